From an optimization exercise on the open Yosys and OpenROAD flow, aimed at small area, a short achievable clock period and few clock cycles per item; shortcuts taken in it are not production practice. RTL that was checked went through simulation tests only; none was proved equivalent to the original. The runs stand in the order in which they began. Some may have run side by side, so a run need not build on the results above it, and the first need not be the original design. The series may have gaps, and a smaller design here may also do less where the tests do not look. For runs 1 to 6, 12 to 15 and 17 to 19, only the layout was checked, not whether the RTL still works. No activity file was given, so power comes from the tool's default toggle rates.

**flow/config.mk**
```make
export PLATFORM = sky130hd
export DESIGN_NAME = cobsr_encoder
export DESIGN_NICKNAME = cobsr_encoder
export VERILOG_FILES = /design/flow/design.v
export SDC_FILE = /design/flow/constraint.sdc
export NUM_CORES = 4
export LEC_CHECK = 0
export CAP_MARGIN = 20
export CORE_MARGIN = 2
export CORE_UTILIZATION = 40
export SLEW_MARGIN = 20
```
**flow/constraint.sdc**
```tcl
create_clock -name core_clock -period 9.0 [get_ports {clk}]
set_input_delay 1.8000 -clock core_clock [delete_from_list [all_inputs] [get_ports {clk}]]
set_output_delay 1.8000 -clock core_clock [all_outputs]
set_load 0.01 [all_outputs]
```
**flow/design.v**
```verilog
module cobsr_encoder (
    input  wire       clk,
    input  wire       rst,         
    input  wire       in_valid,
    output wire       in_ready,
    input  wire [7:0] in_data,
    input  wire       in_last,
    output wire       out_valid,
    input  wire       out_ready,
    output wire [7:0] out_data,
    output wire       out_last
);
    localparam [7:0] MAX_RUN = 8'd254;
    localparam [1:0] ACCUM = 2'd0,
                     CODE  = 2'd1,
                     DATA  = 2'd2,
                     DELIM = 2'd3;
    reg [1:0] phase;
    reg [7:0] e_len;      
    reg [7:0] e_code;     
    reg [7:0] e_n;        
    reg [7:0] e_pos;      
    reg       e_final;    
    reg       last_seen;  
    reg [7:0] e_buf [0:MAX_RUN-1];
    wire [7:0] last_byte = e_buf[e_len - 8'd1];
    wire       reduced   = (e_len != 8'd0) && (last_byte >= e_len + 8'd1);
    assign in_ready  = (phase == ACCUM) && !last_seen && (e_len != MAX_RUN);
    assign out_valid = (phase == CODE) || (phase == DELIM) ||
                       ((phase == DATA) && (e_pos != e_n));
    assign out_data  = (phase == CODE) ? e_code :
                       (phase == DATA) ? e_buf[e_pos] : 8'h00;
    assign out_last  = (phase == DELIM);
    wire take = in_valid && in_ready;
    wire give = out_valid && out_ready;
    always @(posedge clk) begin
        if (take && in_data != 8'h00)
            e_buf[e_len] <= in_data;
    end
    always @(posedge clk) begin
        if (rst) begin
            phase     <= ACCUM;
            e_len     <= 8'd0;
            e_code    <= 8'd0;
            e_n       <= 8'd0;
            e_pos     <= 8'd0;
            e_final   <= 1'b0;
            last_seen <= 1'b0;
        end else begin
            case (phase)
                ACCUM: begin
                    if (last_seen) begin
                        last_seen <= 1'b0;
                        e_final   <= 1'b1;
                        e_pos     <= 8'd0;
                        phase     <= CODE;
                        if (reduced) begin
                            e_code <= last_byte;
                            e_n    <= e_len - 8'd1;
                        end else begin
                            e_code <= e_len + 8'd1;
                            e_n    <= e_len;
                        end
                    end else if (e_len == MAX_RUN) begin
                        e_code  <= 8'hFF;
                        e_n     <= MAX_RUN;
                        e_pos   <= 8'd0;
                        e_final <= 1'b0;
                        phase   <= CODE;
                    end else if (take) begin
                        last_seen <= in_last;
                        if (in_data == 8'h00) begin
                            e_code  <= e_len + 8'd1;
                            e_n     <= e_len;
                            e_pos   <= 8'd0;
                            e_final <= 1'b0;
                            phase   <= CODE;
                        end else begin
                            e_len <= e_len + 8'd1;
                        end
                    end
                end
                CODE: begin
                    if (give) begin
                        e_pos <= 8'd0;
                        phase <= DATA;
                    end
                end
                DATA: begin
                    if (e_pos != e_n) begin
                        if (give)
                            e_pos <= e_pos + 8'd1;
                    end else begin
                        e_len <= 8'd0;
                        if (e_final) begin
                            phase <= DELIM;
                        end else begin
                            e_code <= 8'd0;
                            e_n    <= 8'd0;
                            e_pos  <= 8'd0;
                            phase  <= ACCUM;
                        end
                    end
                end
                DELIM: begin
                    if (give) begin
                        phase   <= ACCUM;
                        e_len   <= 8'd0;
                        e_code  <= 8'd0;
                        e_n     <= 8'd0;
                        e_pos   <= 8'd0;
                        e_final <= 1'b0;
                    end
                end
            endcase
        end
    end
endmodule
```
**flow/run.sh**
```bash
#!/bin/bash
# synth_recipe.tcl (not shown) runs the flow's synth.tcl, then flattens the netlist and writes it again
# the make line also repeats each setting of config.mk as NAME=value (left out here)
make -C /OpenROAD-flow-scripts/flow DESIGN_CONFIG=/design/flow/config.mk WORK_HOME=/design/flow/orfs CLKGATE_MAP_FILE= SYNTH_SCRIPT=/design/flow/synth_recipe.tcl finish
```
==> flow_metrics.tcl, run 1 <==
set metrics [dict create \
    p_per_area_nw_per_um2 271.5 \
    drc_errors 0 \
    routed_via_density 6.662 \
    fill_cells 20561 \
    synth_nets 4882 \
    ant_nets 0 \
    async_flop_share_pct 0 \
    cts_setup_buffers 0 \
    synth_area_um2 97750 \
    cap_violations 0 \
    hold_buffers 0 \
    required_ns 7.20 \
    status "complete, no violations" \
    yosysSeqAreaShare_pct 63.32 \
    min_period_ns 7.764 \
    multi_input_area_um2 34010 \
    tns_ns 0 \
    place_area_um2 101600 \
    max_freq_mhz 128.8 \
    synthCells 4851 \
    synth_most_common_cell "edfxtp_1" \
    cts_resized 0 \
    yosys.area.top_type "edfxtp_1" \
    tightest_slew_ns 1.290 \
    grt_antenna_before_repair 12 \
    setup_viol 0 \
    crit_arrival_ns 5.96 \
    cts.path.max_buffers 3 \
    path_class "flop to output port" \
    insertion_delay_ns 0.90 \
    r2r_start "e_len[0]" \
    seq_area_um2 61920 \
    grt_pass1_wl_um 436700 \
    routedWlPerCell_um 37.53 \
    drt_iter0_markers 7588 \
    h-tree-depth 4 \
    synth-edff-count 2032 \
    fin_crit_sh_pct 86.26 \
    hold_violations 0 \
    rsz0062_at_grt "false" \
    initial_core_util_pct 40.19 \
    endpoint_kind "output port" \
    place.gp.congestion 0.9644 \
    critPathMostFrequentCell "mux4_2" \
    syn_avg_cell_area_um2 20.15 \
    drive_gt1_share_pct 34.70 \
    first_pass_iters 6 \
    hp-class "flop to flop" \
    io_pins 24 \
    crit_path_max_incr_delay_ns 0.95 \
    fin_hold_ws_ns 0.4608 \
    synth_flop_cell "edfxtp_1" \
    final_nets 4882 \
    grt_max_degree 191 \
    dieArea_um2 248300 \
    fp-row-count 181 \
    start_kind "flop" \
    cts-root-buf "clkbuf_16" \
    min-delay-start "e_code[0]" \
    maxSlewHeadroom_pct 13.22 \
    synth.distinct_cells 79 \
    dieWidth_um 498.3 \
    synth_commonest_cells "2,032 x edfxtp_1, 1,202 x mux4_2, 315 x nor2_1" \
    worstPathCellList "buf_12, mux4_2, mux4_2, mux4_2, nand2b_1, a32oi_1, o21ai_0, clkdlybuf4s50_1" \
    hpwl_um 198100 \
    clkSinkCount 2076 \
    power_leakage_nw 31.96 \
    grt_pass1_vias 54818 \
    die_h_um 498.3 \
    grtUsageTotal_pct 24.72 \
    netlist.area_leader.share_pct 62.42 \
    cp_slowest_cell "dfxtp_4" \
    path_max_fanout 61 \
    wirelength_um 309200 \
    vias 54880 \
    synth-seq-cells 2076 \
    ir_drop_mv 0.2852 \
    final_area_um2 108700 \
    yosysWarnings 1 \
    portBuffers 23 \
    ys_top_cells_by_area "edfxtp_1 62%, mux4_2 28%, nor2_1 1.2%" \
    area_growth_pct 11.17 \
    cts_tree "done" \
    overflow 0 \
    maxSlewViolCount 0 \
    cts_buffers 216 \
    critPathBufInv 2 \
    finClkSkew_ns 0.07705 \
    cp_top_family "multiplexers" \
    core_um2 243200 \
    clk_pin_slew_ns 0.06 \
]
[worst min-delay path, stage by stage (launching register included)]
cell     delay, ns
dfxtp_1       0.33
nand2_1       0.05
o21ai_0       0.05
[final cells by class]
class | count | share of cell area [%]
antenna | 5 | 0.01151
clock buffer | 253 | 5.121
clock inverter | 145 | 1.316
inverter | 18 | 0.06217
multi-input combinational | 2377 | 31.30
sequential | 2076 | 56.98
tap | 3202 | 3.687
timing repair buffer | 162 | 1.522
[sequential cells by signal, indices dropped and copies added, names as in the netlist, named ones only]
| register | cells |
|---|---|
| phase | 2 |
| e_buf | 2032 |
| e_len | 8 |
| e_final | 1 |
| last_seen | 1 |
| e_n | 8 |
| e_pos | 8 |
| e_code | 8 |
[routing by layer]
metal  GRT usage (%)  part of all wire, %  routed length, um  vias to the layer above
met4           9.932                  4.5              13940                        8
met2           37.50                   46             142600                     3370
met1           34.64                   39             121700                    29967
met3           5.779                   10              30940                      603
li1                -                    -                  -                    20932
met5               0                0.017                 54                        -
[path summary, 6_finish.rpt]
check	endpoint	slack [ns]	cells after the start
hold / removal	e_code[0]	0.46	2
setup reg to reg	e_code[2]	1.71	20
setup / recovery	out_data[7]	1.24	8
hold reg to reg	e_code[0]	0.46	2
[metrics by stage]
stage / power, mW / setup WS (ns) / cells / util [%]
floorplan: 16.94 / 3.042 / 4851 / -
global placement: 20.71 / 1.846 / 7831 / 41.76
detailed placement: 20.65 / 1.777 / 7834 / 41.78
CTS: 29.52 / 1.245 / 8232 / 44.66
global route: 30.26 / 1.254 / 8235 / 44.68
finish: 29.50 / 1.236 / 8238 / 44.68
[placed cells by master (no fill, tap or decap), types with 8 or more instances in the layout]
cell type	n
dfxtp_1	37
clkbuf_16	217
clkinvlp_4	9
a31oi_1	14
mux4_2	1202
mux2_2	20
and2_1	12
a21oi_1	78
and3_1	12
ha_1	17
nor2_1	301
clkdlybuf4s50_1	15
edfxtp_1	2032
xor2_1	16
clkbuf_1	36
o211ai_1	9
buf_4	111
o21ai_0	13
clkinv_2	36
nor2_2	16
xnor2_1	13
a211oi_1	11
buf_12	28
nand4_1	11
nor2b_1	8
mux2i_1	94
clkinv_1	63
nand3_1	46
nor4_1	15
nand2b_1	12
bufinv_16	21
a22oi_1	18
o21ai_1	10
a32oi_1	20
o22ai_1	22
clkbuf_8	8
nor3_1	16
inv_1	15
nand2_2	12
nand2_1	244
[cells by family (layout without fill, tap and decap cells)]
logic type	after synthesis	in the layout	share of synthesized area, %
xor+xnor	35	35	0.3136
compound gates	274	274	1.948
mux	1316	1316	28.89
flops	2076	2076	63.32
buf+inv	398	578	2.118
simple gates	734	734	3.178
other cells	0	5	0
fa+ha+maj	18	18	0.2304
[report_power, final]
| part | switching (mW) | leakage (nW) | internal, mW |
|---|---|---|---|
| registers | 0.0833 | 18.6 | 10.7 |
| logic | 6.01 | 9.95 | 3.82 |
| clock network | 3.91 | 3.39 | 5.03 |
| total | 10.0 | 32.0 | 19.5 |
==> run 2, diff against run 1 <==
==> flow/design.v (replaced) <==
module cobsr_encoder (
    input  wire       clk,
    input  wire       rst,         
    input  wire       in_valid,
    output wire       in_ready,
    input  wire [7:0] in_data,
    input  wire       in_last,
    output wire       out_valid,
    input  wire       out_ready,
    output wire [7:0] out_data,
    output wire       out_last
);
    localparam integer N  = 257;   
    localparam integer Q  = 8;     
    localparam integer QB = 3;     
    reg  [8:0] ring [0:N-1];       
    wire [8:0] tap = ring[N-1];    
    reg        wr_en;
    reg  [8:0] wr_word;
    integer i;
    always @(posedge clk) begin
        ring[0] <= wr_en ? wr_word : tap;
        for (i = 1; i < N; i = i + 1)
            ring[i] <= ring[i-1];
    end
    function [8:0] inc;
        input [8:0] x;
        inc = (x == N - 1) ? 9'd0 : x + 9'd1;
    endfunction
    reg  [8:0] acc;                
    reg  [8:0] wp;                 
    reg  [8:0] rp;                 
    reg  [8:0] cnt;                
    wire [8:0] acc1 = inc(acc);
    wire [255:0] mk;
    assign mk[0] = 1'b0;
    genvar g;
    generate
        for (g = 1; g < 256; g = g + 1) begin : g_mk
            assign mk[g] = ring[N-2-g][8];
        end
    endgenerate
    function [8:0] first1;         
        input [255:0] m;
        reg   [255:0]  vv;
        reg   [2047:0] ix;             
        integer l, k;
        begin
            vv = m;
            ix = 2048'd0;
            for (l = 0; l < 8; l = l + 1) begin
                for (k = 0; k < 128; k = k + 1) begin
                    if (k < (128 >> l)) begin
                        ix[8*k +: 8] = vv[2*k] ? ix[16*k +: 8]
                                               : (ix[16*k+8 +: 8] | (8'd1 << l));
                        vv[k] = vv[2*k] | vv[2*k+1];
                    end
                end
            end
            first1 = {vv[0], ix[7:0]};
        end
    endfunction
    wire [8:0] enc = first1(mk);
    reg  [7:0] code_r;             
    reg        closed_r;           
    reg        av, bv;
    reg  [7:0] ad, bd;
    reg        al, bl;
    assign in_ready = !bv;
    wire take_in = in_valid && !bv;
    reg  consume;
    reg        msg_open;           
    reg        dpend;              
    reg  [7:0] rlen;               
    reg  [8:0] cur_c;              
    reg  [8:0] fin_f;              
    reg  [8:0] q_f [0:Q-1];
    reg        q_red [0:Q-1];
    reg  [7:0] q_v [0:Q-1];
    reg  [QB-1:0] q_hd, q_tl;
    reg  [QB:0]   q_n;
    reg        q_push, q_pop;
    reg  [8:0] push_f;
    reg        push_red;
    reg  [7:0] push_v;
    reg        ov, sv;
    reg  [7:0] od, sd;
    reg        ol, sl;
    assign out_valid = ov;
    assign out_data  = od;
    assign out_last  = ol;
    wire take_out = ov && out_ready;
    reg        ofinal;             
    wire fin_now = (q_n != 0) && (q_f[q_hd] == rp);
    wire tap_ok  = !tap[8] || ofinal || closed_r;
    wire hole    = (tap == 9'h000);     
    wire rd      = (rp == acc) && (cnt != 9'd0) && !sv && tap_ok;
    reg  [7:0] rd_byte;
    reg        rd_last;
    always @* begin
        if (!tap[8]) begin
            rd_byte = tap[7:0];
            rd_last = 1'b0;
        end else if (ofinal) begin
            rd_byte = 8'h00;
            rd_last = 1'b1;
        end else begin
            rd_byte = (fin_now && q_red[q_hd]) ? q_v[q_hd] : code_r;
            rd_last = 1'b0;
        end
    end
    wire can_wr = (wp == acc) && ((cnt != N) || rd);
    wire reduce = (ad > rlen + 8'd1);
    always @* begin
        wr_en    = 1'b0;
        wr_word  = {1'b0, ad};
        consume  = 1'b0;
        q_push   = 1'b0;
        push_f   = fin_f;
        push_red = 1'b0;
        push_v   = ad;
        if (can_wr) begin
            if (dpend) begin
                wr_en   = 1'b1;
                wr_word = 9'h100;
                q_push  = 1'b1;
            end else if (av && !msg_open) begin
                wr_en   = 1'b1;
                wr_word = (q_n != Q) ? 9'h100 : 9'h000;    
            end else if (av && rlen == 8'd254) begin
                wr_en   = 1'b1;
                wr_word = 9'h100;
            end else if (av) begin
                wr_en   = 1'b1;
                consume = 1'b1;
                if (ad == 8'h00) begin
                    wr_word = 9'h100;
                end else if (al && reduce) begin
                    wr_word  = 9'h100;
                    q_push   = 1'b1;
                    push_f   = cur_c;
                    push_red = 1'b1;
                end else begin
                    wr_word = {1'b0, ad};
                end
            end
        end
    end
    always @(posedge clk) begin
        if (rst) begin
            acc      <= 9'd0;
            wp       <= 9'd0;
            rp       <= 9'd0;
            cnt      <= 9'd0;
            closed_r <= 1'b0;
            av       <= 1'b0;
            bv       <= 1'b0;
            msg_open <= 1'b0;
            dpend    <= 1'b0;
            rlen     <= 8'd0;
            q_hd     <= {QB{1'b0}};
            q_tl     <= {QB{1'b0}};
            q_n      <= {(QB+1){1'b0}};
            ov       <= 1'b0;
            sv       <= 1'b0;
            ofinal   <= 1'b0;
        end else begin
            acc <= acc1;
            closed_r <= !(msg_open && cur_c == acc1);
            code_r   <= enc[7:0];
            if (wr_en) wp <= inc(wp);
            if (rd)    rp <= inc(rp);
            if (cnt == 9'd0 && !wr_en) begin
                wp <= acc1;
                rp <= acc1;
            end
            cnt <= cnt + {8'd0, wr_en} - {8'd0, rd};
            if (consume) begin
                if (bv) begin
                    ad <= bd; al <= bl; bv <= 1'b0;
                end else if (take_in) begin
                    ad <= in_data; al <= in_last;
                end else begin
                    av <= 1'b0;
                end
            end else if (take_in) begin
                if (av) begin
                    bd <= in_data; bl <= in_last; bv <= 1'b1;
                end else begin
                    ad <= in_data; al <= in_last; av <= 1'b1;
                end
            end
            if (wr_en) begin
                if (dpend) begin
                    dpend    <= 1'b0;
                    msg_open <= 1'b0;
                end else if (!msg_open) begin
                    msg_open <= (q_n != Q);
                    cur_c    <= wp;
                    rlen     <= 8'd0;
                end else if (!consume || ad == 8'h00) begin
                    cur_c <= wp;
                    rlen  <= 8'd0;
                    if (consume && al) begin
                        dpend <= 1'b1;
                        fin_f <= wp;
                    end
                end else if (al && reduce) begin
                    msg_open <= 1'b0;
                end else begin
                    rlen <= rlen + 8'd1;
                    if (al) begin
                        dpend <= 1'b1;
                        fin_f <= cur_c;
                    end
                end
            end
            if (q_push) begin
                q_f[q_tl]   <= push_f;
                q_red[q_tl] <= push_red;
                q_v[q_tl]   <= push_v;
                q_tl        <= q_tl + 1'b1;
            end
            if (q_pop)
                q_hd <= q_hd + 1'b1;
            q_n <= q_n + {{QB{1'b0}}, q_push} - {{QB{1'b0}}, q_pop};
            if (rd) begin
                if (tap[8])
                    ofinal <= !ofinal && fin_now;
            end
            if (sv) begin
                if (take_out) begin
                    od <= sd; ol <= sl; sv <= 1'b0;
                end
            end else if (rd && !hole) begin
                if (!ov || take_out) begin
                    od <= rd_byte; ol <= rd_last; ov <= 1'b1;
                end else begin
                    sd <= rd_byte; sl <= rd_last; sv <= 1'b1;
                end
            end else if (take_out) begin
                ov <= 1'b0;
            end
        end
    end
    always @* q_pop = rd && tap[8] && ofinal;
endmodule
==> run 2 against run 1 <==
  * Final cell count fell by 25%
  * Design area fell by 33%
  * Largest power group unchanged
  * Critical path type is now flop to flop
  * Still clean
  * Critical path depth rose by 9
  * Clock power rose by 14%
  * Count of clock-buffer cells in the layout rose by 50
==> flow_metrics.tcl, run 2 <==
set metrics [dict create \
    status "complete, no violations" \
    regMostFlops "ring" \
    synth.distinct_cells 86 \
    ys_top_cells_by_area "dfxtp_1 77%, edfxtp_1 10%, mux4_2 0.95%" \
    syn_avg_cell_area_um2 16.58 \
    drive_gt1_share_pct 11.71 \
    path_class "flop to flop" \
    grt_antenna_before_repair 2 \
    cts-root-buf "clkbuf_16" \
    portBuffers 23 \
    min_period_ns 4.884 \
    hpwl_um 47510 \
    final_nets 3969 \
    clkSinkCount 2584 \
    synth-seq-cells 2584 \
    area_growth_pct 17.83 \
    wirelength_um 84610 \
    insertion_delay_ns 0.85 \
    cts_resized 0 \
    synth_area_um2 61440 \
    clk_pin_slew_ns 0.06 \
    io_pins 24 \
    maxSlewViolCount 0 \
    hold_buffers 0 \
    yosys.area.top_type "dfxtp_1" \
    dieWidth_um 395.9 \
    netlist.area_leader.share_pct 77.49 \
    p_int_mw 18.13 \
    synth_nets 3758 \
    clock_power_share_pct 45.1 \
    met2_wirelength_um 33690 \
    fin_cells 6141 \
    pwr-share-seq_pct 52.5 \
    hp-class "flop to flop" \
    p_sw_share_pct 20.11 \
    path_max_fanout 15 \
    top_layer "met4" \
    fp-row-count 143 \
    reg.largest.list "ring (2313), q_f (72), q_v (64)" \
    synth_flop_cell "dfxtp_1" \
    yosysSeqAreaShare_pct 87.56 \
    routedWlPerCell_um 13.78 \
    place.gp.congestion 0.8455 \
    power_leakage_nw 27.69 \
    start_kind "flop" \
    routed_via_density 4.230 \
    comb_power_share_pct 2.4 \
    overflow 0 \
    synth-edff-count 206 \
    dp.cells 5721 \
    maxSlewHeadroom_pct 29.06 \
    met1Wirelength_um 44050 \
    core_um2 152300 \
    required_ns 9.72 \
    drc_errors 0 \
    largest_register_ffs 2313 \
    cap_violations 0 \
    dr_wl_met3_um 4292 \
    max_freq_mhz 204.7 \
    vias 25977 \
    synth_commonest_cells "2,378 x dfxtp_1, 206 x edfxtp_1, 124 x nor2_1" \
    rsz0062_at_grt "false" \
    p_per_area_nw_per_um2 313.5 \
    h-tree-depth 4 \
    grt_pass1_vias 25865 \
    grt_max_degree 50 \
    tns_ns 0 \
    cts_tree "done" \
    grtUsageTotal_pct 10.88 \
    setup_viol 0 \
    die_h_um 395.9 \
    initial_core_util_pct 40.35 \
    grt_pass1_wl_um 137400 \
    ant_nets 0 \
    first_pass_iters 5 \
    synthCells 3706 \
    hold_violations 0 \
    dieArea_um2 156700 \
    async_flop_share_pct 0 \
    ir_drop_mv 0.2262 \
    cts_buffers 220 \
    final_cell_mix "2,377 x dfxtp_1, 222 x clkbuf_16, 206 x edfxtp_1" \
    fin_crit_sh_pct 54.27 \
    power.switching_mw 4.562 \
    finClkSkew_ns 0.07371 \
    endpoint_kind "flop" \
    cts.path.max_buffers 3 \
    yosysWarnings 2 \
    crit_arrival_ns 5.60 \
    drt_iter0_markers 1322 \
    cts_setup_buffers 0 \
    synth_most_common_cell "dfxtp_1" \
    final_common_cell "dfxtp_1" \
    tightest_slew_ns 1.061 \
]
run 2: changes by cell type after synthesis, moves of 75 or more:
cell	before	now
buf_2	132	13
clkbuf_1	128	23
dfxtp_1	44	2378
edfxtp_1	2032	206
inv_1	15	90
mux4_2	1202	26
nand2_1	259	80
nor2_1	315	124
run 2: routing by layer:
metal	track usage (%)	vias up
met1	16.04	12381
met5	0	-
met4	4.671	0
met3	2.852	197
li1	-	12916
met2	14.98	483
run 2: worst paths after layout:
kind | startpoint | slack (ns) | endpoint | cells past startpoint
max | ring[256][8] | 4.12 | cnt[8] | 17
min | ring[45][3] | 0.26 | ring[46][3] | 0
max reg2reg | ring[256][8] | 4.12 | cnt[8] | 17
min reg2reg | ring[45][3] | 0.26 | ring[46][3] | 0
run 2: cell type report:
cell class              count  area [um^2]
clock inverters           111         1921
flip-flops and latches   2584        53790
well taps                2030         2540
multi-input cells         980         7069
inverters                  91        342.8
fillers                 12822        79870
clock buffers             303         6360
diodes                      2        5.005
repair buffers             40        360.3
run 2: per-stage QoR:
step,hold WS (ns),utilization (%),worst slack (ns),cell area (um^2),power (mW)
floorplan,0.3096,-,4.138,61440,12.52
global route,0.2603,47.54,3.610,72390,23.52
detailed placement,0.3121,42.08,4.172,64070,12.72
global placement,0.3096,42.08,4.392,64070,12.71
finish,0.2597,47.54,4.116,72390,22.69
CTS,0.2554,47.52,4.146,72350,22.97
run 2: logic make-up (layout without fill, tap and decap cells):
logic type	Yosys count	count (layout)	synth area share [%]
other	0	2	0
buffers and inverters	142	545	1.006
adders and majority gates	39	39	0.8187
xor gates and xnor gates	63	63	0.8981
and+or+nand+nor	471	471	4.016
DFF	2584	2584	87.56
AOI/OAI and AO/OA	322	322	3.468
muxes	85	85	2.236
run 2: power by group through the flow:
stage          clock network [mW]  logic, mW  registers (mW)
6_report                     10.2      0.551            11.9
2_1_floorplan                   0      0.408            12.1
3_3_place_gp                    0      0.543            12.2
5_1_grt                      11.0      0.621            11.9
4_1_cts                      10.5      0.552            11.9
3_5_place_dp                    0      0.548            12.2
run 2: worst max-delay path, cell delays in order (launching register included):
cell and delay (ns):
dfxtp_1 0.61, nand2b_1 0.36, o2111a_1 0.37, nand4_2 0.26, clkinv_2 0.25, o211ai_2 0.64
inv_1 0.39, ha_1 0.33, inv_1 0.08, fa_1 0.20, nand2b_1 0.11, a21oi_1 0.07
o21ai_0 0.20, a21oi_1 0.12, o21ai_0 0.22, a21oi_1 0.11, or3_1 0.34, a21oi_1 0.14
==> run 3, diff against run 2 <==
--- a/flow/config.mk
+++ b/flow/config.mk
@@ -9,3 +9,4 @@
 export CORE_MARGIN = 2
 export CORE_UTILIZATION = 40
+export SETUP_SLACK_MARGIN = 5
 export SLEW_MARGIN = 20
==> run 3 against run 2 <==
  * Via count shrank 0.30%
  * Combinational power grew 3%
  * Maximum frequency grew 28%
  * Count of clock-buffer cells in the layout grew 19
  * Setup slack gained 1.1 ns
  * Design area shrank 0.63%
  * Clock skew grew 0.012 ns
  * Global-route usage shrank 0.078 points
  * Synthesized cell count is the same
  * Still clean on timing, DRC and antenna
  * Sequential power is essentially flat
  * Wire length shrank 1.6%
  * Largest cell class unchanged
  * Power shrank 2.8%
==> flow_metrics.tcl, run 3 <==
set metrics [dict create \
    largest_register_ffs 2313 \
    hold_violations 0 \
    max_freq_mhz 261.2 \
    routed_via_density 4.222 \
    tns_ns 0 \
    status "complete, no violations" \
    fin_crit_sh_pct 42.54 \
    grtUsageTotal_pct 10.80 \
    clkSinkCount 2584 \
    multi_input_area_um2 7132 \
    final_nets 3979 \
    place.gp.congestion 0.8182 \
    reg.largest.list "ring (2313), q_f (72), q_v (64)" \
    grt_pass1_wl_um 136900 \
    first_pass_iters 5 \
    endpoint_kind "output port" \
    setup_viol 0 \
    synth_area_um2 61440 \
    dp.cells 5720 \
    async_flop_share_pct 0 \
    grt_antenna_before_repair 2 \
    cp_top_family "buffers and inverters" \
    area_growth_pct 17.09 \
    drt_iter0_markers 1365 \
    cts_tree "done" \
    grt_pass1_vias 25714 \
    synth_commonest_cells "2,378 x dfxtp_1, 206 x edfxtp_1, 124 x nor2_1" \
    p_per_area_nw_per_um2 306.7 \
    postLayoutCoreUtil_pct 47.25 \
    grt_max_degree 64 \
    synth.distinct_cells 86 \
    synthCells 3706 \
    start_kind "flop" \
    worstPathCellList "clkdlybuf4s50_1" \
    finClkSkew_ns 0.08590 \
    synth_flop_cell "dfxtp_1" \
    io_pins 24 \
    yosysWarnings 2 \
    yosys.area.top_type "dfxtp_1" \
    cp_slowest_cell "clkdlybuf4s50_1" \
    ys_top_cells_by_area "dfxtp_1 77%, edfxtp_1 10%, mux4_2 0.95%" \
    die_h_um 395.9 \
    synth-seq-cells 2584 \
    critPathBufInv 1 \
    seq_area_um2 53790 \
    rsz0062_at_grt "true" \
    path_max_fanout 7 \
    crit_arrival_ns 2.03 \
    cts-root-buf "clkbuf_16" \
    cts.path.max_buffers 3 \
    synth_nets 3758 \
    syn_avg_cell_area_um2 16.58 \
    drc_errors 0 \
    path_class "flop to output port" \
    vias 25899 \
    synth_most_common_cell "dfxtp_1" \
    ant_nets 0 \
    fin_hold_ws_ns 0.2732 \
    hp-class "flop to flop" \
    synth-edff-count 206 \
    tightest_slew_ns 1.102 \
    routedWlPerCell_um 13.57 \
    dieWidth_um 395.9 \
    ir_drop_mv 0.2587 \
    netlist.area_leader.share_pct 77.49 \
    h-tree-depth 4 \
    portBuffers 23 \
    crit_path_max_incr_delay_ns 0.72 \
    overflow 0 \
    hold_buffers 0 \
    clk_pin_slew_ns 0.07 \
    wirelength_um 83220 \
    yosysSeqAreaShare_pct 87.56 \
    cts_buffers 220 \
    final_common_cell "dfxtp_1" \
    fp-row-count 143 \
    regMostFlops "ring" \
    power_leakage_nw 27.46 \
    required_ns 7.20 \
    core_um2 152300 \
    maxSlewHeadroom_pct 26.53 \
    fill_cells 12833 \
    maxSlewViolCount 0 \
    final_cell_mix "2,377 x dfxtp_1, 226 x clkbuf_16, 206 x edfxtp_1" \
    initial_core_util_pct 40.35 \
    min_period_ns 3.829 \
    hpwl_um 46640 \
    drive_gt1_share_pct 11.43 \
    cap_violations 0 \
    insertion_delay_ns 0.82 \
    dieArea_um2 156700 \
    fin_cells 6135 \
]
run 3: cell count changes in the layout (fill, tap and decap cells not counted), moves of 2 or more:
| cell | before | now |
|---|---|---|
| clkinv_16 | 13 | 11 |
| bufinv_16 | 39 | 19 |
| clkbuf_8 | 50 | 45 |
| inv_6 | 2 | 4 |
| clkbuf_1 | 31 | 50 |
| clkinv_4 | 7 | 1 |
| clkinv_1 | 7 | 0 |
| clkbuf_16 | 222 | 226 |
| buf_4 | 14 | 24 |
| clkinvlp_4 | 9 | 6 |
| clkinv_8 | 0 | 2 |
run 3: worst paths after layout:
path | cells past startpoint | startpoint | to | slack [ns]
max | 1 | ov | out_valid | 5.17
min | 0 | ring[2][7] | ring[3][7] | 0.27
max reg2reg | 7 | wp[6] | fin_f[8] | 5.21
min reg2reg | 0 | ring[2][7] | ring[3][7] | 0.27
run 3: final cells by class:
| cell class | instances | area share (%) |
|---|---|---|
| flip-flops and latches | 2584 | 74.78 |
| multi-input cells | 980 | 9.914 |
| clock buffers | 322 | 8.990 |
| well taps | 2030 | 3.531 |
| clock inverters | 77 | 1.677 |
| repair buffers | 50 | 0.6227 |
| inverters | 91 | 0.4835 |
| diodes | 1 | 0.003479 |
run 3: cell families (layout without fill, tap and decap cells):
logic type / after synthesis / count (layout) / share of synthesized area (%)
simple gates: 471 / 471 / 4.016
xor+xnor: 63 / 63 / 0.8981
compound gates: 322 / 322 / 3.468
other cells: 0 / 1 / 0
mux: 85 / 85 / 2.236
fa+ha+maj: 39 / 39 / 0.8187
flops: 2584 / 2584 / 87.56
buf+inv: 142 / 540 / 1.006
run 3: through the flow:
stage	setup WS, ns	power, mW	cell area, um^2
2_1_floorplan	4.216	12.52	61460
3_3_place_gp	4.348	12.72	64070
3_5_place_dp	4.253	12.72	64070
4_1_cts	4.782	22.33	71800
5_1_grt	4.926	22.91	71930
6_report	5.171	22.06	71940
run 3: timing repair:
item	CTS	global route
gates cloned	0	0
gates resized for setup	2	8
setup endpoints to repair	39	96
setup buffers	3	11
pin swaps	2	2
run 3: report_power, final:
group / total (mW) / internal [mW] / switching (mW)
sequential: 11.9 / 11.8 / 0.130
combinational: 0.570 / 0.236 / 0.334
clock: 9.57 / 5.57 / 4.01
total: 22.1 / 17.6 / 4.47
run 3: layer usage:
layer / track usage, % / vias up / routed length [um]
met5: 0 / - / 0
met4: 4.447 / 0 / 2262
met3: 2.593 / 179 / 4139
met2: 14.98 / 456 / 33280
met1: 16.07 / 12341 / 43540
li1: - / 12923 / -
==> run 4, diff against run 3 <==
--- a/flow/config.mk
+++ b/flow/config.mk
@@ -6,4 +6,5 @@
 export NUM_CORES = 4
 export LEC_CHECK = 0
+export ABC_CLOCK_PERIOD_IN_PS = 3000
 export CAP_MARGIN = 20
 export CORE_MARGIN = 2
==> run 4 against run 3 <==
  * Sequential share of layout area unchanged
  * Utilization unchanged
  * Hold slack unchanged
  * Largest power group unchanged
  * Maximum frequency unchanged
  * Non-clock buffer count unchanged
  * Synthesized cell count unchanged
  * Register-to-register slack about the same
  * Clock power about the same
  * Wire length unchanged
  * Global-route usage unchanged
  * Sequential cell count unchanged
  * Synthesized area unchanged
==> flow_metrics.tcl, run 4 <==
set metrics [dict create \
    status "complete, no violations" \
    required_ns 7.20 \
    cp_top_family "buffers and inverters" \
    synth_area_um2 61440 \
    rr_endpoint "fin_f[8]" \
    cts-root-buf "clkbuf_16" \
    fp-row-count 143 \
    netlist.area_leader.share_pct 77.49 \
    yosysSeqAreaShare_pct 87.56 \
    p_int_mw 17.59 \
    synth_commonest_cells "2,378 x dfxtp_1, 206 x edfxtp_1, 124 x nor2_1" \
    final_nets 3979 \
    ys_top_cells_by_area "dfxtp_1 77%, edfxtp_1 10%, mux4_2 0.95%" \
    r2r_slack_ns 5.21 \
    io_pins 24 \
    maxSlewViolCount 0 \
    crit_path_max_incr_delay_ns 0.72 \
    ant_nets 0 \
    drt_iter0_markers 1365 \
    finClkSkew_ns 0.08590 \
    p_per_area_nw_per_um2 306.7 \
    endpoint_kind "output port" \
    fin_crit_sh_pct 42.54 \
    overflow 0 \
    grt_pass1_wl_um 136900 \
    async_flop_share_pct 0 \
    tightest_slew_ns 1.102 \
    max_freq_mhz 261.2 \
    synth.distinct_cells 86 \
    min-delay-start "ring[2][7]" \
    dieArea_um2 156700 \
    min_period_ns 3.829 \
    synth-edff-count 206 \
    fin_cells 6135 \
    path_max_fanout 7 \
    synthCells 3706 \
    portBuffers 23 \
    tns_ns 0 \
    maxSlewHeadroom_pct 26.53 \
    p_sw_share_pct 20.27 \
    final_common_cell "dfxtp_1" \
    hpwl_um 46640 \
    cts_buffers 220 \
    routedWlPerCell_um 13.57 \
    reg.largest.list "ring (2313), q_f (72), q_v (64)" \
    start_kind "flop" \
    hold_violations 0 \
    synth_nets 3758 \
    hold_buffers 0 \
    power.switching_mw 4.472 \
    place.gp.congestion 0.8182 \
    cts.path.max_buffers 3 \
    yosysWarnings 2 \
    ir_drop_mv 0.2587 \
    holdPathStages 0 \
    largest_register_ffs 2313 \
    path_class "flop to output port" \
    cp_slowest_cell "clkdlybuf4s50_1" \
    setup_viol 0 \
    yosys.area.top_type "dfxtp_1" \
    rsz0062_at_grt "true" \
    first_pass_iters 5 \
    regMostFlops "ring" \
    cp.depth 1 \
    synth-seq-cells 2584 \
    clock_power_share_pct 43.4 \
    grt_max_degree 64 \
    fin_hold_ws_ns 0.2732 \
    critPathBufInv 1 \
    synth_flop_cell "dfxtp_1" \
    final_cell_mix "2,377 x dfxtp_1, 226 x clkbuf_16, 206 x edfxtp_1" \
    worstPathCellList "clkdlybuf4s50_1" \
    wirelength_um 83220 \
    grt_pass1_vias 25714 \
    comb_power_share_pct 2.6 \
    grt_antenna_before_repair 2 \
    area_growth_pct 17.09 \
    cap_violations 0 \
    drive_gt1_share_pct 11.43 \
    syn_avg_cell_area_um2 16.58 \
    r2r_cells 7 \
    die_h_um 395.9 \
    clk_pin_slew_ns 0.07 \
    cts_tree "done" \
    initial_core_util_pct 40.35 \
    r2r_start "wp[6]" \
    insertion_delay_ns 0.82 \
    h-tree-depth 4 \
    hold_end "ring[3][7]" \
    synth_most_common_cell "dfxtp_1" \
    clkSinkCount 2584 \
    routed_via_density 4.222 \
    power_leakage_nw 27.46 \
    drc_errors 0 \
    pwr-share-seq_pct 54.0 \
    dieWidth_um 395.9 \
    vias 25899 \
    core_um2 152300 \
    crit_arrival_ns 2.03 \
    dp.cells 5720 \
    grtUsageTotal_pct 10.80 \
    hp-class "flop to flop" \
]
==> run 4: cell counts after synthesis <==
No cell type changed its count.
==> run 4: final cells by class <==
| cell class | instances | area [um^2] |
|---|---|---|
| antenna | 1 | 2.502 |
| clock buffer | 322 | 6467 |
| clock inverter | 77 | 1206 |
| fill | 12833 | 80330 |
| inverter | 91 | 347.8 |
| multi-input combinational | 980 | 7132 |
| sequential | 2584 | 53790 |
| tap | 2030 | 2540 |
| timing repair buffer | 50 | 447.9 |
==> run 4: power groups by stage <==
| stage | clock (mW) | sequential [mW] | combinational, mW |
|---|---|---|---|
| 6_report | 9.57 | 11.9 | 0.570 |
| 4_1_cts | 9.86 | 11.9 | 0.557 |
| 3_3_place_gp | 0 | 12.2 | 0.550 |
| 2_1_floorplan | 0 | 12.1 | 0.408 |
| 3_5_place_dp | 0 | 12.2 | 0.549 |
| 5_1_grt | 10.3 | 11.9 | 0.635 |
==> run 4: worst reg2reg max path, stage by stage, from the launching register on <==
cell	delay (ns)
dfxtp_1	0.52
xnor2_1	0.18
nand3_1	0.10
nor4_1	0.67
o21ai_2	0.33
or3_1	0.61
a211o_1	0.35
nor2_1	0.66
==> run 4: cells by family (layout without fill, tap and decap cells) <==
family / after synthesis / after routing / share of synthesized area, %
AO/OA/AOI/OAI: 322 / 322 / 3.468
AND/OR/NAND/NOR: 471 / 471 / 4.016
buffers and inverters: 142 / 540 / 1.006
adder cells (fa/ha/maj): 39 / 39 / 0.8187
flip-flops: 2584 / 2584 / 87.56
other: 0 / 1 / 0
multiplexers: 85 / 85 / 2.236
XOR/XNOR: 63 / 63 / 0.8981
==> run 4: how the worst max path moves through the flow <==
stage                 start        end  slack (ns)
floorplan           rlen[2]  q_f[0][0]        4.22
global placement     cnt[7]     cnt[8]        4.35
detailed placement   cnt[7]     cnt[8]        4.25
CTS                  cnt[4]     cnt[8]        4.78
global route         cnt[7]     cnt[8]        4.93
finish                   ov  out_valid        5.17
==> run 4: per-layer routing <==
metal / track usage [%] / share of wire [%] / vias up / routed length (um)
li1: - / - / 12923 / -
met1: 16.07 / 52 / 12341 / 43540
met5: 0 / 0 / - / 0
met2: 14.98 / 40 / 456 / 33280
met4: 4.447 / 2.7 / 0 / 2262
met3: 2.593 / 5.0 / 179 / 4139
==> run 4: repair_timing <==
action	4_1_cts	5_1_grt
pin swaps	2	2
setup buffers	3	11
endpoints found under the hold margin	0	0
endpoints found under the setup margin	39	96
gates resized for setup	2	8
==> run 4: stage by stage <==
step | power (mW) | cell area (um^2) | setup WS [ns] | utilization (%)
after global routing | 22.91 | 71930 | 4.926 | 47.24
after global placement | 12.72 | 64070 | 4.348 | 42.08
after detailed placement | 12.72 | 64070 | 4.253 | 42.08
final | 22.06 | 71940 | 5.171 | 47.25
after CTS | 22.33 | 71800 | 4.782 | 47.15
after floorplan | 12.52 | 61460 | 4.216 | -
==> run 5, diff against run 4 <==
==> flow/design.v (replaced) <==
module cobsr_encoder (
    input  wire       clk,
    input  wire       rst,         
    input  wire       in_valid,
    output wire       in_ready,
    input  wire [7:0] in_data,
    input  wire       in_last,
    output wire       out_valid,
    input  wire       out_ready,
    output wire [7:0] out_data,
    output wire       out_last
);
    localparam integer N  = 257;   
    localparam integer Q  = 8;     
    localparam integer QB = 3;     
    function [8:0] inc;            
        input [8:0] x;
        inc = (x == N - 1) ? 9'd0 : x + 9'd1;
    endfunction
    reg  [7:0] ring [0:N-1];
    wire [7:0] tap = ring[N-1];    
    reg        tap_mk;             
    reg        wr_en;
    reg        wr_mk;              
    integer i;
    always @(posedge clk) begin
        ring[0] <= !wr_en ? tap : (wr_mk ? 8'h00 : ad);
        for (i = 1; i < N; i = i + 1)
            ring[i] <= ring[i-1];
        tap_mk <= (ring[N-2] == 8'h00);
    end
    reg  [8:0] acc;                
    reg  [8:0] wp;                 
    reg  [8:0] rp;                 
    reg        w_at, r_at;         
    reg  [8:0] cnt;                
    reg        empty, full;        
    wire [8:0] acc1 = inc(acc);
    wire [255:0] mk;
    assign mk[0] = 1'b0;
    genvar g;
    generate
        for (g = 1; g < 256; g = g + 1) begin : g_mk
            assign mk[g] = (ring[N-2-g] == 8'h00);
        end
    endgenerate
    function [7:0] first1;
        input [255:0] m;
        reg   [255:0]  vv;
        reg   [2047:0] ix;             
        integer l, k;
        begin
            vv = m;
            ix = 2048'd0;
            for (l = 0; l < 8; l = l + 1) begin
                for (k = 0; k < 128; k = k + 1) begin
                    if (k < (128 >> l)) begin
                        ix[8*k +: 8] = vv[2*k] ? ix[16*k +: 8]
                                               : (ix[16*k+8 +: 8] | (8'd1 << l));
                        vv[k] = vv[2*k] | vv[2*k+1];
                    end
                end
            end
            first1 = ix[7:0];
        end
    endfunction
    reg  [7:0] code_r;             
    reg        closed_r;           
    reg        av, bv;
    reg  [7:0] ad, bd;
    reg        al, bl;
    reg        az, bz;             
    assign in_ready = !bv;
    wire take_in = in_valid && !bv;
    reg  consume;
    reg        msg_open;           
    reg        dpend;              
    reg  [7:0] rlen;               
    reg        full_run;           
    reg  [8:0] cur_c;              
    reg  [8:0] fin_f;              
    reg  [8:0] q_f [0:Q-1];
    reg  [7:0] q_v [0:Q-1];        
    reg  [QB-1:0] q_hd, q_tl;
    reg  [QB:0]   q_n;
    reg        q_full;
    reg        q_push, q_pop;
    reg  [8:0] push_f;
    reg  [7:0] push_v;
    reg        ov, sv;
    reg  [7:0] od, sd;
    reg        ol, sl;
    assign out_valid = ov;
    assign out_data  = od;
    assign out_last  = ol;
    wire take_out = ov && out_ready;
    reg        ofinal;             
    wire [8:0] hd_f = q_f[q_hd];
    wire [7:0] hd_v = q_v[q_hd];
    wire fin_now = (q_n != 0) && (hd_f == acc);
    wire rd      = r_at && !empty && !sv && (!tap_mk || ofinal || closed_r);
    reg  [7:0] rd_byte;
    reg        rd_last;
    always @* begin
        if (!tap_mk) begin
            rd_byte = tap;
            rd_last = 1'b0;
        end else if (ofinal) begin
            rd_byte = 8'h00;
            rd_last = 1'b1;
        end else begin
            rd_byte = (fin_now && hd_v != 8'h00) ? hd_v : code_r;
            rd_last = 1'b0;
        end
    end
    wire can_wr = w_at && (!full || !sv);
    wire reduce = al && !az && (ad > rlen + 8'd1);
    always @* begin
        wr_en   = 1'b0;
        wr_mk   = 1'b1;
        consume = 1'b0;
        q_push  = 1'b0;
        push_f  = fin_f;
        push_v  = 8'h00;
        if (can_wr) begin
            if (dpend) begin
                wr_en  = 1'b1;
                q_push = 1'b1;
            end else if (av && !msg_open) begin
                wr_en  = !q_full;
            end else if (av && full_run) begin
                wr_en  = 1'b1;
            end else if (av) begin
                wr_en   = 1'b1;
                consume = 1'b1;
                wr_mk   = az || reduce;
                if (reduce) begin
                    q_push = 1'b1;
                    push_f = cur_c;
                    push_v = ad;
                end
            end
        end
    end
    wire inc_c = wr_en && !rd;
    wire dec_c = rd && !wr_en;
    always @(posedge clk) begin
        closed_r <= !(msg_open && cur_c == acc1);
        code_r   <= first1(mk);
        if (rst) begin
            acc      <= 9'd0;
            wp       <= 9'd0;
            rp       <= 9'd0;
            w_at     <= 1'b1;
            r_at     <= 1'b1;
            cnt      <= 9'd0;
            empty    <= 1'b1;
            full     <= 1'b0;
            av       <= 1'b0;
            bv       <= 1'b0;
            msg_open <= 1'b0;
            dpend    <= 1'b0;
            q_hd     <= {QB{1'b0}};
            q_tl     <= {QB{1'b0}};
            q_n      <= {(QB+1){1'b0}};
            q_full   <= 1'b0;
            ov       <= 1'b0;
            sv       <= 1'b0;
            ofinal   <= 1'b0;
        end else begin
            acc <= acc1;
            if (wr_en) wp <= inc(wp);
            if (rd)    rp <= inc(rp);
            if (empty && !wr_en) begin
                wp <= acc1;
                rp <= acc1;
            end
            w_at <= wr_en || empty || (wp == acc1);
            r_at <= rd || (empty && !wr_en) || (rp == acc1);
            if (inc_c) begin
                cnt   <= cnt + 9'd1;
                empty <= 1'b0;
                full  <= (cnt == N - 1);
            end else if (dec_c) begin
                cnt   <= cnt - 9'd1;
                empty <= (cnt == 9'd1);
                full  <= 1'b0;
            end
            if (consume) begin
                if (bv) begin
                    ad <= bd; al <= bl; az <= bz; bv <= 1'b0;
                end else if (take_in) begin
                    ad <= in_data; al <= in_last; az <= (in_data == 8'h00);
                end else begin
                    av <= 1'b0;
                end
            end else if (take_in) begin
                if (av) begin
                    bd <= in_data; bl <= in_last; bz <= (in_data == 8'h00);
                    bv <= 1'b1;
                end else begin
                    ad <= in_data; al <= in_last; az <= (in_data == 8'h00);
                    av <= 1'b1;
                end
            end
            if (wr_en) begin
                if (dpend) begin
                    dpend    <= 1'b0;
                    msg_open <= 1'b0;
                end else if (!msg_open || !consume || az) begin
                    msg_open <= 1'b1;
                    cur_c    <= wp;
                    rlen     <= 8'd0;
                    full_run <= 1'b0;
                    if (consume && al) begin
                        dpend <= 1'b1;
                        fin_f <= wp;
                    end
                end else if (reduce) begin
                    msg_open <= 1'b0;
                end else begin
                    rlen     <= rlen + 8'd1;
                    full_run <= (rlen == 8'd253);
                    if (al) begin
                        dpend <= 1'b1;
                        fin_f <= cur_c;
                    end
                end
            end
            if (q_push) begin
                q_f[q_tl] <= push_f;
                q_v[q_tl] <= push_v;
                q_tl      <= q_tl + 1'b1;
            end
            if (q_pop)
                q_hd <= q_hd + 1'b1;
            if (q_push && !q_pop) begin
                q_n    <= q_n + 1'b1;
                q_full <= (q_n == Q - 1);
            end else if (q_pop && !q_push) begin
                q_n    <= q_n - 1'b1;
                q_full <= 1'b0;
            end
            if (rd && tap_mk)
                ofinal <= !ofinal && fin_now;
            if (sv) begin
                if (take_out) begin
                    od <= sd; ol <= sl; sv <= 1'b0;
                end
            end else if (rd) begin
                if (!ov || take_out) begin
                    od <= rd_byte; ol <= rd_last; ov <= 1'b1;
                end else begin
                    sd <= rd_byte; sl <= rd_last; sv <= 1'b1;
                end
            end else if (take_out) begin
                ov <= 1'b0;
            end
        end
    end
    always @* q_pop = rd && tap_mk && ofinal;
endmodule
--- a/flow/config.mk
+++ b/flow/config.mk
@@ -6,5 +6,4 @@
 export NUM_CORES = 4
 export LEC_CHECK = 0
-export ABC_CLOCK_PERIOD_IN_PS = 3000
 export CAP_MARGIN = 20
 export CORE_MARGIN = 2
==> run 5 against run 4 <==
  * Hold slack better by 0.032 ns
  * Wire length up 26%
  * Clock skew down 0.034 ns
  * Maximum frequency down 2.5%
  * Design area down 1.9%
  * Clock power down 7.3%
  * First-iteration DRC count up 17%
  * Power down 8.6%
  * Global-route usage up 2.7 points
  * Critical path depth up 10
  * Via count up 20%
  * Count of clock-buffer cells in the layout down 23
  * Critical endpoint is now fin_f[4]
  * Largest power group unchanged
==> flow_metrics.tcl, run 5 <==
set metrics [dict create \
    synth-seq-cells 2328 \
    hpwl_um 69600 \
    endpoint_kind "flop" \
    yosysSeqAreaShare_pct 80.15 \
    hold_violations 0 \
    hold_buffers 0 \
    ant_nets 0 \
    reg.largest.list "ring (2056), q_f (72), q_v (64)" \
    synth.distinct_cells 90 \
    netlist.area_leader.share_pct 70.20 \
    grt_max_degree 57 \
    cp_top_family "compound AO/OA/AOI/OAI gates" \
    vias 31165 \
    synth-edff-count 201 \
    core_um2 150100 \
    h-tree-depth 4 \
    synth_most_common_cell "dfxtp_1" \
    p_per_area_nw_per_um2 285.6 \
    insertion_delay_ns 0.81 \
    setup_slack_ns 5.074 \
    fp-row-count 142 \
    diodes 0 \
    yosysWarnings 2 \
    min_period_ns 3.926 \
    portBuffers 23 \
    routed_via_density 4.718 \
    final_cell_mix "2,126 x dfxtp_1, 436 x nor4_1, 316 x nand2_1" \
    drt_iter0_markers 1603 \
    pwr-share-seq_pct 54.2 \
    setup_viol 0 \
    yosys.area.top_type "dfxtp_1" \
    start_kind "flop" \
    overflow 0 \
    ir_drop_mv 0.1850 \
    power.switching_mw 4.144 \
    synthCells 4200 \
    regMostFlops "ring" \
    power_leakage_nw 26.51 \
    crit_arrival_ns 4.36 \
    drc_errors 0 \
    final_nets 4454 \
    cp.depth 11 \
    largest_register_ffs 2056 \
    finClkSkew_ns 0.05165 \
    r2r_slack_ns 5.07 \
    initial_core_util_pct 40.40 \
    p_int_mw 16.02 \
    dieWidth_um 393.4 \
    rsz0062_at_grt "true" \
    drive_gt1_share_pct 10.29 \
    hold_end "ring[165][0]" \
    cts_buffers 206 \
    synth_area_um2 60660 \
    io_pins 24 \
    min-delay-start "ring[164][0]" \
    tns_ns 0 \
    required_ns 9.43 \
    postLayoutCoreUtil_pct 47.02 \
    hp-class "flop to flop" \
    holdPathStages 0 \
    routedWlPerCell_um 15.92 \
    p_sw_share_pct 20.55 \
    clk_pin_slew_ns 0.06 \
    synth_nets 4241 \
    tightest_slew_ns 1.033 \
    critPathBufInv 1 \
    first_pass_iters 5 \
    synth_commonest_cells "2,127 x dfxtp_1, 440 x nor4_1, 316 x nand2_1" \
    worstPathCellList "ha_1, ha_1, nor2b_1, o21a_1, o21a_1, o21a_1, o21bai_1, a21oi_1, buf_4, a21oi_1, and3_1" \
    grt_pass1_vias 32106 \
    path_max_fanout 14 \
    fin_crit_sh_pct 43.62 \
    cts.path.max_buffers 3 \
    grt_antenna_before_repair 4 \
    rr_endpoint "fin_f[4]" \
    final_common_cell "dfxtp_1" \
    synth_flop_cell "dfxtp_1" \
    crit_path_max_incr_delay_ns 0.83 \
    cts_tree "done" \
    clock_power_share_pct 44.0 \
    max_freq_mhz 254.7 \
    r2r_cells 11 \
    r2r_start "rlen[0]" \
    critPathMostFrequentCell "o21a_1" \
    async_flop_share_pct 0 \
    cts-root-buf "clkbuf_16" \
    place.gp.congestion 0.7951 \
    maxSlewViolCount 0 \
    wirelength_um 105200 \
    grt_pass1_wl_um 169900 \
    syn_avg_cell_area_um2 14.44 \
    place_ws_ns 4.457 \
    dieArea_um2 154800 \
    clkSinkCount 2328 \
    ys_top_cells_by_area "dfxtp_1 70%, edfxtp_1 10%, nor4_1 4.5%" \
    area_growth_pct 16.38 \
    status "complete, no violations" \
    cap_violations 0 \
    path_class "flop to flop" \
    comb_power_share_pct 1.8 \
    maxSlewHeadroom_pct 30.19 \
    die_h_um 393.4 \
    grtUsageTotal_pct 13.47 \
    cp_slowest_cell "a21oi_1" \
]
run 5: per-stage QoR:
stage          cell area (um^2)  hold WS, ns  std cells  power, mW
6_report                  70600       0.3050       6605      20.17
5_1_grt                   70600       0.3053       6605      20.86
4_1_cts                   70570       0.3004       6602      20.36
3_5_place_dp              63430       0.3121       6217      11.51
3_3_place_gp              63430       0.3132       6217      11.51
2_1_floorplan             60680       0.3096       4200      11.35
run 5: worst reg2reg max path: stages, from the launching register on:
cell and delay (ns):
edfxtp_1 0.47, ha_1 0.34, ha_1 0.29, nor2b_1 0.13, o21a_1 0.16, o21a_1 0.16
o21a_1 0.16, o21bai_1 0.13, a21oi_1 0.08, buf_4 0.19, a21oi_1 0.83, and3_1 0.60
run 5: how the worst max path moves through the flow:
stage / end / slack, ns / startpoint
floorplan: q_f[5][0] / 4.54 / rst
global placement: q_n[3] / 4.45 / rlen[0]
detailed placement: q_n[3] / 4.46 / rlen[0]
CTS: q_n[3] / 5.04 / rlen[0]
global route: q_n[3] / 4.81 / rlen[0]
finish: fin_f[4] / 5.07 / rlen[0]
run 5: layer usage:
layer	up-vias	global-route usage, %	wire length (um)
met5	-	0	13
met4	2	4.780	2502
met3	191	2.884	4330
met2	455	20.93	46720
met1	14820	18.54	51610
li1	15697	-	-
run 5: repair_timing:
item	CTS	global route
setup buffers	1	3
endpoints found under the setup margin	3	20
resized for setup	0	2
pin swaps	1	1
run 5: final cells by class:
| class | count | area, um^2 |
|---|---|---|
| inverter | 50 | 187.7 |
| clock buffer | 299 | 6003 |
| timing repair buffer | 48 | 412.9 |
| clock inverter | 85 | 1126 |
| fill | 12995 | 79530 |
| multi-input combinational | 1779 | 11730 |
| sequential | 2328 | 48620 |
| tap | 2016 | 2522 |
run 5: logic make-up (layout without fill, tap and decap cells):
group | after synthesis | in the layout | share of synthesized area (%)
AO/OA/AOI/OAI | 344 | 344 | 3.925
XOR/XNOR | 60 | 60 | 0.8663
adder cells (fa/ha/maj) | 28 | 28 | 0.5899
buffers and inverters | 93 | 482 | 0.6559
flip-flops | 2328 | 2328 | 80.15
multiplexers | 94 | 94 | 2.411
AND/OR/NAND/NOR | 1253 | 1253 | 11.40
run 5: power by group through the flow:
stage | Clock [mW] | Sequential, mW | Combinational, mW
4_1_cts | 9.06 | 10.9 | 0.369
3_5_place_dp | 0 | 11.1 | 0.365
2_1_floorplan | 0 | 11.1 | 0.287
5_1_grt | 9.49 | 11.0 | 0.417
3_3_place_gp | 0 | 11.1 | 0.364
6_report | 8.87 | 10.9 | 0.372
==> run 6, diff against run 5 <==
--- a/flow/config.mk
+++ b/flow/config.mk
@@ -8,5 +8,6 @@
 export CAP_MARGIN = 20
 export CORE_MARGIN = 2
-export CORE_UTILIZATION = 40
+export CORE_UTILIZATION = 65
+export PLACE_DENSITY = 0.75
 export SETUP_SLACK_MARGIN = 5
 export SLEW_MARGIN = 20
==> run 6 against run 5 <==
  * Still clean on timing, DRC and antenna
  * Count of clock-buffer cells in the layout grew 7
  * Wire length up 7.8%
  * Utilization increased by 28 points
  * Sequential cell count unchanged
  * Synthesized cell count unchanged
  * Power shrank 1.8%
  * Setup slack better by 0.070 ns
  * Die area is 38% lower
  * First-iteration DRC count up 26%
  * Via count increased by 4.6%
  * Sequential power hardly changed
  * Largest cell class unchanged
==> flow_metrics.tcl, run 6 <==
set metrics [dict create \
    regMostFlops "ring" \
    synth_nets 4241 \
    status "complete, no violations" \
    dr_wl_met3_um 4973 \
    synth-edff-count 201 \
    rsz0062_at_grt "false" \
    insertion_delay_ns 0.78 \
    path_class "flop to flop" \
    die_h_um 309.5 \
    ys_top_cells_by_area "dfxtp_1 70%, edfxtp_1 10%, nor4_1 4.5%" \
    grt_antenna_before_repair 1 \
    tns_ns 0 \
    h-tree-depth 4 \
    synth_area_um2 60660 \
    yosysWarnings 2 \
    endpoint_kind "flop" \
    synth_most_common_cell "dfxtp_1" \
    yosysSeqAreaShare_pct 80.15 \
    final_common_cell "dfxtp_1" \
    max_freq_mhz 259.3 \
    met2_wirelength_um 54690 \
    drc_errors 0 \
    dieWidth_um 309.5 \
    cts-root-buf "clkbuf_16" \
    grt_pass1_wl_um 180300 \
    hold_buffers 0 \
    critPathBufInv 1 \
    path_max_fanout 16 \
    clk_pin_slew_ns 0.06 \
    hpwl_um 70500 \
    top_layer "met4" \
    cp_slowest_cell "dfxtp_1" \
    cp_top_family "simple AND/OR/NAND/NOR gates" \
    required_ns 9.63 \
    power_leakage_nw 26.41 \
    syn_avg_cell_area_um2 14.44 \
    synth-seq-cells 2328 \
    maxSlewHeadroom_pct 29.03 \
    synth.distinct_cells 90 \
    drt_iter0_markers 2014 \
    yosys.area.top_type "dfxtp_1" \
    dieArea_um2 95780 \
    min_period_ns 3.856 \
    hold_violations 0 \
    worstPathCellList "nand2_1, and2_1, nand2b_1, inv_1, ha_1, or3_1, or4_1, o21ai_0, xnor2_1, nor2_1" \
    async_flop_share_pct 0 \
    core_um2 92910 \
    cts_buffers 201 \
    fin_hold_ws_ns 0.3251 \
    place.gp.congestion 0.8226 \
    hp-class "flop to flop" \
    p_per_area_nw_per_um2 285.4 \
    vias 32591 \
    area_growth_pct 14.36 \
    grt_pass1_vias 34236 \
    routedWlPerCell_um 19.41 \
    setup_viol 0 \
    first_pass_iters 5 \
    crit_arrival_ns 4.49 \
    portBuffers 23 \
    finClkSkew_ns 0.03021 \
    met1Wirelength_um 51080 \
    fp-row-count 112 \
    ant_nets 0 \
    crit_path_max_incr_delay_ns 0.82 \
    final_nets 4459 \
    cts.path.max_buffers 3 \
    synth_commonest_cells "2,127 x dfxtp_1, 440 x nor4_1, 316 x nand2_1" \
    fin_crit_sh_pct 42.84 \
    initial_core_util_pct 65.29 \
    synth_flop_cell "dfxtp_1" \
    tightest_slew_ns 1.038 \
    grtUsageTotal_pct 23.81 \
    diodes 0 \
    overflow 0 \
    ir_drop_mv 0.2088 \
    drive_gt1_share_pct 10.44 \
    reg.largest.list "ring (2056), q_f (72), q_v (64)" \
    start_kind "flop" \
    cts_tree "done" \
    cap_violations 0 \
    maxSlewViolCount 0 \
    grt_max_degree 57 \
    clkSinkCount 2328 \
    fill_cells 5515 \
    netlist.area_leader.share_pct 70.20 \
    largest_register_ffs 2056 \
    wirelength_um 113400 \
    final_cell_mix "2,126 x dfxtp_1, 437 x nor4_1, 316 x nand2_1" \
    io_pins 24 \
    synthCells 4200 \
    routed_via_density 5.579 \
]
[run 6: through the flow]
step	setup WS [ns]	cells	area (um^2)	total power [mW]	utilization [%]
after floorplan	4.540	4200	60680	11.35	-
after global placement	4.442	5456	62490	11.50	67.26
after detailed placement	4.355	5456	62490	11.51	67.26
after CTS	5.014	5832	69250	19.90	74.53
after global routing	4.983	5842	69370	20.39	74.66
final	5.144	5842	69370	19.80	74.66
[run 6: layer usage]
layer	GRT usage, %	up-vias
met5	0	-
met4	7.552	0
met3	3.737	217
met2	39.90	746
met1	32.03	15961
li1	-	15667
[run 6: cells by family (layout without fill, tap and decap cells)]
family	count (synthesis)	after routing	share of synthesized area [%]
buffers and inverters	93	481	0.6559
muxes	94	94	2.411
AOI/OAI and AO/OA	344	344	3.925
adders and majority gates	28	28	0.5899
DFF	2328	2328	80.15
xor gates and xnor gates	60	60	0.8663
and+or+nand+nor	1253	1253	11.40
[run 6: final cells by class]
type                       count  area [um^2]  area share [%]
timing repair buffer          58        488.0          0.7035
clock inverter                67        605.6          0.8730
sequential                  2328        48620           70.09
multi-input combinational   1779        11790           17.00
inverter                      50        190.2          0.2742
tap                         1254         1569           2.262
clock buffer                 306         6105           8.800
[run 6: report_power, final]
part	internal (mW)	switching [mW]
Clock	4.81	3.66
Combinational	0.158	0.224
Sequential	10.7	0.208
Total	15.7	4.09
[run 6: worst register-to-register path, stage by stage, from the launching register on]
cell	delay (ns)
dfxtp_1	0.82
nand2_1	0.22
and2_1	0.26
nand2b_1	0.23
inv_1	0.38
ha_1	0.57
or3_1	0.43
or4_1	0.42
o21ai_0	0.21
xnor2_1	0.14
nor2_1	0.05
[run 6: what timing repair did]
item                       4_1_cts  5_1_grt
setup endpoints to repair        3       34
setup buffers                    3       10
pin swaps                        2       10
gates cloned                     0        0
resized for setup                4        9
[run 6: worst paths after layout]
kind	startpoint	to	cells after the start	slack (ns)
worst max register to register	sv	cnt[7]	10	5.14
worst max-delay path	sv	cnt[7]	10	5.14
worst min register to register	ring[0][4]	ring[1][4]	0	0.33
worst min-delay path	ring[0][4]	ring[1][4]	0	0.33
==> run 7, diff against run 6 <==
--- a/flow/design.v
+++ b/flow/design.v
@@ -34,5 +34,4 @@
     reg  [8:0] rp;                 
     reg        w_at, r_at;         
-    reg  [8:0] cnt;                
     reg        empty, full;        
     wire [8:0] acc1 = inc(acc);
@@ -83,9 +82,13 @@
     reg  [7:0] q_v [0:Q-1];        
     reg  [QB-1:0] q_hd, q_tl;
-    reg  [QB:0]   q_n;
-    reg        q_full;
+    reg        q_empty;
+    reg  [QB:0]   nfl;             
+    reg        fl_full;            
     reg        q_push, q_pop;
     reg  [8:0] push_f;
     reg  [7:0] push_v;
+    reg        pu_r;               
+    reg  [8:0] pu_f;
+    reg  [7:0] pu_v;
     reg        ov, sv;
     reg  [7:0] od, sd;
@@ -98,5 +101,5 @@
     wire [8:0] hd_f = q_f[q_hd];
     wire [7:0] hd_v = q_v[q_hd];
-    wire fin_now = (q_n != 0) && (hd_f == acc);
+    wire fin_now = !q_empty && (hd_f == acc);
     wire rd      = r_at && !empty && !sv && (!tap_mk || ofinal || closed_r);
     reg  [7:0] rd_byte;
@@ -128,5 +131,5 @@
                 q_push = 1'b1;
             end else if (av && !msg_open) begin
-                wr_en  = !q_full;
+                wr_en  = !fl_full;
             end else if (av && full_run) begin
                 wr_en  = 1'b1;
@@ -145,4 +148,7 @@
     wire inc_c = wr_en && !rd;
     wire dec_c = rd && !wr_en;
+    wire [8:0] wp1 = inc(wp);
+    wire [8:0] rp1 = inc(rp);
+    wire start = wr_en && !dpend && !msg_open;
     always @(posedge clk) begin
         closed_r <= !(msg_open && cur_c == acc1);
@@ -154,5 +160,4 @@
             w_at     <= 1'b1;
             r_at     <= 1'b1;
-            cnt      <= 9'd0;
             empty    <= 1'b1;
             full     <= 1'b0;
@@ -163,6 +168,8 @@
             q_hd     <= {QB{1'b0}};
             q_tl     <= {QB{1'b0}};
-            q_n      <= {(QB+1){1'b0}};
-            q_full   <= 1'b0;
+            q_empty  <= 1'b1;
+            nfl      <= {(QB+1){1'b0}};
+            fl_full  <= 1'b0;
+            pu_r     <= 1'b0;
             ov       <= 1'b0;
             sv       <= 1'b0;
@@ -170,6 +177,6 @@
         end else begin
             acc <= acc1;
-            if (wr_en) wp <= inc(wp);
-            if (rd)    rp <= inc(rp);
+            if (wr_en) wp <= wp1;
+            if (rd)    rp <= rp1;
             if (empty && !wr_en) begin
                 wp <= acc1;
@@ -179,10 +186,8 @@
             r_at <= rd || (empty && !wr_en) || (rp == acc1);
             if (inc_c) begin
-                cnt   <= cnt + 9'd1;
                 empty <= 1'b0;
-                full  <= (cnt == N - 1);
+                full  <= (wp1 == rp);
             end else if (dec_c) begin
-                cnt   <= cnt - 9'd1;
-                empty <= (cnt == 9'd1);
+                empty <= (rp1 == wp);
                 full  <= 1'b0;
             end
@@ -228,17 +233,24 @@
                 end
             end
-            if (q_push) begin
-                q_f[q_tl] <= push_f;
-                q_v[q_tl] <= push_v;
+            pu_r <= q_push;
+            pu_f <= push_f;
+            pu_v <= push_v;
+            if (pu_r) begin
+                q_f[q_tl] <= pu_f;
+                q_v[q_tl] <= pu_v;
                 q_tl      <= q_tl + 1'b1;
             end
             if (q_pop)
                 q_hd <= q_hd + 1'b1;
-            if (q_push && !q_pop) begin
-                q_n    <= q_n + 1'b1;
-                q_full <= (q_n == Q - 1);
-            end else if (q_pop && !q_push) begin
-                q_n    <= q_n - 1'b1;
-                q_full <= 1'b0;
+            if (pu_r && !q_pop)
+                q_empty <= 1'b0;
+            else if (q_pop && !pu_r)
+                q_empty <= (q_hd + 1'b1 == q_tl);
+            if (start && !q_pop) begin
+                nfl     <= nfl + 1'b1;
+                fl_full <= (nfl == Q - 1);
+            end else if (q_pop && !start) begin
+                nfl     <= nfl - 1'b1;
+                fl_full <= 1'b0;
             end
             if (rd && tap_mk)
==> run 7 against run 6 <==
  * Global-route usage fell by 0.10 points
  * Die area rose by 0.87%
  * First-iteration DRC count rose by 8.2%
  * Power fell by 0.29%
  * Register-to-register slack improved by 0.27 ns
  * Non-clock buffer count fell by 14
  * Clock power rose by 2%
  * Combinational power rose by 8.6%
  * Wire length rose by 1.4%
  * Sequential power barely moved
  * Maximum frequency rose by 3.2%
  * Critical path depth fell by 4
==> flow_metrics.tcl, run 7 <==
set metrics [dict create \
    io_pins 24 \
    rsz0062_at_grt "false" \
    largest_register_ffs 2056 \
    hold_violations 0 \
    netlist.area_leader.share_pct 69.35 \
    max_freq_mhz 267.6 \
    grt_max_degree 58 \
    drt_iter0_markers 2179 \
    synth_flop_cell "dfxtp_1" \
    synth-edff-count 218 \
    start_kind "primary input" \
    grt_pass1_vias 33903 \
    grt_antenna_before_repair 0 \
    synth_nets 4269 \
    path_max_fanout 57 \
    worstPathCellList "buf_2, buf_4, clkinv_1, nand3b_1, nor2_1, buf_4" \
    insertion_delay_ns 0.79 \
    hp-class "flop to flop" \
    critPathMostFrequentCell "buf_4" \
    min_period_ns 3.737 \
    cts_buffers 199 \
    wirelength_um 115000 \
    syn_avg_cell_area_um2 14.46 \
    grtUsageTotal_pct 23.71 \
    cp_slowest_cell "clkinv_1" \
    h-tree-depth 4 \
    crit_arrival_ns 4.26 \
    grt_pass1_wl_um 181800 \
    synth_commonest_cells "2,120 x dfxtp_1, 438 x nor4_1, 321 x nand2_1" \
    setup_viol 0 \
    cap_violations 0 \
    yosys.area.top_type "dfxtp_1" \
    cts.path.max_buffers 3 \
    reg.largest.list "ring (2056), q_f (72), q_v (64)" \
    overflow 0 \
    hpwl_um 73170 \
    cts-root-buf "clkbuf_16" \
    regMostFlops "ring" \
    initial_core_util_pct 65.57 \
    required_ns 9.52 \
    ir_drop_mv 0.1976 \
    p_per_area_nw_per_um2 282.8 \
    yosysWarnings 2 \
    fin_crit_sh_pct 41.52 \
    synth_area_um2 61190 \
    ys_top_cells_by_area "dfxtp_1 69%, edfxtp_1 11%, nor4_1 4.5%" \
    place.gp.congestion 0.8476 \
    routedWlPerCell_um 19.70 \
    status "complete, no violations" \
    portBuffers 23 \
    power_leakage_nw 26.36 \
    synthCells 4232 \
    crit_path_max_incr_delay_ns 0.90 \
    seq_area_um2 48990 \
    async_flop_share_pct 0 \
    vias 32577 \
    synth_most_common_cell "dfxtp_1" \
    path_class "primary input to flop" \
    drive_gt1_share_pct 9.389 \
    maxSlewHeadroom_pct 29.40 \
    cts_tree "done" \
    clk_pin_slew_ns 0.07 \
    ant_nets 0 \
    tns_ns 0 \
    multi_input_area_um2 11910 \
    maxSlewViolCount 0 \
    tightest_slew_ns 1.032 \
    first_pass_iters 5 \
    fp-row-count 112 \
    routed_via_density 5.583 \
    final_common_cell "dfxtp_1" \
    drc_errors 0 \
    synth.distinct_cells 88 \
    yosysSeqAreaShare_pct 80.05 \
    final_cell_mix "2,119 x dfxtp_1, 432 x nor4_1, 321 x nand2_1" \
    endpoint_kind "flop" \
    die_h_um 310.8 \
    synth-seq-cells 2338 \
    dieArea_um2 96620 \
    fill_cells 5550 \
    postLayoutCoreUtil_pct 74.79 \
    final_nets 4458 \
    clkSinkCount 2338 \
    dieWidth_um 310.8 \
    finClkSkew_ns 0.03081 \
    area_growth_pct 14.06 \
    core_um2 93330 \
]
[run 7: cells by family after synthesis]
family / Yosys count / share of synthesized area [%]
AO/OA/AOI/OAI: 335 / 3.852
XOR/XNOR: 88 / 1.259
adder cells (fa/ha/maj): 24 / 0.5030
buffers and inverters: 95 / 0.6359
flip-flops: 2338 / 80.05
multiplexers: 85 / 2.239
AND/OR/NAND/NOR: 1267 / 11.46
[run 7: what timing repair did]
action                                  4_1_cts  5_1_grt
resized for setup                             1        0
hold buffers                                  0        0
cloned                                        0        0
endpoints found under the setup margin        9        9
endpoints found under the hold margin         0        0
setup buffers                                 0        2
[run 7: through the flow]
step	cells	instance area (um^2)	setup WS, ns	hold WS (ns)	power (mW)
finish	5835	69800	5.263	0.3295	19.74
global route	5834	69800	5.013	0.3321	20.31
floorplan	4232	61210	5.088	0.3096	11.16
detailed placement	5472	62950	4.456	0.3180	11.30
global placement	5472	62940	4.493	0.3138	11.28
CTS	5832	69750	5.035	0.3217	19.85
[run 7: worst paths after layout]
path / from / to / slack (ns) / depth (start not counted)
min reg2reg: ring[252][5] / ring[253][5] / 0.33 / 0
max: rst / q_f[1][4] / 5.26 / 6
max reg2reg: ring[45][0] / code_r[0] / 5.41 / 8
min: ring[252][5] / ring[253][5] / 0.33 / 0
[run 7: metal layers]
layer / part of all wire, % / routed length [um] / vias up / track usage (%)
met3: 4.6 / 5294 / 213 / 4.306
met1: 45 / 51930 / 15885 / 31.78
li1: - / - / 15755 / -
met2: 48 / 54820 / 724 / 39.27
met4: 2.6 / 2936 / 0 / 7.938
met5: 0 / 0 / - / 0
[run 7: where the power goes]
group | internal, mW | switching, mW | total (mW)
combinational | 0.165 | 0.250 | 0.415
sequential | 10.6 | 0.0898 | 10.7
clock | 5.01 | 3.65 | 8.66
total | 15.8 | 3.99 | 19.7
[run 7: critical path, delay by kind of cell]
family	cells	cell delay, ns
buf+inv	4	1.80
simple gates	2	0.60
[run 7: area by class of cell]
cell class | instances | area share, %
inverter | 39 | 0.2097
timing repair buffer | 44 | 0.5485
clock inverter | 64 | 1.296
clock buffer | 296 | 8.443
sequential | 2338 | 70.18
tap | 1254 | 2.248
antenna | 1 | 0.003585
multi-input combinational | 1799 | 17.07
Testbench counts for the RTL of run 7, summed over its fixed seeds: cycles 43,362, bytes 40,795.
==> run 8, diff against run 7 <==
==> flow/flow/run.sh (new file) <==
#!/bin/bash
set -euo pipefail
export SETUP_SLACK_MARGIN=6.2
bash standard.sh > standard_flow.log 2>&1
==> flow/standard.sh (new file) <==
#!/bin/bash
# synth_recipe.tcl (not shown) runs the flow's synth.tcl, then flattens the netlist and writes it again
# the make line also repeats each setting of config.mk as NAME=value (left out here)
make -C /OpenROAD-flow-scripts/flow DESIGN_CONFIG=/design/flow/config.mk WORK_HOME=/design/flow/orfs CLKGATE_MAP_FILE= SYNTH_SCRIPT=/design/flow/synth_recipe.tcl "${@:-finish}"
--- a/flow/config.mk
+++ b/flow/config.mk
@@ -10,4 +10,3 @@
 export CORE_UTILIZATION = 65
 export PLACE_DENSITY = 0.75
-export SETUP_SLACK_MARGIN = 5
 export SLEW_MARGIN = 20
removed: flow/run.sh
==> run 8 against run 7 <==
  * Critical endpoint is now out_data[7]
  * Maximum frequency increased by 18%
  * Non-clock buffer count grew 48
  * Critical path depth is 5 lower
  * Hold slack got worse by 0.016 ns
  * Still clean on timing, DRC and antenna
  * Count of clock-buffer cells in the layout is 7 higher
  * Largest power group unchanged
  * Power is 1.5% higher
  * Clock power up 2.7%
==> flow_metrics.tcl, run 8 <==
set metrics [dict create \
    r2r_cells 11 \
    maxSlewViolCount 0 \
    path_class "flop to output port" \
    synthCells 4232 \
    yosysSeqAreaShare_pct 80.05 \
    synth_comb_area_leader "simple AND/OR/NAND/NOR gates" \
    grt_util_met1_pct 33.02 \
    cts.path.max_buffers 3 \
    finClkSkew_ns 0.04790 \
    hpwl_um 73470 \
    final_common_cell "dfxtp_1" \
    crit_path_max_incr_delay_ns 0.41 \
    grt_pass1_wl_um 190000 \
    rsz0062_at_grt "true" \
    maxSlewHeadroom_pct 40.33 \
    tightest_slew_ns 0.8951 \
    synth_area_um2 61190 \
    path_max_fanout 1 \
    muxShareOfSynthArea_pct 2.239 \
    routedWlPerCell_um 20.73 \
    largest_register_ffs 2056 \
    cp.depth 1 \
    h-tree-depth 4 \
    max_freq_mhz 317.0 \
    place.gp.congestion 0.8468 \
    fin_hold_ws_ns 0.3132 \
    multi_input_area_um2 12550 \
    vias 33325 \
    routed_via_density 5.645 \
    cts_buffers 200 \
    cp_top_family "flip-flops" \
    synth_adder_area_share_pct 0.5030 \
    cts_tree "done" \
    dieArea_um2 96620 \
    cts-root-buf "clkbuf_16" \
    netlist.area_leader.share_pct 69.35 \
    final_cell_mix "2,113 x dfxtp_1, 422 x nor4_1, 317 x nand2_1" \
    holdPathStages 0 \
    synth-xor-area-share_pct 1.259 \
    required_ns 7.20 \
    insertion_delay_ns 0.79 \
    hold_buffers 0 \
    power_mw 20.04 \
    fill_cells 5329 \
    final_nets 4509 \
    hp-class "flop to flop" \
    yosysWarnings 2 \
    rr_endpoint "od[1]" \
    synth-compound-area-share_pct 3.852 \
    grtUsageTotal_pct 24.85 \
    critPathBufInv 1 \
    core_um2 93330 \
    drive_gt1_share_pct 13.38 \
    tns_ns 0 \
    hold_violations 0 \
    place_area_um2 62990 \
    synth_most_common_cell "dfxtp_1" \
    synthSimpleGateAreaFrac_pct 11.46 \
    async_flop_share_pct 0 \
    grt_antenna_before_repair 0 \
    fp-row-count 112 \
    wirelength_um 122300 \
    drc_errors 0 \
    reg.largest.list "ring (2056), q_f (72), q_v (64)" \
    worstPathCellList "buf_6" \
    synth-edff-count 218 \
    yosys.area.top_type "dfxtp_1" \
    final_area_um2 71220 \
    p_per_area_nw_per_um2 281.4 \
    synth_flop_cell "dfxtp_1" \
    overflow 0 \
    initial_core_util_pct 65.57 \
    die_h_um 310.8 \
    synth_nets 4269 \
    ant_nets 0 \
    r2r_slack_ns 6.08 \
    start_kind "flop" \
    first_pass_iters 6 \
    drt_iter0_markers 2328 \
    portBuffers 23 \
    setup_viol 0 \
    syn_avg_cell_area_um2 14.46 \
    io_pins 24 \
    seq_area_um2 49000 \
    cp_slowest_cell "edfxtp_1" \
    area_growth_pct 16.39 \
    regMostFlops "ring" \
    synth-seq-cells 2338 \
    status "complete, no violations" \
    synth.distinct_cells 88 \
    ys_top_cells_by_area "dfxtp_1 69%, edfxtp_1 11%, nor4_1 4.5%" \
    fin_crit_sh_pct 35.06 \
    crit_path_end "out_data[7]" \
    use_met2_pct 41.88 \
    worstSetupStartpoint "od[7]" \
    cap_violations 0 \
    power_leakage_nw 26.98 \
    setup_slack_ns 5.845 \
    grt_max_degree 58 \
    ir_drop_mv 0.2108 \
    top_usage_layer "met2" \
    synth_commonest_cells "2,120 x dfxtp_1, 438 x nor4_1, 321 x nand2_1" \
    grt_util_met3_pct 4.012 \
    place_ws_ns 5.200 \
    endpoint_kind "output port" \
    min_period_ns 3.155 \
    grt_pass1_vias 34981 \
    crit_arrival_ns 1.36 \
    clk_pin_slew_ns 0.06 \
    dieWidth_um 310.8 \
    clkSinkCount 2338 \
]
==> run 8: final cells by class <==
type	instances	area share, %
Clock buffer	303	8.501
Sequential cell	2338	68.80
Timing Repair Buffer	92	1.282
Multi-Input combinational cell	1801	17.62
Inverter	39	0.2284
Antenna cell	1	0.003514
Clock inverter	75	1.358
Tap cell	1254	2.203
==> run 8: repair_timing <==
action | in CTS | in global routing
pin swaps | 30 | 34
endpoints found under the hold margin | 0 | 0
endpoints found under the setup margin | 182 | 134
setup buffers | 33 | 21
gates cloned | 4 | 0
resized for setup | 147 | 87
==> run 8: cells by family (layout without fill, tap and decap cells) <==
group                      Yosys count  after routing
DFF                               2338           2338
and+or+nand+nor                   1267           1269
AOI/OAI and AO/OA                  335            335
buffers and inverters               95            509
xor gates and xnor gates            88             88
muxes                               85             85
adders and majority gates           24             24
other                                0              1
==> run 8: power breakdown <==
| part | switching, mW | internal [mW] |
|---|---|---|
| clock network | 3.71 | 5.19 |
| registers | 0.0859 | 10.6 |
| logic | 0.290 | 0.197 |
| total | 4.08 | 16.0 |
==> run 8: worst min path at each step <==
stage	startpoint	end	slack, ns
3_5_place_dp	ring[0][3]	ring[1][3]	0.31
5_1_grt	ring[41][7]	ring[42][7]	0.32
2_1_floorplan	ring[0][0]	ring[1][0]	0.31
4_1_cts	ring[234][2]	ring[235][2]	0.32
6_report	ring[234][2]	ring[235][2]	0.31
3_3_place_gp	ring[0][1]	ring[1][1]	0.31
==> run 8: stage by stage <==
step	util [%]	std cells
after floorplan	-	4232
after global routing	76.31	5902
after global placement	67.48	5466
final	76.31	5903
after detailed placement	67.49	5466
after CTS	75.71	5881
==> run 8: layer usage <==
layer	up-vias	routed length [um]
li1	15855	-
met1	16484	54610
met2	776	59830
met3	210	5040
met4	0	2865
met5	-	0
==> run 9, diff against run 8 <==
==> flow/flow/run.sh (replaced) <==
#!/bin/bash
set -euo pipefail
export SETUP_SLACK_MARGIN=6.6
bash standard.sh > standard_flow.log 2>&1
==> run 9 against run 8 <==
  * Power down 1.3%
  * Critical path depth unchanged
  * Hold slack better by 0.0098 ns
  * First-iteration DRC count up 8.6%
  * Largest cell class unchanged
  * Still clean
  * Synthesized cell count unchanged
  * Setup slack worse by 0.099 ns
  * Highest routed layer is now met5
  * Sequential cell count unchanged
  * Sequential power about the same
  * Wire length up 2.9%
==> flow_metrics.tcl, run 9 <==
set metrics [dict create \
    drc_errors 0 \
    synthCells 4232 \
    rsz0062_at_grt "true" \
    postLayoutCoreUtil_pct 77.62 \
    use_met2_pct 40.90 \
    start_kind "flop" \
    final_common_cell "dfxtp_1" \
    maxSlewViolCount 0 \
    grt_util_met1_pct 32.99 \
    async_flop_share_pct 0 \
    yosys.area.top_type "dfxtp_1" \
    final_nets 4575 \
    finClkSkew_ns 0.02864 \
    final_cell_mix "2,078 x dfxtp_1, 402 x nor4_1, 314 x nand2_1" \
    synth-edff-count 218 \
    cp_slowest_cell "edfxtp_1" \
    wirelength_um 125900 \
    fp-row-count 112 \
    synth_most_common_cell "dfxtp_1" \
    insertion_delay_ns 0.80 \
    fin_hold_ws_ns 0.3231 \
    worstPathCellList "buf_2" \
    initial_core_util_pct 65.57 \
    path_class "flop to output port" \
    place.gp.congestion 0.8314 \
    io_pins 24 \
    drt_iter0_markers 2528 \
    place_ws_ns 5.174 \
    routed_via_density 5.670 \
    r2r_slack_ns 5.97 \
    synth-seq-cells 2338 \
    holdPathStages 0 \
    cts_tree "done" \
    cp_top_family "flip-flops" \
    place_area_um2 63080 \
    routedWlPerCell_um 21.15 \
    fin_crit_sh_pct 36.16 \
    clkSinkCount 2338 \
    clk_pin_slew_ns 0.07 \
    largest_register_ffs 2056 \
    crit_path_max_incr_delay_ns 0.47 \
    cap_violations 0 \
    r2r_start "rlen[0]" \
    hp-class "flop to flop" \
    ir_drop_mv 0.1961 \
    tightest_slew_ns 0.8213 \
    final_area_um2 72440 \
    min_period_ns 3.254 \
    grt_pass1_vias 35149 \
    fill_cells 5000 \
    hold_violations 0 \
    synth.distinct_cells 88 \
    die_h_um 310.8 \
    hold_end "ring[1][3]" \
    synth_area_um2 61190 \
    ant_nets 0 \
    synth_nets 4269 \
    area_growth_pct 18.38 \
    rr_endpoint "rlen[0]" \
    syn_avg_cell_area_um2 14.46 \
    dieArea_um2 96620 \
    min-delay-start "ring[0][3]" \
    reg.largest.list "ring (2056), q_f (72), q_v (64)" \
    setup_slack_ns 5.746 \
    synth_commonest_cells "2,120 x dfxtp_1, 438 x nor4_1, 321 x nand2_1" \
    cts-root-buf "clkbuf_16" \
    p_per_area_nw_per_um2 273.0 \
    grtUsageTotal_pct 25.01 \
    setup_viol 0 \
    hold_buffers 0 \
    vias 33749 \
    required_ns 7.20 \
    path_max_fanout 1 \
    crit_arrival_ns 1.45 \
    hpwl_um 72170 \
    h-tree-depth 4 \
    cts_buffers 198 \
    dieWidth_um 310.8 \
    ys_top_cells_by_area "dfxtp_1 69%, edfxtp_1 11%, nor4_1 4.5%" \
    synth_flop_cell "dfxtp_1" \
    top_usage_layer "met2" \
    drive_gt1_share_pct 17.46 \
    power_leakage_nw 27.40 \
    grt_util_met3_pct 5.892 \
    r2r_cells 11 \
    endpoint_kind "output port" \
    grt_pass1_wl_um 190800 \
    regMostFlops "ring" \
    yosysSeqAreaShare_pct 80.05 \
    critPathBufInv 1 \
    overflow 0 \
    yosysWarnings 2 \
    netlist.area_leader.share_pct 69.35 \
    first_pass_iters 6 \
    fin_cells 5952 \
    status "complete, no violations" \
    dp.cells 5470 \
    max_freq_mhz 307.3 \
    grt_antenna_before_repair 4 \
    grt_max_degree 58 \
    core_um2 93330 \
    tns_ns 0 \
    maxSlewHeadroom_pct 45.12 \
    cts.path.max_buffers 3 \
    power_mw 19.78 \
    portBuffers 23 \
]
run 9: cell counts after synthesis:
Identical to the previous run, type by type.
run 9: final cells by class:
type                    instances  area (um^2)  share of cell area, %
clock buffers                 292         5927                  8.181
flip-flops and latches       2338        49060                  67.72
clock inverters                67        701.9                 0.9689
repair inverters                1        11.26                0.01554
multi-input cells            1802        13400                  18.50
repair buffers                158         1589                  2.193
inverters                      39        181.4                 0.2504
diodes                          1        2.502               0.003454
well taps                    1254         1569                  2.166
run 9: cell families after synthesis:
kind of cell,synth area share (%)
compound gates,3.852
xor+xnor,1.259
fa+ha+maj,0.5030
buf+inv,0.6359
flops,80.05
mux,2.239
simple gates,11.46
run 9: report_power, final:
part           switching [mW]  total (mW)  internal [mW]
Clock                    3.67        8.53           4.86
Sequential             0.0892        10.7           10.6
Combinational           0.334       0.582          0.249
Total                    4.10        19.8           15.7
run 9: worst max-delay path by stage:
stage	startpoint	endpoint	slack, ns	cells after the start
after global placement	rlen[2]	fin_f[0]	5.25	10
after CTS	od[4]	out_data[4]	5.71	1
after global routing	od[4]	out_data[4]	5.68	1
after floorplan	rst	q_f[4][0]	5.94	3
final	od[4]	out_data[4]	5.75	1
after detailed placement	rlen[0]	fin_f[4]	5.17	10
run 9: metal layers:
metal	up-vias	share of wire [%]	wire, um
met5	-	0.010	13
met4	2	2.5	3088
met3	225	5.7	7193
met2	1002	48	61000
met1	16552	43	54570
li1	15968	-	-
run 9: what timing repair did:
action,in CTS,in global routing
cloned,7,3
setup buffers,78,34
resized for setup,327,111
endpoints found under the setup margin,309,146
pin swaps,109,71
==> run 10, diff against run 9 <==
--- a/flow/config.mk
+++ b/flow/config.mk
@@ -9,4 +9,6 @@
 export CORE_MARGIN = 2
 export CORE_UTILIZATION = 65
+export CTS_CLUSTER_DIAMETER = 100
+export CTS_CLUSTER_SIZE = 30
 export PLACE_DENSITY = 0.75
 export SLEW_MARGIN = 20
==> run 10 against run 9 <==
  * Hold slack better by 0.012 ns
  * Largest cell class unchanged
  * Final cell count shrank 3.8%
  * Wire length decreased by 8.9%
  * Critical path depth is the same
  * Synthesized cell count unchanged
  * Clock power is 45% lower
  * Clock skew is 0.0011 ns lower
  * Critical path type unchanged
  * Sequential power barely moved
  * Critical endpoint is now out_data[6]
  * Still clean
  * Sequential cell count stayed put
  * Highest routed layer is now met4
  * Largest power group unchanged
  * Sequential share of layout area grew 4.2 points
  * Via count down 4.1%
  * Utilization shrank 4.5 points
==> flow_metrics.tcl, run 10 <==
set metrics [dict create \
    core_um2 93330 \
    path_class "flop to output port" \
    dieWidth_um 310.8 \
    drt_iter0_markers 2631 \
    ys_top_cells_by_area "dfxtp_1 69%, edfxtp_1 11%, nor4_1 4.5%" \
    p_int_mw 12.66 \
    reg.largest.list "ring (2056), q_f (72), q_v (64)" \
    grt_util_met1_pct 32.42 \
    synth_flop_cell "dfxtp_1" \
    final_nets 4482 \
    setup_viol 0 \
    synth-seq-cells 2338 \
    postLayoutCoreUtil_pct 73.17 \
    maxSlewViolCount 0 \
    drive_gt1_share_pct 14.10 \
    cts_tree "done" \
    multi_input_area_um2 13270 \
    top_usage_layer "met2" \
    status "complete, no violations" \
    place.gp.congestion 0.8314 \
    cts.path.max_buffers 3 \
    ant_nets 0 \
    clock_power_share_pct 29.4 \
    final_cell_mix "2,052 x dfxtp_1, 408 x nor4_1, 314 x nand2_1" \
    tightest_slew_ns 0.8151 \
    comb_power_share_pct 3.7 \
    p_sw_share_pct 20.55 \
    grtUsageTotal_pct 23.18 \
    p_per_area_nw_per_um2 233.4 \
    max_freq_mhz 314.2 \
    fin_crit_sh_pct 35.37 \
    synth-edff-count 218 \
    dp.cells 5470 \
    cap_violations 0 \
    synth.distinct_cells 88 \
    critPathBufInv 1 \
    power_leakage_nw 25.38 \
    h-tree-depth 3 \
    power.switching_mw 3.275 \
    min_period_ns 3.183 \
    routedWlPerCell_um 20.04 \
    io_pins 24 \
    tns_ns 0 \
    grt_pass1_vias 32819 \
    crit_path_max_incr_delay_ns 0.50 \
    netlist.area_leader.share_pct 69.35 \
    cts_buffers 87 \
    drc_errors 0 \
    clkSinkCount 2338 \
    yosysWarnings 2 \
    grt_antenna_before_repair 3 \
    pwr-share-seq_pct 66.9 \
    yosysSeqAreaShare_pct 80.05 \
    hp-class "flop to flop" \
    portBuffers 23 \
    synth_area_um2 61190 \
    routed_via_density 5.651 \
    area_growth_pct 11.59 \
    largest_register_ffs 2056 \
    vias 32349 \
    crit_arrival_ns 1.38 \
    maxSlewHeadroom_pct 45.53 \
    hold_buffers 0 \
    required_ns 7.20 \
    ir_drop_mv 0.2183 \
    clk_pin_slew_ns 0.11 \
    dieArea_um2 96620 \
    wirelength_um 114700 \
    start_kind "flop" \
    fill_cells 5762 \
    initial_core_util_pct 65.57 \
    seq_area_um2 49100 \
    use_met2_pct 37.19 \
    die_h_um 310.8 \
    endpoint_kind "output port" \
    fp-row-count 112 \
    yosys.area.top_type "dfxtp_1" \
    grt_pass1_wl_um 177700 \
    first_pass_iters 6 \
    power_mw 15.94 \
    synth_nets 4269 \
    path_max_fanout 1 \
    cp_top_family "flip-flops" \
    overflow 0 \
    cts-root-buf "clkbuf_16" \
    synthCells 4232 \
    final_area_um2 68290 \
    syn_avg_cell_area_um2 14.46 \
    synth_commonest_cells "2,120 x dfxtp_1, 438 x nor4_1, 321 x nand2_1" \
    regMostFlops "ring" \
    place_area_um2 63080 \
    synth_most_common_cell "dfxtp_1" \
    async_flop_share_pct 0 \
    worstPathCellList "buf_2" \
    grt_max_degree 35 \
    grt_util_met3_pct 3.912 \
    finClkSkew_ns 0.02757 \
    cp_slowest_cell "edfxtp_1" \
    hpwl_um 72170 \
    hold_violations 0 \
    final_common_cell "dfxtp_1" \
    insertion_delay_ns 0.70 \
    fin_cells 5724 \
    rsz0062_at_grt "true" \
]
-- run 10: final timing paths --
check	from	end	slack (ns)	cells after the start
max reg2reg	rlen[0]	pu_f[2]	5.97	11
min	ring[254][3]	ring[255][3]	0.34	0
min reg2reg	ring[254][3]	ring[255][3]	0.34	0
max	od[6]	out_data[6]	5.82	1
-- run 10: metal layers --
metal / vias up / share of wire, % / routed length (um)
met3: 192 / 5.8 / 6683
met4: 0 / 2.9 / 3342
met1: 15689 / 45 / 52190
li1: 15652 / - / -
met5: - / 0 / 0
met2: 816 / 46 / 52500
-- run 10: layout make-up --
type,instances,area share [%]
Timing Repair inverter,1,0.02382
Inverter,39,0.2657
Sequential cell,2338,71.90
Multi-Input combinational cell,1802,19.43
Tap cell,1254,2.298
Clock buffer,108,3.335
Timing Repair Buffer,176,2.657
Clock inverter,5,0.08795
Antenna cell,1,0.003665
-- run 10: timing repair --
item / CTS / global route
gates cloned: 14 / 0
setup endpoints to repair: 309 / 118
pin swaps: 109 / 66
resized for setup: 354 / 101
setup buffers: 90 / 36
-- run 10: power groups by stage --
stage	logic (mW)	registers [mW]	clock network, mW
detailed placement	0.411	10.9	0
floorplan	0.322	10.8	0
CTS	0.540	10.7	4.76
global route	0.638	10.7	5.11
global placement	0.404	10.9	0
finish	0.597	10.7	4.68
-- run 10: cells by family (layout without fill, tap and decap cells) --
family / Yosys count / in the layout / synth area share, %
AND/OR/NAND/NOR: 1267 / 1269 / 11.46
buffers and inverters: 95 / 329 / 0.6359
adder cells (fa/ha/maj): 24 / 24 / 0.5030
flip-flops: 2338 / 2338 / 80.05
AO/OA/AOI/OAI: 335 / 336 / 3.852
other: 0 / 1 / 0
multiplexers: 85 / 85 / 2.239
XOR/XNOR: 88 / 88 / 1.259
-- run 10: stage by stage --
| step | worst slack, ns | hold WS [ns] |
|---|---|---|
| floorplan | 5.935 | 0.3096 |
| global placement | 5.253 | 0.3121 |
| detailed placement | 5.174 | 0.3132 |
| CTS | 5.784 | 0.3359 |
| global route | 5.787 | 0.3399 |
| finish | 5.817 | 0.3355 |
==> run 11, diff against run 10 <==
--- a/flow/design.v
+++ b/flow/design.v
@@ -14,4 +14,6 @@
     localparam integer Q  = 8;     
     localparam integer QB = 3;     
+    localparam integer K  = 63;    
+    localparam integer LQ = 4;     
     function [8:0] inc;            
         input [8:0] x;
@@ -36,33 +38,38 @@
     reg        empty, full;        
     wire [8:0] acc1 = inc(acc);
-    wire [255:0] mk;
+    wire [63:0] mk;
     assign mk[0] = 1'b0;
     genvar g;
     generate
-        for (g = 1; g < 256; g = g + 1) begin : g_mk
+        for (g = 1; g < 64; g = g + 1) begin : g_mk
             assign mk[g] = (ring[N-2-g] == 8'h00);
         end
     endgenerate
-    function [7:0] first1;
-        input [255:0] m;
-        reg   [255:0]  vv;
-        reg   [2047:0] ix;             
+    function [6:0] first1;
+        input [63:0] m;
+        reg   [63:0]  vv;
+        reg   [383:0] ix;              
         integer l, k;
         begin
             vv = m;
-            ix = 2048'd0;
-            for (l = 0; l < 8; l = l + 1) begin
-                for (k = 0; k < 128; k = k + 1) begin
-                    if (k < (128 >> l)) begin
-                        ix[8*k +: 8] = vv[2*k] ? ix[16*k +: 8]
-                                               : (ix[16*k+8 +: 8] | (8'd1 << l));
+            ix = 384'd0;
+            for (l = 0; l < 6; l = l + 1) begin
+                for (k = 0; k < 32; k = k + 1) begin
+                    if (k < (32 >> l)) begin
+                        ix[6*k +: 6] = vv[2*k] ? ix[12*k +: 6]
+                                               : (ix[12*k+6 +: 6] | (6'd1 << l));
                         vv[k] = vv[2*k] | vv[2*k+1];
                     end
                 end
             end
-            first1 = ix[7:0];
+            first1 = {vv[0], ix[5:0]};
         end
     endfunction
+    wire [6:0] near = first1(mk);
+    reg  [7:0] lq [0:LQ-1];
+    reg  [1:0] lq_hd, lq_tl;
+    reg        lq_push;
     reg  [7:0] code_r;             
+    reg        near_r;             
     reg        closed_r;           
     reg        av, bv;
@@ -75,5 +82,5 @@
     reg        msg_open;           
     reg        dpend;              
-    reg  [7:0] rlen;               
+    reg  [7:0] rl1;                
     reg        full_run;           
     reg  [8:0] cur_c;              
@@ -118,5 +125,5 @@
     end
     wire can_wr = w_at && (!full || !sv);
-    wire reduce = al && !az && (ad > rlen + 8'd1);
+    wire reduce = al && !az && (ad > rl1);
     always @* begin
         wr_en   = 1'b0;
@@ -146,4 +153,5 @@
         end
     end
+    always @* lq_push = wr_en && msg_open && wr_mk && (rl1 > K);
     wire inc_c = wr_en && !rd;
     wire dec_c = rd && !wr_en;
@@ -153,5 +161,6 @@
     always @(posedge clk) begin
         closed_r <= !(msg_open && cur_c == acc1);
-        code_r   <= first1(mk);
+        near_r   <= near[6];
+        code_r   <= near[6] ? {2'b00, near[5:0]} : lq[lq_hd];
         if (rst) begin
             acc      <= 9'd0;
@@ -167,4 +176,6 @@
             dpend    <= 1'b0;
             q_hd     <= {QB{1'b0}};
+            lq_hd    <= 2'd0;
+            lq_tl    <= 2'd0;
             q_tl     <= {QB{1'b0}};
             q_empty  <= 1'b1;
@@ -216,5 +227,5 @@
                     msg_open <= 1'b1;
                     cur_c    <= wp;
-                    rlen     <= 8'd0;
+                    rl1      <= 8'd1;
                     full_run <= 1'b0;
                     if (consume && al) begin
@@ -225,6 +236,6 @@
                     msg_open <= 1'b0;
                 end else begin
-                    rlen     <= rlen + 8'd1;
-                    full_run <= (rlen == 8'd253);
+                    rl1      <= rl1 + 8'd1;
+                    full_run <= (rl1 == 8'd254);
                     if (al) begin
                         dpend <= 1'b1;
@@ -256,4 +267,10 @@
             if (rd && tap_mk)
                 ofinal <= !ofinal && fin_now;
+            if (lq_push) begin
+                lq[lq_tl] <= rl1;
+                lq_tl     <= lq_tl + 2'd1;
+            end
+            if (rd && tap_mk && !ofinal && !near_r)
+                lq_hd <= lq_hd + 2'd1;
             if (sv) begin
                 if (take_out) begin
==> run 11 against run 10 <==
  * Global-route usage shrank 3.2 points
  * Clock skew grew 0.019 ns
  * Sequential share of layout area grew 7.4 points
  * Power grew 1.4%
  * Die area shrank 6.5%
  * Via count shrank 24%
  * Count of clock-buffer cells in the layout shrank 4
  * First-iteration DRC count shrank 33%
  * Critical path type unchanged
  * Utilization shrank 0.56 points
==> flow_metrics.tcl, run 11 <==
set metrics [dict create \
    diodes 0 \
    synth_commonest_cells "2,127 x dfxtp_1, 250 x edfxtp_1, 121 x nor2_1" \
    portBuffers 23 \
    rsz0062_at_grt "true" \
    grtUsageTotal_pct 20.01 \
    final_common_cell "dfxtp_1" \
    tightest_slew_ns 0.8783 \
    grt_util_met3_pct 3.023 \
    vias 24544 \
    cap_violations 0 \
    dieArea_um2 90360 \
    worstSetupStartpoint "od[4]" \
    min_period_ns 3.143 \
    maxSlewViolCount 0 \
    path_max_fanout 1 \
    tns_ns 0 \
    first_pass_iters 5 \
    ant_nets 0 \
    synth.distinct_cells 73 \
    setup_slack_ns 5.857 \
    synth-edff-count 250 \
    maxSlewHeadroom_pct 41.25 \
    initial_core_util_pct 65.71 \
    yosys.area.top_type "dfxtp_1" \
    grt_max_degree 34 \
    fin_crit_sh_pct 34.92 \
    synth_area_um2 57180 \
    required_ns 7.20 \
    cts-root-buf "clkbuf_16" \
    p_sw_share_pct 20.51 \
    cp_top_family "flip-flops" \
    grt_pass1_wl_um 143400 \
    clkSinkCount 2377 \
    endpoint_kind "output port" \
    final_nets 3630 \
    grt_util_met1_pct 28.19 \
    pwr-share-seq_pct 67.1 \
    holdPathStages 0 \
    r2r_cells 11 \
    dieWidth_um 300.6 \
    async_flop_share_pct 0 \
    hpwl_um 49310 \
    use_met2_pct 32.66 \
    place.gp.congestion 0.8500 \
    fp-row-count 108 \
    regMostFlops "ring" \
    finClkSkew_ns 0.04674 \
    critPathBufInv 1 \
    reg.largest.list "ring (2056), q_f (72), q_v (64)" \
    io_pins 24 \
    area_growth_pct 10.50 \
    cts_tree "done" \
    final_cell_mix "2,114 x dfxtp_1, 250 x edfxtp_1, 112 x nor4_1" \
    status "complete, no violations" \
    drive_gt1_share_pct 11.89 \
    syn_avg_cell_area_um2 16.73 \
    worstPathCellList "buf_2" \
    place_ws_ns 4.803 \
    hold_end "ring[41][1]" \
    wirelength_um 90200 \
    h-tree-depth 3 \
    ir_drop_mv 0.2210 \
    clk_pin_slew_ns 0.11 \
    synth-seq-cells 2377 \
    power_leakage_nw 23.72 \
    synthCells 3418 \
    comb_power_share_pct 3.1 \
    die_h_um 300.6 \
    drt_iter0_markers 1757 \
    top_usage_layer "met2" \
    rr_endpoint "od[0]" \
    largest_register_ffs 2056 \
    min-delay-start "ring[40][1]" \
    crit_arrival_ns 1.34 \
    r2r_slack_ns 6.10 \
    cp_slowest_cell "edfxtp_1" \
    start_kind "flop" \
    synth_most_common_cell "dfxtp_1" \
    grt_antenna_before_repair 1 \
    ys_top_cells_by_area "dfxtp_1 74%, edfxtp_1 13%, nor4_1 1.3%" \
    insertion_delay_ns 0.71 \
    routed_via_density 5.152 \
    routedWlPerCell_um 18.93 \
    setup_viol 0 \
    yosysWarnings 2 \
    synth_nets 3460 \
    p_per_area_nw_per_um2 255.7 \
    crit_path_max_incr_delay_ns 0.49 \
    core_um2 87020 \
    cts_buffers 89 \
    netlist.area_leader.share_pct 74.46 \
    path_class "flop to output port" \
    clock_power_share_pct 29.8 \
    postLayoutCoreUtil_pct 72.61 \
    max_freq_mhz 318.2 \
    hp-class "flop to flop" \
    drc_errors 0 \
    cts.path.max_buffers 3 \
    hold_violations 0 \
    cp.depth 1 \
    synth_flop_cell "dfxtp_1" \
    power_mw 16.16 \
    yosysSeqAreaShare_pct 87.59 \
    power.switching_mw 3.314 \
    grt_pass1_vias 25744 \
    overflow 0 \
    p_int_mw 12.84 \
]
-- run 11: power groups by stage --
stage                     clock (mW)  combinational (mW)  sequential, mW
after floorplan                    0               0.327            11.0
after global placement             0               0.360            11.1
after detailed placement           0               0.377            11.1
after CTS                       4.93               0.455            10.8
after global routing            5.27               0.555            10.9
final                           4.81               0.505            10.8
-- run 11: layout make-up --
type                            count  area [um^2]
Sequential cell                  2377        50120
Fill cell                        5091        23840
Multi-Input combinational cell    944         7512
Clock buffer                      104         2283
Timing Repair Buffer              137         1488
Tap cell                         1155         1445
Inverter                           38        178.9
Clock inverter                      8        150.1
Timing Repair inverter              1        8.758
-- run 11: repair_timing --
item	in CTS	in global routing
pin swaps	37	33
endpoints found under the setup margin	356	219
cloned	8	5
hold buffers	0	0
resized for setup	167	76
setup buffers	68	28
-- run 11: cells by family (layout without fill, tap and decap cells) --
group | after synthesis | after routing | share of synthesized area [%]
buffers and inverters | 99 | 288 | 0.7286
multiplexers | 87 | 87 | 2.203
adder cells (fa/ha/maj) | 29 | 29 | 0.6477
AND/OR/NAND/NOR | 532 | 534 | 4.995
XOR/XNOR | 91 | 91 | 1.394
AO/OA/AOI/OAI | 203 | 203 | 2.440
flip-flops | 2377 | 2377 | 87.59
-- run 11: per-layer routing --
| layer | wire (um) | vias up | share of wire, % |
|---|---|---|---|
| li1 | - | 11848 | - |
| met1 | 40920 | 11939 | 45 |
| met2 | 42630 | 578 | 47 |
| met3 | 4334 | 177 | 4.8 |
| met4 | 2303 | 2 | 2.6 |
| met5 | 19 | - | 0.021 |
-- run 11: how the worst max path moves through the flow --
stage	to	slack, ns
4_1_cts	out_data[4]	5.81
2_1_floorplan	q_f[0][0]	5.91
3_3_place_gp	fin_f[2]	4.93
5_1_grt	out_data[5]	5.81
6_report	out_data[4]	5.86
3_5_place_dp	fin_f[3]	4.80
-- run 11: per-stage QoR --
step	instances	area (um^2)	hold WS, ns
after global placement	4541	58890	0.3096
final	4764	63190	0.3139
after global routing	4764	63190	0.3182
after detailed placement	4543	58910	0.3121
after CTS	4731	62510	0.3167
after floorplan	3418	57540	0.3096
Testbench counts for the RTL of run 11, summed over its fixed seeds: cycles 43,362, bytes 40,795.
==> run 12, diff against run 11 <==
--- a/flow/design.v
+++ b/flow/design.v
@@ -11,13 +11,9 @@
     output wire       out_last
 );
-    localparam integer N  = 257;   
+    localparam integer N  = 256;   
     localparam integer Q  = 8;     
     localparam integer QB = 3;     
     localparam integer K  = 63;    
     localparam integer LQ = 4;     
-    function [8:0] inc;            
-        input [8:0] x;
-        inc = (x == N - 1) ? 9'd0 : x + 9'd1;
-    endfunction
     reg  [7:0] ring [0:N-1];
     wire [7:0] tap = ring[N-1];    
@@ -32,10 +28,10 @@
         tap_mk <= (ring[N-2] == 8'h00);
     end
-    reg  [8:0] acc;                
-    reg  [8:0] wp;                 
-    reg  [8:0] rp;                 
+    reg  [7:0] acc;                
+    reg  [7:0] wp;                 
+    reg  [7:0] rp;                 
     reg        w_at, r_at;         
     reg        empty, full;        
-    wire [8:0] acc1 = inc(acc);
+    wire [7:0] acc1 = acc + 8'd1;
     wire [63:0] mk;
     assign mk[0] = 1'b0;
@@ -84,7 +80,7 @@
     reg  [7:0] rl1;                
     reg        full_run;           
-    reg  [8:0] cur_c;              
-    reg  [8:0] fin_f;              
-    reg  [8:0] q_f [0:Q-1];
+    reg  [7:0] cur_c;              
+    reg  [7:0] fin_f;              
+    reg  [7:0] q_f [0:Q-1];
     reg  [7:0] q_v [0:Q-1];        
     reg  [QB-1:0] q_hd, q_tl;
@@ -93,9 +89,6 @@
     reg        fl_full;            
     reg        q_push, q_pop;
-    reg  [8:0] push_f;
+    reg  [7:0] push_f;
     reg  [7:0] push_v;
-    reg        pu_r;               
-    reg  [8:0] pu_f;
-    reg  [7:0] pu_v;
     reg        ov, sv;
     reg  [7:0] od, sd;
@@ -106,5 +99,5 @@
     wire take_out = ov && out_ready;
     reg        ofinal;             
-    wire [8:0] hd_f = q_f[q_hd];
+    wire [7:0] hd_f = q_f[q_hd];
     wire [7:0] hd_v = q_v[q_hd];
     wire fin_now = !q_empty && (hd_f == acc);
@@ -156,15 +149,16 @@
     wire inc_c = wr_en && !rd;
     wire dec_c = rd && !wr_en;
-    wire [8:0] wp1 = inc(wp);
-    wire [8:0] rp1 = inc(rp);
+    wire [7:0] wp1 = wp + 8'd1;
+    wire [7:0] rp1 = rp + 8'd1;
     wire start = wr_en && !dpend && !msg_open;
     always @(posedge clk) begin
-        closed_r <= !(msg_open && cur_c == acc1);
+        closed_r <= !(msg_open && cur_c == acc1 && !(wr_en && wr_mk));
         near_r   <= near[6];
-        code_r   <= near[6] ? {2'b00, near[5:0]} : lq[lq_hd];
+        code_r   <= near[6] ? {2'b00, near[5:0]}
+                  : (lq_hd == lq_tl) ? rl1 : lq[lq_hd];
         if (rst) begin
-            acc      <= 9'd0;
-            wp       <= 9'd0;
-            rp       <= 9'd0;
+            acc      <= 8'd0;
+            wp       <= 8'd0;
+            rp       <= 8'd0;
             w_at     <= 1'b1;
             r_at     <= 1'b1;
@@ -182,5 +176,4 @@
             nfl      <= {(QB+1){1'b0}};
             fl_full  <= 1'b0;
-            pu_r     <= 1'b0;
             ov       <= 1'b0;
             sv       <= 1'b0;
@@ -244,17 +237,14 @@
                 end
             end
-            pu_r <= q_push;
-            pu_f <= push_f;
-            pu_v <= push_v;
-            if (pu_r) begin
-                q_f[q_tl] <= pu_f;
-                q_v[q_tl] <= pu_v;
+            if (q_push) begin
+                q_f[q_tl] <= push_f;
+                q_v[q_tl] <= push_v;
                 q_tl      <= q_tl + 1'b1;
             end
             if (q_pop)
                 q_hd <= q_hd + 1'b1;
-            if (pu_r && !q_pop)
+            if (q_push && !q_pop)
                 q_empty <= 1'b0;
-            else if (q_pop && !pu_r)
+            else if (q_pop && !q_push)
                 q_empty <= (q_hd + 1'b1 == q_tl);
             if (start && !q_pop) begin
==> run 12 against run 11 <==
  * Setup slack got worse by 0.074 ns
  * Utilization fell by 0.15 points
  * Synthesized cell count fell by 4.5%
  * Synthesized area fell by 3.1%
  * Sequential cell count fell by 39
  * Sequential power barely moved
  * Design area fell by 2.7%
  * Register-to-register slack got worse by 0.09 ns
  * Wire length fell by 6.1%
  * Via count fell by 4.9%
  * Clock power fell by 3%
  * Hold slack improved by 0.011 ns
==> flow_metrics.tcl, run 12 <==
set metrics [dict create \
    ir_drop_mv 0.1956 \
    area_growth_pct 10.98 \
    initial_core_util_pct 65.30 \
    hold_buffers 0 \
    final_nets 3492 \
    drive_gt1_share_pct 12.73 \
    endpoint_kind "output port" \
    r2r_cells 10 \
    synth-edff-count 223 \
    largest_register_ffs 2048 \
    routedWlPerCell_um 18.36 \
    path_class "flop to output port" \
    worstPathCellList "buf_6" \
    regMostFlops "ring" \
    core_um2 84880 \
    async_flop_share_pct 0 \
    synth_commonest_cells "2,115 x dfxtp_1, 223 x edfxtp_1, 126 x nand2_1" \
    r2r_slack_ns 6.01 \
    p_per_area_nw_per_um2 260.5 \
    ys_top_cells_by_area "dfxtp_1 76%, edfxtp_1 12%, mux4_2 1.5%" \
    cts-root-buf "clkbuf_16" \
    synthCells 3265 \
    ant_nets 0 \
    comb_power_share_pct 2.6 \
    yosysWarnings 2 \
    rsz0062_at_grt "true" \
    grt_pass1_wl_um 131600 \
    cap_violations 0 \
    min_period_ns 3.217 \
    pwr-share-seq_pct 68.2 \
    cp_top_family "flip-flops" \
    hpwl_um 47210 \
    grtUsageTotal_pct 19.14 \
    p_sw_share_pct 19.79 \
    hold_end "ring[111][4]" \
    cp_slowest_cell "edfxtp_1" \
    cts_tree "done" \
    critPathBufInv 1 \
    grt_antenna_before_repair 1 \
    power.switching_mw 3.171 \
    drt_iter0_markers 1682 \
    setup_viol 0 \
    reg.largest.list "ring (2048), q_f (64), q_v (64)" \
    diodes 0 \
    routed_via_density 5.057 \
    cts_buffers 87 \
    first_pass_iters 7 \
    grt_pass1_vias 24033 \
    die_h_um 296 \
    maxSlewHeadroom_pct 50.20 \
    path_max_fanout 1 \
    io_pins 24 \
    portBuffers 23 \
    h-tree-depth 3 \
    maxSlewViolCount 0 \
    final_common_cell "dfxtp_1" \
    grt_max_degree 59 \
    clk_pin_slew_ns 0.11 \
    drc_errors 0 \
    synth_area_um2 55420 \
    synth_flop_cell "dfxtp_1" \
    holdPathStages 0 \
    postLayoutCoreUtil_pct 72.46 \
    synth_nets 3304 \
    clock_power_share_pct 29.2 \
    wirelength_um 84740 \
    vias 23338 \
    dieWidth_um 296 \
    p_int_mw 12.85 \
    fin_crit_sh_pct 35.75 \
    yosysSeqAreaShare_pct 88.48 \
    power_leakage_nw 23.45 \
    finClkSkew_ns 0.02390 \
    netlist.area_leader.share_pct 76.40 \
    dieArea_um2 87620 \
    start_kind "flop" \
    required_ns 7.20 \
    yosys.area.top_type "dfxtp_1" \
    clkSinkCount 2338 \
    synth-seq-cells 2338 \
    cts.path.max_buffers 3 \
    hp-class "flop to flop" \
    crit_path_max_incr_delay_ns 0.56 \
    fill_cells 5065 \
    rr_endpoint "od[2]" \
    fp-row-count 107 \
    syn_avg_cell_area_um2 16.97 \
    overflow 0 \
    place.gp.congestion 0.8704 \
    max_freq_mhz 310.8 \
    final_cell_mix "2,103 x dfxtp_1, 223 x edfxtp_1, 123 x nand2_1" \
    hold_violations 0 \
    tightest_slew_ns 0.7417 \
    tns_ns 0 \
    synth.distinct_cells 66 \
    insertion_delay_ns 0.66 \
    status "complete, no violations" \
    crit_arrival_ns 1.42 \
    min-delay-start "ring[110][4]" \
    synth_most_common_cell "dfxtp_1" \
]
## run 12: routing by layer
layer	part of all wire [%]	GRT usage, %	up-vias
met4	2.8	6.258	0
li1	-	-	11262
met1	46	26.56	11344
met3	4.4	2.795	176
met5	0	0	-
met2	47	31.41	556
## run 12: metrics by stage
step / hold slack, ns / power, mW / cells / worst slack, ns / area (um^2)
finish: 0.3251 / 16.02 / 4615 / 5.783 / 61510
global route: 0.3260 / 16.54 / 4615 / 5.755 / 61510
CTS: 0.3261 / 16.10 / 4572 / 5.760 / 60740
detailed placement: 0.3121 / 11.48 / 4388 / 4.964 / 57160
global placement: 0.3095 / 11.46 / 4388 / 5.111 / 57160
floorplan: 0.3096 / 11.35 / 3265 / 5.910 / 55770
## run 12: power by group through the flow
stage	Sequential [mW]	Combinational (mW)	Clock (mW)
2_1_floorplan	11.1	0.244	0
3_3_place_gp	11.2	0.301	0
3_5_place_dp	11.2	0.307	0
4_1_cts	10.9	0.374	4.79
6_report	10.9	0.418	4.67
5_1_grt	11.0	0.448	5.13
## run 12: layout make-up
| class | count | area, um^2 | share of cell area (%) |
|---|---|---|---|
| clock buffer | 105 | 2340 | 3.804 |
| clock inverter | 2 | 32.53 | 0.05289 |
| inverter | 41 | 183.9 | 0.2990 |
| multi-input combinational | 840 | 6835 | 11.11 |
| sequential | 2338 | 49070 | 79.79 |
| tap | 1144 | 1431 | 2.327 |
| timing repair buffer | 145 | 1609 | 2.616 |
## run 12: cells by family (layout without fill, tap and decap cells)
family	count (synthesis)	in the layout	share of synthesized area (%)
simple gates	483	487	4.517
buf+inv	91	293	0.6660
fa+ha+maj	26	26	0.6005
xor+xnor	84	84	1.327
flops	2338	2338	88.48
compound gates	151	151	1.750
mux	92	92	2.659
## run 12: worst max-delay path by stage
stage / endpoint / depth (start not counted) / slack (ns) / start
4_1_cts: out_data[1] / 1 / 5.76 / od[1]
3_5_place_dp: q_v[1][3] / 4 / 4.96 / rst
6_report: out_data[1] / 1 / 5.78 / od[1]
2_1_floorplan: q_f[0][0] / 3 / 5.91 / rst
3_3_place_gp: q_v[1][1] / 4 / 5.11 / rst
5_1_grt: out_data[1] / 1 / 5.75 / od[1]
## run 12: timing repair
action / 4_1_cts / 5_1_grt
resized for setup: 180 / 79
endpoints found under the setup margin: 435 / 360
gates cloned: 8 / 6
setup buffers: 69 / 37
pin swaps: 41 / 40
==> run 13, diff against run 12 <==
--- a/flow/design.v
+++ b/flow/design.v
@@ -12,5 +12,5 @@
 );
     localparam integer N  = 256;   
-    localparam integer Q  = 8;     
+    localparam integer Q  = 7;     
     localparam integer QB = 3;     
     localparam integer K  = 63;    
@@ -81,5 +81,4 @@
     reg        full_run;           
     reg  [7:0] cur_c;              
-    reg  [7:0] fin_f;              
     reg  [7:0] q_f [0:Q-1];
     reg  [7:0] q_v [0:Q-1];        
@@ -99,4 +98,8 @@
     wire take_out = ov && out_ready;
     reg        ofinal;             
+    function [QB-1:0] qinc;
+        input [QB-1:0] x;
+        qinc = (x == Q - 1) ? {QB{1'b0}} : x + 1'b1;
+    endfunction
     wire [7:0] hd_f = q_f[q_hd];
     wire [7:0] hd_v = q_v[q_hd];
@@ -124,10 +127,9 @@
         consume = 1'b0;
         q_push  = 1'b0;
-        push_f  = fin_f;
-        push_v  = 8'h00;
+        push_f  = az ? wp : cur_c;
+        push_v  = reduce ? ad : 8'h00;
         if (can_wr) begin
             if (dpend) begin
                 wr_en  = 1'b1;
-                q_push = 1'b1;
             end else if (av && !msg_open) begin
                 wr_en  = !fl_full;
@@ -138,9 +140,5 @@
                 consume = 1'b1;
                 wr_mk   = az || reduce;
-                if (reduce) begin
-                    q_push = 1'b1;
-                    push_f = cur_c;
-                    push_v = ad;
-                end
+                q_push  = al;
             end
         end
@@ -177,4 +175,6 @@
             fl_full  <= 1'b0;
             ov       <= 1'b0;
+            od       <= 8'h00;
+            ol       <= 1'b0;
             sv       <= 1'b0;
             ofinal   <= 1'b0;
@@ -222,8 +222,6 @@
                     rl1      <= 8'd1;
                     full_run <= 1'b0;
-                    if (consume && al) begin
+                    if (consume && al)
                         dpend <= 1'b1;
-                        fin_f <= wp;
-                    end
                 end else if (reduce) begin
                     msg_open <= 1'b0;
@@ -231,8 +229,6 @@
                     rl1      <= rl1 + 8'd1;
                     full_run <= (rl1 == 8'd254);
-                    if (al) begin
+                    if (al)
                         dpend <= 1'b1;
-                        fin_f <= cur_c;
-                    end
                 end
             end
@@ -240,12 +236,12 @@
                 q_f[q_tl] <= push_f;
                 q_v[q_tl] <= push_v;
-                q_tl      <= q_tl + 1'b1;
+                q_tl      <= qinc(q_tl);
             end
             if (q_pop)
-                q_hd <= q_hd + 1'b1;
+                q_hd <= qinc(q_hd);
             if (q_push && !q_pop)
                 q_empty <= 1'b0;
             else if (q_pop && !q_push)
-                q_empty <= (q_hd + 1'b1 == q_tl);
+                q_empty <= (qinc(q_hd) == q_tl);
             if (start && !q_pop) begin
                 nfl     <= nfl + 1'b1;
@@ -278,4 +274,4 @@
         end
     end
-    always @* q_pop = rd && tap_mk && ofinal;
+    always @* q_pop = rd && tap_mk && !ofinal && fin_now;
 endmodule
==> run 13 against run 12 <==
  * Die area down 1.2%
  * Power down 2.4%
  * Combinational power up 9.1%
  * Count of clock-buffer cells in the layout down 6
  * Critical path depth up 14
  * Sequential share of layout area down 0.22 points
  * Sequential power down 4%
  * Sequential cell count down 24
  * Global-route usage up 1.0 points
  * Critical path type is now flop to flop
==> flow_metrics.tcl, run 13 <==
set metrics [dict create \
    hp-class "flop to flop" \
    cp_top_family "simple AND/OR/NAND/NOR gates" \
    path_class "flop to flop" \
    cap_violations 0 \
    synth.distinct_cells 73 \
    crit_path_max_incr_delay_ns 0.45 \
    final_area_um2 60680 \
    routedWlPerCell_um 19.03 \
    path_max_fanout 8 \
    rr_endpoint "nfl[3]" \
    rsz0062_at_grt "true" \
    status "complete, no violations" \
    diodes 0 \
    largest_register_ffs 2048 \
    fin_crit_sh_pct 40.37 \
    syn_avg_cell_area_um2 16.61 \
    drive_gt1_share_pct 12.98 \
    netlist.area_leader.share_pct 77.68 \
    grt_pass1_wl_um 137600 \
    min_period_ns 3.633 \
    place_area_um2 56490 \
    p_per_area_nw_per_um2 257.6 \
    crit_arrival_ns 4.26 \
    wirelength_um 86950 \
    yosysSeqAreaShare_pct 88.10 \
    grtUsageTotal_pct 20.18 \
    ir_drop_mv 0.2413 \
    clk_pin_slew_ns 0.12 \
    synth_commonest_cells "2,124 x dfxtp_1, 190 x edfxtp_1, 122 x nor4_1" \
    vias 23567 \
    first_pass_iters 5 \
    dieWidth_um 294.2 \
    grt_pass1_vias 24893 \
    tightest_slew_ns 0.6670 \
    area_growth_pct 10.86 \
    hold_violations 0 \
    insertion_delay_ns 0.68 \
    power_leakage_nw 23.12 \
    clock_power_share_pct 29.9 \
    fill_cells 4830 \
    reg.largest.list "ring (2048), q_f (56), q_v (56)" \
    final_nets 3509 \
    initial_core_util_pct 65.51 \
    overflow 0 \
    cp_slowest_cell "dfxtp_4" \
    endpoint_kind "flop" \
    cts_buffers 87 \
    hold_buffers 0 \
    ys_top_cells_by_area "dfxtp_1 78%, edfxtp_1 10%, nor4_1 1.4%" \
    place.gp.congestion 0.8403 \
    synth-seq-cells 2314 \
    drc_errors 0 \
    final_cell_mix "2,096 x dfxtp_1, 190 x edfxtp_1, 114 x nand2_1" \
    yosys.area.top_type "dfxtp_1" \
    hpwl_um 47310 \
    max_freq_mhz 275.2 \
    power.switching_mw 3.187 \
    synth_nets 3333 \
    r2r_slack_ns 5.37 \
    critPathBufInv 2 \
    grt_max_degree 49 \
    finClkSkew_ns 0.03029 \
    cts-root-buf "clkbuf_16" \
    clkSinkCount 2314 \
    h-tree-depth 3 \
    holdPathStages 0 \
    maxSlewViolCount 0 \
    comb_power_share_pct 2.9 \
    routed_via_density 5.158 \
    r2r_cells 15 \
    worstPathCellList "buf_6, mux2_4, o211a_1, or3_4, a211oi_4, and4_4, nand3_4, ha_4, inv_4, ha_4, a21o_1, a21oi_2, xnor2_2, or3_4, a21oi_2" \
    async_flop_share_pct 0 \
    pwr-share-seq_pct 67.2 \
    final_common_cell "dfxtp_1" \
    yosysWarnings 2 \
    die_h_um 294.2 \
    dieArea_um2 86550 \
    p_int_mw 12.44 \
    core_um2 83560 \
    cts.path.max_buffers 3 \
    cts_tree "done" \
    synth_flop_cell "dfxtp_1" \
    maxSlewHeadroom_pct 55.43 \
    synth-edff-count 190 \
    setup_viol 0 \
    synth_area_um2 54740 \
    drt_iter0_markers 1697 \
    grt_antenna_before_repair 0 \
    ant_nets 0 \
    required_ns 9.63 \
    start_kind "flop" \
    synthCells 3296 \
    synth_most_common_cell "dfxtp_1" \
    io_pins 24 \
    tns_ns 0 \
    regMostFlops "ring" \
    fp-row-count 106 \
    p_sw_share_pct 20.39 \
    hold_end "ring[146][2]" \
    portBuffers 23 \
    min-delay-start "ring[145][2]" \
]
[run 13: cell types whose count changed after synthesis, moves of 9 or more]
cell,delta
nor3_1,+19
dfxtp_1,+9
edfxtp_1,-33
mux4_2,-20
and2_1,+10
a31oi_1,+10
xnor2_1,-14
and3_1,-12
nand2b_1,+14
nand3_1,+9
[run 13: worst max path at each step]
stage,cells after the start,endpoint,slack [ns],from
after floorplan,16,nfl[3],5.58,flop
after global placement,14,nfl[3],4.60,flop
after detailed placement,14,nfl[3],4.53,flop
after CTS,14,nfl[3],5.48,flop
after global routing,15,nfl[3],5.24,flop
final,15,nfl[3],5.37,flop
[run 13: cells by family (layout without fill, tap and decap cells)]
logic type	Yosys count	after routing	synth area share, %
fa+ha+maj	24	24	0.5623
simple gates	519	519	4.914
mux	72	72	1.989
buf+inv	86	279	0.6492
xor+xnor	67	67	1.072
compound gates	214	214	2.711
flops	2314	2314	88.10
[run 13: per-layer routing]
metal	vias to the layer above	track usage (%)	part of all wire, %
li1	11373	-	-
met1	11518	26.85	44
met2	496	34.13	49
met3	180	2.847	3.6
met4	0	7.180	3.1
met5	-	0	0
[run 13: power by group through the flow]
stage	Combinational, mW	Sequential [mW]	Clock, mW
global placement	0.321	10.7	0
floorplan	0.259	10.7	0
detailed placement	0.331	10.7	0
global route	0.484	10.5	5.10
CTS	0.419	10.5	4.79
finish	0.456	10.5	4.67
[run 13: area by class of cell]
class	instances	area, um^2	area share [%]
sequential	2314	48280	79.57
multi-input combinational	896	7101	11.70
clock buffer	99	2243	3.697
timing repair buffer	140	1429	2.355
tap	1080	1351	2.227
inverter	33	148.9	0.2454
clock inverter	7	126.4	0.2082
[run 13: stage by stage]
step | setup slack, ns | hold WS [ns] | cells | utilization [%] | power (mW)
after floorplan | 5.579 | 0.3096 | 3296 | - | 10.95
after global placement | 4.601 | 0.3101 | 4352 | 67.60 | 11.05
after detailed placement | 4.534 | 0.3121 | 4353 | 67.61 | 11.06
after CTS | 5.482 | 0.3149 | 4538 | 71.94 | 15.70
after global routing | 5.242 | 0.3297 | 4569 | 72.63 | 16.10
final | 5.367 | 0.3182 | 4569 | 72.63 | 15.63
[run 13: repair_timing]
item,in CTS,in global routing
pin swaps,44,62
cloned,5,1
gates resized for setup,214,81
setup buffers,74,30
setup endpoints to repair,346,243
[run 13: worst register-to-register path: stages (launching register included)]
cell      delay, ns
dfxtp_4        0.45
buf_6          0.14
mux2_4         0.30
o211a_1        0.23
or3_4          0.38
a211oi_4       0.27
and4_4         0.29
nand3_4        0.08
ha_4           0.21
inv_4          0.08
ha_4           0.20
a21o_1         0.17
a21oi_2        0.19
xnor2_2        0.11
or3_4          0.34
a21oi_2        0.14
==> run 14, diff against run 13 <==
==> flow/flow/run.sh (replaced) <==
#!/bin/bash
set -euo pipefail
export SETUP_SLACK_MARGIN=6.8
bash standard.sh > standard_flow.log 2>&1
--- a/flow/config.mk
+++ b/flow/config.mk
@@ -8,7 +8,7 @@
 export CAP_MARGIN = 20
 export CORE_MARGIN = 2
-export CORE_UTILIZATION = 65
+export CORE_UTILIZATION = 75
 export CTS_CLUSTER_DIAMETER = 100
 export CTS_CLUSTER_SIZE = 30
-export PLACE_DENSITY = 0.75
+export PLACE_DENSITY = 0.85
 export SLEW_MARGIN = 20
==> run 14 against run 13 <==
  * The run now fails in 5_1_grt
  * Synthesized area stayed put
  * Synthesized cell count is the same
==> flow_metrics.tcl, run 14 <==
set metrics [dict create \
    initial_core_util_pct 75.41 \
    status "did not finish" \
    place.gp.congestion 0.8787 \
    cts.path.max_buffers 3 \
    cts-root-buf "clkbuf_16" \
    synth_flop_cell "dfxtp_1" \
    io_pins 24 \
    synth_area_um2 54740 \
    portBuffers 23 \
    grtUsageTotal_pct 56.56 \
    hpwl_um 62430 \
    yosys.area.top_type "dfxtp_1" \
    cts_buffers 87 \
    synthCells 3296 \
    overflow 28 \
    synth_commonest_cells "2,124 x dfxtp_1, 190 x edfxtp_1, 122 x nor4_1" \
    grt_max_degree 32 \
    yosysWarnings 2 \
    yosysSeqAreaShare_pct 88.10 \
    die_h_um 274.2 \
    fp-row-count 99 \
    syn_avg_cell_area_um2 16.61 \
    synth.distinct_cells 73 \
    h-tree-depth 3 \
    place_ws_ns 4.718 \
    clkSinkCount 2314 \
    synth_nets 3333 \
    synth-edff-count 190 \
    tool.error "[ERROR GRT-0232] Routing congestion too high. Check the congestion heatmap in the GUI." \
    stop_stage "5_1_grt" \
    netlist.area_leader.share_pct 77.68 \
    dieWidth_um 274.2 \
    synth-seq-cells 2314 \
    synth_most_common_cell "dfxtp_1" \
    ys_top_cells_by_area "dfxtp_1 78%, edfxtp_1 10%, nor4_1 1.4%" \
    worstEpCategory "register input" \
    async_flop_share_pct 0 \
    crit_endpoint "nfl[3]$_SDFFE_PP0P_/D" \
]
run 14: cell counts after synthesis:
No cell type changed its count.
run 14: stage by stage:
stage / utilization [%] / cells / cell area (um^2) / power (mW)
floorplan: - / 3296 / 55370 / 10.97
global placement: 77.78 / 4229 / 56460 / 11.06
detailed placement: 77.82 / 4231 / 56480 / 11.08
CTS: 83.99 / 4466 / 60960 / 15.89
run 14: worst max path at each step:
stage	from	endpoint	slack, ns
2_1_floorplan	flop	nfl[3]	5.58
4_1_cts	flop	nfl[3]	5.37
3_3_place_gp	flop	nfl[3]	4.73
3_5_place_dp	flop	nfl[3]	4.72
run 14: what timing repair did:
item	in CTS
gates resized for setup	296
cloned	7
setup endpoints to repair	367
setup buffers	119
pin swaps	68
hold buffers	0
run 14: power groups by stage:
stage	Clock, mW	Sequential [mW]	Combinational [mW]
after floorplan	0	10.7	0.275
after global placement	0	10.7	0.333
after detailed placement	0	10.7	0.349
after CTS	4.91	10.5	0.479
run 14: routing by layer:
metal | GRT usage (%) | GRT overflow
met3 | 37.29 | 2
met4 | 50.09 | 10
met1 | 56.70 | 0
met5 | 19.45 | 0
met2 | 77.88 | 16
run 14: kinds of logic after synthesis:
kind of cell | count (synthesis) | synth area share, %
flip-flops | 2314 | 88.10
buffers and inverters | 86 | 0.6492
XOR/XNOR | 67 | 1.072
AO/OA/AOI/OAI | 214 | 2.711
adder cells (fa/ha/maj) | 24 | 0.5623
multiplexers | 72 | 1.989
AND/OR/NAND/NOR | 519 | 4.914
==> run 15, diff against run 14 <==
--- a/flow/design.v
+++ b/flow/design.v
@@ -23,5 +23,5 @@
     integer i;
     always @(posedge clk) begin
-        ring[0] <= !wr_en ? tap : (wr_mk ? 8'h00 : ad);
+        ring[0] <= !wr_en ? tap : (wr_mk ? 8'h00 : in_data);
         for (i = 1; i < N; i = i + 1)
             ring[i] <= ring[i-1];
@@ -34,4 +34,6 @@
     reg        empty, full;        
     wire [7:0] acc1 = acc + 8'd1;
+    wire [7:0] wp1  = wp + 8'd1;
+    wire [7:0] rp1  = rp + 8'd1;
     wire [63:0] mk;
     assign mk[0] = 1'b0;
@@ -69,11 +71,5 @@
     reg        near_r;             
     reg        closed_r;           
-    reg        av, bv;
-    reg  [7:0] ad, bd;
-    reg        al, bl;
-    reg        az, bz;             
-    assign in_ready = !bv;
-    wire take_in = in_valid && !bv;
-    reg  consume;
+    reg        ir;                 
     reg        msg_open;           
     reg        dpend;              
@@ -81,4 +77,5 @@
     reg        full_run;           
     reg  [7:0] cur_c;              
+    assign in_ready = ir;
     reg  [7:0] q_f [0:Q-1];
     reg  [7:0] q_v [0:Q-1];        
@@ -90,4 +87,8 @@
     reg  [7:0] push_f;
     reg  [7:0] push_v;
+    function [QB-1:0] qinc;
+        input [QB-1:0] x;
+        qinc = (x == Q - 1) ? {QB{1'b0}} : x + 1'b1;
+    endfunction
     reg        ov, sv;
     reg  [7:0] od, sd;
@@ -98,11 +99,8 @@
     wire take_out = ov && out_ready;
     reg        ofinal;             
-    function [QB-1:0] qinc;
-        input [QB-1:0] x;
-        qinc = (x == Q - 1) ? {QB{1'b0}} : x + 1'b1;
-    endfunction
+    reg        fin_r;              
+    reg        red_r;              
     wire [7:0] hd_f = q_f[q_hd];
     wire [7:0] hd_v = q_v[q_hd];
-    wire fin_now = !q_empty && (hd_f == acc);
     wire rd      = r_at && !empty && !sv && (!tap_mk || ofinal || closed_r);
     reg  [7:0] rd_byte;
@@ -116,41 +114,65 @@
             rd_last = 1'b1;
         end else begin
-            rd_byte = (fin_now && hd_v != 8'h00) ? hd_v : code_r;
+            rd_byte = red_r ? hd_v : code_r;
             rd_last = 1'b0;
         end
     end
     wire can_wr = w_at && (!full || !sv);
-    wire reduce = al && !az && (ad > rl1);
+    wire take   = in_valid && ir;
+    wire zero   = (in_data == 8'h00);
+    wire reduce = in_last && !zero && (in_data > rl1);
     always @* begin
         wr_en   = 1'b0;
         wr_mk   = 1'b1;
-        consume = 1'b0;
-        q_push  = 1'b0;
-        push_f  = az ? wp : cur_c;
-        push_v  = reduce ? ad : 8'h00;
-        if (can_wr) begin
-            if (dpend) begin
-                wr_en  = 1'b1;
-            end else if (av && !msg_open) begin
-                wr_en  = !fl_full;
-            end else if (av && full_run) begin
-                wr_en  = 1'b1;
-            end else if (av) begin
-                wr_en   = 1'b1;
-                consume = 1'b1;
-                wr_mk   = az || reduce;
-                q_push  = al;
-            end
+        q_push  = take && in_last;
+        push_f  = zero ? wp : cur_c;
+        push_v  = reduce ? in_data : 8'h00;
+        if (take) begin
+            wr_en = 1'b1;
+            wr_mk = zero || reduce;
+        end else if (can_wr) begin
+            if (dpend)
+                wr_en = 1'b1;
+            else if (!msg_open)
+                wr_en = in_valid && !fl_full;
+            else if (full_run)
+                wr_en = 1'b1;
         end
     end
     always @* lq_push = wr_en && msg_open && wr_mk && (rl1 > K);
+    wire start = wr_en && !dpend && !msg_open;
     wire inc_c = wr_en && !rd;
     wire dec_c = rd && !wr_en;
-    wire [7:0] wp1 = wp + 8'd1;
-    wire [7:0] rp1 = rp + 8'd1;
-    wire start = wr_en && !dpend && !msg_open;
+    always @* q_pop = rd && tap_mk && !ofinal && fin_r;
+    reg  msg_open_n, dpend_n, full_run_n, full_n, sv_n;
+    wire w_at_n = wr_en || empty || (wp == acc1);
+    always @* begin
+        msg_open_n = msg_open;
+        dpend_n    = dpend;
+        full_run_n = full_run;
+        if (wr_en) begin
+            if (dpend) begin
+                dpend_n    = 1'b0;
+                msg_open_n = 1'b0;
+            end else if (!msg_open || !take || zero) begin
+                msg_open_n = 1'b1;
+                full_run_n = 1'b0;
+                dpend_n    = take && in_last;
+            end else if (reduce) begin
+                msg_open_n = 1'b0;
+            end else begin
+                full_run_n = (rl1 == 8'd254);
+                dpend_n    = in_last;
+            end
+        end
+        full_n = inc_c ? (wp1 == rp) : (dec_c ? 1'b0 : full);
+        sv_n   = sv ? !take_out : (rd && ov && !take_out);
+    end
     always @(posedge clk) begin
         closed_r <= !(msg_open && cur_c == acc1 && !(wr_en && wr_mk));
         near_r   <= near[6];
+        fin_r    <= q_empty ? (q_push && push_f == acc1) : (hd_f == acc1);
+        red_r    <= q_empty ? (q_push && push_f == acc1 && reduce)
+                            : (hd_f == acc1 && hd_v != 8'h00);
         code_r   <= near[6] ? {2'b00, near[5:0]}
                   : (lq_hd == lq_tl) ? rl1 : lq[lq_hd];
@@ -163,8 +185,8 @@
             empty    <= 1'b1;
             full     <= 1'b0;
-            av       <= 1'b0;
-            bv       <= 1'b0;
+            ir       <= 1'b0;
             msg_open <= 1'b0;
             dpend    <= 1'b0;
+            full_run <= 1'b0;
             q_hd     <= {QB{1'b0}};
             lq_hd    <= 2'd0;
@@ -187,48 +209,22 @@
                 rp <= acc1;
             end
-            w_at <= wr_en || empty || (wp == acc1);
+            w_at <= w_at_n;
             r_at <= rd || (empty && !wr_en) || (rp == acc1);
-            if (inc_c) begin
+            full <= full_n;
+            if (inc_c)
                 empty <= 1'b0;
-                full  <= (wp1 == rp);
-            end else if (dec_c) begin
+            else if (dec_c)
                 empty <= (rp1 == wp);
-                full  <= 1'b0;
-            end
-            if (consume) begin
-                if (bv) begin
-                    ad <= bd; al <= bl; az <= bz; bv <= 1'b0;
-                end else if (take_in) begin
-                    ad <= in_data; al <= in_last; az <= (in_data == 8'h00);
+            msg_open <= msg_open_n;
+            dpend    <= dpend_n;
+            full_run <= full_run_n;
+            ir       <= w_at_n && (!full_n || !sv_n) && msg_open_n &&
+                        !dpend_n && !full_run_n;
+            if (wr_en && !dpend) begin
+                if (!msg_open || !take || zero) begin
+                    cur_c <= wp;
+                    rl1   <= 8'd1;
                 end else begin
-                    av <= 1'b0;
-                end
-            end else if (take_in) begin
-                if (av) begin
-                    bd <= in_data; bl <= in_last; bz <= (in_data == 8'h00);
-                    bv <= 1'b1;
-                end else begin
-                    ad <= in_data; al <= in_last; az <= (in_data == 8'h00);
-                    av <= 1'b1;
-                end
-            end
-            if (wr_en) begin
-                if (dpend) begin
-                    dpend    <= 1'b0;
-                    msg_open <= 1'b0;
-                end else if (!msg_open || !consume || az) begin
-                    msg_open <= 1'b1;
-                    cur_c    <= wp;
-                    rl1      <= 8'd1;
-                    full_run <= 1'b0;
-                    if (consume && al)
-                        dpend <= 1'b1;
-                end else if (reduce) begin
-                    msg_open <= 1'b0;
-                end else begin
-                    rl1      <= rl1 + 8'd1;
-                    full_run <= (rl1 == 8'd254);
-                    if (al)
-                        dpend <= 1'b1;
+                    rl1   <= rl1 + 8'd1;
                 end
             end
@@ -251,6 +247,4 @@
                 fl_full <= 1'b0;
             end
-            if (rd && tap_mk)
-                ofinal <= !ofinal && fin_now;
             if (lq_push) begin
                 lq[lq_tl] <= rl1;
@@ -259,7 +253,10 @@
             if (rd && tap_mk && !ofinal && !near_r)
                 lq_hd <= lq_hd + 2'd1;
+            if (rd && tap_mk)
+                ofinal <= !ofinal && fin_r;
+            sv <= sv_n;
             if (sv) begin
                 if (take_out) begin
-                    od <= sd; ol <= sl; sv <= 1'b0;
+                    od <= sd; ol <= sl;
                 end
             end else if (rd) begin
@@ -267,5 +264,5 @@
                     od <= rd_byte; ol <= rd_last; ov <= 1'b1;
                 end else begin
-                    sd <= rd_byte; sl <= rd_last; sv <= 1'b1;
+                    sd <= rd_byte; sl <= rd_last;
                 end
             end else if (take_out) begin
@@ -274,4 +271,3 @@
         end
     end
-    always @* q_pop = rd && tap_mk && !ofinal && fin_now;
 endmodule
==> flow/flow/run.sh (replaced) <==
#!/bin/bash
set -euo pipefail
export SETUP_SLACK_MARGIN=6.6
bash standard.sh > standard_flow.log 2>&1
--- a/flow/config.mk
+++ b/flow/config.mk
@@ -8,7 +8,7 @@
 export CAP_MARGIN = 20
 export CORE_MARGIN = 2
-export CORE_UTILIZATION = 75
+export CORE_UTILIZATION = 65
 export CTS_CLUSTER_DIAMETER = 100
 export CTS_CLUSTER_SIZE = 30
-export PLACE_DENSITY = 0.85
+export PLACE_DENSITY = 0.75
 export SLEW_MARGIN = 20
==> run 15 against run 14 <==
  * Synthesized area is 1.3% lower
  * Now clean on timing, DRC and antenna
  * Synthesized cell count fell by 0.91%
==> flow_metrics.tcl, run 15 <==
set metrics [dict create \
    yosys.area.top_type "dfxtp_1" \
    place.gp.congestion 0.8449 \
    portBuffers 23 \
    grt_antenna_before_repair 0 \
    area_growth_pct 11.54 \
    cts_buffers 86 \
    cts_tree "done" \
    drive_gt1_share_pct 12.76 \
    ant_nets 0 \
    clkSinkCount 2295 \
    largest_register_ffs 2048 \
    tightest_slew_ns 0.7551 \
    grtUsageTotal_pct 18.87 \
    finClkSkew_ns 0.02604 \
    maxSlewHeadroom_pct 49.41 \
    hpwl_um 43770 \
    ys_top_cells_by_area "dfxtp_1 79%, edfxtp_1 9.4%, nor4_1 1.3%" \
    hold_violations 0 \
    die_h_um 292.3 \
    path_max_fanout 4 \
    netlist.area_leader.share_pct 78.81 \
    fp-row-count 105 \
    synth_most_common_cell "dfxtp_1" \
    async_flop_share_pct 0 \
    cts.path.max_buffers 3 \
    postLayoutCoreUtil_pct 73.36 \
    start_kind "primary input" \
    synth_area_um2 54010 \
    yosysWarnings 2 \
    routed_via_density 5.080 \
    drc_errors 0 \
    insertion_delay_ns 0.68 \
    routedWlPerCell_um 17.92 \
    synth-edff-count 169 \
    rsz0062_at_grt "true" \
    hp-class "flop to flop" \
    grt_pass1_wl_um 128700 \
    tns_ns 0 \
    ir_drop_mv 0.1964 \
    final_cell_mix "2,107 x dfxtp_1, 169 x edfxtp_1, 112 x nand2_1" \
    path_class "primary input to flop" \
    drt_iter0_markers 1312 \
    final_nets 3478 \
    fin_crit_sh_pct 38.23 \
    status "complete, no violations" \
    fill_cells 4751 \
    grt_pass1_vias 23855 \
    wirelength_um 81270 \
    synth_commonest_cells "2,126 x dfxtp_1, 169 x edfxtp_1, 121 x nand2_1" \
    vias 23037 \
    synth-seq-cells 2295 \
    power_leakage_nw 22.99 \
    power_mw 16.68 \
    required_ns 9.62 \
    io_pins 24 \
    yosysSeqAreaShare_pct 88.20 \
    synth_nets 3303 \
    overflow 0 \
    regMostFlops "ring" \
    dieArea_um2 85410 \
    p_per_area_nw_per_um2 276.9 \
    endpoint_kind "flop" \
    final_common_cell "dfxtp_1" \
    maxSlewViolCount 0 \
    max_freq_mhz 290.7 \
    dieWidth_um 292.3 \
    core_um2 82110 \
    cts-root-buf "clkbuf_16" \
    clk_pin_slew_ns 0.12 \
    grt_max_degree 49 \
    synthCells 3266 \
    synth_flop_cell "dfxtp_1" \
    setup_viol 0 \
    crit_arrival_ns 4.06 \
    initial_core_util_pct 65.77 \
    h-tree-depth 3 \
    min_period_ns 3.440 \
    syn_avg_cell_area_um2 16.54 \
    diodes 0 \
    synth.distinct_cells 70 \
    reg.largest.list "ring (2048), q_f (56), q_v (56)" \
    cap_violations 0 \
    first_pass_iters 5 \
]
-- run 15: per-stage QoR --
step / setup slack (ns) / area (um^2) / hold slack [ns] / std cells
floorplan: 5.177 / 54560 / 0.3096 / 3266
global placement: 3.913 / 55810 / 0.3096 / 4310
detailed placement: 3.767 / 55810 / 0.3121 / 4310
CTS: 5.704 / 59560 / 0.3152 / 4493
global route: 5.514 / 60240 / 0.3170 / 4535
finish: 5.560 / 60240 / 0.3129 / 4535
-- run 15: metal layers --
| layer | global-route usage (%) | wire length [um] |
|---|---|---|
| met5 | 0 | 0 |
| met4 | 7.104 | 2540 |
| met2 | 30.10 | 37570 |
| met3 | 3.149 | 3823 |
| met1 | 26.32 | 37340 |
-- run 15: timing repair --
action	CTS	global route
cloned	7	2
pin swaps	58	49
hold buffers	0	0
gates resized for setup	243	71
setup endpoints to repair	368	355
setup buffers	64	40
hold endpoints to repair	0	0
-- run 15: worst paths after layout --
check | startpoint | to | slack [ns] | cells after the start
max | in_valid | nfl[3] | 5.56 | 14
min | ring[63][1] | ring[64][1] | 0.31 | 0
max reg2reg | empty | nfl[3] | 6.04 | 13
min reg2reg | ring[63][1] | ring[64][1] | 0.31 | 0
-- run 15: power breakdown --
| group | internal, mW | total [mW] | switching (mW) |
|---|---|---|---|
| combinational | 0.423 | 0.836 | 0.413 |
| sequential | 11.0 | 11.2 | 0.258 |
| clock | 1.81 | 4.61 | 2.79 |
| total | 13.2 | 16.7 | 3.46 |
-- run 15: cell type report --
cell class,count,area (um^2),share of cell area [%]
repair buffers,139,1649,2.738
multi-input cells,885,7054,11.71
flip-flops and latches,2295,47670,79.13
well taps,1070,1339,2.222
clock inverters,9,127.6,0.2119
clock buffers,103,2237,3.714
inverters,34,162.7,0.2700
-- run 15: critical path, cell delays in order --
cell	delay, ns
buf_8	0.09
nor3b_4	0.14
o311ai_2	0.35
nand2_2	0.16
nand2b_4	0.13
nor2_4	0.04
ha_4	0.18
inv_4	0.08
ha_4	0.19
a21o_1	0.16
a21oi_2	0.17
xnor2_2	0.10
or3_1	0.32
a21oi_1	0.13
-- run 15: cell families (layout without fill, tap and decap cells) --
kind of cell	Yosys count	in the layout	share of synthesized area, %
adders and majority gates	24	24	0.5699
DFF	2295	2295	88.20
and+or+nand+nor	500	502	4.777
buffers and inverters	88	285	0.6394
xor gates and xnor gates	88	88	1.483
muxes	76	76	2.002
AOI/OAI and AO/OA	195	195	2.326
==> run 16, diff against run 15 <==
--- a/flow/design.v
+++ b/flow/design.v
@@ -82,6 +82,6 @@
     reg  [QB-1:0] q_hd, q_tl;
     reg        q_empty;
-    reg  [QB:0]   nfl;             
-    reg        fl_full;            
+    reg  [Q-1:0]  nfl;             
+    wire       fl_full = nfl[Q-1];
     reg        q_push, q_pop;
     reg  [7:0] push_f;
@@ -194,6 +194,5 @@
             q_tl     <= {QB{1'b0}};
             q_empty  <= 1'b1;
-            nfl      <= {(QB+1){1'b0}};
-            fl_full  <= 1'b0;
+            nfl      <= {Q{1'b0}};
             ov       <= 1'b0;
             od       <= 8'h00;
@@ -241,9 +240,7 @@
                 q_empty <= (qinc(q_hd) == q_tl);
             if (start && !q_pop) begin
-                nfl     <= nfl + 1'b1;
-                fl_full <= (nfl == Q - 1);
+                nfl     <= {nfl[Q-2:0], 1'b1};
             end else if (q_pop && !start) begin
-                nfl     <= nfl - 1'b1;
-                fl_full <= 1'b0;
+                nfl     <= {1'b0, nfl[Q-1:1]};
             end
             if (lq_push) begin
==> flow/flow/run.sh (replaced) <==
#!/bin/bash
set -euo pipefail
export SETUP_SLACK_MARGIN=6.1
bash standard.sh > standard_flow.log 2>&1
==> run 16 against run 15 <==
  * Still clean
  * Sequential share of layout area increased by 1.7 points
  * Die area increased by 0.43%
  * Power decreased by 5.0%
  * Via count decreased by 1.7%
  * Largest cell class unchanged
  * Largest power group unchanged
==> flow_metrics.tcl, run 16 <==
set metrics [dict create \
    io_pins 24 \
    ant_nets 0 \
    synth_flop_cell "dfxtp_1" \
    synth_nets 3299 \
    crit_path_max_incr_delay_ns 0.31 \
    met1Wirelength_um 37840 \
    area_growth_pct 8.842 \
    wirelength_um 80020 \
    hp-class "flop to flop" \
    place.gp.congestion 0.8103 \
    path_class "primary input to flop" \
    seq_area_um2 47700 \
    regMostFlops "ring" \
    hold_end "ring[63][2]" \
    first_pass_iters 5 \
    p_per_area_nw_per_um2 268.3 \
    min-delay-start "ring[62][2]" \
    pwr-share-seq_pct 67.4 \
    power_leakage_nw 22.37 \
    start_kind "primary input" \
    ir_drop_mv 0.1908 \
    synth_commonest_cells "2,128 x dfxtp_1, 169 x edfxtp_1, 111 x nand2_1" \
    h-tree-depth 3 \
    power.switching_mw 3.242 \
    cts_buffers 86 \
    top_layer "met5" \
    clock_power_share_pct 29.1 \
    synth-seq-cells 2297 \
    setup_viol 0 \
    hold_violations 0 \
    yosys.area.top_type "dfxtp_1" \
    grtUsageTotal_pct 18.92 \
    insertion_delay_ns 0.67 \
    grt_max_degree 78 \
    holdPathStages 0 \
    routed_via_density 5.066 \
    tns_ns 0 \
    vias 22650 \
    dieWidth_um 292.9 \
    cap_violations 0 \
    core_um2 82370 \
    drive_gt1_share_pct 9.441 \
    multi_input_area_um2 6676 \
    p_sw_share_pct 20.46 \
    final_nets 3416 \
    final_cell_mix "2,111 x dfxtp_1, 169 x edfxtp_1, 106 x nand2_1" \
    async_flop_share_pct 0 \
    met2_wirelength_um 36860 \
    cp_slowest_cell "a211oi_4" \
    largest_register_ffs 2048 \
    finClkSkew_ns 0.03425 \
    tightest_slew_ns 1.137 \
    synth.distinct_cells 80 \
    dieArea_um2 85780 \
    initial_core_util_pct 65.85 \
    routedWlPerCell_um 17.90 \
    r2r_slack_ns 6.20 \
    reg.largest.list "ring (2048), q_f (56), q_v (56)" \
    netlist.area_leader.share_pct 78.54 \
    crit_arrival_ns 3.62 \
    final_area_um2 59040 \
    p_int_mw 12.60 \
    ys_top_cells_by_area "dfxtp_1 79%, edfxtp_1 9.4%, nor4_1 1.2%" \
    cp_top_family "compound AO/OA/AOI/OAI gates" \
    comb_power_share_pct 3.6 \
    fp-row-count 105 \
    cts-root-buf "clkbuf_16" \
    hold_buffers 0 \
    endpoint_kind "flop" \
    drc_errors 0 \
    synthCells 3265 \
    final_common_cell "dfxtp_1" \
    maxSlewHeadroom_pct 24.08 \
    fill_cells 4957 \
    grt_pass1_vias 23573 \
    synth-edff-count 169 \
    status "complete, no violations" \
    synth_area_um2 54240 \
    drt_iter0_markers 1436 \
    cts.path.max_buffers 3 \
    rsz0062_at_grt "true" \
    dr_wl_met3_um 3493 \
    maxSlewViolCount 0 \
    yosysWarnings 2 \
    clkSinkCount 2297 \
    grt_antenna_before_repair 2 \
    overflow 0 \
    required_ns 9.61 \
    die_h_um 292.9 \
    worstPathCellList "buf_12, ha_4, nor2b_1, o21a_1, o21a_1, o21bai_4, buf_6, a211oi_4, buf_6, o211a_1, o2111a_1" \
    yosysSeqAreaShare_pct 87.89 \
    synth_most_common_cell "dfxtp_1" \
    place_area_um2 55860 \
    syn_avg_cell_area_um2 16.61 \
    hpwl_um 44760 \
    clk_pin_slew_ns 0.11 \
    portBuffers 23 \
    r2r_cells 7 \
    fin_crit_sh_pct 33.38 \
    path_max_fanout 4 \
    rr_endpoint "ir" \
    max_freq_mhz 332.8 \
    critPathBufInv 3 \
    r2r_start "acc[0]" \
    cts_tree "done" \
    min_period_ns 3.005 \
    grt_pass1_wl_um 129300 \
]
-- run 16: how the worst max path moves through the flow --
| stage | cells after the start | startpoint | end |
|---|---|---|---|
| 6_report | 11 | in_data[1] | ir |
| 4_1_cts | 1 | ov | out_valid |
| 3_5_place_dp | 9 | in_data[1] | ring[0][5] |
| 5_1_grt | 9 | in_data[4] | red_r |
| 2_1_floorplan | 7 | in_data[7] | lq[0][0] |
| 3_3_place_gp | 9 | in_data[1] | ring[0][7] |
-- run 16: cell families (layout without fill, tap and decap cells) --
logic type,count (synthesis),after routing,share of synthesized area [%]
mux,79,79,2.048
other cells,0,1,0
compound gates,194,194,2.404
xor+xnor,85,85,1.469
fa+ha+maj,21,21,0.4844
buf+inv,89,223,0.8535
simple gates,500,501,4.846
flops,2297,2297,87.89
-- run 16: through the flow --
step                      worst slack, ns  cells  hold slack, ns  util, %  power (mW)
after floorplan                     5.577   3265          0.3096        -       11.22
after detailed placement            4.382   4312          0.3121    67.82       11.36
after CTS                           5.983   4464          0.3052    71.43       15.92
after global routing                5.969   4471          0.3192    71.67       16.37
after global placement              4.491   4312          0.3101    67.82       11.34
final                               5.995   4471          0.3084    71.67       15.84
-- run 16: power groups by stage --
stage / Clock (mW) / Combinational (mW) / Sequential (mW)
after CTS: 4.71 / 0.539 / 10.7
final: 4.61 / 0.564 / 10.7
after floorplan: 0 / 0.396 / 10.8
after detailed placement: 0 / 0.460 / 10.9
after global routing: 5.06 / 0.609 / 10.7
after global placement: 0 / 0.449 / 10.9
-- run 16: area by class of cell --
class,instances,area share (%)
diodes,1,0.004239
clock inverters,5,0.1844
multi-input cells,880,11.31
flip-flops and latches,2297,80.80
well taps,1070,2.268
clock buffers,101,3.813
inverters,36,0.2543
repair inverters,1,0.01484
repair buffers,80,1.350
-- run 16: timing repair --
action / in CTS / in global routing
gates cloned: 2 / 0
endpoints found under the setup margin: 334 / 154
pin swaps: 33 / 24
setup buffers: 44 / 6
resized for setup: 153 / 37
-- run 16: worst reg2reg max path: stages (launching register included) --
cell	delay [ns]
dfxtp_2	0.58
ha_1	0.38
xnor2_4	0.21
xnor2_1	0.17
or4_1	0.52
or3_1	0.37
o31ai_2	0.28
o2111a_1	0.24
-- run 16: layer usage --
metal,up-vias,global-route usage [%]
met3,122,2.990
li1,11090,-
met1,10998,27.31
met4,2,5.578
met2,438,29.93
met5,-,0
Testbench counts for the RTL of run 16, summed over its fixed seeds: cycles 43,346, bytes 40,795.
==> run 17, diff against run 16 <==
--- a/flow/design.v
+++ b/flow/design.v
@@ -80,4 +80,5 @@
     reg  [7:0] q_f [0:Q-1];
     reg  [7:0] q_v [0:Q-1];        
+    reg        q_r [0:Q-1];        
     reg  [QB-1:0] q_hd, q_tl;
     reg        q_empty;
@@ -103,4 +104,5 @@
     wire [7:0] hd_f = q_f[q_hd];
     wire [7:0] hd_v = q_v[q_hd];
+    wire       hd_r = q_r[q_hd];
     wire rd      = r_at && !empty && !sv && (!tap_mk || ofinal || closed_r);
     reg  [7:0] rd_byte;
@@ -127,5 +129,5 @@
         q_push  = take && in_last;
         push_f  = zero ? wp : cur_c;
-        push_v  = reduce ? in_data : 8'h00;
+        push_v  = in_data;
         if (take) begin
             wr_en = 1'b1;
@@ -174,5 +176,5 @@
         fin_r    <= q_empty ? (q_push && push_f == acc1) : (hd_f == acc1);
         red_r    <= q_empty ? (q_push && push_f == acc1 && reduce)
-                            : (hd_f == acc1 && hd_v != 8'h00);
+                            : (hd_f == acc1 && hd_r);
         code_r   <= near[6] ? {2'b00, near[5:0]}
                   : (lq_hd == lq_tl) ? rl1 : lq[lq_hd];
@@ -231,4 +233,5 @@
                 q_f[q_tl] <= push_f;
                 q_v[q_tl] <= push_v;
+                q_r[q_tl] <= reduce;
                 q_tl      <= qinc(q_tl);
             end
--- a/flow/config.mk
+++ b/flow/config.mk
@@ -10,5 +10,5 @@
 export CORE_UTILIZATION = 65
 export CTS_CLUSTER_DIAMETER = 100
-export CTS_CLUSTER_SIZE = 30
+export CTS_CLUSTER_SIZE = 25
 export PLACE_DENSITY = 0.75
 export SLEW_MARGIN = 20
==> run 17 against run 16 <==
  * Combinational power rose by 6.0%
  * Highest routed layer is now met4
  * Critical path depth fell by 1
  * Maximum frequency fell by 0.79%
  * Power rose by 2.8%
  * Critical path type unchanged
  * Register-to-register slack improved by 0.06 ns
  * First-iteration DRC count fell by 7.7%
  * Design area rose by 0.88%
  * Largest cell class unchanged
  * Die area rose by 0.20%
  * Global-route usage rose by 1.3 points
==> flow_metrics.tcl, run 17 <==
set metrics [dict create \
    cp_top_family "compound AO/OA/AOI/OAI gates" \
    grt_max_degree 59 \
    crit_path_max_incr_delay_ns 0.25 \
    yosysSeqAreaShare_pct 88.10 \
    drive_gt1_share_pct 8.910 \
    place_ws_ns 4.127 \
    min_period_ns 3.028 \
    final_common_cell "dfxtp_1" \
    hold_buffers 0 \
    async_flop_share_pct 0 \
    critPathMostFrequentCell "buf_12" \
    cts.path.max_buffers 3 \
    rsz0062_at_grt "true" \
    initial_core_util_pct 65.36 \
    tns_ns 0 \
    reg.largest.list "ring (2048), q_f (56), q_v (56)" \
    fill_cells 4874 \
    synth_most_common_cell "dfxtp_1" \
    synth-edff-count 176 \
    insertion_delay_ns 0.70 \
    hold_violations 0 \
    area_growth_pct 9.569 \
    cap_violations 0 \
    netlist.area_leader.share_pct 78.38 \
    crit_arrival_ns 3.41 \
    overflow 0 \
    tightest_slew_ns 0.8197 \
    status "complete, no violations" \
    h-tree-depth 3 \
    final_nets 3440 \
    fin_crit_sh_pct 33.65 \
    dieArea_um2 85950 \
    io_pins 24 \
    synth.distinct_cells 83 \
    drc_errors 0 \
    multi_input_area_um2 6605 \
    syn_avg_cell_area_um2 16.55 \
    dieWidth_um 293.2 \
    yosysWarnings 2 \
    ant_nets 0 \
    cts_tree "done" \
    grt_pass1_vias 24519 \
    first_pass_iters 7 \
    maxSlewViolCount 0 \
    hp-class "flop to flop" \
    hpwl_um 47060 \
    grt_pass1_wl_um 136200 \
    yosys.area.top_type "dfxtp_1" \
    setup_viol 0 \
    die_h_um 293.2 \
    synth_nets 3319 \
    cts-root-buf "clkbuf_16" \
    clk_pin_slew_ns 0.09 \
    synth_flop_cell "dfxtp_1" \
    synth_commonest_cells "2,128 x dfxtp_1, 176 x edfxtp_1, 129 x nand2_1" \
    required_ns 9.38 \
    place.gp.congestion 0.8304 \
    seq_area_um2 47910 \
    finClkSkew_ns 0.04475 \
    ir_drop_mv 0.1927 \
    core_um2 83160 \
    path_class "primary input to flop" \
    maxSlewHeadroom_pct 44.93 \
    regMostFlops "ring" \
    fp-row-count 106 \
    largest_register_ffs 2048 \
    wirelength_um 85060 \
    portBuffers 23 \
    critPathBufInv 3 \
    start_kind "primary input" \
    power_leakage_nw 22.67 \
    max_freq_mhz 330.2 \
    path_max_fanout 8 \
    grtUsageTotal_pct 20.21 \
    synth_area_um2 54350 \
    worstPathCellList "buf_12, ha_4, nor2b_1, o211ai_1, a21o_1, a21oi_4, o21ai_4, buf_12, nor3b_4, buf_12" \
    synth-seq-cells 2304 \
    routed_via_density 5.073 \
    cts_buffers 102 \
    grt_antenna_before_repair 2 \
    drt_iter0_markers 1326 \
    p_per_area_nw_per_um2 273.5 \
    routedWlPerCell_um 18.89 \
    setup_slack_ns 5.972 \
    final_cell_mix "2,114 x dfxtp_1, 176 x edfxtp_1, 125 x nand2_1" \
    endpoint_kind "flop" \
    clkSinkCount 2304 \
    ys_top_cells_by_area "dfxtp_1 78%, edfxtp_1 9.7%, nor4_1 1.3%" \
    vias 22847 \
    cp_slowest_cell "ha_4" \
    synthCells 3285 \
]
## run 17: timing repair
| item | in CTS | in global routing |
|---|---|---|
| pin swaps | 27 | 22 |
| gates resized for setup | 153 | 35 |
| setup buffers | 33 | 8 |
| endpoints found under the setup margin | 273 | 76 |
## run 17: routing by layer
metal	wire [um]	track usage (%)	part of all wire [%]	vias to the layer above
met1	37560	26.49	44	11162
met4	2097	5.861	2.5	0
met2	42660	35.29	50	373
met5	0	0	0	-
li1	-	-	-	11172
met3	2746	2.852	3.2	140
## run 17: worst reg2reg max path: stages, from the launching register on
cell	delay, ns
dfxtp_1	0.38
or4_1	0.17
nor2_1	0.08
or4bb_1	0.58
nor4_1	0.68
and3_1	0.36
and2_2	0.24
a22oi_1	0.10
## run 17: cell type report
| type | instances | area share [%] |
|---|---|---|
| antenna | 1 | 0.004202 |
| clock buffer | 113 | 4.355 |
| clock inverter | 8 | 0.3109 |
| inverter | 35 | 0.2332 |
| multi-input combinational | 892 | 11.09 |
| sequential | 2304 | 80.44 |
| tap | 1080 | 2.269 |
| timing repair buffer | 71 | 1.292 |
## run 17: path summary, 6_finish.rpt
| path | from | endpoint | slack [ns] | cells after the start |
|---|---|---|---|---|
| setup / recovery | in_data[1] | lq[1][5] | 5.97 | 10 |
| hold / removal | ring[41][6] | ring[42][6] | 0.30 | 0 |
| setup reg to reg | ring[196][4] | code_r[0] | 6.26 | 7 |
| hold reg to reg | ring[41][6] | ring[42][6] | 0.30 | 0 |
## run 17: stage by stage
stage	cells	utilization (%)	hold WS [ns]	area (um^2)	power, mW
after floorplan	3285	-	0.3096	54770	11.24
after global placement	4341	67.41	0.3099	56050	11.41
after detailed placement	4341	67.41	0.3121	56050	11.43
after CTS	4495	71.34	0.2965	59320	16.38
after global routing	4503	71.61	0.3017	59550	16.83
final	4504	71.62	0.2995	59550	16.29
## run 17: cell families (layout without fill, tap and decap cells)
kind of cell / Yosys count / count (layout) / share of synthesized area [%]
flip-flops: 2304 / 2304 / 88.10
AO/OA/AOI/OAI: 219 / 219 / 2.576
adder cells (fa/ha/maj): 21 / 21 / 0.4834
multiplexers: 67 / 67 / 1.835
XOR/XNOR: 86 / 86 / 1.489
AND/OR/NAND/NOR: 499 / 499 / 4.793
other: 0 / 1 / 0
buffers and inverters: 89 / 227 / 0.7228
## run 17: report_power, final
part / total (mW) / leakage, nW / internal [mW] / switching, mW
sequential: 10.7 / 18.8 / 10.5 / 0.139
combinational: 0.598 / 2.57 / 0.261 / 0.337
clock: 5.00 / 1.35 / 2.09 / 2.92
==> run 18, diff against run 17 <==
==> flow/flow/run.sh (replaced) <==
#!/bin/bash
set -euo pipefail
export SETUP_SLACK_MARGIN=5.8
bash standard.sh > standard_flow.log 2>&1
==> run 18 against run 17 <==
  * Still clean
  * Register-to-register slack got worse by 0.37 ns
  * Final cell count is 0.18% lower
  * Sequential cell count stayed put
  * Clock power hardly changed
  * Critical endpoint is now lq[2][1]
  * Highest routed layer unchanged
==> flow_metrics.tcl, run 18 <==
set metrics [dict create \
    pwr-share-seq_pct 65.9 \
    synth_commonest_cells "2,128 x dfxtp_1, 176 x edfxtp_1, 129 x nand2_1" \
    power_mw 16.23 \
    h-tree-depth 3 \
    grtUsageTotal_pct 19.21 \
    synth_area_um2 54350 \
    fp-row-count 106 \
    fill_cells 5000 \
    final_common_cell "dfxtp_1" \
    worstPathCellList "clkdlybuf4s15_2, nor3b_2, o211ai_1, nand2_4, clkinvlp_4, nor2_1, o21ai_4, buf_12, nor3b_4, buf_12" \
    top_layer "met4" \
    max_freq_mhz 316.0 \
    maxSlewViolCount 0 \
    start_kind "primary input" \
    syn_avg_cell_area_um2 16.55 \
    p_per_area_nw_per_um2 274.3 \
    io_pins 24 \
    grt_pass1_vias 24303 \
    path_class "primary input to flop" \
    initial_core_util_pct 65.36 \
    synth-seq-cells 2304 \
    comb_power_share_pct 3.3 \
    path_max_fanout 8 \
    drt_iter0_markers 1215 \
    synthCells 3285 \
    hold_violations 0 \
    synth-edff-count 176 \
    synth_most_common_cell "dfxtp_1" \
    routed_via_density 5.042 \
    min_period_ns 3.165 \
    fin_crit_sh_pct 35.17 \
    async_flop_share_pct 0 \
    critPathMostFrequentCell "buf_12" \
    crit_arrival_ns 3.56 \
    synth_nets 3319 \
    finClkSkew_ns 0.04674 \
    cap_violations 0 \
    required_ns 9.40 \
    tns_ns 0 \
    largest_register_ffs 2048 \
    cts_buffers 102 \
    routedWlPerCell_um 18.08 \
    endpoint_kind "flop" \
    p_sw_share_pct 20.70 \
    die_h_um 293.2 \
    hpwl_um 47250 \
    maxSlewHeadroom_pct 31.53 \
    cts-root-buf "clkbuf_16" \
    netlist.area_leader.share_pct 78.38 \
    yosys.area.top_type "dfxtp_1" \
    place.gp.congestion 0.8211 \
    regMostFlops "ring" \
    synth.distinct_cells 83 \
    hp-class "flop to flop" \
    power.switching_mw 3.359 \
    place_ws_ns 4.082 \
    cp_slowest_cell "clkdlybuf4s15_2" \
    dieWidth_um 293.2 \
    drc_errors 0 \
    crit_path_max_incr_delay_ns 0.25 \
    grt_pass1_wl_um 131300 \
    yosysSeqAreaShare_pct 88.10 \
    cts.path.max_buffers 3 \
    drive_gt1_share_pct 7.496 \
    core_um2 83160 \
    overflow 0 \
    ys_top_cells_by_area "dfxtp_1 78%, edfxtp_1 9.7%, nor4_1 1.3%" \
    ant_nets 0 \
    clkSinkCount 2304 \
    grt_max_degree 58 \
    dieArea_um2 85950 \
    p_int_mw 12.87 \
    dr_wl_met3_um 2906 \
    final_nets 3428 \
    first_pass_iters 5 \
    vias 22669 \
    setup_viol 0 \
    clk_pin_slew_ns 0.10 \
    wirelength_um 81290 \
    status "complete, no violations" \
    met2_wirelength_um 40340 \
    yosysWarnings 2 \
    setup_slack_ns 5.835 \
    reg.largest.list "ring (2048), q_f (56), q_v (56)" \
    rsz0062_at_grt "true" \
    met1Wirelength_um 36140 \
    area_growth_pct 8.833 \
    grt_antenna_before_repair 0 \
    power_leakage_nw 22.48 \
    cts_tree "done" \
    tightest_slew_ns 1.024 \
    portBuffers 23 \
    ir_drop_mv 0.1901 \
    synth_flop_cell "dfxtp_1" \
    insertion_delay_ns 0.71 \
    final_cell_mix "2,125 x dfxtp_1, 176 x edfxtp_1, 126 x nand2_1" \
    clock_power_share_pct 30.9 \
]
[run 18: stage by stage]
step / hold WS (ns) / area (um^2) / utilization [%] / std cells
6_report: 0.2961 / 59150 / 71.14 / 4496
4_1_cts: 0.2959 / 59080 / 71.05 / 4490
2_1_floorplan: 0.3096 / 54650 / - / 3285
3_3_place_gp: 0.3097 / 55960 / 67.29 / 4341
3_5_place_dp: 0.3121 / 55960 / 67.29 / 4341
5_1_grt: 0.3034 / 59150 / 71.13 / 4495
[run 18: layer usage]
metal  vias up  global-route usage [%]
met1     11000                   25.18
li1      11144                       -
met4         0                   5.699
met5         -                       0
met2       380                   33.40
met3       145                   2.821
[run 18: kinds of logic (layout without fill, tap and decap cells)]
group / count (synthesis) / in the layout / synth area share, %
adder cells (fa/ha/maj): 21 / 21 / 0.4834
flip-flops: 2304 / 2304 / 88.10
multiplexers: 67 / 67 / 1.835
buffers and inverters: 89 / 219 / 0.7228
XOR/XNOR: 86 / 86 / 1.489
AO/OA/AOI/OAI: 219 / 219 / 2.576
other: 0 / 1 / 0
AND/OR/NAND/NOR: 499 / 499 / 4.793
[run 18: worst max-delay path, delay by kind of cell]
| kind | cells | cell delay (ns) |
|---|---|---|
| buffers and inverters | 4 | 0.71 |
| AND/OR/NAND/NOR | 4 | 0.80 |
| AO/OA/AOI/OAI | 2 | 0.25 |
[run 18: power by group through the flow]
stage	Sequential, mW	Clock [mW]	Combinational (mW)
after floorplan	10.8	0	0.374
after global placement	10.9	0	0.474
after detailed placement	10.9	0	0.489
after CTS	10.7	5.14	0.519
after global routing	10.7	5.49	0.583
final	10.7	5.01	0.532
[run 18: final timing paths]
| check | from | slack (ns) | endpoint | cells after the start |
|---|---|---|---|---|
| setup / recovery | in_valid | 5.84 | lq[2][1] | 10 |
| hold / removal | ring[41][1] | 0.30 | ring[42][1] | 0 |
| setup reg to reg | acc[0] | 5.89 | ir | 8 |
| hold reg to reg | ring[41][1] | 0.30 | ring[42][1] | 0 |
[run 18: timing repair]
action,CTS,global route
hold buffers,0,0
gates resized for setup,63,23
setup endpoints to repair,250,85
setup buffers,23,5
pin swaps,12,8
cloned,1,0
[run 18: area by class of cell]
type	count	area (um^2)	share of cell area, %
timing repair inverter	1	5.005	0.008461
antenna	1	2.502	0.004230
clock buffer	118	2634	4.452
multi-input combinational	892	6432	10.87
sequential	2304	47890	80.97
timing repair buffer	58	508.0	0.8588
tap	1080	1351	2.284
inverter	35	137.6	0.2327
clock inverter	7	188.9	0.3194
==> run 19, diff against run 18 <==
==> flow/flow/run.sh (replaced) <==
#!/bin/bash
set -euo pipefail
export SETUP_SLACK_MARGIN=6.4
bash standard.sh > standard_flow.log 2>&1
==> run 19 against run 18 <==
  * Sequential cell count did not move
  * Utilization rose by 1.3 points
  * Via count rose by 2.5%
  * Clock skew fell by 0.016 ns
  * Synthesized area did not move
  * Synthesized cell count did not move
  * Setup slack improved by 0.15 ns
  * Largest power group unchanged
  * Register-to-register slack improved by 0.33 ns
  * Sequential share of layout area fell by 1.5 points
  * Design area rose by 1.9%
  * Clock power barely moved
==> flow_metrics.tcl, run 19 <==
set metrics [dict create \
    endpoint_kind "flop" \
    top_layer "met4" \
    yosysWarnings 2 \
    ir_drop_mv 0.1930 \
    initial_core_util_pct 65.36 \
    status "complete, no violations" \
    p_per_area_nw_per_um2 272.4 \
    cap_violations 0 \
    fin_cells 4537 \
    maxSlewHeadroom_pct 48.59 \
    grt_pass1_vias 24530 \
    yosysSeqAreaShare_pct 88.10 \
    h-tree-depth 3 \
    maxSlewViolCount 0 \
    grtUsageTotal_pct 19.57 \
    cts_buffers 102 \
    die_h_um 293.2 \
    grt_antenna_before_repair 0 \
    min_period_ns 3.012 \
    final_cell_mix "2,114 x dfxtp_1, 176 x edfxtp_1, 123 x nand2_1" \
    met1Wirelength_um 36990 \
    path_max_fanout 10 \
    grt_max_degree 44 \
    ys_top_cells_by_area "dfxtp_1 78%, edfxtp_1 9.7%, nor4_1 1.3%" \
    reg.largest.list "ring (2048), q_f (56), q_v (56)" \
    overflow 0 \
    area_growth_pct 10.87 \
    drc_errors 0 \
    hp-class "flop to flop" \
    cts.path.max_buffers 3 \
    start_kind "primary input" \
    critPathBufInv 3 \
    max_freq_mhz 332.0 \
    synth_nets 3319 \
    hpwl_um 47220 \
    portBuffers 23 \
    largest_register_ffs 2048 \
    hold_violations 0 \
    crit_arrival_ns 3.42 \
    drt_iter0_markers 1140 \
    synth.distinct_cells 83 \
    vias 23245 \
    synthCells 3285 \
    clk_pin_slew_ns 0.11 \
    path_class "primary input to flop" \
    diodes 0 \
    synth-edff-count 176 \
    synth_most_common_cell "dfxtp_1" \
    dp.cells 4341 \
    met2_wirelength_um 41360 \
    routedWlPerCell_um 18.39 \
    synth-seq-cells 2304 \
    io_pins 24 \
    required_ns 9.41 \
    place.gp.congestion 0.7978 \
    dieWidth_um 293.2 \
    final_nets 3476 \
    yosys.area.top_type "dfxtp_1" \
    power_leakage_nw 22.97 \
    fp-row-count 106 \
    worstPathCellList "buf_6, ha_4, nand4_1, a21o_1, a21oi_4, o21ai_4, buf_12, nor3b_4, buf_6" \
    cp_top_family "compound AO/OA/AOI/OAI gates" \
    tns_ns 0 \
    cp_slowest_cell "ha_4" \
    async_flop_share_pct 0 \
    dr_wl_met3_um 2600 \
    dieArea_um2 85950 \
    setup_viol 0 \
    clkSinkCount 2304 \
    first_pass_iters 5 \
    netlist.area_leader.share_pct 78.38 \
    cts_tree "done" \
    syn_avg_cell_area_um2 16.55 \
    fin_crit_sh_pct 33.46 \
    tightest_slew_ns 0.7705 \
    core_um2 83160 \
    synth_flop_cell "dfxtp_1" \
    routed_via_density 5.123 \
    synth_commonest_cells "2,128 x dfxtp_1, 176 x edfxtp_1, 129 x nand2_1" \
    drive_gt1_share_pct 11.08 \
    final_common_cell "dfxtp_1" \
    ant_nets 0 \
    insertion_delay_ns 0.68 \
    synth_area_um2 54350 \
    regMostFlops "ring" \
    wirelength_um 83460 \
    cts-root-buf "clkbuf_16" \
    critPathMostFrequentCell "buf_6" \
    crit_path_max_incr_delay_ns 0.28 \
    postLayoutCoreUtil_pct 72.47 \
    grt_pass1_wl_um 133600 \
    rsz0062_at_grt "true" \
    finClkSkew_ns 0.03028 \
]
-- run 19: repair_timing --
item | 4_1_cts | 5_1_grt
setup endpoints to repair | 319 | 163
resized for setup | 206 | 50
setup buffers | 65 | 8
cloned | 2 | 2
hold buffers | 0 | 0
pin swaps | 38 | 35
-- run 19: layer usage --
layer,global-route usage (%),vias up
li1,-,11243
met5,0,-
met3,2.685,178
met2,33.89,447
met1,25.70,11377
met4,6.322,0
-- run 19: power by group --
part	switching, mW	leakage, nW	internal [mW]	total [mW]
Sequential	0.149	18.8	10.5	10.7
Clock	2.91	1.35	2.08	4.99
Combinational	0.390	2.87	0.338	0.728
Total	3.45	23.0	13.0	16.4
-- run 19: kinds of logic after synthesis --
kind of cell    Yosys count  synth area share (%)
mux                      67                 1.835
simple gates            499                 4.793
buf+inv                  89                0.7228
compound gates          219                 2.576
xor+xnor                 86                 1.489
fa+ha+maj                21                0.4834
flops                  2304                 88.10
-- run 19: metrics by stage --
stage,worst slack (ns),cell area (um^2),total power [mW],hold WS [ns]
floorplan,5.456,54920,11.28,0.3096
global placement,4.218,56170,11.43,0.3099
detailed placement,4.075,56170,11.46,0.3121
CTS,5.984,59940,16.48,0.3076
global route,5.982,60260,16.95,0.3179
finish,5.988,60260,16.42,0.3104
-- run 19: worst paths after layout --
check	start	end	slack, ns	cells past startpoint
worst min register to register	ring[17][2]	ring[18][2]	0.31	0
worst max-delay path	in_data[7]	lq[0][6]	5.99	9
worst max register to register	acc[0]	ir	6.22	8
worst min-delay path	ring[17][2]	ring[18][2]	0.31	0
-- run 19: final cells by class --
class / count / area, um^2
fill: 4801 / 22890
timing repair buffer: 105 / 1174
sequential: 2304 / 47910
multi-input combinational: 893 / 6874
inverter: 35 / 161.4
clock inverter: 7 / 190.2
timing repair inverter: 1 / 11.26
tap: 1080 / 1351
clock buffer: 112 / 2590
==> run 20, diff against run 19 <==
--- a/flow/design.v
+++ b/flow/design.v
@@ -80,5 +80,4 @@
     reg  [7:0] q_f [0:Q-1];
     reg  [7:0] q_v [0:Q-1];        
-    reg        q_r [0:Q-1];        
     reg  [QB-1:0] q_hd, q_tl;
     reg        q_empty;
@@ -104,5 +103,4 @@
     wire [7:0] hd_f = q_f[q_hd];
     wire [7:0] hd_v = q_v[q_hd];
-    wire       hd_r = q_r[q_hd];
     wire rd      = r_at && !empty && !sv && (!tap_mk || ofinal || closed_r);
     reg  [7:0] rd_byte;
@@ -129,5 +127,5 @@
         q_push  = take && in_last;
         push_f  = zero ? wp : cur_c;
-        push_v  = in_data;
+        push_v  = reduce ? in_data : 8'h00;
         if (take) begin
             wr_en = 1'b1;
@@ -176,5 +174,5 @@
         fin_r    <= q_empty ? (q_push && push_f == acc1) : (hd_f == acc1);
         red_r    <= q_empty ? (q_push && push_f == acc1 && reduce)
-                            : (hd_f == acc1 && hd_r);
+                            : (hd_f == acc1 && hd_v != 8'h00);
         code_r   <= near[6] ? {2'b00, near[5:0]}
                   : (lq_hd == lq_tl) ? rl1 : lq[lq_hd];
@@ -233,5 +231,4 @@
                 q_f[q_tl] <= push_f;
                 q_v[q_tl] <= push_v;
-                q_r[q_tl] <= reduce;
                 q_tl      <= qinc(q_tl);
             end
==> flow/flow/run.sh (replaced) <==
#!/bin/bash
set -euo pipefail
export SETUP_SLACK_MARGIN=6.1
bash standard.sh > standard_flow.log 2>&1
--- a/flow/config.mk
+++ b/flow/config.mk
@@ -8,7 +8,7 @@
 export CAP_MARGIN = 20
 export CORE_MARGIN = 2
-export CORE_UTILIZATION = 65
+export CORE_UTILIZATION = 55
 export CTS_CLUSTER_DIAMETER = 100
 export CTS_CLUSTER_SIZE = 25
-export PLACE_DENSITY = 0.75
+export PLACE_DENSITY = 0.65
 export SLEW_MARGIN = 20
==> run 20 against run 19 <==
  * Sequential cell count is 7 lower
  * Final cell count increased by 3.7%
  * Sequential share of layout area grew 0.36 points
  * Power shrank 1.2%
  * Die area is 18% higher
  * Design area fell by 0.89%
  * Non-clock buffer count fell by 24
  * Hold slack better by 0.010 ns
  * Clock skew up 0.0090 ns
==> flow_metrics.tcl, run 20 <==
set metrics [dict create \
    start_kind "flop" \
    synth_commonest_cells "2,128 x dfxtp_1, 169 x edfxtp_1, 111 x nand2_1" \
    async_flop_share_pct 0 \
    hold_violations 0 \
    cp_slowest_cell "dfxtp_4" \
    synth_flop_cell "dfxtp_1" \
    power_leakage_nw 22.64 \
    insertion_delay_ns 0.72 \
    maxSlewHeadroom_pct 27.86 \
    synth-seq-cells 2297 \
    p_sw_share_pct 20.49 \
    synth-edff-count 169 \
    drive_gt1_share_pct 9.980 \
    critPathBufInv 1 \
    portBuffers 23 \
    largest_register_ffs 2048 \
    maxSlewViolCount 0 \
    crit_path_max_incr_delay_ns 0.38 \
    dp.cells 4528 \
    hp-class "flop to flop" \
    pwr-share-seq_pct 65.8 \
    routedWlPerCell_um 16.08 \
    synth_most_common_cell "dfxtp_1" \
    cts_tree "done" \
    p_per_area_nw_per_um2 271.5 \
    grt_pass1_wl_um 123300 \
    yosysWarnings 2 \
    setup_viol 0 \
    clkSinkCount 2297 \
    initial_core_util_pct 55.27 \
    tns_ns 0 \
    ys_top_cells_by_area "dfxtp_1 79%, edfxtp_1 9.4%, nor4_1 1.2%" \
    path_max_fanout 2 \
    tightest_slew_ns 1.081 \
    hold_buffers 0 \
    grtUsageTotal_pct 14.98 \
    endpoint_kind "output port" \
    final_nets 3432 \
    cp_top_family "flip-flops" \
    worstPathCellList "buf_6" \
    clk_pin_slew_ns 0.10 \
    dieWidth_um 318.0 \
    vias 22473 \
    diodes 0 \
    synth_nets 3299 \
    ir_drop_mv 0.1790 \
    cts.path.max_buffers 3 \
    synthCells 3265 \
    cts-root-buf "clkbuf_16" \
    hpwl_um 43630 \
    netlist.area_leader.share_pct 78.54 \
    max_freq_mhz 330.7 \
    grt_antenna_before_repair 2 \
    ant_nets 0 \
    power.switching_mw 3.323 \
    finClkSkew_ns 0.03931 \
    fin_crit_sh_pct 33.60 \
    yosysSeqAreaShare_pct 87.89 \
    die_h_um 318.0 \
    final_cell_mix "2,115 x dfxtp_1, 169 x edfxtp_1, 106 x nand2_1" \
    crit_arrival_ns 1.22 \
    area_growth_pct 10.11 \
    grt_pass1_vias 23107 \
    overflow 0 \
    drc_errors 0 \
    required_ns 7.20 \
    first_pass_iters 6 \
    cap_violations 0 \
    fp-row-count 115 \
    cts_buffers 102 \
    final_common_cell "dfxtp_1" \
    fin_cells 4704 \
    synth.distinct_cells 80 \
    comb_power_share_pct 3.6 \
    synth_area_um2 54240 \
    setup_slack_ns 5.976 \
    syn_avg_cell_area_um2 16.61 \
    clock_power_share_pct 30.7 \
    reg.largest.list "ring (2048), q_f (56), q_v (56)" \
    yosys.area.top_type "dfxtp_1" \
    min_period_ns 3.024 \
    drt_iter0_markers 1246 \
    place_ws_ns 4.328 \
    path_class "flop to output port" \
    place.gp.congestion 0.8138 \
    routed_via_density 4.777 \
    dieArea_um2 101100 \
    status "complete, no violations" \
    p_int_mw 12.90 \
    grt_max_degree 77 \
    io_pins 24 \
    core_um2 98130 \
    h-tree-depth 3 \
    regMostFlops "ring" \
    fill_cells 7136 \
    wirelength_um 75640 \
    rsz0062_at_grt "true" \
]
## run 20: routing by layer
| metal | GRT usage, % | share of wire (%) | up-vias |
|---|---|---|---|
| li1 | - | - | 11137 |
| met1 | 21.90 | 50 | 10789 |
| met2 | 22.59 | 43 | 375 |
| met3 | 2.745 | 4.3 | 172 |
| met4 | 5.203 | 3.1 | 0 |
| met5 | 0 | 0 | - |
## run 20: power by group through the flow
stage               logic (mW)  clock network (mW)  registers [mW]
finish                   0.582                4.97            10.7
global route             0.627                5.50            10.7
CTS                      0.535                5.13            10.7
detailed placement       0.466                   0            10.9
global placement         0.451                   0            10.9
floorplan                0.396                   0            10.8
## run 20: layout make-up
cell class,count,area (um^2),area share [%]
Sequential cell,2297,47700,79.86
Multi-Input combinational cell,879,6669,11.17
Clock buffer,112,2600,4.353
Tap cell,1287,1610,2.696
Timing Repair Buffer,81,795.8,1.332
Clock inverter,11,191.4,0.3205
Inverter,36,151.4,0.2535
Timing Repair inverter,1,8.758,0.01466
## run 20: path summary, 6_finish.rpt
path                            slack, ns      endpoint  cells past startpoint    startpoint
worst max-delay path                 5.98      in_ready                      1            ir
worst min-delay path                 0.32  ring[135][4]                      0  ring[134][4]
worst max register to register       6.25         red_r                      5          flop
worst min register to register       0.32  ring[135][4]                      0  ring[134][4]
## run 20: cell families after synthesis
| family | synth area share, % |
|---|---|
| AOI/OAI and AO/OA | 2.404 |
| adders and majority gates | 0.4844 |
| buffers and inverters | 0.8535 |
| muxes | 2.048 |
| and+or+nand+nor | 4.846 |
| xor gates and xnor gates | 1.469 |
| DFF | 87.89 |
## run 20: metrics by stage
stage	total power, mW	hold WS, ns	utilization [%]	area [um^2]
after floorplan	11.22	0.3096	-	54630
after global placement	11.34	0.3099	57.19	56120
after detailed placement	11.36	0.3121	57.19	56120
after CTS	16.33	0.3247	60.60	59470
after global routing	16.83	0.3305	60.87	59730
final	16.22	0.3207	60.87	59730
## run 20: timing repair
item                                    4_1_cts  5_1_grt
cloned                                        1        0
gates resized for setup                     150       40
endpoints found under the setup margin      326       71
pin swaps                                    31       21
setup buffers                                38       14
Testbench counts for the RTL of run 20, summed over its fixed seeds: cycles 43,346, bytes 40,795.
==> run 21, diff against run 20 <==
==> flow/flow/run.sh (replaced) <==
#!/bin/bash
set -euo pipefail
export SETUP_SLACK_MARGIN=6.25
bash standard.sh > standard_flow.log 2>&1
--- a/flow/config.mk
+++ b/flow/config.mk
@@ -8,7 +8,7 @@
 export CAP_MARGIN = 20
 export CORE_MARGIN = 2
-export CORE_UTILIZATION = 55
+export CORE_UTILIZATION = 65
 export CTS_CLUSTER_DIAMETER = 100
 export CTS_CLUSTER_SIZE = 25
-export PLACE_DENSITY = 0.65
+export PLACE_DENSITY = 0.75
 export SLEW_MARGIN = 20
==> run 21 against run 20 <==
  * Still clean on timing, DRC and antenna
  * Combinational power is 0.7% higher
  * Sequential power hardly changed
  * Wire length is 3.2% higher
  * Critical path type is now primary input to flop
==> flow_metrics.tcl, run 21 <==
set metrics [dict create \
    grt_antenna_before_repair 3 \
    path_max_fanout 8 \
    final_nets 3436 \
    cp.depth 8 \
    cp_slowest_cell "nor4_4" \
    ant_nets 0 \
    min_period_ns 3.006 \
    maxSlewViolCount 0 \
    hold_violations 0 \
    die_h_um 292.9 \
    power_mw 16.18 \
    grt_max_degree 78 \
    tightest_slew_ns 1.109 \
    critPathBufInv 2 \
    portBuffers 23 \
    wirelength_um 78070 \
    hp-class "flop to flop" \
    yosysSeqAreaShare_pct 87.89 \
    p_per_area_nw_per_um2 271.4 \
    syn_avg_cell_area_um2 16.61 \
    io_pins 24 \
    hpwl_um 44870 \
    ys_top_cells_by_area "dfxtp_1 79%, edfxtp_1 9.4%, nor4_1 1.2%" \
    synth-xor-area-share_pct 1.469 \
    r2r_cells 7 \
    max_freq_mhz 332.7 \
    final_common_cell "dfxtp_1" \
    drive_gt1_share_pct 10.49 \
    cts_buffers 101 \
    crit_path_end "lq[1][2]" \
    power_leakage_nw 22.71 \
    synthCells 3265 \
    yosys.area.top_type "dfxtp_1" \
    clkSinkCount 2297 \
    drc_errors 0 \
    synth_flop_cell "dfxtp_1" \
    status "complete, no violations" \
    fin_crit_sh_pct 33.40 \
    cp_top_family "simple AND/OR/NAND/NOR gates" \
    overflow 0 \
    tns_ns 0 \
    insertion_delay_ns 0.70 \
    synth_most_common_cell "dfxtp_1" \
    start_kind "primary input" \
    h-tree-depth 3 \
    synthSimpleGateAreaFrac_pct 4.846 \
    synth_area_um2 54240 \
    setup_viol 0 \
    grt_pass1_wl_um 127700 \
    drt_iter0_markers 1315 \
    core_um2 82370 \
    synth-edff-count 169 \
    muxShareOfSynthArea_pct 2.048 \
    cap_violations 0 \
    ir_drop_mv 0.1852 \
    regMostFlops "ring" \
    synth_adder_area_share_pct 0.4844 \
    clk_pin_slew_ns 0.09 \
    r2r_start "acc[0]" \
    finClkSkew_ns 0.03111 \
    maxSlewHeadroom_pct 25.96 \
    place.gp.congestion 0.8418 \
    required_ns 9.39 \
    r2r_slack_ns 6.29 \
    crit_path_max_incr_delay_ns 0.36 \
    endpoint_kind "flop" \
    hold_buffers 0 \
    rsz0062_at_grt "true" \
    routedWlPerCell_um 17.38 \
    cts_tree "done" \
    synth_nets 3299 \
    grtUsageTotal_pct 18.56 \
    synth-compound-area-share_pct 2.404 \
    dieArea_um2 85780 \
    routed_via_density 5.048 \
    cts-root-buf "clkbuf_16" \
    path_class "primary input to flop" \
    synth_comb_area_leader "simple AND/OR/NAND/NOR gates" \
    area_growth_pct 9.916 \
    cts.path.max_buffers 3 \
    grt_pass1_vias 23629 \
    synth-seq-cells 2297 \
    netlist.area_leader.share_pct 78.54 \
    synth_commonest_cells "2,128 x dfxtp_1, 169 x edfxtp_1, 111 x nand2_1" \
    async_flop_share_pct 0 \
    reg.largest.list "ring (2048), q_f (56), q_v (56)" \
    vias 22681 \
    fp-row-count 105 \
    first_pass_iters 5 \
    holdPathStages 0 \
    yosysWarnings 2 \
    dieWidth_um 292.9 \
    final_cell_mix "2,111 x dfxtp_1, 169 x edfxtp_1, 104 x nand2_1" \
    synth.distinct_cells 80 \
    rr_endpoint "ir" \
    worstSetupStartpoint "in_data[6]" \
    largest_register_ffs 2048 \
    crit_arrival_ns 3.40 \
    worstPathCellList "buf_8, nor4_4, buf_4, a21oi_4, a21o_1, a31o_4, nor3_4, and2_4" \
    initial_core_util_pct 65.85 \
]
==> run 21: cell types whose count changed in the layout (fill, tap and decap cells not counted), sizes merged <==
cell         change
buf              +6
inv              -6
clkinv           +3
clkbuf           +2
bufinv           -1
diode            +1
dlygate4sd2      +1
==> run 21: what timing repair did <==
item	4_1_cts	5_1_grt
gates resized for setup	184	23
setup endpoints to repair	342	214
setup buffers	49	7
pin swaps	50	24
gates cloned	1	0
endpoints found under the hold margin	0	0
==> run 21: how the worst min path moves through the flow <==
| stage | endpoint | slack [ns] | startpoint |
|---|---|---|---|
| 6_report | ring[106][2] | 0.32 | ring[105][2] |
| 5_1_grt | ring[135][7] | 0.32 | ring[134][7] |
| 4_1_cts | ring[18][5] | 0.32 | ring[17][5] |
| 3_5_place_dp | ring[122][4] | 0.31 | ring[121][4] |
| 3_3_place_gp | ring[191][0] | 0.31 | ring[190][0] |
| 2_1_floorplan | ring[100][0] | 0.31 | ring[99][0] |
==> run 21: cells by family after synthesis <==
kind of cell	after synthesis
AO/OA/AOI/OAI	194
AND/OR/NAND/NOR	500
XOR/XNOR	85
flip-flops	2297
multiplexers	79
adder cells (fa/ha/maj)	21
buffers and inverters	89
==> run 21: through the flow <==
| step | area (um^2) | hold WS, ns | worst slack (ns) | instances | utilization (%) |
|---|---|---|---|---|---|
| 2_1_floorplan | 54690 | 0.3096 | 5.577 | 3265 | - |
| 3_3_place_gp | 55890 | 0.3103 | 4.476 | 4312 | 67.85 |
| 3_5_place_dp | 55890 | 0.3121 | 4.440 | 4312 | 67.85 |
| 4_1_cts | 59460 | 0.3179 | 5.983 | 4485 | 72.18 |
| 5_1_grt | 59620 | 0.3248 | 5.961 | 4493 | 72.38 |
| 6_report | 59620 | 0.3175 | 5.994 | 4493 | 72.38 |
==> run 21: report_power, final <==
group / internal, mW / switching (mW) / leakage [nW]
logic: 0.268 / 0.318 / 2.67
registers: 10.5 / 0.144 / 18.7
clock network: 2.08 / 2.85 / 1.33
total: 12.9 / 3.31 / 22.7
==> run 21: area by class of cell <==
class / count / area, um^2
Antenna cell: 1 / 2.502
Clock buffer: 116 / 2605
Clock inverter: 7 / 150.1
Fill cell: 4951 / 22750
Inverter: 36 / 150.1
Multi-Input combinational cell: 879 / 6777
Sequential cell: 2297 / 47710
Tap cell: 1070 / 1339
Timing Repair Buffer: 86 / 882.1
Timing Repair inverter: 1 / 8.758
==> run 21: layer usage <==
metal  vias to the layer above  global-route usage (%)  share of wire, %
li1                      11146                       -                 -
met1                     10980                   26.42                47
met2                       396                   29.25                46
met3                       157                   3.065               3.7
met4                         2                   6.354               2.9
met5                         -                       0             0.017
==> run 22, diff against run 21 <==
==> flow/flow/run.sh (replaced) <==
#!/bin/bash
set -euo pipefail
export SETUP_SLACK_MARGIN=6.1
bash standard.sh > standard_flow.log 2>&1
==> run 22 against run 21 <==
  * Die area unchanged
  * Sequential cell count unchanged
  * Global-route usage increased by 0.53 points
  * Wire length increased by 2.9%
  * Still clean
  * Critical endpoint unchanged
==> flow_metrics.tcl, run 22 <==
set metrics [dict create \
    status "complete, no violations" \
    regMostFlops "ring" \
    final_nets 3416 \
    final_common_cell "dfxtp_1" \
    cts.path.max_buffers 3 \
    setup_viol 0 \
    overflow 0 \
    io_pins 24 \
    synth-edff-count 169 \
    reg.largest.list "ring (2048), q_f (56), q_v (56)" \
    clk_pin_slew_ns 0.09 \
    p_per_area_nw_per_um2 272.6 \
    largest_register_ffs 2048 \
    setup_slack_ns 6.030 \
    fill_cells 4909 \
    path_class "primary input to flop" \
    ant_nets 0 \
    final_area_um2 59330 \
    rsz0062_at_grt "true" \
    synth.distinct_cells 80 \
    muxShareOfSynthArea_pct 2.048 \
    endpoint_kind "flop" \
    hp-class "flop to flop" \
    portBuffers 23 \
    hold_violations 0 \
    dp.cells 4312 \
    r2r_start "acc[0]" \
    vias 22698 \
    min-delay-start "ring[27][1]" \
    synth_area_um2 54240 \
    drc_errors 0 \
    yosys.area.top_type "dfxtp_1" \
    finClkSkew_ns 0.05367 \
    first_pass_iters 7 \
    tightest_slew_ns 1.057 \
    r2r_slack_ns 6.18 \
    yosysSeqAreaShare_pct 87.89 \
    fin_cells 4475 \
    dieArea_um2 85780 \
    synth-xor-area-share_pct 1.469 \
    insertion_delay_ns 0.70 \
    use_met2_pct 30.18 \
    drt_iter0_markers 1357 \
    synth_comb_area_leader "simple AND/OR/NAND/NOR gates" \
    cts_buffers 101 \
    maxSlewHeadroom_pct 29.42 \
    synth_flop_cell "dfxtp_1" \
    power_leakage_nw 22.54 \
    routedWlPerCell_um 17.96 \
    hold_buffers 0 \
    synth-seq-cells 2297 \
    required_ns 9.42 \
    tns_ns 0 \
    yosysWarnings 2 \
    routed_via_density 5.072 \
    synth-compound-area-share_pct 2.404 \
    maxSlewViolCount 0 \
    place_ws_ns 4.382 \
    ys_top_cells_by_area "dfxtp_1 79%, edfxtp_1 9.4%, nor4_1 1.2%" \
    synth_commonest_cells "2,128 x dfxtp_1, 169 x edfxtp_1, 111 x nand2_1" \
    min_period_ns 2.970 \
    final_cell_mix "2,111 x dfxtp_1, 169 x edfxtp_1, 106 x nand2_1" \
    dieWidth_um 292.9 \
    grtUsageTotal_pct 19.09 \
    fin_hold_ws_ns 0.3022 \
    netlist.area_leader.share_pct 78.54 \
    h-tree-depth 3 \
    grt_util_met3_pct 3.559 \
    hpwl_um 44760 \
    synth_nets 3299 \
    fp-row-count 105 \
    grt_max_degree 78 \
    fin_crit_sh_pct 33.00 \
    crit_arrival_ns 3.39 \
    clkSinkCount 2297 \
    wirelength_um 80370 \
    grt_util_met1_pct 27.17 \
    path_max_fanout 8 \
    synth_most_common_cell "dfxtp_1" \
    cts_tree "done" \
    drive_gt1_share_pct 9.580 \
    core_um2 82370 \
    synthCells 3265 \
    place_area_um2 55860 \
    die_h_um 292.9 \
    synthSimpleGateAreaFrac_pct 4.846 \
    async_flop_share_pct 0 \
    synth_adder_area_share_pct 0.4844 \
    worstSetupStartpoint "in_data[1]" \
    cap_violations 0 \
    initial_core_util_pct 65.85 \
    max_freq_mhz 336.7 \
    place.gp.congestion 0.8103 \
    cts-root-buf "clkbuf_16" \
    syn_avg_cell_area_um2 16.61 \
    grt_antenna_before_repair 4 \
    grt_pass1_wl_um 130600 \
    start_kind "primary input" \
    area_growth_pct 9.384 \
    grt_pass1_vias 23937 \
    ir_drop_mv 0.2176 \
    top_usage_layer "met2" \
]
-- run 22: changes by cell type in the layout (fill, tap and decap cells not counted), sizes merged --
| cell | change |
|---|---|
| clkinv | -1 |
| clkbuf | +2 |
| inv | +1 |
| diode | +1 |
| buf | -21 |
-- run 22: cells by family after synthesis --
| family | Yosys count |
|---|---|
| fa+ha+maj | 21 |
| compound gates | 194 |
| flops | 2297 |
| buf+inv | 89 |
| mux | 79 |
| xor+xnor | 85 |
| simple gates | 500 |
-- run 22: critical path, stage by stage --
cell and delay [ns]:
buf_12 0.11, ha_4 0.26, nor2b_4 0.13, o21a_1 0.11
o21a_1 0.16, o21bai_4 0.10, a31o_4 0.27, nor3_4 0.19
and2_4 0.26
-- run 22: per-layer routing --
metal  vias up  wire (um)
met5         -         22
met4         4       2271
met3       163       3730
met2       448      37050
met1     10985      37300
li1      11098          -
-- run 22: final timing paths --
| path | endpoint | cells after the start |
|---|---|---|
| max | lq[1][2] | 9 |
| min | ring[28][1] | 0 |
| max reg2reg | ir | 7 |
| min reg2reg | ring[28][1] | 0 |
-- run 22: metrics by stage --
step | total power, mW | utilization, %
4_1_cts | 16.30 | 71.81
5_1_grt | 16.73 | 72.03
3_3_place_gp | 11.34 | 67.82
2_1_floorplan | 11.22 | -
6_report | 16.18 | 72.03
3_5_place_dp | 11.36 | 67.82
-- run 22: layout make-up --
| class | instances | area (um^2) | area share [%] |
|---|---|---|---|
| flip-flops and latches | 2297 | 47700 | 80.40 |
| multi-input cells | 879 | 6685 | 11.27 |
| clock buffers | 117 | 2609 | 4.397 |
| well taps | 1070 | 1339 | 2.256 |
| repair buffers | 66 | 689.4 | 1.162 |
| inverters | 36 | 151.4 | 0.2552 |
| clock inverters | 7 | 140.1 | 0.2362 |
| repair inverters | 1 | 8.758 | 0.01476 |
| diodes | 2 | 5.005 | 0.008435 |
-- run 22: what timing repair did --
item                       in CTS  in global routing
setup buffers                  33                  3
setup endpoints to repair     326                 93
pin swaps                      25                 18
gates resized for setup       155                 26
gates cloned                    1                  0
-- run 22: where the power goes --
group	internal, mW	switching (mW)	leakage [nW]
Clock	2.08	2.87	1.33
Combinational	0.250	0.303	2.50
Sequential	10.5	0.142	18.7
Total	12.9	3.32	22.5
==> run 23, diff against run 22 <==
--- a/flow/config.mk
+++ b/flow/config.mk
@@ -9,5 +9,5 @@
 export CORE_MARGIN = 2
 export CORE_UTILIZATION = 65
-export CTS_CLUSTER_DIAMETER = 100
+export CTS_CLUSTER_DIAMETER = 60
 export CTS_CLUSTER_SIZE = 25
 export PLACE_DENSITY = 0.75
==> run 23 against run 22 <==
  * Sequential share of layout area shrank 0.78 points
  * Hold slack gained 0.0043 ns
  * Count of clock-buffer cells in the layout grew 4
  * Setup slack lost 0.088 ns
  * Critical path type unchanged
==> flow_metrics.tcl, run 23 <==
set metrics [dict create \
    status "complete, no violations" \
    power_leakage_nw 22.79 \
    routedWlPerCell_um 18.23 \
    p_sw_share_pct 21.14 \
    dieArea_um2 85780 \
    io_pins 24 \
    cts_buffers 110 \
    min_period_ns 3.058 \
    place.gp.congestion 0.8103 \
    fp-row-count 105 \
    synth_area_um2 54240 \
    power.switching_mw 3.522 \
    hold_violations 0 \
    ant_nets 0 \
    dieWidth_um 292.9 \
    final_cell_mix "2,111 x dfxtp_1, 169 x edfxtp_1, 111 x clkbuf_16" \
    start_kind "primary input" \
    fin_hold_ws_ns 0.3066 \
    synthCells 3265 \
    grt_antenna_before_repair 4 \
    synth_most_common_cell "dfxtp_1" \
    overflow 0 \
    hold_buffers 0 \
    endpoint_kind "flop" \
    reg.largest.list "ring (2048), q_f (56), q_v (56)" \
    wirelength_um 82290 \
    clk_pin_slew_ns 0.09 \
    die_h_um 292.9 \
    synth_nets 3299 \
    tightest_slew_ns 1.073 \
    clkSinkCount 2297 \
    core_um2 82370 \
    area_growth_pct 10.45 \
    final_common_cell "dfxtp_1" \
    synth_flop_cell "dfxtp_1" \
    drc_errors 0 \
    setup_slack_ns 5.942 \
    final_nets 3435 \
    finClkSkew_ns 0.03849 \
    yosys.area.top_type "dfxtp_1" \
    grt_max_degree 78 \
    rsz0062_at_grt "true" \
    vias 22996 \
    yosysSeqAreaShare_pct 87.89 \
    setup_viol 0 \
    ys_top_cells_by_area "dfxtp_1 79%, edfxtp_1 9.4%, nor4_1 1.2%" \
    maxSlewHeadroom_pct 28.37 \
    synth_commonest_cells "2,128 x dfxtp_1, 169 x edfxtp_1, 111 x nand2_1" \
    ir_drop_mv 0.1990 \
    cts.path.max_buffers 3 \
    synth-seq-cells 2297 \
    grt_pass1_wl_um 133400 \
    maxSlewViolCount 0 \
    path_max_fanout 7 \
    clock_power_share_pct 32.7 \
    cts-root-buf "clkbuf_16" \
    fin_crit_sh_pct 33.97 \
    drive_gt1_share_pct 10.74 \
    p_per_area_nw_per_um2 278.1 \
    required_ns 9.59 \
    yosysWarnings 2 \
    place_ws_ns 4.382 \
    pwr-share-seq_pct 64.0 \
    path_class "primary input to flop" \
    first_pass_iters 8 \
    synth-edff-count 169 \
    drt_iter0_markers 1356 \
    portBuffers 23 \
    max_freq_mhz 327.0 \
    h-tree-depth 3 \
    insertion_delay_ns 0.71 \
    syn_avg_cell_area_um2 16.61 \
    cap_violations 0 \
    crit_arrival_ns 3.65 \
    async_flop_share_pct 0 \
    synth.distinct_cells 80 \
    largest_register_ffs 2048 \
    tns_ns 0 \
    cts_tree "done" \
    p_int_mw 13.14 \
    netlist.area_leader.share_pct 78.54 \
    initial_core_util_pct 65.85 \
    hp-class "flop to flop" \
    regMostFlops "ring" \
    routed_via_density 5.093 \
    grtUsageTotal_pct 19.61 \
    grt_pass1_vias 24158 \
    hpwl_um 44760 \
    comb_power_share_pct 3.3 \
]
==> run 23: worst paths after layout <==
path,startpoint,depth (start not counted),to,slack [ns]
worst max-delay path,in_data[1],11,ring[0][5],5.94
worst min-delay path,ring[27][1],0,ring[28][1],0.31
worst max register to register,acc[0],7,ir,6.24
worst min register to register,ring[27][1],0,ring[28][1],0.31
==> run 23: kinds of logic after synthesis <==
| kind of cell | count (synthesis) | share of synthesized area, % |
|---|---|---|
| flip-flops | 2297 | 87.89 |
| adder cells (fa/ha/maj) | 21 | 0.4844 |
| XOR/XNOR | 85 | 1.469 |
| multiplexers | 79 | 2.048 |
| AND/OR/NAND/NOR | 500 | 4.846 |
| AO/OA/AOI/OAI | 194 | 2.404 |
| buffers and inverters | 89 | 0.8535 |
==> run 23: through the flow <==
step                cells  instance area (um^2)  util (%)  power (mW)
finish               4515                 59910     72.73       16.66
CTS                  4506                 59720     72.50       16.77
global placement     4312                 55860     67.82       11.34
floorplan            3265                 54630         -       11.22
detailed placement   4312                 55860     67.82       11.36
global route         4515                 59910     72.73       17.21
==> run 23: final cells by class <==
cell class | instances | area, um^2
diodes | 1 | 2.502
clock buffers | 121 | 2845
clock inverters | 34 | 437.9
fillers | 4859 | 22460
inverters | 36 | 150.1
multi-input cells | 880 | 6668
flip-flops and latches | 2297 | 47700
well taps | 1070 | 1339
repair buffers | 75 | 755.7
repair inverters | 1 | 8.758
==> run 23: what timing repair did <==
item,in CTS,in global routing
hold endpoints to repair,0,0
pin swaps,37,22
setup buffers,37,8
setup endpoints to repair,326,146
gates resized for setup,157,26
cloned,2,0
==> run 23: power groups by stage <==
stage               logic [mW]  registers [mW]  clock network, mW
global route             0.592            10.7               5.92
finish                   0.547            10.7               5.44
global placement         0.449            10.9                  0
CTS                      0.533            10.7               5.57
detailed placement       0.460            10.9                  0
floorplan                0.396            10.8                  0
==> run 23: worst max-delay path, cell delays in order <==
cell and delay (ns):
buf_12 0.11, ha_4 0.25, nor2b_1 0.16, o21a_1 0.15
o21a_1 0.18, o21bai_4 0.08, buf_6 0.13, a211oi_4 0.34
buf_4 0.19, nor2_4 0.05, a22o_1 0.20
==> run 23: routing by layer <==
| layer | track usage (%) | part of all wire (%) | up-vias |
|---|---|---|---|
| met2 | 31.47 | 47 | 459 |
| met3 | 3.286 | 4.1 | 161 |
| met5 | 0 | 0.041 | - |
| met1 | 27.57 | 46 | 11176 |
| met4 | 6.279 | 2.9 | 6 |
| li1 | - | - | 11194 |

==> static timing again, ports no longer ideal <==
Ports are ideal in the flow. The routed layouts listed here were re-timed in OpenROAD. Step 1: set_driving_cell puts a clkbuf_16 on clk and a buf_2 on each other input, an assumption about the parent block. Step 2 adds t to the input delays and takes it off the output delays; t is the mean of the earliest and latest rising clock arrival at the registers after step 1. Input paths then give back, and output paths get back, about the clock's delay inside the block. Three values: no drivers, after step 1, after step 2; two values: the first two.
run | t, ns | setup WS [ns] | worst setup path at the end | slew at the worst register clock pin (ns)
run 1 | 0.949 | 1.236 / 1.145 / 1.709 | register to register | 0.07 / 0.07
run 2 | 0.868 | 4.116 / 4.116 / 4.116 | register to register | 0.07 / 0.07
run 3 | 0.856 | 5.171 / 5.101 / 5.033 | input to register | 0.07 / 0.07
run 4 | 0.856 | 5.171 / 5.101 / 5.033 | input to register | 0.07 / 0.07
run 5 | 0.860 | 5.074 / 5.074 / 4.685 | input to register | 0.07 / 0.07
run 6 | 0.835 | 5.144 / 5.144 / 4.566 | input to register | 0.07 / 0.07
run 7 | 0.836 | 5.263 / 5.266 / 4.463 | input to register | 0.07 / 0.07
run 8 | 0.843 | 5.845 / 5.773 / 5.374 | input to register | 0.07 / 0.07
run 9 | 0.853 | 5.746 / 5.680 / 5.702 | input to register | 0.07 / 0.07
run 10 | 0.749 | 5.817 / 5.754 / 5.702 | input to register | 0.11 / 0.11
run 11 | 0.752 | 5.857 / 5.788 / 5.682 | input to register | 0.12 / 0.12
run 12 | 0.726 | 5.783 / 5.712 / 5.764 | input to register | 0.12 / 0.12
run 13 | 0.730 | 5.367 / 5.367 / 5.367 | register to register | 0.12 / 0.12
run 15 | 0.732 | 5.560 / 5.571 / 4.839 | input to register | 0.12 / 0.12
run 16 | 0.720 | 5.995 / 5.967 / 5.260 | input to register | 0.11 / 0.11
run 17 | 0.738 | 5.972 / 5.967 / 5.235 | input to register | 0.11 / 0.11
run 18 | 0.744 | 5.835 / 5.786 / 5.090 | input to register | 0.11 / 0.11
run 19 | 0.736 | 5.988 / 5.956 / 5.238 | input to register | 0.11 / 0.11
run 20 | 0.761 | 5.976 / 5.915 / 5.181 | input to register | 0.11 / 0.11
run 21 | 0.744 | 5.994 / 5.964 / 5.222 | input to register | 0.11 / 0.11
run 22 | 0.738 | 6.030 / 5.973 / 5.287 | input to register | 0.10 / 0.10
run 23 | 0.759 | 5.942 / 5.950 / 5.191 | input to register | 0.10 / 0.10
After both steps setup and hold are still met in every run listed. For run 7, which loses most, drivers alone change the setup slack by +0.003 ns; drivers and shift together by -0.800 ns.
